Source: an optimization exercise on an open RTL-to-GDS flow (aim: small area). Production flows keep margins and buffers that such runs may drop.
The RTL was checked by simulation tests, not by an equivalence proof against the original design.
Runs are listed by start time; runs that overlapped did not see each other's results, and the first one shown may already differ from the original design.
The series may have gaps, and a smaller design here may also do less where the tests do not look.
Power and IR drop assume default switching activity.

==> flow/run.sh <==
#!/bin/bash
# synth_recipe.tcl (not shown) runs the flow's synth.tcl, then flattens the netlist and writes it again
# the make line also repeats each setting of config.mk as NAME=value (left out here)
make -C /OpenROAD-flow-scripts/flow DESIGN_CONFIG=/design/flow/config.mk WORK_HOME=/design/flow/orfs CLKGATE_MAP_FILE= SYNTH_SCRIPT=/design/flow/synth_recipe.tcl finish
==> flow/config.mk <==
export PLATFORM = sky130hd
export DESIGN_NAME = la4_rtu
export DESIGN_NICKNAME = la4_rtu
export VERILOG_FILES = /design/flow/design.v
export SDC_FILE = /design/flow/constraint.sdc
export NUM_CORES = 4
export LEC_CHECK = 0
export CAP_MARGIN = 20
export CORE_MARGIN = 2
export CORE_UTILIZATION = 40
export SLEW_MARGIN = 20
==> flow/constraint.sdc <==
create_clock -name core_clock -period 10.0 [get_ports {clk}]
set_input_delay 2.0000 -clock core_clock [delete_from_list [all_inputs] [get_ports {clk}]]
set_output_delay 2.0000 -clock core_clock [all_outputs]
set_load 0.01 [all_outputs]
==> flow/design.v <==
module la4_crc16 (
    input  wire [15:0] crc_in,
    input  wire [7:0]  data,
    output wire [15:0] crc_out
);
    reg [15:0] c;
    integer k;
    always @(*) begin
        c = crc_in ^ {8'h00, data};
        for (k = 0; k < 8; k = k + 1) begin
            if (c[0])
                c = (c >> 1) ^ 16'hA001;
            else
                c = c >> 1;
        end
    end
    assign crc_out = c;
endmodule
module la4_rtu #(
    parameter MAX_BLOCK   = 16,
    parameter SPEED_ADDR  = 16'h0000,
    parameter TORQUE_ADDR = 16'h0010,
    parameter IO_ADDR     = 16'h0020,
    parameter ERR_ADDR    = 16'h0030
) (
    input  wire        clk,
    input  wire        rst,
    input  wire        host_wr,
    input  wire [7:0]  host_waddr,
    input  wire [63:0] host_wdata,
    input  wire [7:0]  rd_addr,
    output reg  [63:0] rd_data,
    output wire        busy,
    output wire        conn_req,
    input  wire        conn_done,
    input  wire [1:0]  conn_result,
    output wire        tx_valid,
    output wire [7:0]  tx_data,
    input  wire        tx_ready,
    input  wire        rx_valid,
    input  wire [7:0]  rx_data,
    input  wire        rx_last,
    input  wire        rx_err,
    input  wire        rx_timeout,
    output reg         notify_valid,
    output wire [15:0] notify_code
);
    localparam [2:0] S_IDLE = 3'd0, S_DISP = 3'd1, S_CONN = 3'd2,
                     S_TX   = 3'd3, S_RX   = 3'd4, S_EVAL = 3'd5;
    localparam [7:0] C_OK = 8'h00, C_ILLEGAL = 8'h01, C_NOT_CONN = 8'h02,
                     C_ALREADY = 8'h03, C_CFG_INVALID = 8'h04,
                     C_OPEN_FAILED = 8'h05, C_LINK_FAILED = 8'h06,
                     C_COUNT_RANGE = 8'h07, C_XFER_FAILED = 8'h08;
    localparam [7:0] X_OK = 8'h00, X_TIMEOUT = 8'h01, X_RX_ERROR = 8'h02,
                     X_MALFORMED = 8'h03, X_CRC_ERROR = 8'h04,
                     X_BAD_SLAVE = 8'h05, X_SLAVE_EXC = 8'h06,
                     X_BAD_FUNC = 8'h07, X_BAD_LENGTH = 8'h08,
                     X_BAD_ECHO = 8'h09;
    localparam [2:0] B_SPEED = 3'd0, B_TORQUE = 3'd1, B_IO = 3'd2, B_ERR = 3'd3;
    reg [63:0] cmd_reg;           
    reg        st_connected;
    reg        st_busy;
    reg        st_done;
    reg        st_overrun;
    reg        st_write_ok;
    reg [7:0]  st_cause;
    reg [7:0]  st_xfer_cause;
    reg [7:0]  st_xfer_exc;
    reg [2:0]  lk_baud;
    reg [4:0]  lk_slave;
    reg        lk_verbose;
    reg [7:0]  res_len;
    reg        cr_speed_ok, cr_torque_ok, cr_io_ok, cr_err_tried, cr_err_ok, cr_alarm_eval;
    reg [2:0]  cr_speed_att, cr_torque_att, cr_io_att, cr_err_att;
    reg [4:0]  valid_bits;        
    reg [15:0] speed_cmd, speed_fb, speed_dev;
    reg [15:0] torque_cmd, torque_fb, torque_dev;
    reg [7:0]  din;
    reg [5:0]  dout;
    reg [15:0] error_code;
    reg        fault_faulted;
    reg [15:0] fault_latched;
    reg [31:0] error_tally;
    reg [31:0] notify_count;
    reg [15:0] notify_code_r;
    reg [31:0] poll_interval;
    reg [15:0] res [0:MAX_BLOCK-1];
    reg [2:0]  state;
    reg [2:0]  blk;               
    reg [2:0]  att;               
    reg        in_poll;           
    reg        xfc06;             
    reg [15:0] xa, xb;            
    reg [2:0]  tx_idx;
    reg [15:0] tx_crc;
    reg        rx_started;
    reg        rx_tmo;
    reg        rx_err_seen;
    reg [8:0]  rx_cnt;            
    reg [7:0]  rx_b0, rx_b1, rx_b2;
    reg [7:0]  rx_last_b, rx_prev_b;
    reg [15:0] rx_crc, rx_crc_d1, rx_crc_d2;
    reg        rx_echo_bad;
    reg [15:0] stage [0:MAX_BLOCK-1];
    assign busy        = st_busy;
    assign notify_code = notify_code_r;
    assign conn_req    = (state == S_CONN);
    wire is_connect = ((cmd_reg & 64'hFFFFFFFFFEE0F8FF) == 64'h0000000000000001);
    wire is_read    = ((cmd_reg & 64'hFFFFFFFF000000FF) == 64'h0000000000000002);
    wire is_write   = ((cmd_reg & 64'hFFFF00000000FFFF) == 64'h0000000000000003);
    wire is_poll    = (cmd_reg == 64'h0000000000000004);
    wire is_tear    = (cmd_reg == 64'h0000000000000005);
    wire [2:0]  c_baud    = cmd_reg[10:8];
    wire [4:0]  c_slave   = cmd_reg[20:16];
    wire        c_verbose = cmd_reg[24];
    wire [7:0]  c_count   = cmd_reg[15:8];
    wire [15:0] c_addr    = cmd_reg[31:16];
    wire [15:0] c_value   = cmd_reg[47:32];
    wire [7:0] fc = xfc06 ? 8'h06 : 8'h03;
    reg  [7:0] req_byte [0:7];
    always @(*) begin
        req_byte[0] = {3'b000, lk_slave};
        req_byte[1] = fc;
        req_byte[2] = xa[15:8];
        req_byte[3] = xa[7:0];
        req_byte[4] = xb[15:8];
        req_byte[5] = xb[7:0];
        req_byte[6] = tx_crc[7:0];
        req_byte[7] = tx_crc[15:8];
    end
    assign tx_valid = (state == S_TX);
    assign tx_data  = req_byte[tx_idx];
    wire [15:0] tx_crc_next;
    la4_crc16 u_tx_crc (.crc_in(tx_crc), .data(tx_data), .crc_out(tx_crc_next));
    wire [15:0] rx_crc_next;
    la4_crc16 u_rx_crc (.crc_in(rx_crc), .data(rx_data), .crc_out(rx_crc_next));
    wire [9:0] exp_len = 10'd5 + {1'b0, xb[7:0], 1'b0};
    reg  [7:0] v_cause;
    always @(*) begin
        if (rx_tmo)
            v_cause = X_TIMEOUT;
        else if (rx_err_seen)
            v_cause = X_RX_ERROR;
        else if (rx_cnt < 9'd4 || rx_cnt > 9'd256)
            v_cause = X_MALFORMED;
        else if (rx_crc_d2 != {rx_last_b, rx_prev_b})
            v_cause = X_CRC_ERROR;
        else if (rx_b0 != {3'b000, lk_slave})
            v_cause = X_BAD_SLAVE;
        else if (rx_b1 == (fc | 8'h80))
            v_cause = (rx_cnt == 9'd5) ? X_SLAVE_EXC : X_MALFORMED;
        else if (rx_b1 != fc)
            v_cause = X_BAD_FUNC;
        else if (!xfc06)
            v_cause = (rx_b2 != {xb[6:0], 1'b0} || {1'b0, rx_cnt} != exp_len) ? X_BAD_LENGTH : X_OK;
        else
            v_cause = (rx_echo_bad || rx_cnt != 9'd8) ? X_BAD_ECHO : X_OK;
    end
    wire v_ok = (v_cause == X_OK);
    reg [15:0] blk_addr;
    reg [15:0] blk_count;
    always @(*) begin
        case (blk)
            B_SPEED:  begin blk_addr = SPEED_ADDR;  blk_count = 16'd3; end
            B_TORQUE: begin blk_addr = TORQUE_ADDR; blk_count = 16'd3; end
            B_IO:     begin blk_addr = IO_ADDR;     blk_count = 16'd2; end
            default:  begin blk_addr = ERR_ADDR;    blk_count = 16'd1; end
        endcase
    end
    function [15:0] addr_of;
        input [2:0] b;
        case (b)
            B_SPEED:  addr_of = SPEED_ADDR;
            B_TORQUE: addr_of = TORQUE_ADDR;
            B_IO:     addr_of = IO_ADDR;
            default:  addr_of = ERR_ADDR;
        endcase
    endfunction
    function [15:0] count_of;
        input [2:0] b;
        case (b)
            B_SPEED:  count_of = 16'd3;
            B_TORQUE: count_of = 16'd3;
            B_IO:     count_of = 16'd2;
            default:  count_of = 16'd1;
        endcase
    endfunction
    wire [8:0] data_pos  = rx_cnt - 9'd3;           
    wire [7:0] data_word = data_pos[8:1];
    wire [15:0] err_word = stage[0];
    wire [31:0] eff_interval = (poll_interval < 32'd1000)    ? 32'd1000 :
                               (poll_interval > 32'd2000000) ? 32'd2000000 :
                               poll_interval;
    reg [63:0] rd_mux;
    always @(*) begin
        rd_mux = 64'd0;
        case (rd_addr)
            8'd0:  rd_mux = cmd_reg;
            8'd1:  rd_mux = {32'd0, st_xfer_exc, st_xfer_cause, st_cause, 3'b000,
                             st_write_ok, st_overrun, st_done, st_busy, st_connected};
            8'd2:  rd_mux = {47'd0, lk_verbose, 3'b000, lk_slave, 5'b00000, lk_baud};
            8'd3:  rd_mux = {56'd0, res_len};
            8'd4:  rd_mux = {41'd0, cr_err_att, 1'b0, cr_io_att, 1'b0, cr_torque_att, 1'b0,
                             cr_speed_att, 2'b00, cr_alarm_eval, cr_err_ok, cr_err_tried,
                             cr_io_ok, cr_torque_ok, cr_speed_ok};
            8'd5:  rd_mux = {59'd0, valid_bits};
            8'd6:  rd_mux = {48'd0, speed_cmd};
            8'd7:  rd_mux = {48'd0, speed_fb};
            8'd8:  rd_mux = {48'd0, speed_dev};
            8'd9:  rd_mux = {48'd0, torque_cmd};
            8'd10: rd_mux = {48'd0, torque_fb};
            8'd11: rd_mux = {48'd0, torque_dev};
            8'd16: rd_mux = {56'd0, din};
            8'd17: rd_mux = {58'd0, dout};
            8'd18: rd_mux = {48'd0, error_code};
            8'd19: rd_mux = {32'd0, fault_latched, 15'd0, fault_faulted};
            8'd20: rd_mux = {32'd0, error_tally};
            8'd21: rd_mux = {32'd0, notify_count};
            8'd22: rd_mux = {48'd0, notify_code_r};
            8'd23: rd_mux = {32'd0, poll_interval};
            8'd24: rd_mux = {32'd0, eff_interval};
            default: begin
                if (rd_addr >= 8'd32 && rd_addr < 8'd32 + MAX_BLOCK)
                    rd_mux = {48'd0, res[rd_addr - 8'd32]};
            end
        endcase
    end
    always @(posedge clk) begin
        if (rst)
            rd_data <= 64'd0;
        else
            rd_data <= rd_mux;
    end
    integer i;
    always @(posedge clk) begin
        if (rst) begin
            cmd_reg       <= 64'd0;
            st_connected  <= 1'b0;
            st_busy       <= 1'b0;
            st_done       <= 1'b0;
            st_overrun    <= 1'b0;
            st_write_ok   <= 1'b0;
            st_cause      <= 8'd0;
            st_xfer_cause <= 8'd0;
            st_xfer_exc   <= 8'd0;
            lk_baud       <= 3'd0;
            lk_slave      <= 5'd0;
            lk_verbose    <= 1'b0;
            res_len       <= 8'd0;
            cr_speed_ok   <= 1'b0;
            cr_torque_ok  <= 1'b0;
            cr_io_ok      <= 1'b0;
            cr_err_tried  <= 1'b0;
            cr_err_ok     <= 1'b0;
            cr_alarm_eval <= 1'b0;
            cr_speed_att  <= 3'd0;
            cr_torque_att <= 3'd0;
            cr_io_att     <= 3'd0;
            cr_err_att    <= 3'd0;
            valid_bits    <= 5'd0;
            speed_cmd     <= 16'd0;
            speed_fb      <= 16'd0;
            speed_dev     <= 16'd0;
            torque_cmd    <= 16'd0;
            torque_fb     <= 16'd0;
            torque_dev    <= 16'd0;
            din           <= 8'd0;
            dout          <= 6'd0;
            error_code    <= 16'd0;
            fault_faulted <= 1'b0;
            fault_latched <= 16'd0;
            error_tally   <= 32'd0;
            notify_count  <= 32'd0;
            notify_code_r <= 16'd0;
            notify_valid  <= 1'b0;
            poll_interval <= 32'd0;
            for (i = 0; i < MAX_BLOCK; i = i + 1)
                res[i] <= 16'd0;
            state         <= S_IDLE;
            blk           <= B_SPEED;
            att           <= 3'd0;
            in_poll       <= 1'b0;
            xfc06         <= 1'b0;
            xa            <= 16'd0;
            xb            <= 16'd0;
            tx_idx        <= 3'd0;
            tx_crc        <= 16'hFFFF;
            rx_started    <= 1'b0;
            rx_tmo        <= 1'b0;
            rx_err_seen   <= 1'b0;
            rx_cnt        <= 9'd0;
            rx_b0         <= 8'd0;
            rx_b1         <= 8'd0;
            rx_b2         <= 8'd0;
            rx_last_b     <= 8'd0;
            rx_prev_b     <= 8'd0;
            rx_crc        <= 16'hFFFF;
            rx_crc_d1     <= 16'hFFFF;
            rx_crc_d2     <= 16'hFFFF;
            rx_echo_bad   <= 1'b0;
        end else begin
            notify_valid <= 1'b0;
            if (host_wr && host_waddr == 8'd23)
                poll_interval <= host_wdata[31:0];
            if (host_wr && host_waddr == 8'd0) begin
                if (st_busy) begin
                    st_overrun <= 1'b1;
                end else begin
                    cmd_reg     <= host_wdata;
                    st_busy     <= 1'b1;
                    st_done     <= 1'b0;
                    st_overrun  <= 1'b0;
                    st_write_ok <= 1'b0;
                    state       <= S_DISP;
                end
            end
            case (state)
            S_DISP: begin
                if (is_connect) begin
                    if (st_connected)
                        complete(C_ALREADY);
                    else if (c_baud == 3'd7 || c_slave == 5'd0)
                        complete(C_CFG_INVALID);
                    else
                        state <= S_CONN;
                end else if (is_read) begin
                    if (!st_connected) begin
                        res_len <= 8'd0;
                        complete(C_NOT_CONN);
                    end else if (c_count == 8'd0 || c_count > MAX_BLOCK) begin
                        res_len <= 8'd0;
                        complete(C_COUNT_RANGE);
                    end else begin
                        in_poll <= 1'b0;
                        start_xfer(1'b0, c_addr, {8'd0, c_count});
                    end
                end else if (is_write) begin
                    if (!st_connected)
                        complete(C_NOT_CONN);
                    else begin
                        in_poll <= 1'b0;
                        start_xfer(1'b1, c_addr, c_value);
                    end
                end else if (is_poll) begin
                    if (!st_connected)
                        complete(C_NOT_CONN);
                    else begin
                        cr_speed_ok   <= 1'b0;
                        cr_torque_ok  <= 1'b0;
                        cr_io_ok      <= 1'b0;
                        cr_err_tried  <= 1'b0;
                        cr_err_ok     <= 1'b0;
                        cr_alarm_eval <= 1'b0;
                        cr_speed_att  <= 3'd0;
                        cr_torque_att <= 3'd0;
                        cr_io_att     <= 3'd0;
                        cr_err_att    <= 3'd0;
                        in_poll <= 1'b1;
                        blk     <= B_SPEED;
                        att     <= 3'd0;
                        start_xfer(1'b0, SPEED_ADDR, 16'd3);
                    end
                end else if (is_tear) begin
                    st_connected <= 1'b0;
                    complete(C_OK);
                end else begin
                    complete(C_ILLEGAL);
                end
            end
            S_CONN: begin
                if (conn_done) begin
                    case (conn_result)
                        2'd0: begin
                            lk_baud      <= c_baud;
                            lk_slave     <= c_slave;
                            lk_verbose   <= c_verbose;
                            st_connected <= 1'b1;
                            complete(C_OK);
                        end
                        2'd1:    complete(C_OPEN_FAILED);
                        default: complete(C_LINK_FAILED);
                    endcase
                end
            end
            S_TX: begin
                if (tx_ready) begin
                    if (tx_idx < 3'd6)
                        tx_crc <= tx_crc_next;
                    tx_idx <= tx_idx + 3'd1;
                    if (tx_idx == 3'd7)
                        state <= S_RX;
                end
            end
            S_RX: begin
                if (rx_timeout && !rx_started) begin
                    rx_tmo <= 1'b1;
                    state  <= S_EVAL;
                end else if (rx_valid) begin
                    rx_started <= 1'b1;
                    if (rx_err)
                        rx_err_seen <= 1'b1;
                    if (rx_cnt != 9'd511)
                        rx_cnt <= rx_cnt + 9'd1;
                    if (rx_cnt == 9'd0) rx_b0 <= rx_data;
                    if (rx_cnt == 9'd1) rx_b1 <= rx_data;
                    if (rx_cnt == 9'd2) rx_b2 <= rx_data;
                    rx_prev_b <= rx_last_b;
                    rx_last_b <= rx_data;
                    rx_crc_d2 <= rx_crc_d1;
                    rx_crc_d1 <= rx_crc;
                    rx_crc    <= rx_crc_next;
                    if (rx_cnt < 9'd8 && rx_data != req_byte[rx_cnt[2:0]])
                        rx_echo_bad <= 1'b1;
                    if (rx_cnt >= 9'd3 && data_word < MAX_BLOCK) begin
                        if (data_pos[0] == 1'b0)
                            stage[data_word][15:8] <= rx_data;
                        else
                            stage[data_word][7:0]  <= rx_data;
                    end
                    if (rx_last)
                        state <= S_EVAL;
                end
            end
            S_EVAL: begin
                st_xfer_cause <= v_cause;
                st_xfer_exc   <= (v_cause == X_SLAVE_EXC) ? rx_b2 : 8'd0;
                if (!in_poll) begin
                    if (!xfc06) begin
                        if (v_ok) begin
                            for (i = 0; i < MAX_BLOCK; i = i + 1)
                                if (i < xb)
                                    res[i] <= stage[i];
                            res_len <= xb[7:0];
                            complete(C_OK);
                        end else begin
                            res_len <= 8'd0;
                            complete(C_XFER_FAILED);
                        end
                    end else begin
                        if (v_ok) begin
                            st_write_ok <= 1'b1;
                            complete(C_OK);
                        end else
                            complete(C_XFER_FAILED);
                    end
                end else begin
                    case (blk)
                        B_SPEED:  cr_speed_att  <= att + 3'd1;
                        B_TORQUE: cr_torque_att <= att + 3'd1;
                        B_IO:     cr_io_att     <= att + 3'd1;
                        default:  cr_err_att    <= att + 3'd1;
                    endcase
                    if (v_ok) begin
                        case (blk)
                        B_SPEED: begin
                            speed_cmd <= stage[0];
                            speed_fb  <= stage[1];
                            speed_dev <= stage[2];
                            valid_bits[0] <= 1'b1;
                            cr_speed_ok   <= 1'b1;
                            next_block(B_TORQUE);
                        end
                        B_TORQUE: begin
                            torque_cmd <= stage[0];
                            torque_fb  <= stage[1];
                            torque_dev <= stage[2];
                            valid_bits[1] <= 1'b1;
                            cr_torque_ok  <= 1'b1;
                            next_block(B_IO);
                        end
                        B_IO: begin
                            din  <= stage[0][7:0];
                            dout <= stage[1][5:0];
                            valid_bits[2] <= 1'b1;
                            cr_io_ok      <= 1'b1;
                            cr_alarm_eval <= 1'b1;
                            if (stage[1][1]) begin
                                cr_err_tried <= 1'b1;
                                next_block(B_ERR);
                            end else begin
                                fault_faulted <= 1'b0;
                                fault_latched <= 16'd0;
                                error_code    <= 16'd0;
                                valid_bits[3] <= 1'b1;
                                complete(C_OK);
                            end
                        end
                        default: begin
                            error_code    <= err_word;
                            valid_bits[3] <= 1'b1;
                            cr_err_ok     <= 1'b1;
                            if (err_word == 16'd0) begin
                                fault_faulted <= 1'b0;
                                fault_latched <= 16'd0;
                            end else if (err_word != fault_latched) begin
                                fault_faulted <= 1'b1;
                                fault_latched <= err_word;
                                notify_count  <= notify_count + 32'd1;
                                notify_code_r <= err_word;
                                notify_valid  <= 1'b1;
                            end
                            complete(C_OK);
                        end
                        endcase
                    end else begin
                        if (error_tally != 32'hFFFFFFFF)
                            error_tally <= error_tally + 32'd1;
                        if (att == 3'd4) begin
                            case (blk)
                                B_SPEED:  next_block(B_TORQUE);
                                B_TORQUE: next_block(B_IO);
                                default:  complete(C_OK);
                            endcase
                        end else begin
                            att <= att + 3'd1;
                            start_xfer(1'b0, blk_addr, blk_count);
                        end
                    end
                end
            end
            default: ;
            endcase
        end
    end
    task complete;
        input [7:0] cause;
        begin
            st_cause <= cause;
            st_busy  <= 1'b0;
            st_done  <= 1'b1;
            state    <= S_IDLE;
        end
    endtask
    task start_xfer;
        input        f06;
        input [15:0] a;
        input [15:0] b;
        begin
            xfc06       <= f06;
            xa          <= a;
            xb          <= b;
            tx_idx      <= 3'd0;
            tx_crc      <= 16'hFFFF;
            rx_started  <= 1'b0;
            rx_tmo      <= 1'b0;
            rx_err_seen <= 1'b0;
            rx_cnt      <= 9'd0;
            rx_crc      <= 16'hFFFF;
            rx_crc_d1   <= 16'hFFFF;
            rx_crc_d2   <= 16'hFFFF;
            rx_echo_bad <= 1'b0;
            state       <= S_TX;
        end
    endtask
    task next_block;
        input [2:0] b;
        begin
            blk <= b;
            att <= 3'd0;
            start_xfer(1'b0, addr_of(b), count_of(b));
        end
    endtask
endmodule
==> flow_metrics.env, run 1 <==
export IMPL_finalSetupTns_ns=0
export IMPL_dr_wl_met3_um=16700
export IMPL_hold_slack_ns=0.452
export IMPL_startpoint_type="flop"
export IMPL_netlist_area_leader_share=0.372
export IMPL_synth_seq_area_share=0.540
export IMPL_via_count=40200
export IMPL_cpLargestDelayFamily="compound AO/OA/AOI/OAI gates"
export IMPL_initialDrtViolationCount=5371
export IMPL_worst_ep_arrival_time_ns=3.59
export IMPL_cts_buffers=114
export IMPL_min_path_type="flop to flop"
export IMPL_critPathBufInv=1
export IMPL_io_buffer_count=190
export IMPL_yosysTopAreaCell="dfxtp_1"
export IMPL_insertion_delay_ns=0.73
export IMPL_wl_met1_um=77100
export IMPL_drt_pass1_iterations=9
export IMPL_rows=124
export IMPL_hpwl_um=128000
export IMPL_leakagePower_nw=18.3
export IMPL_rr_worst_depth=12
export IMPL_worst_slew_pin_slew_ns=1.14
export IMPL_grt_pass1_wl_um=262000
export IMPL_layout_nets=5208
export IMPL_synth_warnings=4
export IMPL_synthToLayoutAreaGrowth_pct=16.0
export IMPL_post_cts_buffers=0
export IMPL_cts_root_buffer="clkbuf_16"
export IMPL_wl_um=183000
export IMPL_clk_path_buf_depth=3
export IMPL_crit_required_ns=8.00
export IMPL_min_delay_path_depth=2
export IMPL_yosys_top_cells_area="dfxtp_1 (37%), edfxtp_1 (17%), nand2_1 (8.2%)"
export IMPL_die_width_um=343
export IMPL_gp_congestion=0.976
export IMPL_grt_usage=0.302
export IMPL_dieArea_sq_um=118000
export IMPL_slew_violations=0
export IMPL_antenna_found_initial=10
export IMPL_path_depth=5
export IMPL_grt_pass1_vias=36700
export IMPL_drc=0
export IMPL_p_per_area_nw_per_um2=179
export IMPL_cts_resized=0
export IMPL_synthesis_nets=5156
export IMPL_htree_levels=3
export IMPL_synth_area_sq_um=46000
export IMPL_grt_max_degree=105
export IMPL_start_util=0.403
export IMPL_maxSlewHeadroom=0.232
export IMPL_outcome="complete, no violations"
export IMPL_maxCapViolCount=0
export IMPL_finalSetupViolCount=0
export IMPL_syn_mean_instance_area_sq_um=9.14
export IMPL_drive_above_1_share=0.0737
export IMPL_path_max_fanout=10
export IMPL_route_met2_wl_um=80100
export IMPL_max_clock_freq_mhz=179
export IMPL_period_minus_slack_ns=5.59
export IMPL_highest_layer="met5"
export IMPL_async_reset_ff_frac=0
export IMPL_grt_ovfl_total=0
export IMPL_slowest_stage="clkdlybuf4s50_1"
export IMPL_die_h_um=343
export IMPL_reg_top3="res (256), stage (256)"
export IMPL_design_portCount=191
export IMPL_netlist_instances=5032
export IMPL_final_cell_mix="nand2_1 (1004), dfxtp_1 (855), a21oi_1 (619)"
export IMPL_hold_violations=0
export IMPL_yosys_most_used_dff="dfxtp_1"
export IMPL_antenna_left=0
export IMPL_finalCritPeriodShare=0.559
export IMPL_synth_distinct_cells=90
export IMPL_rsz0062_at_grt="false"
export IMPL_worstSetupPathType="flop to output port"
export IMPL_cts_sinks=1111
export IMPL_synth_edf_count=256
export IMPL_cp_end_kind="output port"
export IMPL_vdd_drop_max_mv=0.143
export IMPL_final_common_cell="nand2_1"
export IMPL_vias_per_cell=6.00
export IMPL_wl_per_cell_um=27.4
export IMPL_critical_path_max_stage_delay_ns=0.64
export IMPL_worstPathCellList="ha_1, nor2b_1, a222oi_1, a32oi_1, clkdlybuf4s50_1"
export IMPL_cts_hold_buf=0
export IMPL_synth_seq_cells=1111
export IMPL_skew_ns=0.0338
export IMPL_core_sq_um=114000
export IMPL_clk_pin_slew_worst_paths_ns=0.06
export IMPL_tritoncts="built"
power by group:
| group | leakage (nW) | total (mW) | switching (mW) | internal (mW) |
|---|---|---|---|---|
| combinational | 7.14 | 0.404 | 0.281 | 0.123 |
| sequential | 9.19 | 4.63 | 0.0346 | 4.60 |
| clock | 1.93 | 4.50 | 1.87 | 2.63 |
final timing paths:
kind                                                 from                         to  slack (ns)
worst max-delay path               tx_idx[1]$_SDFFE_PP0P_                 tx_data[0]        4.41
worst min-delay path            speed_fb[11]$_SDFFE_PP0P_  speed_fb[11]$_SDFFE_PP0P_        0.45
worst max register to register         xb[1]$_SDFFE_PP0P_   res[14][13]$_SDFFE_PP0P_        5.03
worst min register to register  speed_fb[11]$_SDFFE_PP0P_  speed_fb[11]$_SDFFE_PP0P_        0.45
cell families (layout without fill, tap and decap cells):
family,count (synthesis),count (layout),synth area share
multiplexers,137,137,0.0300
AND/OR/NAND/NOR,1990,1990,0.194
adder cells (fa/ha/maj),25,25,0.00680
buffers and inverters,408,560,0.0347
AO/OA/AOI/OAI,1223,1223,0.168
other,0,2,0
flip-flops,1111,1111,0.540
XOR/XNOR,138,138,0.0266
tightest hold or removal path, delay by kind of cell, from the launching register on:
kind,cells,cell delay (ns)
AO/OA/AOI/OAI,1,0.05
flip-flops,1,0.31
AND/OR/NAND/NOR,1,0.05
layout make-up:
class,instances,area [sq um]
repair buffers,303,2730
flip-flops and latches,1111,24800
diodes,2,5.00
clock buffers,158,3280
inverters,41,154
multi-input cells,3513,19800
clock inverters,58,677
fillers,11000,60900
well taps,1512,1890
metrics by stage:
step / total power [mW] / instances / worst slack, ns / cell area (sq um) / util
CTS: 9.57 / 6695 / 4.46 / 53300 / 0.466
finish: 9.54 / 6698 / 4.41 / 53300 / 0.467
floorplan: 4.94 / 5032 / 5.27 / 46000 / -
global placement: 5.13 / 6479 / 4.26 / 49300 / 0.432
global route: 9.78 / 6696 / 4.24 / 53300 / 0.467
detailed placement: 5.13 / 6479 / 4.20 / 49300 / 0.432
metal layers:
metal | up-vias | global-route usage
met3 | 410 | 0.0600
met4 | 12 | 0.135
met2 | 2091 | 0.464
li1 | 18000 | -
met5 | - | 0
met1 | 19600 | 0.413
synth_stat cells (all sizes together) (45+ instances only):
cell    number
a31oi       56
o21ai       74
dfxtp      855
a21oi      619
clkbuf     318
mux2i      131
a22o        45
edfxtp     256
nand2     1006
nand3      148
nor4        70
a221oi      47
nand2b      47
nor3        89
nand4       56
nor2       362
xor2        53
a22oi      200
buf         49
xnor2       84
and3        55
==> run 2, diff against run 1 <==
==> flow/design.v (replaced) <==
module la4_crc16 (
    input  wire [15:0] crc_in,
    input  wire [7:0]  data,
    output wire [15:0] crc_out
);
    reg [15:0] c;
    integer k;
    always @(*) begin
        c = crc_in ^ {8'h00, data};
        for (k = 0; k < 8; k = k + 1) begin
            if (c[0])
                c = (c >> 1) ^ 16'hA001;
            else
                c = c >> 1;
        end
    end
    assign crc_out = c;
endmodule
module la4_rtu #(
    parameter MAX_BLOCK   = 16,
    parameter SPEED_ADDR  = 16'h0000,
    parameter TORQUE_ADDR = 16'h0010,
    parameter IO_ADDR     = 16'h0020,
    parameter ERR_ADDR    = 16'h0030
) (
    input  wire        clk,
    input  wire        rst,
    input  wire        host_wr,
    input  wire [7:0]  host_waddr,
    input  wire [63:0] host_wdata,
    input  wire [7:0]  rd_addr,
    output reg  [63:0] rd_data,
    output wire        busy,
    output wire        conn_req,
    input  wire        conn_done,
    input  wire [1:0]  conn_result,
    output wire        tx_valid,
    output wire [7:0]  tx_data,
    input  wire        tx_ready,
    input  wire        rx_valid,
    input  wire [7:0]  rx_data,
    input  wire        rx_last,
    input  wire        rx_err,
    input  wire        rx_timeout,
    output reg         notify_valid,
    output wire [15:0] notify_code
);
    localparam [2:0] S_IDLE = 3'd0, S_DISP = 3'd1, S_CONN = 3'd2,
                     S_TX   = 3'd3, S_RX   = 3'd4, S_EVAL = 3'd5;
    localparam [3:0] C_OK = 4'd0, C_ILLEGAL = 4'd1, C_NOT_CONN = 4'd2,
                     C_ALREADY = 4'd3, C_CFG_INVALID = 4'd4,
                     C_OPEN_FAILED = 4'd5, C_LINK_FAILED = 4'd6,
                     C_COUNT_RANGE = 4'd7, C_XFER_FAILED = 4'd8;
    localparam [3:0] X_OK = 4'd0, X_TIMEOUT = 4'd1, X_RX_ERROR = 4'd2,
                     X_MALFORMED = 4'd3, X_CRC_ERROR = 4'd4,
                     X_BAD_SLAVE = 4'd5, X_SLAVE_EXC = 4'd6,
                     X_BAD_FUNC = 4'd7, X_BAD_LENGTH = 4'd8,
                     X_BAD_ECHO = 4'd9;
    localparam [1:0] B_SPEED = 2'd0, B_TORQUE = 2'd1, B_IO = 2'd2, B_ERR = 2'd3;
    reg [2:0]  state;
    reg        cmd_seen;
    reg [63:0] cmd_reg;
    reg        st_connected, st_done, st_overrun, st_write_ok;
    reg [3:0]  st_cause;
    reg [3:0]  st_xfer_cause;
    reg [7:0]  xfer_exc_raw;
    reg        lk_live;
    reg [2:0]  lk_baud;
    reg [4:0]  lk_slave;
    reg        lk_verbose;
    reg [4:0]  res_len;
    reg [4:0]  res_hi;             
    reg        cr_speed_ok, cr_torque_ok, cr_io_ok, cr_err_tried, cr_err_ok, cr_alarm_eval;
    reg [2:0]  cr_speed_att, cr_torque_att, cr_io_att, cr_err_att;
    reg [3:0]  valid_bits;
    reg [15:0] speed_cmd, speed_fb, speed_dev;
    reg [15:0] torque_cmd, torque_fb, torque_dev;
    reg [7:0]  din;
    reg [5:0]  dout;
    reg        ec_live;
    reg [15:0] ec_raw;
    reg        fault_faulted;
    reg [31:0] error_tally;
    reg [31:0] notify_count;
    reg [15:0] notify_code_r;      
    reg        pi_live;
    reg [31:0] pi_raw;
    reg [15:0] res   [0:15];
    reg [15:0] stage [0:15];
    reg [1:0]  blk;
    reg [2:0]  att;
    reg [8:0]  cnt;                
    reg [15:0] crc;
    reg        err_seen;
    reg        slave_bad;
    reg        b1_fc, b1_exc;
    reg        mm_bad;
    assign busy        = (state != S_IDLE);
    assign notify_code = notify_code_r;
    assign conn_req    = (state == S_CONN);
    assign tx_valid    = (state == S_TX);
    wire is_connect = ((cmd_reg & 64'hFFFFFFFFFEE0F8FF) == 64'h0000000000000001);
    wire is_read    = ((cmd_reg & 64'hFFFFFFFF000000FF) == 64'h0000000000000002);
    wire is_write   = ((cmd_reg & 64'hFFFF00000000FFFF) == 64'h0000000000000003);
    wire is_poll    = (cmd_reg == 64'h0000000000000004);
    wire is_tear    = (cmd_reg == 64'h0000000000000005);
    wire [2:0]  c_baud    = cmd_reg[10:8];
    wire [4:0]  c_slave   = cmd_reg[20:16];
    wire        c_verbose = cmd_reg[24];
    wire [7:0]  c_count   = cmd_reg[15:8];
    function [15:0] addr_of;
        input [1:0] b;
        case (b)
            B_SPEED:  addr_of = SPEED_ADDR;
            B_TORQUE: addr_of = TORQUE_ADDR;
            B_IO:     addr_of = IO_ADDR;
            default:  addr_of = ERR_ADDR;
        endcase
    endfunction
    function [4:0] count_of;
        input [1:0] b;
        case (b)
            B_SPEED:  count_of = 5'd3;
            B_TORQUE: count_of = 5'd3;
            B_IO:     count_of = 5'd2;
            default:  count_of = 5'd1;
        endcase
    endfunction
    wire [4:0]  x_count = is_poll ? count_of(blk) : cmd_reg[12:8];    
    wire [15:0] xa = is_poll ? addr_of(blk) : cmd_reg[31:16];
    wire [15:0] xb = is_write ? cmd_reg[47:32] : {11'd0, x_count};
    wire [7:0]  fc = is_write ? 8'h06 : 8'h03;
    reg [7:0] req_b;
    always @(*) begin
        case (cnt[2:0])
            3'd0: req_b = {3'b000, lk_slave};
            3'd1: req_b = fc;
            3'd2: req_b = xa[15:8];
            3'd3: req_b = xa[7:0];
            3'd4: req_b = xb[15:8];
            3'd5: req_b = xb[7:0];
            default: req_b = crc[7:0];    
        endcase
    end
    assign tx_data = req_b;
    wire in_tx = (state == S_TX);
    wire in_rx = (state == S_RX);
    wire [15:0] crc_next;
    la4_crc16 u_crc (.crc_in(crc), .data(in_tx ? req_b : rx_data), .crc_out(crc_next));
    wire cnt0  = (cnt == 9'd0);
    wire tmo   = in_rx && rx_timeout && cnt0;
    wire take  = in_rx && rx_valid && !(rx_timeout && cnt0);
    wire       mm_at  = is_write ? (cnt >= 9'd2 && cnt <= 9'd5) : (cnt == 9'd2);
    wire [7:0] mm_exp = is_write ? req_b : {2'b00, x_count, 1'b0};
    wire [8:0] exp_len = 9'd5 + {3'd0, x_count, 1'b0};
    reg  [3:0] v_cause;
    always @(*) begin
        if (cnt0)
            v_cause = X_TIMEOUT;
        else if (err_seen)
            v_cause = X_RX_ERROR;
        else if (cnt < 9'd4 || cnt > 9'd256)
            v_cause = X_MALFORMED;
        else if (crc != 16'd0)
            v_cause = X_CRC_ERROR;
        else if (slave_bad)
            v_cause = X_BAD_SLAVE;
        else if (b1_exc)
            v_cause = (cnt == 9'd5) ? X_SLAVE_EXC : X_MALFORMED;
        else if (!b1_fc)
            v_cause = X_BAD_FUNC;
        else if (!is_write)
            v_cause = (mm_bad || cnt != exp_len) ? X_BAD_LENGTH : X_OK;
        else
            v_cause = (mm_bad || cnt != 9'd8) ? X_BAD_ECHO : X_OK;
    end
    wire v_ok = (v_cause == X_OK);
    wire [15:0] err_word = stage[0];
    wire [31:0] eff_interval = (!pi_live || pi_raw < 32'd1000) ? 32'd1000 :
                               (pi_raw > 32'd2000000)          ? 32'd2000000 :
                               pi_raw;
    wire [7:0] ra = rd_addr | {8{rst}};      
    reg [31:0] lo_mux;
    always @(*) begin
        lo_mux = 32'd0;
        case (ra[4:0])
            5'd1:  lo_mux = {(st_xfer_cause == X_SLAVE_EXC) ? xfer_exc_raw : 8'd0,
                             4'd0, st_xfer_cause, 4'd0, st_cause, 3'b000,
                             st_write_ok, st_overrun, st_done, busy, st_connected};
            5'd2:  lo_mux = lk_live ? {15'd0, lk_verbose, 3'b000, lk_slave, 5'b00000, lk_baud} : 32'd0;
            5'd3:  lo_mux = {27'd0, res_len};
            5'd4:  lo_mux = {9'd0, cr_err_att, 1'b0, cr_io_att, 1'b0, cr_torque_att, 1'b0,
                             cr_speed_att, 2'b00, cr_alarm_eval, cr_err_ok, cr_err_tried,
                             cr_io_ok, cr_torque_ok, cr_speed_ok};
            5'd5:  lo_mux = {28'd0, valid_bits};
            5'd6:  lo_mux = valid_bits[0] ? {16'd0, speed_cmd}  : 32'd0;
            5'd7:  lo_mux = valid_bits[0] ? {16'd0, speed_fb}   : 32'd0;
            5'd8:  lo_mux = valid_bits[0] ? {16'd0, speed_dev}  : 32'd0;
            5'd9:  lo_mux = valid_bits[1] ? {16'd0, torque_cmd} : 32'd0;
            5'd10: lo_mux = valid_bits[1] ? {16'd0, torque_fb}  : 32'd0;
            5'd11: lo_mux = valid_bits[1] ? {16'd0, torque_dev} : 32'd0;
            5'd16: lo_mux = valid_bits[2] ? {24'd0, din}  : 32'd0;
            5'd17: lo_mux = valid_bits[2] ? {26'd0, dout} : 32'd0;
            5'd18: lo_mux = ec_live ? {16'd0, ec_raw} : 32'd0;
            5'd19: lo_mux = fault_faulted ? {notify_code_r, 16'd1} : 32'd0;
            5'd20: lo_mux = error_tally;
            5'd21: lo_mux = notify_count;
            5'd22: lo_mux = {16'd0, notify_code_r};
            5'd23: lo_mux = pi_live ? pi_raw : 32'd0;
            5'd24: lo_mux = eff_interval;
            default: lo_mux = 32'd0;
        endcase
    end
    wire [15:0] res_word = ({1'b0, ra[3:0]} < res_hi) ? res[ra[3:0]] : 16'd0;
    reg [63:0] rd_mux;
    always @(*) begin
        if (ra == 8'd0)
            rd_mux = cmd_seen ? cmd_reg : 64'd0;
        else if (ra[7:5] == 3'd0)
            rd_mux = {32'd0, lo_mux};
        else if (ra[7:4] == 4'd2)
            rd_mux = {48'd0, res_word};
        else
            rd_mux = 64'd0;
    end
    always @(posedge clk)
        rd_data <= rd_mux;
    wire acc = host_wr && host_waddr == 8'd0 && !busy;
    wire in_eval = (state == S_EVAL);
    wire eval_read_ok = in_eval && v_ok && !is_poll && !is_write;
    wire poll_ok = in_eval && v_ok && is_poll;
    integer i;
    always @(posedge clk) begin
        if (acc)
            cmd_reg <= host_wdata;
        if (host_wr && host_waddr == 8'd23)
            pi_raw <= host_wdata[31:0];
        for (i = 0; i < 16; i = i + 1) begin
            if (take && (cnt == 9'd3 + 2 * i || (i == 1 && cnt == 9'd2)))
                stage[i][15:8] <= rx_data;
            if (take && cnt == 9'd4 + 2 * i)
                stage[i][7:0] <= rx_data;
        end
        if (eval_read_ok)
            for (i = 0; i < 16; i = i + 1)
                if (i < x_count)
                    res[i] <= stage[i];
        if (in_eval)
            xfer_exc_raw <= stage[1][15:8];
        if (state == S_CONN && conn_done && conn_result == 2'd0) begin
            lk_baud    <= c_baud;
            lk_slave   <= c_slave;
            lk_verbose <= c_verbose;
        end
        if (poll_ok) begin
            case (blk)
                B_SPEED: begin
                    speed_cmd <= stage[0];
                    speed_fb  <= stage[1];
                    speed_dev <= stage[2];
                end
                B_TORQUE: begin
                    torque_cmd <= stage[0];
                    torque_fb  <= stage[1];
                    torque_dev <= stage[2];
                end
                B_IO: begin
                    din  <= stage[0][7:0];
                    dout <= stage[1][5:0];
                end
                default: ec_raw <= err_word;
            endcase
        end
        if (in_tx) begin
            if (tx_ready)
                cnt <= {6'd0, cnt[2:0] + 3'd1};
        end else if (in_rx) begin
            if (take && cnt != 9'd511)
                cnt <= cnt + 9'd1;
        end else
            cnt <= 9'd0;
        if ((in_tx && tx_ready && cnt[2:0] == 3'd7) || !(in_tx || in_rx))
            crc <= 16'hFFFF;
        else if ((in_tx && tx_ready) || take)
            crc <= crc_next;
        err_seen <= in_rx && (err_seen || (take && rx_err));
        mm_bad   <= in_rx && (mm_bad || (take && mm_at && rx_data != mm_exp));
        if (take && cnt0)
            slave_bad <= (rx_data != {3'b000, lk_slave});
        if (take && cnt == 9'd1) begin
            b1_fc  <= (rx_data == fc);
            b1_exc <= (rx_data == (fc | 8'h80));
        end
    end
    always @(posedge clk) begin
        if (rst) begin
            state         <= S_IDLE;
            cmd_seen      <= 1'b0;
            st_connected  <= 1'b0;
            st_done       <= 1'b0;
            st_overrun    <= 1'b0;
            st_write_ok   <= 1'b0;
            st_cause      <= 4'd0;
            st_xfer_cause <= 4'd0;
            lk_live       <= 1'b0;
            res_len       <= 5'd0;
            res_hi        <= 5'd0;
            cr_speed_ok   <= 1'b0;
            cr_torque_ok  <= 1'b0;
            cr_io_ok      <= 1'b0;
            cr_err_tried  <= 1'b0;
            cr_err_ok     <= 1'b0;
            cr_alarm_eval <= 1'b0;
            cr_speed_att  <= 3'd0;
            cr_torque_att <= 3'd0;
            cr_io_att     <= 3'd0;
            cr_err_att    <= 3'd0;
            valid_bits    <= 4'd0;
            ec_live       <= 1'b0;
            fault_faulted <= 1'b0;
            error_tally   <= 32'd0;
            notify_count  <= 32'd0;
            notify_code_r <= 16'd0;
            notify_valid  <= 1'b0;
            pi_live       <= 1'b0;
        end else begin
            notify_valid <= 1'b0;
            if (host_wr && host_waddr == 8'd23)
                pi_live <= 1'b1;
            if (host_wr && host_waddr == 8'd0) begin
                if (busy) begin
                    st_overrun <= 1'b1;
                end else begin
                    cmd_seen    <= 1'b1;
                    st_done     <= 1'b0;
                    st_overrun  <= 1'b0;
                    st_write_ok <= 1'b0;
                    state       <= S_DISP;
                end
            end
            case (state)
            S_DISP: begin
                if (is_connect) begin
                    if (st_connected)
                        complete(C_ALREADY);
                    else if (c_baud == 3'd7 || c_slave == 5'd0)
                        complete(C_CFG_INVALID);
                    else
                        state <= S_CONN;
                end else if (is_read) begin
                    if (!st_connected) begin
                        res_len <= 5'd0;
                        complete(C_NOT_CONN);
                    end else if (c_count == 8'd0 || c_count > 8'd16) begin
                        res_len <= 5'd0;
                        complete(C_COUNT_RANGE);
                    end else
                        state <= S_TX;
                end else if (is_write) begin
                    if (!st_connected)
                        complete(C_NOT_CONN);
                    else
                        state <= S_TX;
                end else if (is_poll) begin
                    if (!st_connected)
                        complete(C_NOT_CONN);
                    else begin
                        cr_speed_ok   <= 1'b0;
                        cr_torque_ok  <= 1'b0;
                        cr_io_ok      <= 1'b0;
                        cr_err_tried  <= 1'b0;
                        cr_err_ok     <= 1'b0;
                        cr_alarm_eval <= 1'b0;
                        cr_speed_att  <= 3'd0;
                        cr_torque_att <= 3'd0;
                        cr_io_att     <= 3'd0;
                        cr_err_att    <= 3'd0;
                        blk   <= B_SPEED;
                        att   <= 3'd0;
                        state <= S_TX;
                    end
                end else if (is_tear) begin
                    st_connected <= 1'b0;
                    complete(C_OK);
                end else begin
                    complete(C_ILLEGAL);
                end
            end
            S_CONN: begin
                if (conn_done) begin
                    case (conn_result)
                        2'd0: begin
                            lk_live      <= 1'b1;
                            st_connected <= 1'b1;
                            complete(C_OK);
                        end
                        2'd1:    complete(C_OPEN_FAILED);
                        default: complete(C_LINK_FAILED);
                    endcase
                end
            end
            S_TX: begin
                if (tx_ready && cnt[2:0] == 3'd7)
                    state <= S_RX;
            end
            S_RX: begin
                if (tmo || (take && rx_last))
                    state <= S_EVAL;
            end
            S_EVAL: begin
                st_xfer_cause <= v_cause;
                if (!is_poll) begin
                    if (!is_write) begin
                        if (v_ok) begin
                            res_len <= x_count;
                            if (x_count > res_hi)
                                res_hi <= x_count;
                            complete(C_OK);
                        end else begin
                            res_len <= 5'd0;
                            complete(C_XFER_FAILED);
                        end
                    end else begin
                        if (v_ok) begin
                            st_write_ok <= 1'b1;
                            complete(C_OK);
                        end else
                            complete(C_XFER_FAILED);
                    end
                end else begin
                    case (blk)
                        B_SPEED:  cr_speed_att  <= att + 3'd1;
                        B_TORQUE: cr_torque_att <= att + 3'd1;
                        B_IO:     cr_io_att     <= att + 3'd1;
                        default:  cr_err_att    <= att + 3'd1;
                    endcase
                    if (v_ok) begin
                        case (blk)
                        B_SPEED: begin
                            valid_bits[0] <= 1'b1;
                            cr_speed_ok   <= 1'b1;
                            next_block(B_TORQUE);
                        end
                        B_TORQUE: begin
                            valid_bits[1] <= 1'b1;
                            cr_torque_ok  <= 1'b1;
                            next_block(B_IO);
                        end
                        B_IO: begin
                            valid_bits[2] <= 1'b1;
                            cr_io_ok      <= 1'b1;
                            cr_alarm_eval <= 1'b1;
                            if (stage[1][1]) begin
                                cr_err_tried <= 1'b1;
                                next_block(B_ERR);
                            end else begin
                                fault_faulted <= 1'b0;
                                ec_live       <= 1'b0;
                                valid_bits[3] <= 1'b1;
                                complete(C_OK);
                            end
                        end
                        default: begin
                            ec_live       <= 1'b1;
                            valid_bits[3] <= 1'b1;
                            cr_err_ok     <= 1'b1;
                            if (err_word == 16'd0) begin
                                fault_faulted <= 1'b0;
                            end else if (!fault_faulted || err_word != notify_code_r) begin
                                fault_faulted <= 1'b1;
                                notify_count  <= notify_count + 32'd1;
                                notify_code_r <= err_word;
                                notify_valid  <= 1'b1;
                            end
                            complete(C_OK);
                        end
                        endcase
                    end else begin
                        if (error_tally != 32'hFFFFFFFF)
                            error_tally <= error_tally + 32'd1;
                        if (att == 3'd4) begin
                            case (blk)
                                B_SPEED:  next_block(B_TORQUE);
                                B_TORQUE: next_block(B_IO);
                                default:  complete(C_OK);
                            endcase
                        end else begin
                            att   <= att + 3'd1;
                            state <= S_TX;
                        end
                    end
                end
            end
            default: ;
            endcase
        end
    end
    task complete;
        input [3:0] cause;
        begin
            st_cause <= cause;
            st_done  <= 1'b1;
            state    <= S_IDLE;
        end
    endtask
    task next_block;
        input [1:0] b;
        begin
            blk   <= b;
            att   <= 3'd0;
            state <= S_TX;
        end
    endtask
endmodule
==> flow_metrics.env, run 2 <==
export IMPL_synth_area_sq_um=38500
export IMPL_io_buffer_count=190
export IMPL_rows=113
export IMPL_placed_area_sq_um=42100
export IMPL_post_cts_buffers=0
export IMPL_insertion_delay_ns=0.71
export IMPL_final_cell_mix="edfxtp_1 (768), nand2_1 (304), dfxtp_1 (214)"
export IMPL_drc=0
export IMPL_clkPwrFrac=0.460
export IMPL_cp_end_kind="output port"
export IMPL_hold_slack_ns=0.388
export IMPL_antenna_left=0
export IMPL_clk_path_buf_depth=3
export IMPL_synth_most_common_cell="edfxtp_1"
export IMPL_core_sq_um=95200
export IMPL_cts_hold_buf=0
export IMPL_worst_ep_arrival_time_ns=4.62
export IMPL_synth_seq_cells=982
export IMPL_synth_distinct_cells=90
export IMPL_antenna_found_initial=10
export IMPL_yosys_most_used_dff="edfxtp_1"
export IMPL_synthesis_nets=2993
export IMPL_worst_slew_pin_slew_ns=1.13
export IMPL_p_sw_frac=0.210
export IMPL_slowest_stage="edfxtp_1"
export IMPL_period_minus_slack_ns=6.62
export IMPL_r2r_start="cnt[2]$_DFFE_PP_"
export IMPL_design_portCount=191
export IMPL_async_reset_ff_frac=0
export IMPL_synthSimpleGateAreaFrac=0.118
export IMPL_reg2reg_slack_ns=4.46
export IMPL_tritoncts="built"
export IMPL_outcome="complete, no violations"
export IMPL_netlist_instances=2871
export IMPL_crit_required_ns=8.00
export IMPL_skew_ns=0.0503
export IMPL_clk_pin_slew_worst_paths_ns=0.07
export IMPL_cts_resized=0
export IMPL_wl_per_cell_um=31.2
export IMPL_reg_top3="res (256), stage (256)"
export IMPL_intPower_mw=6.66
export IMPL_drive_above_1_share=0.0977
export IMPL_syn_mean_instance_area_sq_um=13.4
export IMPL_hold_path_end="res[10][0]$_DFFE_PP_"
export IMPL_p_seq_frac=0.518
export IMPL_drt_pass1_iterations=7
export IMPL_worstSetupPathType="flop to output port"
export IMPL_hold_violations=0
export IMPL_critical_path_max_stage_delay_ns=0.88
export IMPL_cts_root_buffer="clkbuf_16"
export IMPL_cts_sinks=982
export IMPL_min_delay_path_depth=0
export IMPL_die_width_um=314
export IMPL_vias_per_cell=6.17
export IMPL_leakagePower_nw=14.7
export IMPL_final_common_cell="edfxtp_1"
export IMPL_rr_worst_depth=12
export IMPL_initialDrtViolationCount=4386
export IMPL_grt_max_degree=75
export IMPL_start_util=0.404
export IMPL_path_max_fanout=24
export IMPL_via_count=27400
export IMPL_slew_violations=0
export IMPL_dieArea_sq_um=98700
export IMPL_vdd_drop_max_mv=0.206
export IMPL_layout_nets=3209
export IMPL_synth_common_cells="edfxtp_1 (768), nand2_1 (304), dfxtp_1 (214)"
export IMPL_synthMuxAreaShare=0.00452
export IMPL_synth_seq_area_share=0.711
export IMPL_gp_congestion=1.01
export IMPL_grt_ovfl_total=0
export IMPL_finalSetupTns_ns=0
export IMPL_synthToLayoutAreaGrowth_pct=18.3
export IMPL_stdcell_area_sq_um=45500
export IMPL_finalSetupViolCount=0
export IMPL_htree_levels=3
export IMPL_timing_rr_end="crc[0]$_SDFFE_PP1P_"
export IMPL_maxCapViolCount=0
export IMPL_grt_usage=0.277
export IMPL_pwr_share_comb=0.022
export IMPL_rsz0062_at_grt="false"
export IMPL_maxSlewHeadroom=0.246
export IMPL_p_per_area_nw_per_um2=185
export IMPL_min_path_type="flop to flop"
export IMPL_grt_pass1_vias=26100
export IMPL_synth_xor_area_frac=0.0231
export IMPL_cts_buffers=99
export IMPL_yosysTopAreaCell="edfxtp_1"
export IMPL_cpLargestDelayFamily="compound AO/OA/AOI/OAI gates"
export IMPL_critPathBufInv=2
export IMPL_synth_warnings=4
export IMPL_startpoint_type="flop"
export IMPL_netlist_area_leader_share=0.599
export IMPL_worstPathCellList="inv_1, ha_1, a22o_1, a221o_1, a2111oi_0, nor2_1, o22a_1, clkdlybuf4s50_1"
export IMPL_synthAdderAreaFrac=0.00774
export IMPL_wl_um=139000
export IMPL_synth_comb_area_leader="simple AND/OR/NAND/NOR gates"
export IMPL_power_switching_mw=1.77
export IMPL_synth_edf_count=768
export IMPL_max_clock_freq_mhz=151
export IMPL_finalCritPeriodShare=0.662
export IMPL_grt_pass1_wl_um=195000
export IMPL_hp_start="stage[10][0]$_DFFE_PP_"
export IMPL_synth_compound_area_frac=0.117
export IMPL_hpwl_um=96600
export IMPL_yosys_top_cells_area="edfxtp_1 (60%), dfxtp_1 (11%), nand2_1 (3.0%)"
export IMPL_die_h_um=314
-- run 2: routing by layer --
| metal | up-vias | part of all wire | track usage | wire, um |
|---|---|---|---|---|
| met5 | - | 0.00032 | 0 | 44 |
| met4 | 8 | 0.041 | 0.106 | 5640 |
| met3 | 309 | 0.11 | 0.0586 | 14900 |
| met2 | 1814 | 0.44 | 0.411 | 61000 |
| met1 | 13800 | 0.41 | 0.398 | 57100 |
| li1 | 11500 | - | - | - |
-- run 2: cells by family after synthesis --
family,Yosys count
multiplexers,17
buffers and inverters,193
XOR/XNOR,96
flip-flops,982
AND/OR/NAND/NOR,926
adder cells (fa/ha/maj),24
AO/OA/AOI/OAI,633
-- run 2: how the worst max path moves through the flow --
| stage | startpoint | slack (ns) | endpoint | cells after the start |
|---|---|---|---|---|
| final | cnt[2]$_DFFE_PP_ | 3.38 | tx_data[0] | 8 |
| after global routing | cnt[2]$_DFFE_PP_ | 3.19 | tx_data[0] | 8 |
| after CTS | cnt[2]$_DFFE_PP_ | 3.50 | tx_data[0] | 8 |
| after detailed placement | rd_addr[2] | 4.00 | rd_data[5]$_DFF_P_ | 10 |
| after global placement | rd_addr[2] | 4.00 | rd_data[5]$_DFF_P_ | 10 |
| after floorplan | cnt[7]$_SDFFCE_PP0P_ | 4.40 | res[6][0]$_DFFE_PP_ | 12 |
-- run 2: stage by stage --
stage	total power, mW	setup slack, ns	instances	util
final	8.43	3.38	4447	0.478
after floorplan	4.51	4.40	2871	-
after global placement	4.63	4.00	4251	0.442
after global routing	8.64	3.19	4439	0.478
after CTS	8.46	3.50	4439	0.478
after detailed placement	4.63	4.00	4251	0.442
-- run 2: cell type report --
class / count / area, sq um
fillers: 8278 / 49600
flip-flops and latches: 982 / 27300
multi-input cells: 1696 / 10600
clock buffers: 118 / 2550
repair buffers: 263 / 2410
well taps: 1265 / 1580
clock inverters: 70 / 863
inverters: 45 / 171
diodes: 8 / 20.0
-- run 2: power by group through the flow --
stage	combinational (mW)	clock [mW]	sequential, mW
CTS	0.183	3.91	4.37
floorplan	0.0622	0	4.45
detailed placement	0.182	0	4.45
global placement	0.180	0	4.45
finish	0.186	3.88	4.36
global route	0.194	4.08	4.36
==> run 3, diff against run 2 <==
--- a/flow/design.v
+++ b/flow/design.v
@@ -77,8 +77,6 @@
     reg [15:0] torque_cmd, torque_fb, torque_dev;
     reg [7:0]  din;
     reg [5:0]  dout;
-    reg        ec_live;
-    reg [15:0] ec_raw;
     reg        fault_faulted;
     reg [31:0] error_tally;
     reg [31:0] notify_count;
@@ -176,53 +174,50 @@
     end
     wire v_ok = (v_cause == X_OK);
     wire [15:0] err_word = stage[0];
-    wire [31:0] eff_interval = (!pi_live || pi_raw < 32'd1000) ? 32'd1000 :
-                               (pi_raw > 32'd2000000)          ? 32'd2000000 :
-                               pi_raw;
     wire [7:0] ra = rd_addr | {8{rst}};      
-    reg [31:0] lo_mux;
-    always @(*) begin
-        lo_mux = 32'd0;
-        case (ra[4:0])
-            5'd1:  lo_mux = {(st_xfer_cause == X_SLAVE_EXC) ? xfer_exc_raw : 8'd0,
-                             4'd0, st_xfer_cause, 4'd0, st_cause, 3'b000,
-                             st_write_ok, st_overrun, st_done, busy, st_connected};
-            5'd2:  lo_mux = lk_live ? {15'd0, lk_verbose, 3'b000, lk_slave, 5'b00000, lk_baud} : 32'd0;
-            5'd3:  lo_mux = {27'd0, res_len};
-            5'd4:  lo_mux = {9'd0, cr_err_att, 1'b0, cr_io_att, 1'b0, cr_torque_att, 1'b0,
-                             cr_speed_att, 2'b00, cr_alarm_eval, cr_err_ok, cr_err_tried,
-                             cr_io_ok, cr_torque_ok, cr_speed_ok};
-            5'd5:  lo_mux = {28'd0, valid_bits};
-            5'd6:  lo_mux = valid_bits[0] ? {16'd0, speed_cmd}  : 32'd0;
-            5'd7:  lo_mux = valid_bits[0] ? {16'd0, speed_fb}   : 32'd0;
-            5'd8:  lo_mux = valid_bits[0] ? {16'd0, speed_dev}  : 32'd0;
-            5'd9:  lo_mux = valid_bits[1] ? {16'd0, torque_cmd} : 32'd0;
-            5'd10: lo_mux = valid_bits[1] ? {16'd0, torque_fb}  : 32'd0;
-            5'd11: lo_mux = valid_bits[1] ? {16'd0, torque_dev} : 32'd0;
-            5'd16: lo_mux = valid_bits[2] ? {24'd0, din}  : 32'd0;
-            5'd17: lo_mux = valid_bits[2] ? {26'd0, dout} : 32'd0;
-            5'd18: lo_mux = ec_live ? {16'd0, ec_raw} : 32'd0;
-            5'd19: lo_mux = fault_faulted ? {notify_code_r, 16'd1} : 32'd0;
-            5'd20: lo_mux = error_tally;
-            5'd21: lo_mux = notify_count;
-            5'd22: lo_mux = {16'd0, notify_code_r};
-            5'd23: lo_mux = pi_live ? pi_raw : 32'd0;
-            5'd24: lo_mux = eff_interval;
-            default: lo_mux = 32'd0;
-        endcase
-    end
+    wire        ra_lo = (ra[7:5] == 3'd0);
+    wire [24:0] sel;
+    genvar g;
+    generate
+        for (g = 0; g < 25; g = g + 1) begin : g_sel
+            assign sel[g] = ra_lo && (ra[4:0] == g);
+        end
+    endgenerate
+    wire pi_lt  = !pi_live || pi_raw < 32'd1000;
+    wire pi_gt  = pi_raw > 32'd2000000;
+    wire s_pi   = pi_live && (sel[23] || (sel[24] && !pi_lt && !pi_gt));
+    wire s_1000 = sel[24] && pi_lt;
+    wire s_2m   = sel[24] && !pi_lt && pi_gt;
+    wire s_nc   = sel[22] || (sel[18] && fault_faulted);
+    wire [31:0] lo_mux =
+          ({32{sel[1]}} & {(st_xfer_cause == X_SLAVE_EXC) ? xfer_exc_raw : 8'd0,
+                           4'd0, st_xfer_cause, 4'd0, st_cause, 3'b000,
+                           st_write_ok, st_overrun, st_done, busy, st_connected})
+        | ({32{sel[2] && lk_live}} & {15'd0, lk_verbose, 3'b000, lk_slave, 5'b00000, lk_baud})
+        | ({32{sel[3]}} & {27'd0, res_len})
+        | ({32{sel[4]}} & {9'd0, cr_err_att, 1'b0, cr_io_att, 1'b0, cr_torque_att, 1'b0,
+                           cr_speed_att, 2'b00, cr_alarm_eval, cr_err_ok, cr_err_tried,
+                           cr_io_ok, cr_torque_ok, cr_speed_ok})
+        | ({32{sel[5]}} & {28'd0, valid_bits})
+        | ({32{sel[6]  && valid_bits[0]}} & {16'd0, speed_cmd})
+        | ({32{sel[7]  && valid_bits[0]}} & {16'd0, speed_fb})
+        | ({32{sel[8]  && valid_bits[0]}} & {16'd0, speed_dev})
+        | ({32{sel[9]  && valid_bits[1]}} & {16'd0, torque_cmd})
+        | ({32{sel[10] && valid_bits[1]}} & {16'd0, torque_fb})
+        | ({32{sel[11] && valid_bits[1]}} & {16'd0, torque_dev})
+        | ({32{sel[16] && valid_bits[2]}} & {24'd0, din})
+        | ({32{sel[17] && valid_bits[2]}} & {26'd0, dout})
+        | ({32{sel[19] && fault_faulted}} & {notify_code_r, 16'd1})
+        | ({32{sel[20]}} & error_tally)
+        | ({32{sel[21]}} & notify_count)
+        | ({32{s_nc}}    & {16'd0, notify_code_r})
+        | ({32{s_pi}}    & pi_raw)
+        | ({32{s_1000}}  & 32'd1000)
+        | ({32{s_2m}}    & 32'd2000000);
     wire [15:0] res_word = ({1'b0, ra[3:0]} < res_hi) ? res[ra[3:0]] : 16'd0;
-    reg [63:0] rd_mux;
-    always @(*) begin
-        if (ra == 8'd0)
-            rd_mux = cmd_seen ? cmd_reg : 64'd0;
-        else if (ra[7:5] == 3'd0)
-            rd_mux = {32'd0, lo_mux};
-        else if (ra[7:4] == 4'd2)
-            rd_mux = {48'd0, res_word};
-        else
-            rd_mux = 64'd0;
-    end
+    wire [63:0] rd_mux = ({64{ra == 8'd0 && cmd_seen}} & cmd_reg)
+                       | {32'd0, lo_mux}
+                       | {48'd0, {16{ra[7:4] == 4'd2}} & res_word};
     always @(posedge clk)
         rd_data <= rd_mux;
     wire acc = host_wr && host_waddr == 8'd0 && !busy;
@@ -268,7 +263,7 @@
                     din  <= stage[0][7:0];
                     dout <= stage[1][5:0];
                 end
-                default: ec_raw <= err_word;
+                default: ;
             endcase
         end
         if (in_tx) begin
@@ -316,7 +311,6 @@
             cr_io_att     <= 3'd0;
             cr_err_att    <= 3'd0;
             valid_bits    <= 4'd0;
-            ec_live       <= 1'b0;
             fault_faulted <= 1'b0;
             error_tally   <= 32'd0;
             notify_count  <= 32'd0;
@@ -455,13 +449,11 @@
                                 next_block(B_ERR);
                             end else begin
                                 fault_faulted <= 1'b0;
-                                ec_live       <= 1'b0;
                                 valid_bits[3] <= 1'b1;
                                 complete(C_OK);
                             end
                         end
                         default: begin
-                            ec_live       <= 1'b1;
                             valid_bits[3] <= 1'b1;
                             cr_err_ok     <= 1'b1;
                             if (err_word == 16'd0) begin
==> flow/flow/run.sh (new file) <==
#!/bin/bash
# Standard ORFS layout (standard.sh, unchanged synthesis) with:
#  - port buffers built from the smallest buffer (buf_1) instead of the
#    resizer's default pick;
#  - clock tree synthesis without dummy loads.
# Each tool's output goes to a log file in this folder.
cp standard.sh standard_sh_copy.log
export BUFFER_PORTS_ARGS="-buffer_cell sky130_fd_sc_hd__buf_1"
export CTS_ARGS="-sink_clustering_enable -repair_clock_nets -dont_use_dummy_load"
bash standard.sh > standard_run.log 2>&1
==> flow/standard.sh (new file) <==
#!/bin/bash
# synth_recipe.tcl (not shown) runs the flow's synth.tcl, then flattens the netlist and writes it again
# the make line also repeats each setting of config.mk as NAME=value (left out here)
make -C /OpenROAD-flow-scripts/flow DESIGN_CONFIG=/design/flow/config.mk WORK_HOME=/design/flow/orfs CLKGATE_MAP_FILE= SYNTH_SCRIPT=/design/flow/synth_recipe.tcl "${@:-finish}"
removed: flow/run.sh
==> flow_metrics.env, run 3 <==
export IMPL_cts_resized=0
export IMPL_worst_ep_arrival_time_ns=6.68
export IMPL_wl_um=130000
export IMPL_min_path_type="flop to flop"
export IMPL_vdd_drop_max_mv=0.119
export IMPL_synth_seq_cells=965
export IMPL_grt_usage=0.268
export IMPL_reg_top3="res (256), stage (256)"
export IMPL_path_max_fanout=17
export IMPL_clk_path_buf_depth=3
export IMPL_cts_hold_buf=0
export IMPL_netlist_instances=2669
export IMPL_yosys_most_used_dff="edfxtp_1"
export IMPL_synthesis_nets=2791
export IMPL_worstSetupPathType="flop to flop"
export IMPL_period_minus_slack_ns=6.41
export IMPL_io_buffer_count=190
export IMPL_htree_levels=3
export IMPL_grt_ovfl_total=0
export IMPL_final_common_cell="edfxtp_1"
export IMPL_dieArea_sq_um=95200
export IMPL_worst_slew_pin_slew_ns=1.15
export IMPL_clkPwrFrac=0.410
export IMPL_stdcell_area_sq_um=42100
export IMPL_wl_per_cell_um=31.2
export IMPL_vias_per_cell=6.10
export IMPL_synth_edf_count=752
export IMPL_grt_pass1_vias=24500
export IMPL_max_clock_freq_mhz=156
export IMPL_drive_above_1_share=0.0854
export IMPL_hold_violations=0
export IMPL_via_count=25300
export IMPL_antenna_cells=0
export IMPL_skew_ns=0.123
export IMPL_antenna_found_initial=6
export IMPL_design_portCount=191
export IMPL_cts_buffers=97
export IMPL_synth_common_cells="edfxtp_1 (752), nor2_1 (239), dfxtp_1 (213)"
export IMPL_crit_required_ns=10.27
export IMPL_rows=111
export IMPL_cts_root_buffer="clkbuf_16"
export IMPL_finalSetupViolCount=0
export IMPL_maxSlewHeadroom=0.233
export IMPL_yosysTopAreaCell="edfxtp_1"
export IMPL_drc=0
export IMPL_layout_nets=3028
export IMPL_startpoint_type="flop"
export IMPL_clk_pin_slew_worst_paths_ns=0.06
export IMPL_rsz0062_at_grt="false"
export IMPL_slew_violations=0
export IMPL_tritoncts="built"
export IMPL_finalCritPeriodShare=0.641
export IMPL_async_reset_ff_frac=0
export IMPL_netlist_area_leader_share=0.609
export IMPL_syn_mean_instance_area_sq_um=13.9
export IMPL_synth_warnings=4
export IMPL_cts_sinks=965
export IMPL_p_sw_frac=0.200
export IMPL_die_width_um=309
export IMPL_drt_pass1_iterations=6
export IMPL_synth_area_sq_um=37100
export IMPL_synthToLayoutAreaGrowth_pct=13.6
export IMPL_core_sq_um=91800
export IMPL_intPower_mw=6.01
export IMPL_start_util=0.404
export IMPL_synth_most_common_cell="edfxtp_1"
export IMPL_final_cell_mix="edfxtp_1 (752), nor2_1 (230), dfxtp_1 (213)"
export IMPL_grt_max_degree=67
export IMPL_die_h_um=309
export IMPL_cp_end_kind="flop"
export IMPL_gp_congestion=0.981
export IMPL_p_seq_frac=0.570
export IMPL_antenna_left=0
export IMPL_pwr_share_comb=0.019
export IMPL_outcome="complete, no violations"
export IMPL_yosys_top_cells_area="edfxtp_1 (61%), dfxtp_1 (11%), a22oi_1 (3.4%)"
export IMPL_placed_area_sq_um=39700
export IMPL_p_per_area_nw_per_um2=178
export IMPL_synth_distinct_cells=73
export IMPL_maxCapViolCount=0
export IMPL_grt_pass1_wl_um=181000
export IMPL_initialDrtViolationCount=3690
export IMPL_power_switching_mw=1.51
export IMPL_post_cts_buffers=0
export IMPL_finalSetupTns_ns=0
export IMPL_synth_seq_area_share=0.724
export IMPL_nFillCells=8084
export IMPL_hpwl_um=91900
export IMPL_insertion_delay_ns=0.70
export IMPL_leakagePower_nw=13.6
## run 3: cell count changes in the layout (fill, tap and decap cells not counted), sizes merged, moves of 29 or more
| cell | before | now |
|---|---|---|
| buf | 82 | 261 |
| a221oi | 56 | 20 |
| nor2 | 210 | 239 |
| clkdlybuf4s50 | 181 | 0 |
| nand2 | 304 | 158 |
| clkinv | 49 | 3 |
| a22oi | 125 | 166 |
| a21oi | 132 | 98 |
## run 3: layout make-up
cell class,count,area (sq um),area share
clock buffers,97,2430,0.0576
inverters,42,158,0.00374
multi-input cells,1530,9820,0.233
flip-flops and latches,965,26800,0.637
well taps,1243,1560,0.0369
repair buffers,270,1330,0.0315
## run 3: logic make-up after synthesis
| kind of cell | count (synthesis) | synth area share |
|---|---|---|
| AND/OR/NAND/NOR | 830 | 0.112 |
| multiplexers | 40 | 0.0108 |
| XOR/XNOR | 102 | 0.0247 |
| AO/OA/AOI/OAI | 533 | 0.103 |
| flip-flops | 965 | 0.724 |
| buffers and inverters | 174 | 0.0176 |
| adder cells (fa/ha/maj) | 25 | 0.00830 |
## run 3: worst paths after layout
kind | from | depth (start not counted) | slack (ns) | endpoint
max | cnt[1]$_DFFE_PP_ | 13 | 3.59 | res[6][10]$_DFFE_PP_
min | stage[15][11]$_DFFE_PP_ | 0 | 0.36 | res[15][11]$_DFFE_PP_
max reg2reg | cnt[1]$_DFFE_PP_ | 13 | 3.59 | res[6][10]$_DFFE_PP_
min reg2reg | stage[15][11]$_DFFE_PP_ | 0 | 0.36 | res[15][11]$_DFFE_PP_
## run 3: critical path, stage by stage (launching register included)
cell	delay, ns
edfxtp_1	0.50
inv_1	0.17
ha_1	0.66
nor2b_1	0.54
nand2_1	0.20
nor3_1	0.59
o21ai_0	0.16
a21oi_1	0.29
nand2b_1	0.12
a21oi_1	0.40
and2_1	0.49
nand2_1	0.50
a21oi_4	0.75
a21boi_4	0.71
## run 3: per-layer routing
layer / part of all wire / vias to the layer above / global-route usage
li1: - / 10700 / -
met1: 0.39 / 12800 / 0.359
met2: 0.46 / 1534 / 0.427
met3: 0.10 / 262 / 0.0545
met4: 0.046 / 6 / 0.113
met5: 0.00026 / - / 0
## run 3: per-stage QoR
stage	instances	util	total power [mW]	hold WS [ns]	setup WS [ns]
5_1_grt	4147	0.459	7.70	0.360	3.26
4_1_cts	4147	0.459	7.56	0.361	3.60
3_5_place_dp	4050	0.432	4.52	0.405	3.56
3_3_place_gp	4050	0.432	4.52	0.400	3.12
6_report	4147	0.459	7.52	0.358	3.59
2_1_floorplan	2669	-	4.43	0.400	4.23
## run 3: power by group through the flow
stage	sequential, mW	combinational [mW]	clock, mW
global placement	4.37	0.142	0
global route	4.29	0.153	3.26
detailed placement	4.37	0.144	0
CTS	4.29	0.145	3.12
finish	4.29	0.146	3.08
floorplan	4.37	0.0510	0
==> run 4, diff against run 3 <==
--- a/flow/flow/run.sh
+++ b/flow/flow/run.sh
@@ -6,5 +6,5 @@
 # Each tool's output goes to a log file in this folder.
 cp standard.sh standard_sh_copy.log
 export BUFFER_PORTS_ARGS="-buffer_cell sky130_fd_sc_hd__buf_1"
-export CTS_ARGS="-sink_clustering_enable -repair_clock_nets -dont_use_dummy_load"
+export CTS_ARGS="-sink_clustering_enable -repair_clock_nets -dont_use_dummy_load -buf_list sky130_fd_sc_hd__clkbuf_8"
 bash standard.sh > standard_run.log 2>&1
--- a/flow/config.mk
+++ b/flow/config.mk
@@ -7,5 +7,6 @@
 export LEC_CHECK = 0
 export CAP_MARGIN = 20
 export CORE_MARGIN = 2
-export CORE_UTILIZATION = 40
+export CORE_UTILIZATION = 60
+export PLACE_DENSITY = 0.7
 export SLEW_MARGIN = 20
==> flow_metrics.env, run 4 <==
export IMPL_wl_um=121000
export IMPL_cpMostUsedCell="or4_1"
export IMPL_synth_seq_cells=965
export IMPL_synth_warnings=4
export IMPL_maxSlewHeadroom=0.173
export IMPL_hp_start="stage[7][9]$_DFFE_PP_"
export IMPL_synth_area_sq_um=37100
export IMPL_finalSetupTns_ns=0
export IMPL_die_width_um=253
export IMPL_worst_slew_pin_slew_ns=1.24
export IMPL_maxCapViolCount=0
export IMPL_synth_seq_area_share=0.724
export IMPL_async_reset_ff_frac=0
export IMPL_synthesis_nets=2791
export IMPL_synth_edf_count=752
export IMPL_insertion_delay_ns=0.82
export IMPL_slew_violations=0
export IMPL_post_cts_buffers=0
export IMPL_ff_latch_area_sq_um=26800
export IMPL_synth_most_common_cell="edfxtp_1"
export IMPL_htree_levels=4
export IMPL_initialDrtViolationCount=3833
export IMPL_design_portCount=191
export IMPL_worstPathCellList="nor4_2, buf_4, nand4_1, or4_1, or4_1, a31oi_1, buf_1"
export IMPL_final_setup_worst_slack_ns=3.57
export IMPL_finalCritPeriodShare=0.643
export IMPL_rows=91
export IMPL_via_count=25800
export IMPL_min_path_type="flop to flop"
export IMPL_synthToLayoutAreaGrowth_pct=10.7
export IMPL_timing_rr_end="res[7][8]$_DFFE_PP_"
export IMPL_antenna_left=0
export IMPL_clk_path_buf_depth=3
export IMPL_cts_resized=0
export IMPL_wl_per_cell_um=32.5
export IMPL_drive_above_1_share=0.0949
export IMPL_rsz0062_at_grt="false"
export IMPL_yosys_top_cells_area="edfxtp_1 (61%), dfxtp_1 (11%), a22oi_1 (3.4%)"
export IMPL_min_delay_path_depth=0
export IMPL_syn_mean_instance_area_sq_um=13.9
export IMPL_grt_pass1_wl_um=170000
export IMPL_nFillCells=4382
export IMPL_drt_pass1_iterations=7
export IMPL_pre_cts_ws_ns=3.93
export IMPL_final_common_cell="edfxtp_1"
export IMPL_dieArea_sq_um=63800
export IMPL_cts_hold_buf=0
export IMPL_worstSetupPathType="flop to output port"
export IMPL_hold_violations=0
export IMPL_reg2reg_slack_ns=4.02
export IMPL_grt_usage=0.379
export IMPL_drc=0
export IMPL_synth_distinct_cells=73
export IMPL_finalSetupViolCount=0
export IMPL_slowest_stage="nor4_2"
export IMPL_yosysTopAreaCell="edfxtp_1"
export IMPL_worst_ep_arrival_time_ns=4.43
export IMPL_skew_ns=0.0815
export IMPL_grt_max_degree=78
export IMPL_cp_end_kind="output port"
export IMPL_layout_nets=3063
export IMPL_cts_sinks=965
export IMPL_cts_root_buffer="clkbuf_8"
export IMPL_grt_ovfl_total=0
export IMPL_core_sq_um=61400
export IMPL_start_util=0.605
export IMPL_vdd_drop_max_mv=0.164
export IMPL_io_buffer_count=190
export IMPL_grt_pass1_vias=24400
export IMPL_startpoint_type="flop"
export IMPL_antenna_found_initial=5
export IMPL_synth_common_cells="edfxtp_1 (752), nor2_1 (239), dfxtp_1 (213)"
export IMPL_hold_path_end="res[7][9]$_DFFE_PP_"
export IMPL_rr_worst_depth=13
export IMPL_multi_input_comb_area_sq_um=9800
export IMPL_clk_pin_slew_worst_paths_ns=0.06
export IMPL_cts_buffers=151
export IMPL_leakagePower_nw=13.4
export IMPL_critical_path_max_stage_delay_ns=0.71
export IMPL_gp_congestion=1.00
export IMPL_yosys_most_used_dff="edfxtp_1"
export IMPL_period_minus_slack_ns=6.43
export IMPL_hpwl_um=83700
export IMPL_startpoint="cmd_reg[5]$_DFFE_PP_"
export IMPL_max_clock_freq_mhz=155
export IMPL_r2r_start="cmd_reg[5]$_DFFE_PP_"
export IMPL_path_max_fanout=7
export IMPL_final_cell_mix="edfxtp_1 (752), nor2_1 (232), dfxtp_1 (213)"
export IMPL_outcome="complete, no violations"
export IMPL_reg_top3="res (256), stage (256)"
export IMPL_netlist_area_leader_share=0.609
export IMPL_tritoncts="built"
export IMPL_cpLargestDelayFamily="simple AND/OR/NAND/NOR gates"
export IMPL_crit_required_ns=8.00
export IMPL_p_per_area_nw_per_um2=173
export IMPL_die_h_um=253
export IMPL_netlist_instances=2669
export IMPL_vias_per_cell=6.91
export IMPL_critPathBufInv=2
==> run 4: changes by cell type in the layout (fill, tap and decap cells not counted), sizes merged <==
cell,previous run,this run
diode,0,1
clkbuf,106,160
buf,261,242
==> run 4: logic make-up after synthesis <==
kind of cell / Yosys count / share of synthesized area
AO/OA/AOI/OAI: 533 / 0.103
AND/OR/NAND/NOR: 830 / 0.112
adder cells (fa/ha/maj): 25 / 0.00830
XOR/XNOR: 102 / 0.0247
buffers and inverters: 174 / 0.0176
flip-flops: 965 / 0.724
multiplexers: 40 / 0.0108
==> run 4: worst max-delay path by stage <==
stage,slack (ns),endpoint,cells past startpoint
2_1_floorplan,4.23,res[6][0]$_DFFE_PP_,12
3_3_place_gp,4.06,res[7][15]$_DFFE_PP_,13
3_5_place_dp,3.93,res[7][8]$_DFFE_PP_,13
4_1_cts,3.36,tx_data[5],7
5_1_grt,3.54,tx_data[5],7
6_report,3.57,tx_data[5],7
==> run 4: worst reg2reg max path: stages (launching register included) <==
cell and delay [ns]:
edfxtp_1 0.43, nor4_2 0.71, buf_4 0.25, nand4_1 0.23, nor4_1 0.73, a31o_2 0.31
inv_2 0.12, xnor2_1 0.18, a311o_1 0.34, a21oi_1 0.28, and2_1 0.38, nand2_1 0.47
nor2_1 0.88, buf_4 0.34
==> run 4: through the flow <==
| stage | area, sq um | instances | hold WS, ns | util | total power [mW] |
|---|---|---|---|---|---|
| finish | 41100 | 3730 | 0.376 | 0.669 | 7.12 |
| global route | 41100 | 3730 | 0.389 | 0.669 | 7.29 |
| CTS | 41000 | 3728 | 0.377 | 0.669 | 7.13 |
| detailed placement | 39000 | 3577 | 0.405 | 0.635 | 4.50 |
| global placement | 38900 | 3577 | 0.400 | 0.634 | 4.50 |
| floorplan | 37100 | 2669 | 0.400 | - | 4.43 |
==> run 4: per-layer routing <==
| metal | GRT usage | wire [um] | share of wire |
|---|---|---|---|
| met4 | 0.170 | 5470 | 0.045 |
| met5 | 0.0124 | 139 | 0.0011 |
| met1 | 0.528 | 45700 | 0.38 |
| met2 | 0.564 | 54200 | 0.45 |
| met3 | 0.0991 | 15600 | 0.13 |
==> run 4: where the power goes <==
part,leakage [nW],switching (mW),internal [mW]
Combinational,3.82,0.101,0.0345
Sequential,8.50,0.00108,4.29
Clock,1.09,1.36,1.33
Total,13.4,1.46,5.65
==> run 4: area by class of cell <==
cell class / instances / share of cell area
tap: 790 / 0.0241
multi-input combinational: 1530 / 0.239
antenna: 1 / 0.0000609
timing repair buffer: 251 / 0.0289
sequential: 965 / 0.654
clock buffer: 151 / 0.0506
inverter: 42 / 0.00384
==> run 5, diff against run 4 <==
==> flow/flow/run.sh (replaced) <==
#!/bin/bash
# The standard layout (standard.sh's make command and settings) with:
#  - synthesis: synth_recipe.tcl unchanged but for an area-oriented ABC script;
#  - port buffers built from the smallest buffer (buf_1);
#  - clock tree synthesis without dummy loads, with clkbuf_8 and larger
#    sink clusters.
# Each tool's output goes to a log file in this folder.
set -euo pipefail
W=$PWD
export AREA_ABC_SCRIPT=$W/flow/area.abc
export FLOW_SYNTH_TCL=$W/synth_recipe.tcl
export BUFFER_PORTS_ARGS="-buffer_cell sky130_fd_sc_hd__buf_1"
export CTS_ARGS="-sink_clustering_enable -repair_clock_nets -dont_use_dummy_load -buf_list sky130_fd_sc_hd__clkbuf_16 -sink_clustering_size 24 -sink_clustering_max_diameter 80"
sed "s|SYNTH_SCRIPT=[^ ]*|SYNTH_SCRIPT=$W/flow/synth_area.tcl|" standard.sh > flow_standard.sh
grep -q "SYNTH_SCRIPT=$W/flow/synth_area.tcl" flow_standard.sh
bash flow_standard.sh > flow_make.log 2>&1
==> flow/flow/area.abc (new file) <==
strash
&get -n
&fraig -x
&put
scorr
dc2
strash
&get -n
&deepsyn -T 60
&dch -f
&nf -R 1000 -p -F 10 -A 4 -C 32
&put
==> flow/flow/synth_area.tcl (new file) <==
# The standard flow's synthesis script, unchanged, with one difference: ABC maps the
# combinational logic with an area-oriented script (flow/area.abc) in place
# of ORFS's delay-oriented one. Registers are mapped before ABC runs and are
# the same as the standard synthesis's.
proc abc {args} {
    set i [lsearch $args -script]
    if {$i >= 0} {
        lset args [expr {$i + 1}] $::env(AREA_ABC_SCRIPT)
    }
    yosys abc {*}$args
}
source $::env(FLOW_SYNTH_TCL)
==> flow_metrics.env, run 5 <==
export IMPL_worstSetupPathType="flop to flop"
export IMPL_leakagePower_nw=12.4
export IMPL_route_met2_wl_um=54000
export IMPL_period_minus_slack_ns=8.29
export IMPL_cts_root_buffer="clkbuf_16"
export IMPL_core_sq_um=57900
export IMPL_die_width_um=246
export IMPL_synthesis_nets=2457
export IMPL_reg2reg_slack_ns=1.71
export IMPL_rsz0062_at_grt="false"
export IMPL_p_per_area_nw_per_um2=166
export IMPL_netlist_instances=2335
export IMPL_async_reset_ff_frac=0
export IMPL_worst_ep_arrival_time_ns=8.84
export IMPL_slew_violations=0
export IMPL_nFillCells=4160
export IMPL_synth_warnings=4
export IMPL_yosys_most_used_dff="edfxtp_1"
export IMPL_synth_seq_area_share=0.761
export IMPL_placed_area_sq_um=37700
export IMPL_synth_most_common_cell="edfxtp_1"
export IMPL_insertion_delay_ns=0.66
export IMPL_grt_usage=0.386
export IMPL_min_delay_path_depth=0
export IMPL_final_common_cell="edfxtp_1"
export IMPL_path_max_fanout=11
export IMPL_slowest_stage="edfxtp_1"
export IMPL_cts_buffers=48
export IMPL_drive_above_1_share=0.0609
export IMPL_cts_hold_buf=0
export IMPL_tritoncts="built"
export IMPL_via_count=24100
export IMPL_r2r_start="cmd_reg[12]$_DFFE_PP_"
export IMPL_cp_endpoint="notify_count[31]$_SDFFE_PP0P_"
export IMPL_clk_pin_slew_worst_paths_ns=0.10
export IMPL_finalCritPeriodShare=0.829
export IMPL_start_util=0.609
export IMPL_grt_max_degree=70
export IMPL_gp_congestion=1.00
export IMPL_vias_per_cell=7.07
export IMPL_dieArea_sq_um=60800
export IMPL_vdd_drop_max_mv=0.190
export IMPL_stdcell_area_sq_um=38900
export IMPL_crit_required_ns=10.54
export IMPL_hpwl_um=82600
export IMPL_rr_worst_depth=31
export IMPL_dr_wl_met3_um=13900
export IMPL_maxSlewHeadroom=0.230
export IMPL_startpoint_type="flop"
export IMPL_drt_pass1_iterations=8
export IMPL_grt_pass1_vias=22400
export IMPL_cts_resized=0
export IMPL_skew_ns=0.0730
export IMPL_grt_pass1_wl_um=163000
export IMPL_max_clock_freq_mhz=121
export IMPL_finalSetupViolCount=0
export IMPL_synth_edf_count=752
export IMPL_startpoint="cmd_reg[12]$_DFFE_PP_"
export IMPL_synth_area_sq_um=35300
export IMPL_maxCapViolCount=0
export IMPL_wl_um=117000
export IMPL_antenna_found_initial=8
export IMPL_grt_ovfl_total=0
export IMPL_synth_common_cells="edfxtp_1 (752), dfxtp_1 (213), nand2_1 (180)"
export IMPL_io_buffer_count=190
export IMPL_synth_distinct_cells=62
export IMPL_synthToLayoutAreaGrowth_pct=10.3
export IMPL_rows=88
export IMPL_power_mw=6.45
export IMPL_antenna_left=0
export IMPL_synth_seq_cells=965
export IMPL_hp_start="stage[13][9]$_DFFE_PP_"
export IMPL_layout_nets=2767
export IMPL_wl_per_cell_um=34.4
export IMPL_post_cts_buffers=0
export IMPL_highest_layer="met4"
export IMPL_htree_levels=2
export IMPL_cp_end_kind="flop"
export IMPL_wl_met1_um=42900
export IMPL_cts_sinks=965
export IMPL_pre_cts_ws_ns=1.84
export IMPL_final_cell_mix="edfxtp_1 (752), dfxtp_1 (213), buf_1 (181)"
export IMPL_die_h_um=246
export IMPL_design_portCount=191
export IMPL_drc=0
export IMPL_timing_rr_end="notify_count[31]$_SDFFE_PP0P_"
export IMPL_yosys_top_cells_area="edfxtp_1 (64%), dfxtp_1 (12%), a222oi_1 (3.3%)"
export IMPL_clk_path_buf_depth=3
export IMPL_syn_mean_instance_area_sq_um=15.1
export IMPL_min_path_type="flop to flop"
export IMPL_reg_top3="res (256), stage (256)"
export IMPL_critical_path_max_stage_delay_ns=0.69
export IMPL_outcome="complete, no violations"
export IMPL_netlist_area_leader_share=0.640
export IMPL_hold_violations=0
export IMPL_initialDrtViolationCount=4256
export IMPL_finalSetupTns_ns=0
export IMPL_yosysTopAreaCell="edfxtp_1"
export IMPL_final_setup_worst_slack_ns=1.71
export IMPL_worst_slew_pin_slew_ns=1.15
==> run 5: cell count changes after synthesis, sizes merged, moves of 47 or more <==
cell / before / now
clkbuf: 127 / 0
a22oi: 166 / 58
nor2: 239 / 150
a222oi: 29 / 117
clkinv: 3 / 50
==> run 5: area by class of cell <==
| cell class | instances | area, sq um | area share |
|---|---|---|---|
| diodes | 3 | 7.51 | 0.000193 |
| clock buffers | 48 | 1200 | 0.0309 |
| inverters | 50 | 188 | 0.00482 |
| multi-input cells | 1318 | 8450 | 0.217 |
| flip-flops and latches | 965 | 26800 | 0.690 |
| well taps | 765 | 957 | 0.0246 |
| repair buffers | 262 | 1260 | 0.0325 |
==> run 5: report_power, final <==
| part | leakage, nW | internal [mW] | switching (mW) |
|---|---|---|---|
| registers | 8.50 | 4.28 | 0.000656 |
| logic | 3.34 | 0.0348 | 0.107 |
| clock network | 0.592 | 0.856 | 1.17 |
| total | 12.4 | 5.17 | 1.28 |
==> run 5: routing by layer <==
| metal | track usage | vias to the layer above |
|---|---|---|
| met4 | 0.177 | 0 |
| met3 | 0.0709 | 324 |
| met1 | 0.535 | 11900 |
| met2 | 0.601 | 1863 |
| li1 | - | 10000 |
| met5 | 0 | - |
==> run 5: cells by family (layout without fill, tap and decap cells) <==
family | after synthesis | in the layout | synth area share
DFF | 965 | 965 | 0.761
adders and majority gates | 23 | 23 | 0.00816
muxes | 3 | 3 | 0.000851
buffers and inverters | 52 | 360 | 0.00553
and+or+nand+nor | 725 | 725 | 0.103
AOI/OAI and AO/OA | 538 | 538 | 0.115
xor gates and xnor gates | 29 | 29 | 0.00720
other | 0 | 3 | 0
==> run 5: worst min-delay path by stage <==
| stage | to | slack (ns) |
|---|---|---|
| floorplan | res[10][0]$_DFFE_PP_ | 0.40 |
| global placement | res[15][2]$_DFFE_PP_ | 0.40 |
| detailed placement | res[10][11]$_DFFE_PP_ | 0.40 |
| CTS | res[13][9]$_DFFE_PP_ | 0.37 |
| global route | res[13][9]$_DFFE_PP_ | 0.37 |
| finish | res[13][9]$_DFFE_PP_ | 0.37 |
==> run 5: per-stage QoR <==
step / utilization / hold WS (ns) / cells
floorplan: - / 0.400 / 2335
global placement: 0.651 / 0.400 / 3360
global route: 0.672 / 0.374 / 3410
CTS: 0.672 / 0.372 / 3408
finish: 0.672 / 0.372 / 3411
detailed placement: 0.651 / 0.405 / 3360
==> run 5: worst max-delay path, delay by kind of cell, from the launching register on <==
| family | cells | cell delay, ns |
|---|---|---|
| AND/OR/NAND/NOR | 25 | 5.46 |
| buffers and inverters | 3 | 1.21 |
| AO/OA/AOI/OAI | 3 | 0.83 |
| flip-flops | 1 | 0.69 |
==> run 6, diff against run 5 <==
--- a/flow/flow/run.sh
+++ b/flow/flow/run.sh
@@ -10,7 +10,7 @@
 export AREA_ABC_SCRIPT=$W/flow/area.abc
 export FLOW_SYNTH_TCL=$W/synth_recipe.tcl
 export BUFFER_PORTS_ARGS="-buffer_cell sky130_fd_sc_hd__buf_1"
-export CTS_ARGS="-sink_clustering_enable -repair_clock_nets -dont_use_dummy_load -buf_list sky130_fd_sc_hd__clkbuf_16 -sink_clustering_size 24 -sink_clustering_max_diameter 80"
+export CTS_ARGS="-sink_clustering_enable -repair_clock_nets -dont_use_dummy_load -buf_list sky130_fd_sc_hd__clkbuf_8 -sink_clustering_size 14 -sink_clustering_max_diameter 60"
 sed "s|SYNTH_SCRIPT=[^ ]*|SYNTH_SCRIPT=$W/flow/synth_area.tcl|" standard.sh > flow_standard.sh
 grep -q "SYNTH_SCRIPT=$W/flow/synth_area.tcl" flow_standard.sh
 bash flow_standard.sh > flow_make.log 2>&1
==> flow_metrics.env, run 6 <==
export IMPL_outcome="complete, no violations"
export IMPL_clk_pin_slew_worst_paths_ns=0.09
export IMPL_slew_violations=0
export IMPL_initialDrtViolationCount=4419
export IMPL_critical_path_max_stage_delay_ns=0.71
export IMPL_insertion_delay_ns=0.74
export IMPL_stdcell_area_sq_um=38800
export IMPL_yosys_most_used_dff="edfxtp_1"
export IMPL_grt_ovfl_total=0
export IMPL_grt_pass1_wl_um=164000
export IMPL_hpwl_um=82600
export IMPL_syn_mean_instance_area_sq_um=15.1
export IMPL_gp_congestion=1.00
export IMPL_min_path_type="flop to flop"
export IMPL_synth_xor_area_frac=0.00720
export IMPL_die_width_um=246
export IMPL_vdd_drop_max_mv=0.155
export IMPL_maxSlewHeadroom=0.255
export IMPL_synth_most_common_cell="edfxtp_1"
export IMPL_finalSetupTns_ns=0
export IMPL_cts_resized=0
export IMPL_async_reset_ff_frac=0
export IMPL_fin_cells=3445
export IMPL_period_minus_slack_ns=8.31
export IMPL_antenna_left=0
export IMPL_finalCritPeriodShare=0.831
export IMPL_cp_end_kind="flop"
export IMPL_synthesis_nets=2457
export IMPL_worst_ep_arrival_time_ns=8.93
export IMPL_synth_area_sq_um=35300
export IMPL_final_common_cell="edfxtp_1"
export IMPL_netlist_area_leader_share=0.640
export IMPL_core_sq_um=57900
export IMPL_final_setup_worst_slack_ns=1.69
export IMPL_tritoncts="built"
export IMPL_die_h_um=246
export IMPL_cts_sinks=965
export IMPL_grt_usage=0.389
export IMPL_antenna_found_initial=10
export IMPL_reg_top3="res (256), stage (256)"
export IMPL_power_mw=6.34
export IMPL_skew_ns=0.0881
export IMPL_drive_above_1_share=0.0721
export IMPL_wl_um=118000
export IMPL_synth_distinct_cells=62
export IMPL_synth_seq_cells=965
export IMPL_ff_latch_area_sq_um=26800
export IMPL_synthMuxAreaShare=0.000851
export IMPL_finalSetupViolCount=0
export IMPL_vias_per_cell=7.07
export IMPL_worstSetupPathType="flop to flop"
export IMPL_design_portCount=191
export IMPL_synthAdderAreaFrac=0.00816
export IMPL_yosys_top_cells_area="edfxtp_1 (64%), dfxtp_1 (12%), a222oi_1 (3.3%)"
export IMPL_max_clock_freq_mhz=120
export IMPL_multi_input_comb_area_sq_um=8450
export IMPL_final_cell_mix="edfxtp_1 (752), dfxtp_1 (213), buf_1 (181)"
export IMPL_start_util=0.609
export IMPL_drc=0
export IMPL_cts_buffers=80
export IMPL_yosysTopAreaCell="edfxtp_1"
export IMPL_maxCapViolCount=0
export IMPL_crit_required_ns=10.62
export IMPL_netlist_instances=2335
export IMPL_via_count=24300
export IMPL_p_per_area_nw_per_um2=163
export IMPL_synth_edf_count=752
export IMPL_grt_max_degree=70
export IMPL_synth_common_cells="edfxtp_1 (752), dfxtp_1 (213), nand2_1 (180)"
export IMPL_leakagePower_nw=12.4
export IMPL_grt_pass1_vias=22600
export IMPL_layout_nets=2799
export IMPL_rows=88
export IMPL_synth_seq_area_share=0.761
export IMPL_worst_slew_pin_slew_ns=1.11
export IMPL_rsz0062_at_grt="false"
export IMPL_placed_cells=3360
export IMPL_nFillCells=4186
export IMPL_wl_per_cell_um=34.3
export IMPL_synth_compound_area_frac=0.115
export IMPL_hold_violations=0
export IMPL_htree_levels=3
export IMPL_synth_warnings=4
export IMPL_slowest_stage="edfxtp_1"
export IMPL_startpoint_type="flop"
export IMPL_dieArea_sq_um=60800
export IMPL_post_cts_buffers=0
export IMPL_placed_area_sq_um=37700
export IMPL_drt_pass1_iterations=9
export IMPL_pre_cts_ws_ns=1.84
export IMPL_cts_hold_buf=0
export IMPL_io_buffer_count=190
export IMPL_clk_path_buf_depth=3
export IMPL_path_max_fanout=11
export IMPL_synthToLayoutAreaGrowth_pct=10.0
export IMPL_synthSimpleGateAreaFrac=0.103
export IMPL_synth_comb_area_leader="compound AO/OA/AOI/OAI gates"
export IMPL_cts_root_buffer="clkbuf_8"
## run 6: cell counts after synthesis
No cell type changed its count.
## run 6: kinds of logic after synthesis
logic type,count (synthesis)
and+or+nand+nor,725
xor gates and xnor gates,29
adders and majority gates,23
muxes,3
buffers and inverters,52
AOI/OAI and AO/OA,538
DFF,965
## run 6: layer usage
metal,part of all wire,global-route usage,vias to the layer above
li1,-,-,10100
met1,0.37,0.534,12000
met2,0.46,0.606,1915
met3,0.12,0.0751,355
met4,0.058,0.184,0
met5,0,0,-
## run 6: layout make-up
| type | count | area share |
|---|---|---|
| tap | 765 | 0.0247 |
| timing repair buffer | 262 | 0.0326 |
| clock buffer | 80 | 0.0284 |
| multi-input combinational | 1318 | 0.218 |
| inverter | 50 | 0.00483 |
| antenna | 5 | 0.000322 |
| sequential | 965 | 0.692 |
## run 6: through the flow
step,hold slack (ns),util
global route,0.387,0.670
CTS,0.364,0.670
floorplan,0.400,-
finish,0.382,0.670
detailed placement,0.405,0.651
global placement,0.400,0.651
## run 6: where the power goes
part           switching, mW  leakage (nW)  internal [mW]
Sequential          0.000658          8.50           4.28
Clock                   1.20         0.575          0.716
Combinational          0.107          3.34         0.0348
Total                   1.31          12.4           5.03
## run 6: path summary, 6_finish.rpt
kind / slack [ns] / depth (start not counted) / startpoint / to
setup / recovery: 1.69 / 31 / cmd_reg[12]$_DFFE_PP_ / notify_count[31]$_SDFFE_PP0P_
hold / removal: 0.38 / 0 / stage[7][11]$_DFFE_PP_ / res[7][11]$_DFFE_PP_
setup reg to reg: 1.69 / 31 / cmd_reg[12]$_DFFE_PP_ / notify_count[31]$_SDFFE_PP0P_
hold reg to reg: 0.38 / 0 / stage[7][11]$_DFFE_PP_ / res[7][11]$_DFFE_PP_
## run 6: critical path, delay by kind of cell, from the launching register on
kind                   cells  cell delay (ns)
and+or+nand+nor           25             5.47
AOI/OAI and AO/OA          3             0.82
buffers and inverters      3             1.24
DFF                        1             0.71
==> run 7, diff against run 6 <==
--- a/flow/design.v
+++ b/flow/design.v
@@ -60,7 +60,7 @@
     reg [2:0]  state;
     reg        cmd_seen;
     reg [63:0] cmd_reg;
-    reg        st_connected, st_done, st_overrun, st_write_ok;
+    reg        st_connected, st_overrun, st_write_ok;
     reg [3:0]  st_cause;
     reg [3:0]  st_xfer_cause;
     reg [7:0]  xfer_exc_raw;
@@ -70,7 +70,7 @@
     reg        lk_verbose;
     reg [4:0]  res_len;
     reg [4:0]  res_hi;             
-    reg        cr_speed_ok, cr_torque_ok, cr_io_ok, cr_err_tried, cr_err_ok, cr_alarm_eval;
+    reg        cr_speed_ok, cr_torque_ok, cr_io_ok, cr_err_ok;
     reg [2:0]  cr_speed_att, cr_torque_att, cr_io_att, cr_err_att;
     reg [3:0]  valid_bits;
     reg [15:0] speed_cmd, speed_fb, speed_dev;
@@ -86,7 +86,6 @@
     reg [15:0] res   [0:15];
     reg [15:0] stage [0:15];
     reg [1:0]  blk;
-    reg [2:0]  att;
     reg [8:0]  cnt;                
     reg [15:0] crc;
     reg        err_seen;
@@ -94,6 +93,8 @@
     reg        b1_fc, b1_exc;
     reg        mm_bad;
     assign busy        = (state != S_IDLE);
+    wire st_done = cmd_seen && !busy;
+    wire cr_err_tried = (blk == B_ERR);
     assign notify_code = notify_code_r;
     assign conn_req    = (state == S_CONN);
     assign tx_valid    = (state == S_TX);
@@ -174,6 +175,9 @@
     end
     wire v_ok = (v_cause == X_OK);
     wire [15:0] err_word = stage[0];
+    wire [2:0] att = (blk == B_SPEED)  ? cr_speed_att :
+                     (blk == B_TORQUE) ? cr_torque_att :
+                     (blk == B_IO)     ? cr_io_att : cr_err_att;
     wire [7:0] ra = rd_addr | {8{rst}};      
     wire        ra_lo = (ra[7:5] == 3'd0);
     wire [24:0] sel;
@@ -196,7 +200,7 @@
         | ({32{sel[2] && lk_live}} & {15'd0, lk_verbose, 3'b000, lk_slave, 5'b00000, lk_baud})
         | ({32{sel[3]}} & {27'd0, res_len})
         | ({32{sel[4]}} & {9'd0, cr_err_att, 1'b0, cr_io_att, 1'b0, cr_torque_att, 1'b0,
-                           cr_speed_att, 2'b00, cr_alarm_eval, cr_err_ok, cr_err_tried,
+                           cr_speed_att, 2'b00, cr_io_ok, cr_err_ok, cr_err_tried,
                            cr_io_ok, cr_torque_ok, cr_speed_ok})
         | ({32{sel[5]}} & {28'd0, valid_bits})
         | ({32{sel[6]  && valid_bits[0]}} & {16'd0, speed_cmd})
@@ -292,7 +296,6 @@
             state         <= S_IDLE;
             cmd_seen      <= 1'b0;
             st_connected  <= 1'b0;
-            st_done       <= 1'b0;
             st_overrun    <= 1'b0;
             st_write_ok   <= 1'b0;
             st_cause      <= 4'd0;
@@ -303,9 +306,8 @@
             cr_speed_ok   <= 1'b0;
             cr_torque_ok  <= 1'b0;
             cr_io_ok      <= 1'b0;
-            cr_err_tried  <= 1'b0;
             cr_err_ok     <= 1'b0;
-            cr_alarm_eval <= 1'b0;
+            blk           <= B_SPEED;
             cr_speed_att  <= 3'd0;
             cr_torque_att <= 3'd0;
             cr_io_att     <= 3'd0;
@@ -326,7 +328,6 @@
                     st_overrun <= 1'b1;
                 end else begin
                     cmd_seen    <= 1'b1;
-                    st_done     <= 1'b0;
                     st_overrun  <= 1'b0;
                     st_write_ok <= 1'b0;
                     state       <= S_DISP;
@@ -362,15 +363,12 @@
                         cr_speed_ok   <= 1'b0;
                         cr_torque_ok  <= 1'b0;
                         cr_io_ok      <= 1'b0;
-                        cr_err_tried  <= 1'b0;
                         cr_err_ok     <= 1'b0;
-                        cr_alarm_eval <= 1'b0;
                         cr_speed_att  <= 3'd0;
                         cr_torque_att <= 3'd0;
                         cr_io_att     <= 3'd0;
                         cr_err_att    <= 3'd0;
                         blk   <= B_SPEED;
-                        att   <= 3'd0;
                         state <= S_TX;
                     end
                 end else if (is_tear) begin
@@ -443,9 +441,7 @@
                         B_IO: begin
                             valid_bits[2] <= 1'b1;
                             cr_io_ok      <= 1'b1;
-                            cr_alarm_eval <= 1'b1;
                             if (stage[1][1]) begin
-                                cr_err_tried <= 1'b1;
                                 next_block(B_ERR);
                             end else begin
                                 fault_faulted <= 1'b0;
@@ -477,7 +473,6 @@
                                 default:  complete(C_OK);
                             endcase
                         end else begin
-                            att   <= att + 3'd1;
                             state <= S_TX;
                         end
                     end
@@ -491,7 +486,6 @@
         input [3:0] cause;
         begin
             st_cause <= cause;
-            st_done  <= 1'b1;
             state    <= S_IDLE;
         end
     endtask
@@ -499,7 +493,6 @@
         input [1:0] b;
         begin
             blk   <= b;
-            att   <= 3'd0;
             state <= S_TX;
         end
     endtask
--- a/flow/config.mk
+++ b/flow/config.mk
@@ -8,5 +8,6 @@
 export CAP_MARGIN = 20
 export CORE_MARGIN = 2
 export CORE_UTILIZATION = 60
+export GPL_TIMING_DRIVEN = 0
 export PLACE_DENSITY = 0.7
 export SLEW_MARGIN = 20
==> flow_metrics.env, run 7 <==
export IMPL_cp_endpoint="notify_count[31]$_SDFFE_PP0P_"
export IMPL_p_per_area_nw_per_um2=160
export IMPL_startpoint="cmd_reg[4]$_DFFE_PP_"
export IMPL_insertion_delay_ns=0.72
export IMPL_yosys_top_cells_area="edfxtp_1 (63%), dfxtp_1 (12%), a222oi_1 (2.4%)"
export IMPL_synth_area_sq_um=35400
export IMPL_synthToLayoutAreaGrowth_pct=11.0
export IMPL_synthesis_nets=2455
export IMPL_antenna_left=0
export IMPL_synth_common_cells="edfxtp_1 (747), dfxtp_1 (213), nor2_1 (133)"
export IMPL_timing_rr_end="notify_count[31]$_SDFFE_PP0P_"
export IMPL_max_clock_freq_mhz=120
export IMPL_skew_ns=0.0584
export IMPL_final_cell_mix="edfxtp_1 (747), dfxtp_1 (213), buf_1 (183)"
export IMPL_netlist_instances=2333
export IMPL_power_mw=6.30
export IMPL_grt_pass1_wl_um=157000
export IMPL_yosysTopAreaCell="edfxtp_1"
export IMPL_min_delay_path_depth=0
export IMPL_via_count=24100
export IMPL_rr_worst_depth=27
export IMPL_nFillCells=4125
export IMPL_r2r_start="cmd_reg[4]$_DFFE_PP_"
export IMPL_reg2reg_slack_ns=1.65
export IMPL_synth_distinct_cells=63
export IMPL_ff_latch_area_sq_um=26700
export IMPL_finalSetupViolCount=0
export IMPL_synth_seq_area_share=0.754
export IMPL_leakagePower_nw=12.3
export IMPL_rsz0062_at_grt="false"
export IMPL_design_portCount=191
export IMPL_crit_required_ns=10.59
export IMPL_layout_nets=2777
export IMPL_die_h_um=247
export IMPL_drc=0
export IMPL_reg_top3="res (256), stage (256)"
export IMPL_vias_per_cell=7.03
export IMPL_min_path_type="flop to flop"
export IMPL_htree_levels=3
export IMPL_clk_pin_slew_worst_paths_ns=0.10
export IMPL_grt_pass1_vias=22700
export IMPL_slowest_stage="or4b_1"
export IMPL_critPathBufInv=1
export IMPL_wl_per_cell_um=32.5
export IMPL_hold_violations=0
export IMPL_yosys_most_used_dff="edfxtp_1"
export IMPL_start_util=0.603
export IMPL_maxCapViolCount=0
export IMPL_startpoint_type="flop"
export IMPL_cpLargestDelayFamily="simple AND/OR/NAND/NOR gates"
export IMPL_cts_buffers=79
export IMPL_multi_input_comb_area_sq_um=8810
export IMPL_drive_above_1_share=0.0731
export IMPL_drt_pass1_iterations=8
export IMPL_wl_um=112000
export IMPL_hpwl_um=79100
export IMPL_tritoncts="built"
export IMPL_final_common_cell="edfxtp_1"
export IMPL_gp_congestion=1.02
export IMPL_cts_hold_buf=0
export IMPL_finalCritPeriodShare=0.835
export IMPL_cts_sinks=960
export IMPL_outcome="complete, no violations"
export IMPL_rows=89
export IMPL_synth_warnings=4
export IMPL_vdd_drop_max_mv=0.134
export IMPL_worst_ep_arrival_time_ns=8.95
export IMPL_worstSetupPathType="flop to flop"
export IMPL_finalCoreUtilization=0.669
export IMPL_antenna_found_initial=5
export IMPL_io_buffer_count=190
export IMPL_cts_root_buffer="clkbuf_8"
export IMPL_cts_resized=0
export IMPL_initialDrtViolationCount=3771
export IMPL_critical_path_max_stage_delay_ns=0.81
export IMPL_post_cts_buffers=0
export IMPL_async_reset_ff_frac=0
export IMPL_path_depth=27
export IMPL_netlist_area_leader_share=0.634
export IMPL_grt_max_degree=65
export IMPL_grt_ovfl_total=0
export IMPL_cpMostUsedCell="and3_1"
export IMPL_slew_violations=0
export IMPL_clk_path_buf_depth=3
export IMPL_die_width_um=247
export IMPL_worst_slew_pin_slew_ns=1.17
export IMPL_cp_end_kind="flop"
export IMPL_core_sq_um=58700
export IMPL_synth_most_common_cell="edfxtp_1"
export IMPL_syn_mean_instance_area_sq_um=15.2
export IMPL_synth_edf_count=747
export IMPL_synth_seq_cells=960
export IMPL_maxSlewHeadroom=0.218
export IMPL_period_minus_slack_ns=8.35
export IMPL_grt_usage=0.367
export IMPL_dieArea_sq_um=61000
export IMPL_path_max_fanout=9
run 7: changes by cell type after synthesis, sizes merged, moves of 17 or more:
cell	before	now
a22o	39	57
nand2	180	128
a222oi	117	85
nor2	150	133
run 7: where the power goes:
part           switching (mW)  total, mW  internal (mW)
clock                    1.19       1.90          0.708
combinational          0.0999      0.143         0.0435
sequential           0.000786       4.26           4.26
run 7: cell families (layout without fill, tap and decap cells):
logic type	after synthesis	in the layout	synth area share
flip-flops	960	960	0.754
AND/OR/NAND/NOR	654	654	0.0964
AO/OA/AOI/OAI	605	605	0.127
buffers and inverters	56	376	0.00594
XOR/XNOR	30	30	0.00742
adder cells (fa/ha/maj)	23	23	0.00813
multiplexers	5	5	0.00145
other	0	3	0
run 7: worst min-delay path by stage:
| stage | start | end | slack, ns |
|---|---|---|---|
| 2_1_floorplan | stage[10][0]$_DFFE_PP_ | res[10][0]$_DFFE_PP_ | 0.40 |
| 3_3_place_gp | stage[6][5]$_DFFE_PP_ | res[6][5]$_DFFE_PP_ | 0.40 |
| 3_5_place_dp | stage[10][3]$_DFFE_PP_ | res[10][3]$_DFFE_PP_ | 0.40 |
| 4_1_cts | stage[6][11]$_DFFE_PP_ | res[6][11]$_DFFE_PP_ | 0.42 |
| 5_1_grt | stage[7][10]$_DFFE_PP_ | res[7][10]$_DFFE_PP_ | 0.42 |
| 6_report | stage[4][1]$_DFFE_PP_ | res[4][1]$_DFFE_PP_ | 0.40 |
run 7: metal layers:
metal | GRT usage | routed length, um | vias to the layer above
met2 | 0.581 | 51700 | 1810
met3 | 0.0760 | 13000 | 353
met1 | 0.491 | 40900 | 11800
li1 | - | - | 10100
met4 | 0.171 | 5950 | 0
met5 | 0 | 0 | -
run 7: layout make-up:
class,instances,area share
Sequential cell,960,0.680
Multi-Input combinational cell,1317,0.224
Timing Repair Buffer,241,0.0383
Clock buffer,79,0.0277
Tap cell,773,0.0246
Inverter,54,0.00526
Buffer,2,0.000191
Antenna cell,3,0.000191
run 7: worst reg2reg max path, stage by stage (launching register included):
cell	delay (ns)
edfxtp_1	0.43
nor4_2	0.78
nand4_1	0.16
nor3_1	0.38
nand4_1	0.21
nor2_1	0.64
a21oi_2	0.38
clkinv_1	0.38
a31oi_1	0.16
or4b_1	0.81
nor2_1	0.27
nand3_1	0.18
nor2_1	0.27
and4_1	0.28
nand3_1	0.11
nor2b_1	0.23
and4_1	0.27
and3_1	0.20
and2_0	0.21
and4_1	0.25
and3_1	0.24
and3_1	0.24
and3_1	0.21
and2_0	0.22
and4_1	0.26
and3_1	0.20
a21oi_1	0.07
nor3_1	0.20
run 7: through the flow:
step | TNS [ns] | worst slack [ns] | instances | instance area [sq um] | hold slack, ns
CTS | 0 | 1.85 | 3426 | 39300 | 0.416
detailed placement | 0 | 1.88 | 3347 | 38200 | 0.405
floorplan | 0 | 3.77 | 2333 | 35400 | 0.400
global route | 0 | 1.26 | 3427 | 39300 | 0.422
global placement | -16.22 | -1.25 | 3296 | 37100 | 0.400
finish | 0 | 1.65 | 3429 | 39300 | 0.403
==> run 8, diff against run 7 <==
--- a/flow/config.mk
+++ b/flow/config.mk
@@ -7,7 +7,6 @@
 export LEC_CHECK = 0
 export CAP_MARGIN = 20
 export CORE_MARGIN = 2
-export CORE_UTILIZATION = 60
-export GPL_TIMING_DRIVEN = 0
-export PLACE_DENSITY = 0.7
+export CORE_UTILIZATION = 70
+export PLACE_DENSITY = 0.8
 export SLEW_MARGIN = 20
==> flow_metrics.env, run 8 <==
export IMPL_wl_um=118000
export IMPL_cpMostUsedCell="and3_1"
export IMPL_insertion_delay_ns=0.75
export IMPL_finalSetupTns_ns=0
export IMPL_startpoint_type="flop"
export IMPL_final_setup_worst_slack_ns=2.43
export IMPL_yosysTopAreaCell="edfxtp_1"
export IMPL_critPathBufInv=0
export IMPL_synth_most_common_cell="edfxtp_1"
export IMPL_grt_usage=0.451
export IMPL_layout_nets=2790
export IMPL_rr_worst_depth=26
export IMPL_worst_ep_arrival_time_ns=8.10
export IMPL_vias_per_cell=7.56
export IMPL_yosys_most_used_dff="edfxtp_1"
export IMPL_cpLargestDelayFamily="simple AND/OR/NAND/NOR gates"
export IMPL_clk_path_buf_depth=3
export IMPL_via_count=25300
export IMPL_clkPwrFrac=0.305
export IMPL_max_clock_freq_mhz=132
export IMPL_fin_cells=3342
export IMPL_async_reset_ff_frac=0
export IMPL_outcome="complete, no violations"
export IMPL_path_max_fanout=8
export IMPL_synth_area_sq_um=35400
export IMPL_drc=0
export IMPL_finalSetupViolCount=0
export IMPL_leakagePower_nw=12.3
export IMPL_gp_congestion=1.06
export IMPL_core_sq_um=50100
export IMPL_p_per_area_nw_per_um2=164
export IMPL_placed_cells=3257
export IMPL_intPower_mw=5.01
export IMPL_tritoncts="built"
export IMPL_r2r_start="cmd_reg[56]$_DFFE_PP_"
export IMPL_clk_pin_slew_worst_paths_ns=0.09
export IMPL_hold_slack_ns=0.387
export IMPL_antenna_left=0
export IMPL_power_switching_mw=1.32
export IMPL_netlist_area_leader_share=0.634
export IMPL_hold_path_end="res[5][10]$_DFFE_PP_"
export IMPL_pre_cts_ws_ns=2.64
export IMPL_crit_required_ns=10.53
export IMPL_cts_sinks=960
export IMPL_grt_pass1_vias=24000
export IMPL_skew_ns=0.0807
export IMPL_htree_levels=3
export IMPL_cts_root_buffer="clkbuf_8"
export IMPL_rsz0062_at_grt="false"
export IMPL_grt_pass1_wl_um=167000
export IMPL_rows=82
export IMPL_startpoint="cmd_reg[56]$_DFFE_PP_"
export IMPL_final_common_cell="edfxtp_1"
export IMPL_cts_resized=0
export IMPL_yosys_top_cells_area="edfxtp_1 (63%), dfxtp_1 (12%), a222oi_1 (2.4%)"
export IMPL_netlist_instances=2333
export IMPL_antenna_found_initial=4
export IMPL_slew_violations=0
export IMPL_power_mw=6.33
export IMPL_finalCritPeriodShare=0.757
export IMPL_reg_top3="res (256), stage (256)"
export IMPL_timing_rr_end="notify_count[30]$_SDFFE_PP0P_"
export IMPL_syn_mean_instance_area_sq_um=15.2
export IMPL_io_buffer_count=190
export IMPL_wl_per_cell_um=35.4
export IMPL_drive_above_1_share=0.0660
export IMPL_die_h_um=229
export IMPL_synthToLayoutAreaGrowth_pct=9.27
export IMPL_multi_input_comb_area_sq_um=8610
export IMPL_hpwl_um=80800
export IMPL_ff_latch_area_sq_um=26700
export IMPL_post_cts_buffers=0
export IMPL_maxSlewHeadroom=0.150
export IMPL_min_path_type="flop to flop"
export IMPL_start_util=0.707
export IMPL_grt_max_degree=69
export IMPL_synth_warnings=4
export IMPL_slowest_stage="or4b_1"
export IMPL_synth_distinct_cells=63
export IMPL_min_delay_path_depth=0
export IMPL_reg2reg_slack_ns=2.43
export IMPL_cts_hold_buf=0
export IMPL_initialDrtViolationCount=5005
export IMPL_nFillCells=2867
export IMPL_design_portCount=191
export IMPL_pwr_share_comb=0.022
export IMPL_maxCapViolCount=0
export IMPL_synth_edf_count=747
export IMPL_cts_buffers=80
export IMPL_vdd_drop_max_mv=0.163
export IMPL_hold_violations=0
export IMPL_synth_seq_cells=960
export IMPL_p_seq_frac=0.672
export IMPL_period_minus_slack_ns=7.57
export IMPL_drt_pass1_iterations=10
export IMPL_dieArea_sq_um=52400
export IMPL_placed_area_sq_um=37600
export IMPL_p_sw_frac=0.209
export IMPL_critical_path_max_stage_delay_ns=0.65
export IMPL_worstSetupPathType="flop to flop"
export IMPL_synth_common_cells="edfxtp_1 (747), dfxtp_1 (213), nor2_1 (133)"
export IMPL_grt_ovfl_total=0
export IMPL_hp_start="stage[5][10]$_DFFE_PP_"
export IMPL_cp_end_kind="flop"
export IMPL_final_cell_mix="edfxtp_1 (747), dfxtp_1 (213), buf_1 (182)"
export IMPL_die_width_um=229
export IMPL_worst_slew_pin_slew_ns=1.27
export IMPL_synthesis_nets=2455
export IMPL_finalCoreUtilization=0.773
export IMPL_stdcell_area_sq_um=38700
export IMPL_synth_seq_area_share=0.754
run 8: cell count changes in the layout (fill, tap and decap cells not counted), sizes merged:
cell,delta
buf,+5
clkbuf,+8
inv,+2
diode,+1
clkinv,-2
run 8: power by group through the flow:
stage          logic [mW]  clock network [mW]  registers, mW
2_1_floorplan      0.0436                   0           4.35
3_3_place_gp        0.128                   0           4.35
3_5_place_dp        0.132                   0           4.35
4_1_cts             0.134                1.92           4.26
5_1_grt             0.144                2.03           4.26
6_report            0.141                1.93           4.26
run 8: layout make-up:
| cell class | instances | area share |
|---|---|---|
| antenna | 4 | 0.000259 |
| clock buffer | 80 | 0.0285 |
| inverter | 54 | 0.00524 |
| sequential | 960 | 0.690 |
| timing repair buffer | 255 | 0.0318 |
| multi-input combinational | 1317 | 0.222 |
| tap | 672 | 0.0217 |
run 8: worst max path at each step:
| stage | end | slack (ns) | depth (start not counted) |
|---|---|---|---|
| floorplan | notify_count[30]$_SDFFE_PP0P_ | 3.77 | 27 |
| global placement | notify_count[30]$_SDFFE_PP0P_ | 2.99 | 26 |
| detailed placement | notify_count[30]$_SDFFE_PP0P_ | 2.64 | 26 |
| CTS | notify_count[30]$_SDFFE_PP0P_ | 2.59 | 26 |
| global route | notify_count[30]$_SDFFE_PP0P_ | 1.94 | 28 |
| finish | notify_count[30]$_SDFFE_PP0P_ | 2.43 | 26 |
run 8: kinds of logic after synthesis:
family | Yosys count | share of synthesized area
AO/OA/AOI/OAI | 605 | 0.127
flip-flops | 960 | 0.754
AND/OR/NAND/NOR | 654 | 0.0964
multiplexers | 5 | 0.00145
XOR/XNOR | 30 | 0.00742
adder cells (fa/ha/maj) | 23 | 0.00813
buffers and inverters | 56 | 0.00594
run 8: metal layers:
layer  global-route usage  up-vias  share of wire
met2                0.701     2627           0.46
li1                     -    10100              -
met3                0.126      534           0.14
met4                0.268        0          0.075
met5                    0        -              0
met1                0.575    12000           0.32
run 8: worst reg2reg max path, delay by kind of cell, from the launching register on:
family / cells / cell delay (ns)
simple gates: 24 / 6.35
flops: 1 / 0.39
compound gates: 2 / 0.69
==> run 9, diff against run 8 <==
==> flow/flow/area.abc (replaced) <==
strash
&get -n
&fraig -x
&put
scorr
dc2
strash
&get -n
&deepsyn -I 3 -J 50 -T 0
&dch -f
&nf -R 1000 -p -F 10 -A 4 -C 32
&put
==> flow_metrics.env, run 9 <==
export IMPL_cts_resized=0
export IMPL_rsz0062_at_grt="false"
export IMPL_power_mw=6.32
export IMPL_tritoncts="built"
export IMPL_synthSimpleGateAreaFrac=0.103
export IMPL_clk_path_buf_depth=3
export IMPL_synth_seq_area_share=0.757
export IMPL_clk_pin_slew_worst_paths_ns=0.09
export IMPL_maxSlewHeadroom=0.199
export IMPL_period_minus_slack_ns=9.14
export IMPL_design_portCount=191
export IMPL_synthMuxAreaShare=0.00114
export IMPL_die_width_um=228
export IMPL_die_h_um=228
export IMPL_finalCritPeriodShare=0.914
export IMPL_finalCoreUtilization=0.771
export IMPL_fin_cells=3344
export IMPL_async_reset_ff_frac=0
export IMPL_worst_slew_pin_slew_ns=1.20
export IMPL_nFillCells=2855
export IMPL_grt_max_degree=69
export IMPL_synth_common_cells="edfxtp_1 (747), dfxtp_1 (213), nor2_1 (157)"
export IMPL_via_count=25300
export IMPL_grt_ovfl_total=0
export IMPL_wl_per_cell_um=35.2
export IMPL_syn_mean_instance_area_sq_um=15.1
export IMPL_slowest_stage="nor3_1"
export IMPL_synth_most_common_cell="edfxtp_1"
export IMPL_drive_above_1_share=0.0649
export IMPL_core_sq_um=50000
export IMPL_netlist_instances=2336
export IMPL_netlist_area_leader_share=0.636
export IMPL_synth_compound_area_frac=0.117
export IMPL_antenna_left=0
export IMPL_post_cts_buffers=0
export IMPL_wl_um=118000
export IMPL_crit_required_ns=10.57
export IMPL_io_buffer_count=190
export IMPL_synth_area_sq_um=35300
export IMPL_placed_cells=3258
export IMPL_slew_violations=0
export IMPL_htree_levels=3
export IMPL_dieArea_sq_um=52200
export IMPL_synthAdderAreaFrac=0.00816
export IMPL_yosys_most_used_dff="edfxtp_1"
export IMPL_ff_latch_area_sq_um=26700
export IMPL_p_per_area_nw_per_um2=164
export IMPL_drc=0
export IMPL_synth_seq_cells=960
export IMPL_yosys_top_cells_area="edfxtp_1 (64%), dfxtp_1 (12%), a222oi_1 (2.7%)"
export IMPL_leakagePower_nw=12.4
export IMPL_finalSetupTns_ns=0
export IMPL_vias_per_cell=7.57
export IMPL_startpoint_type="flop"
export IMPL_drt_pass1_iterations=11
export IMPL_vdd_drop_max_mv=0.152
export IMPL_synth_xor_area_frac=0.00720
export IMPL_cpMostUsedCell="and3_1"
export IMPL_min_path_type="flop to flop"
export IMPL_synth_distinct_cells=54
export IMPL_synth_warnings=4
export IMPL_synthToLayoutAreaGrowth_pct=9.21
export IMPL_synth_comb_area_leader="compound AO/OA/AOI/OAI gates"
export IMPL_synth_edf_count=747
export IMPL_worst_ep_arrival_time_ns=9.70
export IMPL_max_clock_freq_mhz=109
export IMPL_initialDrtViolationCount=5301
export IMPL_worstSetupPathType="flop to flop"
export IMPL_maxCapViolCount=0
export IMPL_reg_top3="res (256), stage (256)"
export IMPL_grt_pass1_wl_um=168000
export IMPL_antenna_found_initial=9
export IMPL_start_util=0.706
export IMPL_outcome="complete, no violations"
export IMPL_hold_slack_ns=0.405
export IMPL_gp_congestion=1.04
export IMPL_synthesis_nets=2458
export IMPL_cts_root_buffer="clkbuf_8"
export IMPL_cts_buffers=79
export IMPL_cts_sinks=960
export IMPL_layout_nets=2790
export IMPL_critical_path_max_stage_delay_ns=0.74
export IMPL_grt_pass1_vias=23800
export IMPL_hold_violations=0
export IMPL_final_common_cell="edfxtp_1"
export IMPL_final_cell_mix="edfxtp_1 (747), dfxtp_1 (213), buf_1 (181)"
export IMPL_insertion_delay_ns=0.74
export IMPL_rows=82
export IMPL_cts_hold_buf=0
export IMPL_finalSetupViolCount=0
export IMPL_path_max_fanout=11
export IMPL_skew_ns=0.0750
export IMPL_yosysTopAreaCell="edfxtp_1"
export IMPL_hpwl_um=79100
export IMPL_grt_usage=0.455
export IMPL_cp_end_kind="flop"
export IMPL_multi_input_comb_area_sq_um=8450
## run 9: final cells by class
class | count | area share
Antenna cell | 6 | 0.000390
Clock buffer | 79 | 0.0282
Inverter | 56 | 0.00546
Multi-Input combinational cell | 1318 | 0.219
Sequential cell | 960 | 0.693
Tap cell | 672 | 0.0218
Timing Repair Buffer | 253 | 0.0315
## run 9: final timing paths
path / from / to / slack (ns) / cells past startpoint
setup / recovery: cmd_reg[3]$_DFFE_PP_ / notify_count[31]$_SDFFE_PP0P_ / 0.86 / 30
hold / removal: stage[9][8]$_DFFE_PP_ / res[9][8]$_DFFE_PP_ / 0.40 / 0
setup reg to reg: cmd_reg[3]$_DFFE_PP_ / notify_count[31]$_SDFFE_PP0P_ / 0.86 / 30
hold reg to reg: stage[9][8]$_DFFE_PP_ / res[9][8]$_DFFE_PP_ / 0.40 / 0
## run 9: power breakdown
part           total [mW]  internal [mW]  switching (mW)  leakage (nW)
sequential           4.26           4.26        0.000558          8.46
clock                1.92          0.708            1.21         0.568
combinational       0.143         0.0359           0.107          3.33
total                6.32           5.00            1.32          12.4
## run 9: worst max-delay path: cells and delay by family, from the launching register on
family / cells / cell delay [ns]
buffers and inverters: 1 / 0.35
AOI/OAI and AO/OA: 1 / 0.11
DFF: 1 / 0.39
xor gates and xnor gates: 1 / 0.21
and+or+nand+nor: 27 / 7.94
## run 9: per-stage QoR
stage / area, sq um / worst slack, ns
after global routing: 38500 / 0.171
after global placement: 37400 / 1.42
after floorplan: 35300 / 3.21
final: 38500 / 0.864
after CTS: 38500 / 1.08
after detailed placement: 37400 / 1.13
## run 9: logic make-up after synthesis
logic type,count (synthesis)
xor gates and xnor gates,29
and+or+nand+nor,711
DFF,960
buffers and inverters,58
AOI/OAI and AO/OA,551
adders and majority gates,23
muxes,4
## run 9: layer usage
metal | part of all wire | track usage
met2 | 0.45 | 0.697
met3 | 0.15 | 0.123
met1 | 0.33 | 0.598
met5 | 0.00026 | 0
met4 | 0.075 | 0.257
==> run 10, diff against run 9 <==
--- a/flow/config.mk
+++ b/flow/config.mk
@@ -5,8 +5,8 @@
 export SDC_FILE = /design/flow/constraint.sdc
 export NUM_CORES = 4
 export LEC_CHECK = 0
-export CAP_MARGIN = 20
+export CAP_MARGIN = 5
 export CORE_MARGIN = 2
 export CORE_UTILIZATION = 70
 export PLACE_DENSITY = 0.8
-export SLEW_MARGIN = 20
+export SLEW_MARGIN = 5
==> flow_metrics.env, run 10 <==
export IMPL_design_portCount=191
export IMPL_multi_input_comb_area_sq_um=8430
export IMPL_vdd_drop_max_mv=0.153
export IMPL_intPower_mw=5.00
export IMPL_cts_hold_buf=0
export IMPL_finalCritPeriodShare=0.903
export IMPL_p_sw_frac=0.209
export IMPL_power_switching_mw=1.32
export IMPL_leakagePower_nw=12.4
export IMPL_max_clock_freq_mhz=111
export IMPL_start_util=0.706
export IMPL_clk_pin_slew_worst_paths_ns=0.09
export IMPL_grt_ovfl_total=0
export IMPL_final_cell_mix="edfxtp_1 (747), dfxtp_1 (213), buf_1 (181)"
export IMPL_outcome="complete, but fails checks"
export IMPL_die_width_um=228
export IMPL_drt_pass1_iterations=9
export IMPL_cts_sinks=960
export IMPL_hpwl_um=79100
export IMPL_gp_congestion=1.04
export IMPL_hold_violations=0
export IMPL_yosys_most_used_dff="edfxtp_1"
export IMPL_pwr_share_comb=0.023
export IMPL_rsz0062_at_grt="false"
export IMPL_cts_buffers=79
export IMPL_synth_seq_cells=960
export IMPL_htree_levels=3
export IMPL_clk_path_buf_depth=3
export IMPL_period_minus_slack_ns=9.03
export IMPL_synth_most_common_cell="edfxtp_1"
export IMPL_synth_area_sq_um=35300
export IMPL_synth_seq_area_share=0.757
export IMPL_syn_mean_instance_area_sq_um=15.1
export IMPL_rows=82
export IMPL_synthToLayoutAreaGrowth_pct=9.11
export IMPL_slew_violations=10
export IMPL_p_seq_frac=0.673
export IMPL_finalCoreUtilization=0.770
export IMPL_post_cts_buffers=0
export IMPL_core_sq_um=50000
export IMPL_grt_usage=0.455
export IMPL_synth_warnings=4
export IMPL_clkPwrFrac=0.304
export IMPL_initialDrtViolationCount=5487
export IMPL_yosys_top_cells_area="edfxtp_1 (64%), dfxtp_1 (12%), a222oi_1 (2.7%)"
export IMPL_reg2reg_slack_ns=0.97
export IMPL_worst_ep_arrival_time_ns=9.59
export IMPL_async_reset_ff_frac=0
export IMPL_maxSlewHeadroom=-0.0606
export IMPL_finalSetupViolCount=0
export IMPL_cts_root_buffer="clkbuf_8"
export IMPL_wl_um=118000
export IMPL_layout_nets=2789
export IMPL_maxCapViolCount=1
export IMPL_antenna_found_initial=9
export IMPL_finalSetupTns_ns=0
export IMPL_drc=0
export IMPL_skew_ns=0.0673
export IMPL_vias_per_cell=7.55
export IMPL_grt_pass1_vias=23800
export IMPL_final_common_cell="edfxtp_1"
export IMPL_crit_required_ns=10.56
export IMPL_yosysTopAreaCell="edfxtp_1"
export IMPL_ff_latch_area_sq_um=26700
export IMPL_nFillCells=2864
export IMPL_grt_max_degree=69
export IMPL_cp_end_kind="flop"
export IMPL_cts_resized=0
export IMPL_netlist_instances=2336
export IMPL_cpMostUsedCell="and3_1"
export IMPL_synth_edf_count=747
export IMPL_reg_top3="res (256), stage (256)"
export IMPL_synth_distinct_cells=54
export IMPL_slowest_stage="nor3_1"
export IMPL_dieArea_sq_um=52200
export IMPL_wl_per_cell_um=35.2
export IMPL_p_per_area_nw_per_um2=164
export IMPL_antenna_left=0
export IMPL_startpoint_type="flop"
export IMPL_insertion_delay_ns=0.73
export IMPL_netlist_area_leader_share=0.636
export IMPL_min_path_type="flop to flop"
export IMPL_synthesis_nets=2458
export IMPL_so_faults="max-capacitance violations, max-slew violations"
export IMPL_die_h_um=228
export IMPL_grt_pass1_wl_um=168000
export IMPL_path_max_fanout=11
export IMPL_via_count=25200
export IMPL_synth_common_cells="edfxtp_1 (747), dfxtp_1 (213), nor2_1 (157)"
export IMPL_critical_path_max_stage_delay_ns=0.73
export IMPL_tritoncts="built"
export IMPL_drive_above_1_share=0.0627
export IMPL_io_buffer_count=190
export IMPL_worstSetupPathType="flop to flop"
export IMPL_worst_slew_pin_slew_ns=1.59
-- run 10: path summary, 6_finish.rpt --
kind	start	to	cells after the start
max	cmd_reg[3]$_DFFE_PP_	notify_count[31]$_SDFFE_PP0P_	30
max reg2reg	cmd_reg[3]$_DFFE_PP_	notify_count[31]$_SDFFE_PP0P_	30
min	stage[9][8]$_DFFE_PP_	res[9][8]$_DFFE_PP_	0
min reg2reg	stage[9][8]$_DFFE_PP_	res[9][8]$_DFFE_PP_	0
-- run 10: through the flow --
step	power [mW]	hold WS [ns]	setup WS (ns)	instances	area, sq um
detailed placement	4.48	0.405	1.13	3258	37400
CTS	6.29	0.406	1.08	3337	38500
global route	6.44	0.421	0.202	3340	38500
floorplan	4.39	0.400	3.21	2336	35300
finish	6.32	0.405	0.973	3343	38500
global placement	4.48	0.400	1.42	3258	37400
-- run 10: power groups by stage --
stage / registers [mW] / clock network, mW / logic, mW
final: 4.26 / 1.92 / 0.143
after global routing: 4.26 / 2.03 / 0.145
after CTS: 4.26 / 1.90 / 0.135
after detailed placement: 4.35 / 0 / 0.133
after global placement: 4.35 / 0 / 0.129
after floorplan: 4.35 / 0 / 0.0419
-- run 10: area by class of cell --
cell class | count | area share
Inverter | 56 | 0.00546
Tap cell | 672 | 0.0219
Sequential cell | 960 | 0.694
Antenna cell | 6 | 0.000390
Timing Repair Buffer | 252 | 0.0310
Multi-Input combinational cell | 1318 | 0.219
Clock buffer | 79 | 0.0283
-- run 10: kinds of logic (layout without fill, tap and decap cells) --
| kind of cell | after synthesis | count (layout) | synth area share |
|---|---|---|---|
| fa+ha+maj | 23 | 23 | 0.00816 |
| xor+xnor | 29 | 29 | 0.00720 |
| flops | 960 | 960 | 0.757 |
| other cells | 0 | 6 | 0 |
| simple gates | 711 | 711 | 0.103 |
| compound gates | 551 | 551 | 0.117 |
| mux | 4 | 4 | 0.00114 |
| buf+inv | 58 | 387 | 0.00617 |
-- run 10: routing by layer --
layer / vias up / wire length [um] / track usage
met4: 4 / 8670 / 0.257
li1: 10100 / - / -
met3: 537 / 17800 / 0.123
met2: 2637 / 53100 / 0.697
met5: - / 31 / 0
met1: 12000 / 38300 / 0.598
-- run 10: critical path: cells and delay by family (launching register included) --
family	cells	cell delay, ns
flops	1	0.39
compound gates	1	0.11
buf+inv	1	0.34
xor+xnor	1	0.22
simple gates	27	7.82
==> run 11, diff against run 10 <==
--- a/flow/flow/run.sh
+++ b/flow/flow/run.sh
@@ -10,7 +10,7 @@
 export AREA_ABC_SCRIPT=$W/flow/area.abc
 export FLOW_SYNTH_TCL=$W/synth_recipe.tcl
 export BUFFER_PORTS_ARGS="-buffer_cell sky130_fd_sc_hd__buf_1"
-export CTS_ARGS="-sink_clustering_enable -repair_clock_nets -dont_use_dummy_load -buf_list sky130_fd_sc_hd__clkbuf_8 -sink_clustering_size 14 -sink_clustering_max_diameter 60"
+export CTS_ARGS="-sink_clustering_enable -repair_clock_nets -dont_use_dummy_load -buf_list sky130_fd_sc_hd__clkbuf_8 -sink_clustering_size 16 -sink_clustering_max_diameter 70"
 sed "s|SYNTH_SCRIPT=[^ ]*|SYNTH_SCRIPT=$W/flow/synth_area.tcl|" standard.sh > flow_standard.sh
 grep -q "SYNTH_SCRIPT=$W/flow/synth_area.tcl" flow_standard.sh
 bash flow_standard.sh > flow_make.log 2>&1
==> flow/flow/area.abc (replaced) <==
strash
&get -n
&fraig -x
&put
scorr
dc2
strash
&get -n
&deepsyn -I 6 -J 50 -T 0
&dch -f
&nf -R 1000 -p -F 10 -A 4 -C 32
&put
--- a/flow/config.mk
+++ b/flow/config.mk
@@ -5,8 +5,8 @@
 export SDC_FILE = /design/flow/constraint.sdc
 export NUM_CORES = 4
 export LEC_CHECK = 0
-export CAP_MARGIN = 5
+export CAP_MARGIN = 20
 export CORE_MARGIN = 2
 export CORE_UTILIZATION = 70
 export PLACE_DENSITY = 0.8
-export SLEW_MARGIN = 5
+export SLEW_MARGIN = 20
==> flow_metrics.env, run 11 <==
export IMPL_final_cell_mix="edfxtp_1 (747), dfxtp_1 (213), buf_1 (181)"
export IMPL_finalSetupViolCount=0
export IMPL_ff_latch_area_sq_um=26700
export IMPL_start_util=0.705
export IMPL_core_sq_um=49900
export IMPL_antenna_found_initial=8
export IMPL_dieArea_sq_um=52000
export IMPL_htree_levels=3
export IMPL_hold_violations=0
export IMPL_timing_rr_end="notify_count[31]$_SDFFE_PP0P_"
export IMPL_yosys_most_used_dff="edfxtp_1"
export IMPL_hpwl_um=79000
export IMPL_finalSetupTns_ns=0
export IMPL_antenna_left=0
export IMPL_fin_cells=3306
export IMPL_skew_ns=0.102
export IMPL_rows=82
export IMPL_synthesis_nets=2440
export IMPL_crit_required_ns=10.54
export IMPL_finalCoreUtilization=0.767
export IMPL_async_reset_ff_frac=0
export IMPL_slew_violations=0
export IMPL_final_setup_worst_slack_ns=2.03
export IMPL_r2r_start="cnt[3]$_SDFFCE_PP0P_"
export IMPL_syn_mean_instance_area_sq_um=15.2
export IMPL_placed_cells=3233
export IMPL_max_clock_freq_mhz=125
export IMPL_power_mw=6.21
export IMPL_slowest_stage="a211oi_1"
export IMPL_grt_pass1_wl_um=165000
export IMPL_die_h_um=228
export IMPL_synth_edf_count=747
export IMPL_yosysTopAreaCell="edfxtp_1"
export IMPL_vias_per_cell=7.53
export IMPL_critical_path_max_stage_delay_ns=0.63
export IMPL_cts_resized=0
export IMPL_min_path_type="flop to flop"
export IMPL_outcome="complete, no violations"
export IMPL_synth_common_cells="edfxtp_1 (747), dfxtp_1 (213), nand2_1 (175)"
export IMPL_cts_hold_buf=0
export IMPL_synth_warnings=4
export IMPL_cpMostUsedCell="and3_1"
export IMPL_grt_max_degree=69
export IMPL_io_buffer_count=190
export IMPL_p_per_area_nw_per_um2=162
export IMPL_maxCapViolCount=0
export IMPL_netlist_instances=2318
export IMPL_nFillCells=2855
export IMPL_drc=0
export IMPL_vdd_drop_max_mv=0.217
export IMPL_hp_start="stage[9][11]$_DFFE_PP_"
export IMPL_yosys_top_cells_area="edfxtp_1 (64%), dfxtp_1 (12%), a222oi_1 (3.1%)"
export IMPL_synthToLayoutAreaGrowth_pct=8.93
export IMPL_synth_area_sq_um=35100
export IMPL_reg2reg_slack_ns=2.03
export IMPL_wl_per_cell_um=35.1
export IMPL_synth_distinct_cells=57
export IMPL_cp_end_kind="flop"
export IMPL_post_cts_buffers=0
export IMPL_design_portCount=191
export IMPL_cts_sinks=960
export IMPL_pre_cts_ws_ns=2.26
export IMPL_grt_usage=0.445
export IMPL_tritoncts="built"
export IMPL_finalCritPeriodShare=0.797
export IMPL_synth_most_common_cell="edfxtp_1"
export IMPL_grt_pass1_vias=23600
export IMPL_insertion_delay_ns=0.75
export IMPL_initialDrtViolationCount=5231
export IMPL_wl_um=116000
export IMPL_rsz0062_at_grt="false"
export IMPL_reg_top3="res (256), stage (256)"
export IMPL_leakagePower_nw=12.4
export IMPL_clk_path_buf_depth=3
export IMPL_period_minus_slack_ns=7.97
export IMPL_synth_seq_area_share=0.760
export IMPL_layout_nets=2756
export IMPL_clk_pin_slew_worst_paths_ns=0.09
export IMPL_worstSetupPathType="flop to flop"
export IMPL_drive_above_1_share=0.0627
export IMPL_min_delay_path_depth=0
export IMPL_netlist_area_leader_share=0.639
export IMPL_via_count=24900
export IMPL_grt_ovfl_total=0
export IMPL_maxSlewHeadroom=0.161
export IMPL_worst_ep_arrival_time_ns=8.51
export IMPL_cts_buffers=70
export IMPL_rr_worst_depth=28
export IMPL_drt_pass1_iterations=13
export IMPL_hold_path_end="res[9][11]$_DFFE_PP_"
export IMPL_worst_slew_pin_slew_ns=1.25
export IMPL_synth_seq_cells=960
export IMPL_die_width_um=228
export IMPL_gp_congestion=1.00
export IMPL_final_common_cell="edfxtp_1"
export IMPL_startpoint_type="flop"
export IMPL_multi_input_comb_area_sq_um=8380
export IMPL_cts_root_buffer="clkbuf_8"
export IMPL_path_max_fanout=8
-- run 11: layer usage --
metal  global-route usage  vias up  wire (um)
met5                    0        -         39
met3                0.127      547      17700
li1                     -     9945          -
met4                0.253        6       8510
met2                0.683     2627      51900
met1                0.579    11800      38000
-- run 11: layout make-up --
type | count | area share
tap | 672 | 0.0220
antenna | 2 | 0.000131
multi-input combinational | 1303 | 0.219
sequential | 960 | 0.698
timing repair buffer | 246 | 0.0310
clock buffer | 70 | 0.0252
inverter | 53 | 0.00523
-- run 11: cell families after synthesis --
| kind of cell | synth area share |
|---|---|
| flops | 0.760 |
| fa+ha+maj | 0.00819 |
| simple gates | 0.100 |
| mux | 0.000890 |
| xor+xnor | 0.00947 |
| compound gates | 0.115 |
| buf+inv | 0.00588 |
-- run 11: worst max path at each step --
| stage | from | to | cells after the start | slack, ns |
|---|---|---|---|---|
| 6_report | cnt[3]$_SDFFCE_PP0P_ | notify_count[31]$_SDFFE_PP0P_ | 28 | 2.03 |
| 5_1_grt | cmd_reg[12]$_DFFE_PP_ | notify_count[31]$_SDFFE_PP0P_ | 28 | 1.63 |
| 4_1_cts | cmd_reg[26]$_DFFE_PP_ | notify_count[31]$_SDFFE_PP0P_ | 29 | 2.24 |
| 3_5_place_dp | cnt[3]$_SDFFCE_PP0P_ | notify_count[31]$_SDFFE_PP0P_ | 28 | 2.26 |
| 3_3_place_gp | cmd_reg[26]$_DFFE_PP_ | notify_count[31]$_SDFFE_PP0P_ | 29 | 2.75 |
| 2_1_floorplan | host_waddr[1] | state[0]$_SDFF_PP0_ | 4 | 2.32 |
-- run 11: worst max-delay path, delay by kind of cell (launching register included) --
kind / cells / cell delay [ns]
flip-flops: 1 / 0.51
AO/OA/AOI/OAI: 2 / 0.85
AND/OR/NAND/NOR: 26 / 6.47
-- run 11: power breakdown --
group / internal, mW / switching, mW
Combinational: 0.0362 / 0.107
Sequential: 4.26 / 0.000651
Clock: 0.631 / 1.17
Total: 4.93 / 1.28
-- run 11: per-stage QoR --
stage | hold WS, ns | cell area, sq um
after floorplan | 0.400 | 35100
after global placement | 0.400 | 37200
after detailed placement | 0.405 | 37300
after CTS | 0.411 | 38200
after global routing | 0.424 | 38300
final | 0.405 | 38300
==> run 12, diff against run 11 <==
--- a/flow/flow/run.sh
+++ b/flow/flow/run.sh
@@ -10,7 +10,7 @@
 export AREA_ABC_SCRIPT=$W/flow/area.abc
 export FLOW_SYNTH_TCL=$W/synth_recipe.tcl
 export BUFFER_PORTS_ARGS="-buffer_cell sky130_fd_sc_hd__buf_1"
-export CTS_ARGS="-sink_clustering_enable -repair_clock_nets -dont_use_dummy_load -buf_list sky130_fd_sc_hd__clkbuf_8 -sink_clustering_size 16 -sink_clustering_max_diameter 70"
+export CTS_ARGS="-sink_clustering_enable -repair_clock_nets -dont_use_dummy_load -buf_list sky130_fd_sc_hd__clkbuf_8 -sink_clustering_size 14 -sink_clustering_max_diameter 60"
 sed "s|SYNTH_SCRIPT=[^ ]*|SYNTH_SCRIPT=$W/flow/synth_area.tcl|" standard.sh > flow_standard.sh
 grep -q "SYNTH_SCRIPT=$W/flow/synth_area.tcl" flow_standard.sh
 bash flow_standard.sh > flow_make.log 2>&1
==> flow_metrics.env, run 12 <==
export IMPL_outcome="complete, no violations"
export IMPL_grt_max_degree=69
export IMPL_drt_pass1_iterations=17
export IMPL_multi_input_comb_area_sq_um=8380
export IMPL_reg2reg_slack_ns=1.99
export IMPL_insertion_delay_ns=0.74
export IMPL_ff_latch_area_sq_um=26700
export IMPL_path_max_fanout=8
export IMPL_worst_slew_pin_slew_ns=1.32
export IMPL_pwr_share_comb=0.023
export IMPL_placed_area_sq_um=37300
export IMPL_grt_pass1_vias=23400
export IMPL_final_cell_mix="edfxtp_1 (747), dfxtp_1 (213), buf_1 (181)"
export IMPL_p_per_area_nw_per_um2=164
export IMPL_p_sw_frac=0.205
export IMPL_synth_common_cells="edfxtp_1 (747), dfxtp_1 (213), nand2_1 (175)"
export IMPL_power_switching_mw=1.29
export IMPL_hold_path_end="res[9][15]$_DFFE_PP_"
export IMPL_syn_mean_instance_area_sq_um=15.2
export IMPL_period_minus_slack_ns=8.01
export IMPL_synth_edf_count=747
export IMPL_nFillCells=2819
export IMPL_hold_violations=0
export IMPL_synth_most_common_cell="edfxtp_1"
export IMPL_clkPwrFrac=0.300
export IMPL_pre_cts_ws_ns=2.26
export IMPL_max_clock_freq_mhz=125
export IMPL_min_path_type="flop to flop"
export IMPL_synth_distinct_cells=57
export IMPL_leakagePower_nw=12.4
export IMPL_core_sq_um=49900
export IMPL_yosys_most_used_dff="edfxtp_1"
export IMPL_final_common_cell="edfxtp_1"
export IMPL_grt_pass1_wl_um=164000
export IMPL_rsz0062_at_grt="false"
export IMPL_crit_required_ns=10.57
export IMPL_via_count=24900
export IMPL_clk_path_buf_depth=3
export IMPL_vias_per_cell=7.50
export IMPL_startpoint_type="flop"
export IMPL_antenna_found_initial=6
export IMPL_finalSetupViolCount=0
export IMPL_min_delay_path_depth=0
export IMPL_grt_ovfl_total=0
export IMPL_synthToLayoutAreaGrowth_pct=9.34
export IMPL_slowest_stage="a211oi_1"
export IMPL_yosysTopAreaCell="edfxtp_1"
export IMPL_cts_root_buffer="clkbuf_8"
export IMPL_final_setup_worst_slack_ns=1.99
export IMPL_worst_ep_arrival_time_ns=8.58
export IMPL_die_h_um=228
export IMPL_reg_top3="res (256), stage (256)"
export IMPL_power_mw=6.29
export IMPL_post_cts_buffers=0
export IMPL_dieArea_sq_um=52000
export IMPL_synthesis_nets=2440
export IMPL_vdd_drop_max_mv=0.169
export IMPL_finalCoreUtilization=0.770
export IMPL_initialDrtViolationCount=5428
export IMPL_p_seq_frac=0.677
export IMPL_synth_warnings=4
export IMPL_htree_levels=3
export IMPL_drc=0
export IMPL_yosys_top_cells_area="edfxtp_1 (64%), dfxtp_1 (12%), a222oi_1 (3.1%)"
export IMPL_worstSetupPathType="flop to flop"
export IMPL_gp_congestion=1.00
export IMPL_wl_um=116000
export IMPL_cp_end_kind="flop"
export IMPL_drive_above_1_share=0.0662
export IMPL_finalSetupTns_ns=0
export IMPL_synth_seq_area_share=0.760
export IMPL_cts_hold_buf=0
export IMPL_antenna_left=0
export IMPL_critical_path_max_stage_delay_ns=0.63
export IMPL_netlist_area_leader_share=0.639
export IMPL_finalCritPeriodShare=0.801
export IMPL_cts_buffers=79
export IMPL_stdcell_area_sq_um=38400
export IMPL_grt_usage=0.445
export IMPL_synth_seq_cells=960
export IMPL_start_util=0.705
export IMPL_cts_resized=0
export IMPL_rows=82
export IMPL_hpwl_um=79000
export IMPL_cts_sinks=960
export IMPL_wl_per_cell_um=35.0
export IMPL_r2r_start="cnt[3]$_SDFFCE_PP0P_"
export IMPL_netlist_instances=2318
export IMPL_async_reset_ff_frac=0
export IMPL_die_width_um=228
export IMPL_slew_violations=0
export IMPL_hp_start="stage[9][15]$_DFFE_PP_"
export IMPL_maxSlewHeadroom=0.117
export IMPL_synth_area_sq_um=35100
export IMPL_tritoncts="built"
export IMPL_io_buffer_count=190
export IMPL_layout_nets=2766
export IMPL_rr_worst_depth=28
export IMPL_design_portCount=191
export IMPL_intPower_mw=5.00
export IMPL_clk_pin_slew_worst_paths_ns=0.09
export IMPL_cpMostUsedCell="and3_1"
export IMPL_skew_ns=0.0853
export IMPL_timing_rr_end="notify_count[30]$_SDFFE_PP0P_"
export IMPL_maxCapViolCount=0
## run 12: cell counts after synthesis
Identical to the previous run, type by type.
## run 12: layout make-up
type,count,area share
antenna,6,0.000391
clock buffer,79,0.0283
inverter,53,0.00521
multi-input combinational,1303,0.218
sequential,960,0.695
tap,672,0.0219
timing repair buffer,247,0.0310
## run 12: metrics by stage
stage	cells	hold WS (ns)
after floorplan	2318	0.400
after global placement	3232	0.400
after detailed placement	3233	0.405
after CTS	3312	0.375
after global routing	3315	0.385
final	3320	0.404
## run 12: logic make-up (layout without fill, tap and decap cells)
family,Yosys count,in the layout,share of synthesized area
muxes,3,3,0.000890
xor gates and xnor gates,38,38,0.00947
DFF,960,960,0.760
buffers and inverters,55,379,0.00588
and+or+nand+nor,706,706,0.100
other,0,6,0
adders and majority gates,23,23,0.00819
AOI/OAI and AO/OA,533,533,0.115
## run 12: worst max path at each step
stage                               start                            end  cells past startpoint
CTS                 cmd_reg[26]$_DFFE_PP_  notify_count[31]$_SDFFE_PP0P_                     29
floorplan                   host_waddr[1]            state[0]$_SDFF_PP0_                      4
global placement    cmd_reg[26]$_DFFE_PP_  notify_count[31]$_SDFFE_PP0P_                     29
finish               cnt[3]$_SDFFCE_PP0P_  notify_count[30]$_SDFFE_PP0P_                     28
global route        cmd_reg[26]$_DFFE_PP_  notify_count[31]$_SDFFE_PP0P_                     29
detailed placement   cnt[3]$_SDFFCE_PP0P_  notify_count[31]$_SDFFE_PP0P_                     28
## run 12: critical path, delay by kind of cell (launching register included)
| family | cells | cell delay, ns |
|---|---|---|
| flip-flops | 1 | 0.51 |
| AND/OR/NAND/NOR | 24 | 6.28 |
| AO/OA/AOI/OAI | 3 | 0.94 |
| buffers and inverters | 1 | 0.15 |
## run 12: metal layers
layer / global-route usage / wire (um) / vias to the layer above
met5: 0 / 40 / -
met4: 0.254 / 8360 / 6
met3: 0.115 / 16900 / 513
met2: 0.686 / 52500 / 2596
met1: 0.583 / 38200 / 11800
li1: - / - / 9974
## run 12: power by group through the flow
| stage | logic (mW) | clock network, mW | registers [mW] |
|---|---|---|---|
| 2_1_floorplan | 0.0436 | 0 | 4.35 |
| 3_3_place_gp | 0.129 | 0 | 4.35 |
| 3_5_place_dp | 0.134 | 0 | 4.35 |
| 4_1_cts | 0.135 | 1.88 | 4.26 |
| 5_1_grt | 0.144 | 2.01 | 4.26 |
| 6_report | 0.143 | 1.89 | 4.26 |

==> afterwards: timing with drivers on the ports <==
The results above use ideal ports. As a check the final layouts listed here were re-extracted and re-timed, cells and wires unchanged.
Step 1 (the two cells are an assumption about what drives the block):
set clk [get_ports {clk}]
set_driving_cell -lib_cell sky130_fd_sc_hd__clkbuf_16 $clk
set_driving_cell -lib_cell sky130_fd_sc_hd__buf_2 [delete_from_list [all_inputs] $clk]
Step 2 adds t to the input delays and takes it off the output delays; t is the mean of the earliest and latest rising clock arrival at the registers after step 1. Input paths then give back, and output paths get back, about the clock's delay inside the block.
Three values: ideal, step 1, step 2; two values: the first two.
| run | t, ns | setup slack, ns | latest minus earliest clock arrival (ns) | worst register clock-pin slew, ns |
|---|---|---|---|---|
| run 1 | 0.788 | 4.409 / 4.334 / 4.251 | 0.034 / 0.033 | 0.07 / 0.07 |
| run 2 | 0.760 | 3.380 / 3.308 / 3.807 | 0.052 / 0.051 | 0.07 / 0.07 |
| run 3 | 0.705 | 3.585 / 3.585 / 3.585 | 0.123 / 0.124 | 0.07 / 0.07 |
| run 4 | 0.842 | 3.567 / 3.503 / 4.016 | 0.081 / 0.082 | 0.07 / 0.07 |
| run 5 | 0.684 | 1.706 / 1.706 / 1.706 | 0.073 / 0.073 | 0.10 / 0.10 |
| run 6 | 0.760 | 1.691 / 1.691 / 1.691 | 0.088 / 0.088 | 0.10 / 0.10 |
| run 7 | 0.753 | 1.647 / 1.647 / 1.647 | 0.059 / 0.058 | 0.10 / 0.10 |
| run 8 | 0.762 | 2.429 / 2.429 / 2.429 | 0.082 / 0.082 | 0.10 / 0.10 |
| run 9 | 0.764 | 0.864 / 0.864 / 0.864 | 0.075 / 0.075 | 0.10 / 0.10 |
| run 10 | 0.760 | 0.973 / 0.973 / 0.973 | 0.067 / 0.068 | 0.10 / 0.10 |
| run 11 | 0.760 | 2.030 / 2.030 / 2.030 | 0.103 / 0.103 | 0.11 / 0.11 |
| run 12 | 0.764 | 1.988 / 1.988 / 1.988 | 0.086 / 0.086 | 0.10 / 0.10 |
For run 1, which loses most, drivers alone change the setup slack by -0.075 ns; drivers and shift together by -0.158 ns.
